From an optimization exercise on the open Yosys and OpenROAD flow, aimed at small area; shortcuts taken in it are not production practice. Where RTL was checked, it was by simulation tests only, not by an equivalence proof against the original. Runs are listed by start time; runs that overlapped did not see each other's results, and the first one shown may already differ from the original design. Not every run is shown, and edits may drop behaviour that the tests do not exercise. The RTL of runs 4 to 8 and 10 to 12 was laid out without a check of its function.

$ cat design/flow/design.v
module ptc_decoder #(
    parameter integer W        = 32,    
    parameter integer SHORT_LO = 350,
    parameter integer SHORT_HI = 650,
    parameter integer LONG_LO  = 1050,
    parameter integer LONG_HI  = 1950,
    parameter integer SYNC_LO  = 2800,
    parameter integer SYNC_HI  = 5200,
    parameter integer KIND     = 0,     
    parameter integer VLONG    = 0,     
    parameter integer HASPAR   = 0,     
    parameter integer HASCONST = 0,     
    parameter integer REARM    = 0      
) (
    input  wire         clk,
    input  wire         rst,
    input  wire         edge_v,
    input  wire [31:0]  edge_ts,
    input  wire         do_enable,
    input  wire         do_disable,
    input  wire         do_init,
    input  wire [7:0]   init_minrep,
    input  wire         do_cbret,
    output reg          msg_stb,
    output reg  [W-1:0] msg,
    output wire         recv_next
);
    localparam integer KIND_PW2 = 0;
    localparam integer KIND_PP  = 1;
    localparam integer KIND_VAR = 2;
    localparam integer RECV_BITS = 4;
    reg         en;
    reg         insync;
    reg  [5:0]  k;
    reg         ph;
    reg         first;
    reg [W-1:0] cand;
    reg         px;
    reg [W-1:0] prev;
    reg  [7:0]  rep;
    reg  [7:0]  minrep;
    reg         in_cb;
    reg [31:0]  last_ts;
    wire [31:0] d = edge_ts - last_ts;
    wire in_short = (d >= SHORT_LO) && (d < SHORT_HI);
    wire in_long  = (d >= LONG_LO)  && (d < LONG_HI);
    wire in_sync  = (d >= SYNC_LO)  && (d < SYNC_HI);
    wire c_short = in_short;
    wire c_long  = !in_short && in_long;
    reg sym_bad, sym_more, sym_f, sym_bit, sym_b;
    always @* begin
        sym_bad  = 1'b0;
        sym_more = 1'b0;
        sym_f    = 1'b0;
        sym_bit  = 1'b0;
        sym_b    = 1'b0;
        case (KIND)
            KIND_PW2: begin
                if (!ph) begin
                    if (c_short) sym_more = 1'b1;
                    else         sym_bad  = 1'b1;
                end else begin
                    if (c_short)     begin sym_bit = 1'b1; sym_b = 1'b0; end
                    else if (c_long) begin sym_bit = 1'b1; sym_b = 1'b1; end
                    else             sym_bad = 1'b1;
                end
            end
            KIND_PP: begin
                if (!ph) begin
                    if (c_short)     begin sym_more = 1'b1; sym_f = 1'b0; end
                    else if (c_long) begin sym_more = 1'b1; sym_f = 1'b1; end
                    else             sym_bad = 1'b1;
                end else begin
                    if (!first && c_long)      begin sym_bit = 1'b1; sym_b = 1'b0; end
                    else if (first && c_short) begin sym_bit = 1'b1; sym_b = 1'b1; end
                    else                       sym_bad = 1'b1;
                end
            end
            default: begin  
                if (!ph) begin
                    if (c_long)       begin sym_bit = 1'b1; sym_b = (VLONG != 0); end
                    else if (c_short) begin sym_more = 1'b1; sym_f = 1'b0; end
                    else              sym_bad = 1'b1;
                end else begin
                    if (c_short) begin sym_bit = 1'b1; sym_b = (VLONG == 0); end
                    else         sym_bad = 1'b1;
                end
            end
        endcase
    end
    reg         n_en, n_insync, n_ph, n_first, n_px, n_in_cb;
    reg  [5:0]  n_k;
    reg [W-1:0] n_cand, n_prev, n_msg;
    reg  [7:0]  n_rep, n_minrep;
    reg [31:0]  n_last_ts;
    reg         n_msg_stb;
    reg [W-1:0] sh_cand;
    reg         sh_px;
    reg  [5:0]  sh_k;
    reg  [7:0]  r0, r1;
    reg         valid;
    always @* begin
        n_en      = en;
        n_insync  = insync;
        n_k       = k;
        n_ph      = ph;
        n_first   = first;
        n_cand    = cand;
        n_px      = px;
        n_prev    = prev;
        n_rep     = rep;
        n_minrep  = minrep;
        n_in_cb   = in_cb;
        n_last_ts = last_ts;
        n_msg     = msg;
        n_msg_stb = 1'b0;
        sh_cand = {cand[W-2:0], sym_b};
        sh_px   = px ^ sym_b;
        sh_k    = k + 6'd1;
        r0      = 8'd0;
        r1      = 8'd0;
        valid   = 1'b0;
        if (edge_v && en) begin
            n_last_ts = edge_ts;
            if (!insync) begin
                if (in_sync) begin
                    n_insync = 1'b1; n_k = 6'd0; n_ph = 1'b0; n_first = 1'b0;
                    n_cand = {W{1'b0}}; n_px = 1'b0;
                end
            end else if (sym_bad) begin
                n_insync = 1'b0; n_k = 6'd0; n_ph = 1'b0; n_first = 1'b0;
                n_cand = {W{1'b0}}; n_px = 1'b0;
            end else if (sym_more) begin
                n_ph    = 1'b1;
                n_first = sym_f;
            end else if (sym_bit) begin
                n_ph    = 1'b0;
                n_first = 1'b0;
                if (HASCONST != 0 && sh_k == 6'd9 && sh_cand[2:0] != 3'b110) begin
                    n_insync = 1'b0; n_k = 6'd0;
                    n_cand = {W{1'b0}}; n_px = 1'b0;
                end else if (sh_k == W[5:0]) begin
                    valid = (HASPAR == 0) || !sh_px;
                    n_insync = (valid && REARM != 0);
                    n_k = 6'd0;
                    n_cand = {W{1'b0}}; n_px = 1'b0;
                    if (valid) begin
                        if (sh_cand != prev) begin
                            r0     = 8'd0;
                            n_prev = sh_cand;
                        end else begin
                            r0 = rep;
                        end
                        r1 = r0 + 8'd1;
                        if (r1 >= minrep) begin
                            n_rep = 8'd0;
                            if (!in_cb) begin
                                n_in_cb   = 1'b1;
                                n_msg     = sh_cand;
                                n_msg_stb = 1'b1;
                            end
                        end else begin
                            n_rep = r1;
                        end
                    end
                end else begin
                    n_cand = sh_cand;
                    n_px   = sh_px;
                    n_k    = sh_k;
                end
            end
        end
        if (do_enable) begin
            n_en = 1'b1;
            n_insync = 1'b0; n_k = 6'd0; n_ph = 1'b0; n_first = 1'b0;
            n_cand = {W{1'b0}}; n_px = 1'b0;
        end else if (do_disable) begin
            n_en = 1'b0;
        end else if (do_init) begin
            n_minrep = init_minrep;
            n_rep    = 8'd0;
            n_prev   = {W{1'b0}};
            n_en     = 1'b1;
            n_insync = 1'b0; n_k = 6'd0; n_ph = 1'b0; n_first = 1'b0;
            n_cand = {W{1'b0}}; n_px = 1'b0;
        end else if (do_cbret) begin
            if (n_in_cb) begin
                n_in_cb  = 1'b0;
                n_insync = 1'b0; n_k = 6'd0; n_ph = 1'b0; n_first = 1'b0;
                n_cand = {W{1'b0}}; n_px = 1'b0;
            end
        end
    end
    assign recv_next = n_insync && (n_k >= RECV_BITS[5:0]);
    always @(posedge clk) begin
        if (rst) begin
            en      <= 1'b0;
            insync  <= 1'b0;
            k       <= 6'd0;
            ph      <= 1'b0;
            first   <= 1'b0;
            cand    <= {W{1'b0}};
            px      <= 1'b0;
            prev    <= {W{1'b0}};
            rep     <= 8'd0;
            minrep  <= 8'd2;
            in_cb   <= 1'b0;
            last_ts <= 32'd0;
            msg     <= {W{1'b0}};
            msg_stb <= 1'b0;
        end else begin
            en      <= n_en;
            insync  <= n_insync;
            k       <= n_k;
            ph      <= n_ph;
            first   <= n_first;
            cand    <= n_cand;
            px      <= n_px;
            prev    <= n_prev;
            rep     <= n_rep;
            minrep  <= n_minrep;
            in_cb   <= n_in_cb;
            last_ts <= n_last_ts;
            msg     <= n_msg;
            msg_stb <= n_msg_stb;
        end
    end
endmodule
module ptc_rx (
    input  wire        clk,
    input  wire        rst,
    input  wire [4:0]  edge_stb,
    input  wire [31:0] ts,
    input  wire        ms_tick,
    input  wire        cmd_stb,
    input  wire [7:0]  cmd,
    input  wire [31:0] arg_a,
    output reg         res_stb,
    output reg         res,
    output wire [4:0]  msg_stb,
    output wire [31:0] msg_aur,
    output wire [31:0] msg_wt4,
    output wire [29:0] msg_liv,
    output wire [23:0] msg_kop,
    output wire [35:0] msg_quh
);
    localparam [3:0] OP_EDGE    = 4'd1;
    localparam [3:0] OP_ENABLE  = 4'd2;
    localparam [3:0] OP_DISABLE = 4'd3;
    localparam [3:0] OP_INIT    = 4'd4;
    localparam [3:0] OP_POLL    = 4'd5;
    localparam [3:0] OP_ISRECV  = 4'd6;
    localparam [3:0] OP_CBRET   = 4'd7;
    reg        isr_pend;
    reg [2:0]  isr_pid;
    reg [15:0] isr_timeout;
    reg [15:0] isr_ticks;
    wire [3:0] op  = cmd[7:4];
    wire [2:0] pid = cmd[2:0];
    wire cmd_ok = cmd_stb && !cmd[3] && (pid < 3'd5);
    wire cmd_acc = cmd_ok && (!isr_pend || op == OP_EDGE || op == OP_CBRET);
    wire [4:0] sel = 5'b00001 << pid;
    wire [4:0] c_edge    = (cmd_acc && op == OP_EDGE)    ? sel : 5'd0;
    wire [4:0] c_enable  = (cmd_acc && op == OP_ENABLE)  ? sel : 5'd0;
    wire [4:0] c_disable = (cmd_acc && op == OP_DISABLE) ? sel : 5'd0;
    wire [4:0] c_init    = (cmd_acc && op == OP_INIT)    ? sel : 5'd0;
    wire [4:0] c_cbret   = (cmd_acc && op == OP_CBRET)   ? sel : 5'd0;
    wire       c_poll    = cmd_acc && op == OP_POLL;
    wire       c_isrecv  = cmd_acc && op == OP_ISRECV;
    wire [4:0] edge_v = edge_stb | c_edge;
    wire [31:0] ts_sel [0:4];
    genvar gi;
    generate
        for (gi = 0; gi < 5; gi = gi + 1) begin : g_ts
            assign ts_sel[gi] = edge_stb[gi] ? ts : arg_a;
        end
    endgenerate
    wire [4:0] recv_next;
    ptc_decoder #(
        .W(32), .SHORT_LO(350), .SHORT_HI(650), .LONG_LO(1050), .LONG_HI(1950),
        .SYNC_LO(2800), .SYNC_HI(5200), .KIND(0), .VLONG(0),
        .HASPAR(1), .HASCONST(0), .REARM(0)
    ) u_aur (
        .clk(clk), .rst(rst), .edge_v(edge_v[0]), .edge_ts(ts_sel[0]),
        .do_enable(c_enable[0]), .do_disable(c_disable[0]), .do_init(c_init[0]),
        .init_minrep(arg_a[7:0]), .do_cbret(c_cbret[0]),
        .msg_stb(msg_stb[0]), .msg(msg_aur), .recv_next(recv_next[0])
    );
    ptc_decoder #(
        .W(32), .SHORT_LO(700), .SHORT_HI(1300), .LONG_LO(1400), .LONG_HI(2600),
        .SYNC_LO(700), .SYNC_HI(1300), .KIND(2), .VLONG(0),
        .HASPAR(1), .HASCONST(1), .REARM(1)
    ) u_wt4 (
        .clk(clk), .rst(rst), .edge_v(edge_v[1]), .edge_ts(ts_sel[1]),
        .do_enable(c_enable[1]), .do_disable(c_disable[1]), .do_init(c_init[1]),
        .init_minrep(arg_a[7:0]), .do_cbret(c_cbret[1]),
        .msg_stb(msg_stb[1]), .msg(msg_wt4), .recv_next(recv_next[1])
    );
    ptc_decoder #(
        .W(30), .SHORT_LO(98), .SHORT_HI(182), .LONG_LO(294), .LONG_HI(546),
        .SYNC_LO(784), .SYNC_HI(1456), .KIND(2), .VLONG(1),
        .HASPAR(0), .HASCONST(0), .REARM(0)
    ) u_liv (
        .clk(clk), .rst(rst), .edge_v(edge_v[2]), .edge_ts(ts_sel[2]),
        .do_enable(c_enable[2]), .do_disable(c_disable[2]), .do_init(c_init[2]),
        .init_minrep(arg_a[7:0]), .do_cbret(c_cbret[2]),
        .msg_stb(msg_stb[2]), .msg(msg_liv), .recv_next(recv_next[2])
    );
    ptc_decoder #(
        .W(24), .SHORT_LO(84), .SHORT_HI(156), .LONG_LO(252), .LONG_HI(468),
        .SYNC_LO(672), .SYNC_HI(1248), .KIND(1), .VLONG(0),
        .HASPAR(0), .HASCONST(0), .REARM(0)
    ) u_kop (
        .clk(clk), .rst(rst), .edge_v(edge_v[3]), .edge_ts(ts_sel[3]),
        .do_enable(c_enable[3]), .do_disable(c_disable[3]), .do_init(c_init[3]),
        .init_minrep(arg_a[7:0]), .do_cbret(c_cbret[3]),
        .msg_stb(msg_stb[3]), .msg(msg_kop), .recv_next(recv_next[3])
    );
    ptc_decoder #(
        .W(36), .SHORT_LO(245), .SHORT_HI(451), .LONG_LO(900), .LONG_HI(1251),
        .SYNC_LO(1960), .SYNC_HI(3640), .KIND(0), .VLONG(0),
        .HASPAR(0), .HASCONST(0), .REARM(0)
    ) u_quh (
        .clk(clk), .rst(rst), .edge_v(edge_v[4]), .edge_ts(ts_sel[4]),
        .do_enable(c_enable[4]), .do_disable(c_disable[4]), .do_init(c_init[4]),
        .init_minrep(arg_a[7:0]), .do_cbret(c_cbret[4]),
        .msg_stb(msg_stb[4]), .msg(msg_quh), .recv_next(recv_next[4])
    );
    wire poll_cmd = recv_next[pid];
    wire poll_isr = recv_next[isr_pid];
    always @(posedge clk) begin
        if (rst) begin
            res_stb     <= 1'b0;
            res         <= 1'b0;
            isr_pend    <= 1'b0;
            isr_pid     <= 3'd0;
            isr_timeout <= 16'd0;
            isr_ticks   <= 16'd0;
        end else begin
            res_stb <= 1'b0;
            if (c_poll) begin
                res_stb <= 1'b1;
                res     <= poll_cmd;
            end else if (c_isrecv) begin
                if (poll_cmd) begin
                    res_stb <= 1'b1;
                    res     <= 1'b1;
                end else begin
                    isr_pend    <= 1'b1;
                    isr_pid     <= pid;
                    isr_timeout <= arg_a[15:0];
                    isr_ticks   <= 16'd0;
                end
            end else if (isr_pend) begin
                if (poll_isr) begin
                    res_stb  <= 1'b1;
                    res      <= 1'b1;
                    isr_pend <= 1'b0;
                end else if (ms_tick) begin
                    if (isr_ticks == isr_timeout) begin
                        res_stb  <= 1'b1;
                        res      <= 1'b0;
                        isr_pend <= 1'b0;
                    end else begin
                        isr_ticks <= isr_ticks + 16'd1;
                    end
                end
            end
        end
    end
endmodule
$ cat design/flow/run.sh
#!/bin/bash
# synth_recipe.tcl (not shown) runs the flow's synth.tcl, then flattens the netlist and writes it again
# the make line also repeats each setting of config.mk as NAME=value (left out here)
make -C /OpenROAD-flow-scripts/flow DESIGN_CONFIG=/design/flow/config.mk WORK_HOME=/design/flow/orfs CLKGATE_MAP_FILE= SYNTH_SCRIPT=/design/flow/synth_recipe.tcl finish
$ cat design/flow/config.mk
export PLATFORM = sky130hd
export DESIGN_NAME = ptc_rx
export DESIGN_NICKNAME = ptc_rx
export VERILOG_FILES = /design/flow/design.v
export SDC_FILE = /design/flow/constraint.sdc
export NUM_CORES = 4
export LEC_CHECK = 0
export CAP_MARGIN = 20
export CORE_MARGIN = 2
export CORE_UTILIZATION = 40
export PLACE_DENSITY = 0.6
export SLEW_MARGIN = 20
$ cat design/flow/constraint.sdc
create_clock -name core_clock -period 12.0 [get_ports {clk}]
set_input_delay 2.4000 -clock core_clock [delete_from_list [all_inputs] [get_ports {clk}]]
set_output_delay 2.4000 -clock core_clock [all_outputs]
set_load 0.01 [all_outputs]
==> results.json, run 1 <==
{
  "clk_path_buf_depth": 3,
  "clkSlewWorstSetupHoldPaths_ns": 0.06,
  "cp.arrival_ns": 11.65,
  "critPathKind": "input pin to flop",
  "r2r_start": "u_kop.last_ts[20]",
  "die_y_um": 352.9,
  "max_freq_ghz": 0.09014,
  "initial_core_util_pct": 40.17,
  "syn_area_mm2": 0.04870,
  "grt_max_degree": 106,
  "final_cells": 7988,
  "crit_path_start": "edge_stb[3]",
  "port_buffers": 241,
  "numCtsBuffers": 94,
  "hp-class": "flop to flop",
  "ant_nets": 0,
  "die_w_um": 352.9,
  "syn_inst": 6195,
  "synth_seq_cells": 793,
  "hold_depth": 2,
  "multi_input_area_mm2": 0.03040,
  "gp_congestion": 0.9392,
  "cp-start-kind": "input pin",
  "via_per_inst": 5.663,
  "grt-ovfl-total": 0,
  "grt_pass1_vias": 42360,
  "wirelength_mm": 155.9,
  "clock_latency_ns": 0.75,
  "rr_worst_depth": 32,
  "h-tree-depth": 3,
  "finalHoldViolCount": 0,
  "rsz0062_at_grt": "no",
  "crit_required_ns": 12.56,
  "die_area_mm2": 0.1245,
  "grt_pass1_wl_mm": 243.8,
  "wl_per_cell_um": 19.52,
  "synth_edf_count": 0,
  "post_cts_buffers": 0,
  "cts_tree": "built",
  "cts_num_sinks": 793,
  "dp_hpwl_mm": 115.4,
  "rows": 128,
  "num-fill-cells": 12080,
  "ys_async_sr_fraction_pct": 0,
  "endpoint_kind": "flop",
  "final_net_count": 6578,
  "final_layout_size_suffix_gt1_share_pct": 8.301,
  "holdBufCountCts": 0,
  "period_share_pct": 92.45,
  "setup_tns_ns": 0,
  "cts_resized": 0,
  "cts_root_buf": "clkbuf_16",
  "final_util_pct": 46.09,
  "antenna_found_initial": 7,
  "yosys_warnings": 6,
  "place_inst": 7810,
  "maxCapViolCount": 0,
  "vias": 45230,
  "area_growth_pct": 14.75,
  "syn_area_per_cell_um2": 7.861,
  "synth_ff_type": "dfxtp_1",
  "skew_ns": 0.07872,
  "core_mm2": 0.1212,
  "drc": 0,
  "tightest_slew_ns": 1.281,
  "regArea_mm2": 0.01588,
  "seq_area_frac_synth_pct": 32.60,
  "synth.distinct_cells": 109,
  "cp_slowest_stage_delay_ns": 0.74,
  "relSlewSlack_pct": 14.42,
  "slowest_stage": "or4b_2",
  "path_common_cell": "a21o_1",
  "drt_pre_antenna_iters": 6,
  "ios": 242,
  "status": "finished clean",
  "drt-initial-drc-count": 3392,
  "finalCriticalPeriod_ns": 11.09,
  "cp_max_fo": 19,
  "slew_viol_final": 0,
  "min-delay-start": "u_wt4.msg[2]",
  "track_usage_pct": 24.12,
  "setup_viol": 0
}
through the flow:
step / area [µm²] / setup slack (ns) / hold WS [ns]
floorplan: 48700 / 1.546 / 0.4363
global placement: 52590 / 0.2816 / 0.4407
detailed placement: 52600 / 0.2375 / 0.4436
CTS: 55850 / 1.003 / 0.4515
global route: 55880 / 0.2862 / 0.4655
finish: 55880 / 0.9056 / 0.4488
worst paths after layout:
path                                     end  slack (ns)
worst max-delay path            isr_ticks[7]        0.91
worst min-delay path            u_wt4.msg[2]        0.45
worst max register to register  isr_ticks[7]        3.24
worst min register to register  u_wt4.msg[2]        0.45
layout by cell type, fill, tap and decap left out, drive strengths merged, types with 34 or more instances in the layout:
| cell type | count |
|---|---|
| buf | 118 |
| a22oi | 110 |
| a21oi | 597 |
| ha | 210 |
| nor2b | 36 |
| mux2 | 151 |
| nor4 | 67 |
| dfxtp | 793 |
| nand3 | 142 |
| o21a | 54 |
| xor2 | 77 |
| or3 | 41 |
| o221ai | 37 |
| nand2b | 41 |
| clkbuf | 131 |
| a21o | 73 |
| nor3 | 102 |
| clkdlybuf4s50 | 235 |
| mux2i | 269 |
| nand2 | 858 |
| a211oi | 58 |
| nand4 | 106 |
| xnor2 | 217 |
| a22o | 35 |
| a31oi | 34 |
| o21ai | 185 |
| o211ai | 46 |
| nor2 | 706 |
| and3 | 47 |
| inv | 282 |
cell type report:
cell class | count | area share [%]
clock buffer | 131 | 4.763
clock inverter | 44 | 1.061
antenna | 2 | 0.008956
multi-input combinational | 4764 | 54.41
inverter | 276 | 1.854
sequential | 793 | 28.41
timing repair buffer | 353 | 5.857
tap | 1625 | 3.639
critical path: cells and delay by family:
family,cells,cell delay (ns)
AO/OA/AOI/OAI,16,3.97
XOR/XNOR,2,0.38
adder cells (fa/ha/maj),3,0.95
buffers and inverters,4,1.09
multiplexers,1,0.39
AND/OR/NAND/NOR,8,2.46
flip-flops by register name, summed over array words and instances, names as in the netlist, 32 cells and up:
name,cells
u_liv.last_ts,32
u_wt4.prev,32
u_aur.msg,32
u_aur.prev,32
u_kop.last_ts,32
u_quh.prev,36
u_wt4.last_ts,32
u_quh.cand,35
u_aur.last_ts,32
u_quh.msg,36
u_wt4.msg,32
u_quh.last_ts,32
synthesized netlist by cell type, types with 46 or more instances:
| master | instances | share of area (%) |
|---|---|---|
| nand2_1 | 858 | 6.6 |
| dfxtp_1 | 793 | 33 |
| nor2_1 | 705 | 5.4 |
| a21oi_1 | 590 | 6.1 |
| clkbuf_1 | 276 | 2.1 |
| inv_1 | 276 | 2.1 |
| mux2i_1 | 268 | 5.5 |
| xnor2_1 | 216 | 3.9 |
| ha_1 | 210 | 5.4 |
| o21ai_0 | 162 | 1.7 |
| mux2_2 | 151 | 3.5 |
| nand3_1 | 142 | 1.5 |
| a22oi_1 | 110 | 1.7 |
| nand4_1 | 106 | 1.4 |
| nor3_1 | 101 | 1.0 |
| xor2_1 | 77 | 1.4 |
| a21o_1 | 73 | 1.1 |
| nor4_1 | 66 | 0.85 |
| a211oi_1 | 57 | 0.88 |
| o21a_1 | 54 | 0.83 |
| buf_2 | 49 | 0.50 |
| and3_1 | 47 | 0.60 |
| o211ai_1 | 46 | 0.71 |
cell families after synthesis:
family                     share of synthesized area [%]
and+or+nand+nor                                    21.77
AOI/OAI and AO/OA                                  20.51
DFF                                                32.60
buffers and inverters                              5.164
muxes                                              9.047
xor gates and xnor gates                           5.303
adders and majority gates                          5.601
layer usage:
layer	global-route usage (%)	wire length (µm)	up-vias
met5	0	68	-
met2	39.73	71820	1182
met4	7.239	4027	10
met1	32.76	72010	21610
li1	-	-	22210
met3	3.178	8030	215
Power of run 1 is not shown: the default activity estimate is doubtful for this run.
==> run 2: changes to the inputs <==
==> design/flow/design.v (replaced) <==
module ptc_decoder #(
    parameter integer W        = 32,    
    parameter integer SHORT_LO = 350,
    parameter integer SHORT_HI = 650,
    parameter integer LONG_LO  = 1050,
    parameter integer LONG_HI  = 1950,
    parameter integer SYNC_LO  = 2800,
    parameter integer SYNC_HI  = 5200,
    parameter integer KIND     = 0,     
    parameter integer VLONG    = 0,     
    parameter integer HASPAR   = 0,     
    parameter integer HASCONST = 0,     
    parameter integer REARM    = 0,     
    parameter integer N        = 13,    
    parameter integer KW       = 5      
) (
    input  wire         clk,
    input  wire         rst,
    input  wire         ev_ts,
    input  wire         ev_arg,
    input  wire [31:0]  ts,
    input  wire [31:0]  arg,
    input  wire         do_enable,
    input  wire         do_disable,
    input  wire         do_init,
    input  wire [7:0]   init_minrep,
    input  wire         do_cbret,
    output reg          msg_stb,
    output reg  [W-1:0] msg,
    output wire         recv_next
);
    localparam integer KIND_PW2 = 0;
    localparam integer KIND_PP  = 1;
    localparam integer KIND_VAR = 2;
    reg          en;
    reg          insync;
    reg [KW-1:0] k;
    reg          ph;
    reg          first;
    reg  [W-1:0] cand;
    reg          px;
    reg  [W-1:0] prev;
    reg  [7:0]   rep;
    reg  [7:0]   minrep;
    reg          in_cb;
    reg  [31:0]  last_ts;
    wire        ev  = ev_ts | ev_arg;
    wire [31:0] x   = ev_ts ? ts : arg;
    wire        act = ev & en;
    wire [N:0]    dl = {1'b0, x[N-1:0]} - {1'b0, last_ts[N-1:0]};
    wire [N-1:0]  d  = dl[N-1:0];
    wire [31:N]   e  = x[31:N] ^ last_ts[31:N];
    wire [31:N]   u;
    assign u[N] = dl[N];
    generate
        if (N < 31) begin : g_u
            assign u[31:N+1] = e[30:N] & last_ts[30:N];
        end
    endgenerate
    wire hz = (e == u);
    wire in_short = hz && (d >= SHORT_LO) && (d < SHORT_HI);
    wire in_long  = hz && (d >= LONG_LO)  && (d < LONG_HI);
    wire in_sync  = hz && (d >= SYNC_LO)  && (d < SYNC_HI);
    wire c_short = in_short;
    wire c_long  = in_long;     
    reg sym_more, sym_bit, sym_b;
    always @* begin
        sym_more = 1'b0;
        sym_bit  = 1'b0;
        sym_b    = 1'b0;
        case (KIND)
            KIND_PW2: begin
                sym_more = !ph && c_short;
                sym_bit  = ph && (c_short || c_long);
                sym_b    = c_long;
            end
            KIND_PP: begin
                sym_more = !ph && (c_short || c_long);
                sym_bit  = ph && (first ? c_short : c_long);
                sym_b    = first;
            end
            default: begin  
                sym_more = !ph && c_short;
                sym_bit  = ph ? c_short : c_long;
                sym_b    = ph ? (VLONG == 0) : (VLONG != 0);
            end
        endcase
    end
    wire [W-1:0] sh_cand = {cand[W-2:0], sym_b};
    wire         bit_ok  = act && insync && sym_bit;
    wire         last    = (k == W - 1);
    wire         bad_cst = (HASCONST != 0) && (k == 8) && (sh_cand[2:0] != 3'b110);
    wire         done    = bit_ok && last;
    wire         valid   = done && ((HASPAR == 0) || !(px ^ sym_b));
    wire         match = (sh_cand == prev);
    wire [7:0]   r0    = match ? rep : 8'd0;
    wire [7:0]   r1    = r0 + 8'd1;
    wire         fire  = valid && (r1 >= minrep);
    wire         disp  = fire && !in_cb;
    reg e_insync;
    always @* begin
        e_insync = insync;
        if (act) begin
            if (!insync)
                e_insync = in_sync;
            else if (sym_more)
                e_insync = 1'b1;
            else if (sym_bit)
                e_insync = !bad_cst && (!last || (valid && REARM != 0));
            else
                e_insync = 1'b0;
        end
    end
    wire e_in_cb = in_cb || disp;
    wire n_in_cb = e_in_cb && !do_cbret;
    wire n_insync = e_insync && !do_enable && !do_init && !(do_cbret && e_in_cb);
    wire [KW-1:0] n_k = act ? (insync ? (sym_bit ? k + 1'b1 : k) : {KW{1'b0}}) : k;
    assign recv_next = n_insync && (n_k >= 4);
    always @(posedge clk) begin
        if (act) begin
            ph    <= insync && sym_more;
            first <= c_long;
            k     <= n_k;
            if (!insync)
                px <= 1'b0;
            else if (sym_bit)
                px <= !last && (px ^ sym_b);
        end
        if (act && sym_bit)
            cand <= sh_cand;
        if (valid)
            prev <= sh_cand;
    end
    always @(posedge clk) begin
        if (rst) begin
            en      <= 1'b0;
            insync  <= 1'b0;
            rep     <= 8'd0;
            minrep  <= 8'd2;
            in_cb   <= 1'b0;
            last_ts <= 32'd0;
            msg     <= {W{1'b0}};
            msg_stb <= 1'b0;
        end else begin
            insync  <= n_insync;
            in_cb   <= n_in_cb;
            msg_stb <= disp;
            if (act)
                last_ts <= x;
            if (disp)
                msg <= sh_cand;
            if (do_enable || do_init)
                en <= 1'b1;
            else if (do_disable)
                en <= 1'b0;
            if (do_init) begin
                rep    <= 8'd0;
                minrep <= init_minrep;
            end else if (valid) begin
                rep <= (r1 >= minrep) ? 8'd0 : r1;
            end
        end
    end
endmodule
module ptc_rx (
    input  wire        clk,
    input  wire        rst,
    input  wire [4:0]  edge_stb,
    input  wire [31:0] ts,
    input  wire        ms_tick,
    input  wire        cmd_stb,
    input  wire [7:0]  cmd,
    input  wire [31:0] arg_a,
    output reg         res_stb,
    output reg         res,
    output wire [4:0]  msg_stb,
    output wire [31:0] msg_aur,
    output wire [31:0] msg_wt4,
    output wire [29:0] msg_liv,
    output wire [23:0] msg_kop,
    output wire [35:0] msg_quh
);
    localparam [3:0] OP_EDGE    = 4'd1;
    localparam [3:0] OP_ENABLE  = 4'd2;
    localparam [3:0] OP_DISABLE = 4'd3;
    localparam [3:0] OP_INIT    = 4'd4;
    localparam [3:0] OP_POLL    = 4'd5;
    localparam [3:0] OP_ISRECV  = 4'd6;
    localparam [3:0] OP_CBRET   = 4'd7;
    reg        isr_pend;
    reg [2:0]  isr_pid;
    reg [15:0] isr_left;
    wire [3:0] op  = cmd[7:4];
    wire [2:0] pid = cmd[2:0];
    wire cmd_ok = cmd_stb && !cmd[3] && (pid < 3'd5);
    wire cmd_acc = cmd_ok && (!isr_pend || op == OP_EDGE || op == OP_CBRET);
    wire [4:0] sel = 5'b00001 << pid;
    wire [4:0] c_edge    = (cmd_acc && op == OP_EDGE)    ? sel : 5'd0;
    wire [4:0] c_enable  = (cmd_acc && op == OP_ENABLE)  ? sel : 5'd0;
    wire [4:0] c_disable = (cmd_acc && op == OP_DISABLE) ? sel : 5'd0;
    wire [4:0] c_init    = (cmd_acc && op == OP_INIT)    ? sel : 5'd0;
    wire [4:0] c_cbret   = (cmd_acc && op == OP_CBRET)   ? sel : 5'd0;
    wire       c_poll    = cmd_acc && op == OP_POLL;
    wire       c_isrecv  = cmd_acc && op == OP_ISRECV;
    wire [4:0] ev_arg = c_edge & ~edge_stb;
    wire [4:0] recv_next;
    ptc_decoder #(
        .W(32), .SHORT_LO(350), .SHORT_HI(650), .LONG_LO(1050), .LONG_HI(1950),
        .SYNC_LO(2800), .SYNC_HI(5200), .KIND(0), .VLONG(0),
        .HASPAR(1), .HASCONST(0), .REARM(0), .N(13), .KW(5)
    ) u_aur (
        .clk(clk), .rst(rst), .ev_ts(edge_stb[0]), .ev_arg(ev_arg[0]), .ts(ts), .arg(arg_a),
        .do_enable(c_enable[0]), .do_disable(c_disable[0]), .do_init(c_init[0]),
        .init_minrep(arg_a[7:0]), .do_cbret(c_cbret[0]),
        .msg_stb(msg_stb[0]), .msg(msg_aur), .recv_next(recv_next[0])
    );
    ptc_decoder #(
        .W(32), .SHORT_LO(700), .SHORT_HI(1300), .LONG_LO(1400), .LONG_HI(2600),
        .SYNC_LO(700), .SYNC_HI(1300), .KIND(2), .VLONG(0),
        .HASPAR(1), .HASCONST(1), .REARM(1), .N(12), .KW(5)
    ) u_wt4 (
        .clk(clk), .rst(rst), .ev_ts(edge_stb[1]), .ev_arg(ev_arg[1]), .ts(ts), .arg(arg_a),
        .do_enable(c_enable[1]), .do_disable(c_disable[1]), .do_init(c_init[1]),
        .init_minrep(arg_a[7:0]), .do_cbret(c_cbret[1]),
        .msg_stb(msg_stb[1]), .msg(msg_wt4), .recv_next(recv_next[1])
    );
    ptc_decoder #(
        .W(30), .SHORT_LO(98), .SHORT_HI(182), .LONG_LO(294), .LONG_HI(546),
        .SYNC_LO(784), .SYNC_HI(1456), .KIND(2), .VLONG(1),
        .HASPAR(0), .HASCONST(0), .REARM(0), .N(11), .KW(5)
    ) u_liv (
        .clk(clk), .rst(rst), .ev_ts(edge_stb[2]), .ev_arg(ev_arg[2]), .ts(ts), .arg(arg_a),
        .do_enable(c_enable[2]), .do_disable(c_disable[2]), .do_init(c_init[2]),
        .init_minrep(arg_a[7:0]), .do_cbret(c_cbret[2]),
        .msg_stb(msg_stb[2]), .msg(msg_liv), .recv_next(recv_next[2])
    );
    ptc_decoder #(
        .W(24), .SHORT_LO(84), .SHORT_HI(156), .LONG_LO(252), .LONG_HI(468),
        .SYNC_LO(672), .SYNC_HI(1248), .KIND(1), .VLONG(0),
        .HASPAR(0), .HASCONST(0), .REARM(0), .N(11), .KW(5)
    ) u_kop (
        .clk(clk), .rst(rst), .ev_ts(edge_stb[3]), .ev_arg(ev_arg[3]), .ts(ts), .arg(arg_a),
        .do_enable(c_enable[3]), .do_disable(c_disable[3]), .do_init(c_init[3]),
        .init_minrep(arg_a[7:0]), .do_cbret(c_cbret[3]),
        .msg_stb(msg_stb[3]), .msg(msg_kop), .recv_next(recv_next[3])
    );
    ptc_decoder #(
        .W(36), .SHORT_LO(245), .SHORT_HI(451), .LONG_LO(900), .LONG_HI(1251),
        .SYNC_LO(1960), .SYNC_HI(3640), .KIND(0), .VLONG(0),
        .HASPAR(0), .HASCONST(0), .REARM(0), .N(12), .KW(6)
    ) u_quh (
        .clk(clk), .rst(rst), .ev_ts(edge_stb[4]), .ev_arg(ev_arg[4]), .ts(ts), .arg(arg_a),
        .do_enable(c_enable[4]), .do_disable(c_disable[4]), .do_init(c_init[4]),
        .init_minrep(arg_a[7:0]), .do_cbret(c_cbret[4]),
        .msg_stb(msg_stb[4]), .msg(msg_quh), .recv_next(recv_next[4])
    );
    wire poll_cmd = recv_next[pid];
    wire poll_isr = recv_next[isr_pid];
    always @(posedge clk) begin
        if (rst) begin
            res_stb  <= 1'b0;
            isr_pend <= 1'b0;
        end else begin
            res_stb <= 1'b0;
            if (c_poll) begin
                res_stb <= 1'b1;
                res     <= poll_cmd;
            end else if (c_isrecv) begin
                if (poll_cmd) begin
                    res_stb <= 1'b1;
                    res     <= 1'b1;
                end else begin
                    isr_pend <= 1'b1;
                    isr_pid  <= pid;
                    isr_left <= arg_a[15:0];
                end
            end else if (isr_pend) begin
                if (poll_isr) begin
                    res_stb  <= 1'b1;
                    res      <= 1'b1;
                    isr_pend <= 1'b0;
                end else if (ms_tick) begin
                    if (isr_left == 16'd0) begin
                        res_stb  <= 1'b1;
                        res      <= 1'b0;
                        isr_pend <= 1'b0;
                    end else begin
                        isr_left <= isr_left - 16'd1;
                    end
                end
            end
        end
    end
endmodule
==> run 2 against run 1 <==
Register-to-register slack better by 1.8 ns. Via count is 33% lower. Routed wire length is 32% lower. Clock skew is 0.050 ns lower. Cell area is 17% lower. Cell count is 30% lower. Synthesized cell count is 34% lower. Critical path type unchanged. Largest cell class unchanged.
==> results.json, run 2 <==
{
  "syn_area_mm2": 0.04011,
  "rows": 116,
  "finalHoldViolCount": 0,
  "holdPathEnd": "u_quh.msg[6]",
  "grt_max_degree": 130,
  "cp_slowest_stage_delay_ns": 0.70,
  "synth_edf_count": 357,
  "dp_hpwl_mm": 73.74,
  "r2r_start": "u_aur.last_ts[30]",
  "setup_tns_ns": 0,
  "die_y_um": 320.7,
  "final_net_count": 4544,
  "slowest_stage": "nor4_1",
  "post_cts_buffers": 0,
  "endpoint_kind": "flop",
  "rr_worst_depth": 24,
  "via_per_inst": 5.400,
  "ant_nets": 0,
  "layout_commonest_cell": "nand2_1",
  "critPathKind": "input pin to flop",
  "synth.distinct_cells": 110,
  "netlist_top_cells_count": "nand2_1 (571), dfxtp_1 (416), edfxtp_1 (357)",
  "yosysTopAreaCell": "edfxtp_1",
  "cts_resized": 0,
  "initial_core_util_pct": 40.23,
  "ios": 242,
  "syn_area_per_cell_um2": 9.863,
  "track_usage_pct": 20.39,
  "grt_pass1_vias": 28960,
  "cts_root_buf": "clkbuf_16",
  "core_mm2": 0.09971,
  "synth_top_area_share_pct": 26.73,
  "regArea_mm2": 0.01905,
  "antenna_found_initial": 11,
  "grt_pass1_wl_mm": 165.8,
  "cp_max_fo": 19,
  "syn_inst": 4067,
  "cts_num_sinks": 773,
  "reg.largest.list": "u_quh.msg: 36 flops, u_quh.prev: 36 flops, u_quh.cand: 35 flops",
  "maxCapViolCount": 0,
  "seq_area_frac_synth_pct": 47.49,
  "synth_ff_type": "dfxtp_1",
  "cp.arrival_ns": 10.08,
  "hp-class": "flop to flop",
  "final_layout_size_suffix_gt1_share_pct": 7.197,
  "skew_ns": 0.02844,
  "clk_path_buf_depth": 3,
  "status": "finished clean",
  "die_w_um": 320.7,
  "clock_latency_ns": 0.67,
  "yosys_warnings": 6,
  "path_common_cell": "a21o_1",
  "gp_congestion": 0.8804,
  "min-delay-start": "u_quh.msg[6]",
  "drt-initial-drc-count": 2051,
  "area_growth_pct": 16.11,
  "cts_tree": "built",
  "slew_viol_final": 0,
  "ys_async_sr_fraction_pct": 0,
  "num-fill-cells": 9307,
  "numCtsBuffers": 88,
  "crit_required_ns": 12.58,
  "layout_common_cells": "nand2_1 (571), dfxtp_1 (416), edfxtp_1 (357)",
  "clkSlewWorstSetupHoldPaths_ns": 0.06,
  "wirelength_mm": 106.8,
  "synth_most_common_cell": "nand2_1",
  "multi_input_area_mm2": 0.01972,
  "ff2ff_setup_slack_ns": 5.09,
  "reg2reg_to": "u_aur.rep[0]",
  "relSlewSlack_pct": 28.58,
  "rsz0062_at_grt": "no",
  "vias": 30360,
  "max_freq_ghz": 0.1053,
  "synth_seq_cells": 773,
  "hold_depth": 2,
  "wl_per_cell_um": 18.99,
  "port_buffers": 241,
  "tightest_slew_ns": 1.071,
  "setup_viol": 0,
  "period_share_pct": 79.11,
  "die_area_mm2": 0.1028,
  "synth_area_leaders": "edfxtp_1 (27%), dfxtp_1 (21%), ha_1 (6.6%)",
  "holdBufCountCts": 0,
  "finalCriticalPeriod_ns": 9.493,
  "drc": 0,
  "h-tree-depth": 3,
  "crit_path_start": "edge_stb[0]",
  "drt_pre_antenna_iters": 6,
  "grt-ovfl-total": 0,
  "cp-start-kind": "input pin"
}
-- run 2: cell types whose count changed after synthesis, moves of 48 or more --
| cell | delta |
|---|---|
| a211oi_1 | +70 |
| a21oi_1 | -251 |
| a22oi_1 | -104 |
| clkbuf_1 | -142 |
| dfxtp_1 | -377 |
| edfxtp_1 | +357 |
| inv_1 | -114 |
| mux2_2 | -96 |
| mux2i_1 | -114 |
| nand2_1 | -287 |
| nand3_1 | -48 |
| nor2_1 | -407 |
| nor3_1 | -52 |
| o21ai_0 | -87 |
-- run 2: cell families after synthesis --
family          after synthesis  synth area share, %
compound gates              810                13.44
xor+xnor                    350                7.708
fa+ha+maj                   215                6.800
buf+inv                     361                3.556
flops                       773                47.49
mux                         209                5.387
simple gates               1349                15.62
-- run 2: worst max-delay path by stage --
stage	slack, ns	end	cells past startpoint
after floorplan	1.57	u_aur.msg[10]	19
after global placement	2.03	u_quh.rep[0]	28
after detailed placement	2.00	u_aur.msg[11]	28
after CTS	2.65	u_aur.msg[11]	28
after global routing	2.04	u_aur.rep[0]	27
final	2.51	u_aur.rep[0]	27
-- run 2: layout make-up --
type	count	area share, %
antenna	3	0.01612
clock buffer	121	5.212
clock inverter	42	0.7683
inverter	165	1.330
multi-input combinational	2933	42.34
sequential	773	40.90
tap	1298	3.487
timing repair buffer	287	5.948
-- run 2: worst max-delay path, delay by kind of cell --
kind	cells	cell delay [ns]
muxes	1	0.34
xor gates and xnor gates	2	0.33
buffers and inverters	2	0.77
and+or+nand+nor	11	4.03
adders and majority gates	3	0.85
AOI/OAI and AO/OA	8	1.33
-- run 2: metrics by stage --
| stage | cells | util, % | hold WS (ns) | setup slack (ns) | cell area [µm²] |
|---|---|---|---|---|---|
| final | 5622 | 46.71 | 0.4462 | 2.507 | 46570 |
| after global routing | 5620 | 46.70 | 0.4645 | 2.039 | 46570 |
| after CTS | 5617 | 46.67 | 0.4501 | 2.646 | 46530 |
| after detailed placement | 5454 | 43.87 | 0.4423 | 1.995 | 43750 |
| after global placement | 5454 | 43.86 | 0.4382 | 2.035 | 43740 |
| after floorplan | 4067 | - | 0.4319 | 1.569 | 40110 |
-- run 2: metal layers --
layer  wire length, µm  part of all wire (%)  global-route usage (%)
met1             50030                    47                   28.14
met2             47660                    45                   31.95
met3              6206                   5.8                   4.199
met4              2817                   2.6                   6.458
met5                74                 0.069                       0
Power of run 2 is not shown: the default activity estimate is doubtful for this run.
==> run 3: changes to the inputs <==
==> design/flow/flow/run.sh (new file) <==
#!/bin/bash
# The standard layout, with the smallest buffer on each port instead of the
# default port buffer.
set -euo pipefail
export BUFFER_PORTS_ARGS="-buffer_cell sky130_fd_sc_hd__buf_1"
bash standard.sh > flow_make.log 2>&1
==> design/flow/standard.sh (new file) <==
#!/bin/bash
# synth_recipe.tcl (not shown) runs the flow's synth.tcl, then flattens the netlist and writes it again
# the make line also repeats each setting of config.mk as NAME=value (left out here)
make -C /OpenROAD-flow-scripts/flow DESIGN_CONFIG=/design/flow/config.mk WORK_HOME=/design/flow/orfs CLKGATE_MAP_FILE= SYNTH_SCRIPT=/design/flow/synth_recipe.tcl "${@:-finish}"
--- a/design/flow/config.mk
+++ b/design/flow/config.mk
@@ -10,2 +10,3 @@
 export CORE_UTILIZATION = 40
+export CTS_BUF_LIST = sky130_fd_sc_hd__clkbuf_4 sky130_fd_sc_hd__clkbuf_8
 export PLACE_DENSITY = 0.6
removed: design/flow/run.sh
==> run 3 against run 2 <==
Clock-buffer cell count up 99. Synthesized cell count unchanged. Non-clock buffer count is 12 higher. Cell count increased by 1.9%. Sequential share of layout area increased by 1.1 points. Routed wire length increased by 0.97%. Via count up 1.7%.
==> results.json, run 3 <==
{
  "synth_most_common_cell": "nand2_1",
  "period_share_pct": 73.38,
  "drt_pre_antenna_iters": 8,
  "vias": 30870,
  "holdBufCountCts": 0,
  "drc": 0,
  "cts_resized": 0,
  "finalHoldViolCount": 0,
  "synth.distinct_cells": 110,
  "track_usage_pct": 20.67,
  "critPathKind": "input pin to flop",
  "seq_area_frac_synth_pct": 47.49,
  "synth_ff_type": "dfxtp_1",
  "yosys_warnings": 6,
  "reg2reg_to": "u_aur.rep[0]",
  "h-tree-depth": 4,
  "top_usage_layer": "met2",
  "endpoint_kind": "flop",
  "final_layout_size_suffix_gt1_share_pct": 9.919,
  "clkSlewWorstSetupHoldPaths_ns": 0.06,
  "ff2ff_setup_slack_ns": 5.36,
  "maxCapViolCount": 0,
  "crit_path_start": "edge_stb[0]",
  "die_w_um": 320.7,
  "setup_viol": 0,
  "use_met2_pct": 31.83,
  "core_mm2": 0.09971,
  "synth_top_area_share_pct": 26.73,
  "cp-endpoint": "u_aur.rep[0]",
  "status": "finished clean",
  "use_met3_pct": 4.066,
  "r2r_start": "u_aur.last_ts[30]",
  "crit_family": "simple AND/OR/NAND/NOR gates",
  "crit_required_ns": 12.77,
  "slowest_stage": "nor4b_2",
  "max_freq_ghz": 0.1136,
  "layout_commonest_cell": "nand2_1",
  "numCtsBuffers": 139,
  "wl_per_cell_um": 18.82,
  "syn_inst": 4067,
  "finalCriticalPeriod_ns": 8.805,
  "cts_root_buf": "clkbuf_8",
  "die_y_um": 320.7,
  "hp-class": "flop to flop",
  "skew_ns": 0.03804,
  "cp_max_fo": 33,
  "ant_nets": 0,
  "die_area_mm2": 0.1028,
  "gp_congestion": 0.8575,
  "area_growth_pct": 13.11,
  "synth_edf_count": 357,
  "wirelength_mm": 107.8,
  "path_common_cell": "a21o_1",
  "reg.largest.list": "u_quh.msg: 36 flops, u_quh.prev: 36 flops, u_quh.cand: 35 flops",
  "ios": 242,
  "rr_worst_depth": 25,
  "netlist_top_cells_count": "nand2_1 (571), dfxtp_1 (416), edfxtp_1 (357)",
  "port_buffers": 241,
  "ys_async_sr_fraction_pct": 0,
  "grt_pass1_wl_mm": 168.4,
  "cp_slowest_stage_delay_ns": 0.75,
  "slew_viol_final": 0,
  "final_net_count": 4607,
  "final_util_pct": 45.50,
  "via_per_inst": 5.388,
  "rows": 116,
  "relSlewSlack_pct": 13.29,
  "syn_area_mm2": 0.04011,
  "synth_area_leaders": "edfxtp_1 (27%), dfxtp_1 (21%), ha_1 (6.6%)",
  "dp_hpwl_mm": 72.54,
  "grt_max_degree": 167,
  "yosysTopAreaCell": "edfxtp_1",
  "drt-initial-drc-count": 2070,
  "cts_tree": "built",
  "grt-ovfl-total": 0,
  "cp.arrival_ns": 9.57,
  "setup_tns_ns": 0,
  "num-fill-cells": 9493,
  "clk_path_buf_depth": 3,
  "layout_common_cells": "nand2_1 (571), dfxtp_1 (416), edfxtp_1 (357)",
  "initial_core_util_pct": 40.23,
  "syn_area_per_cell_um2": 9.863,
  "tightest_slew_ns": 1.289,
  "grt_pass1_vias": 29520,
  "cp-start-kind": "input pin",
  "clock_latency_ns": 0.85,
  "cts_num_sinks": 773,
  "use_met1_pct": 28.69,
  "post_cts_buffers": 0,
  "synth_seq_cells": 773,
  "critical_path_buf_inv_count": 3,
  "antenna_found_initial": 11,
  "rsz0062_at_grt": "no",
  "cp.depth": 28
}
[run 3: changes by cell type in the layout (fill, tap and decap cells not counted), sizes merged]
cell | previous run | this run
buf | 52 | 293
clkinv | 30 | 23
clkbuf | 121 | 226
clkinvlp | 3 | 2
diode | 3 | 6
inv | 169 | 174
clkdlybuf4s50 | 235 | 0
bufinv | 5 | 2
[run 3: how the worst min path moves through the flow]
stage	to	cells past startpoint	from
2_1_floorplan	u_kop.last_ts[10]	2	u_kop.last_ts[10]
3_3_place_gp	u_quh.msg[18]	2	u_quh.msg[18]
3_5_place_dp	u_quh.msg[18]	2	u_quh.msg[18]
4_1_cts	u_aur.msg[29]	2	u_aur.msg[29]
5_1_grt	u_wt4.minrep[4]	2	u_wt4.minrep[4]
6_report	u_aur.msg[29]	2	u_aur.msg[29]
[run 3: cells by family (layout without fill, tap and decap cells)]
group | Yosys count | in the layout | synth area share (%)
muxes | 209 | 209 | 5.387
other | 0 | 6 | 0
DFF | 773 | 773 | 47.49
buffers and inverters | 361 | 720 | 3.556
and+or+nand+nor | 1349 | 1349 | 15.62
xor gates and xnor gates | 350 | 350 | 7.708
adders and majority gates | 215 | 215 | 6.800
AOI/OAI and AO/OA | 810 | 810 | 13.44
[run 3: final cells by class]
cell class	count	area [µm²]	area share [%]
diodes	6	15.01	0.03309
multi-input cells	2933	19700	43.43
clock buffers	220	2659	5.860
inverters	165	619.3	1.365
repair buffers	299	1388	3.058
well taps	1298	1624	3.579
clock inverters	36	315.3	0.6949
flip-flops and latches	773	19050	41.98
[run 3: through the flow]
step,worst slack [ns],instances,area [µm²],hold slack [ns]
floorplan,1.569,4067,40110,0.4319
global placement,1.782,5466,42340,0.4361
detailed placement,2.093,5466,42340,0.4439
CTS,2.972,5722,45320,0.4509
global route,2.737,5729,45370,0.4663
finish,3.195,5730,45370,0.4467
[run 3: worst reg2reg max path, stage by stage (launching register included)]
cell	delay [ns]
dfxtp_1	0.32
ha_1	0.28
xnor2_1	0.15
or4_1	0.54
nor3_1	0.20
nand4_1	0.28
nor4_1	0.71
nand2_1	0.11
nor3_1	0.28
buf_4	0.21
xnor2_1	0.12
nand3_1	0.29
nor2_1	0.27
ha_1	0.29
ha_1	0.28
a21o_1	0.16
a21o_1	0.17
a21o_1	0.17
a21o_1	0.17
a21oi_1	0.13
nor2b_1	0.05
o21ai_0	0.15
nand2b_1	0.13
nor4b_2	0.75
o21ai_0	0.19
a21oi_1	0.17
[run 3: metal layers]
metal | wire, µm | share of wire, % | up-vias
li1 | - | - | 15110
met1 | 50800 | 47 | 14810
met2 | 48380 | 45 | 737
met3 | 5711 | 5.3 | 203
met4 | 2847 | 2.6 | 12
met5 | 80 | 0.074 | -
Power of run 3 is not shown: the default activity estimate is doubtful for this run.
==> run 4: changes to the inputs <==
--- a/design/flow/design.v
+++ b/design/flow/design.v
@@ -25,6 +25,6 @@
     input  wire         do_init,
-    input  wire [7:0]   init_minrep,
+    input  wire [7:0]   init_mm1,      
     input  wire         do_cbret,
     output reg          msg_stb,
-    output reg  [W-1:0] msg,
+    output wire [W-1:0] msg,
     output wire         recv_next
@@ -39,33 +39,26 @@
     reg          first;
-    reg  [W-1:0] cand;
+    wire [W-1:0] cand;
     reg          px;
-    reg  [W-1:0] prev;
+    wire [W-1:0] prev;
     reg  [7:0]   rep;
-    reg  [7:0]   minrep;
+    reg  [7:0]   mm1;         
     reg          in_cb;
-    reg  [31:0]  last_ts;
+    wire [31:0]  ltn;         
     wire        ev  = ev_ts | ev_arg;
-    wire [31:0] x   = ev_ts ? ts : arg;
     wire        act = ev & en;
-    wire [N:0]    dl = {1'b0, x[N-1:0]} - {1'b0, last_ts[N-1:0]};
-    wire [N-1:0]  d  = dl[N-1:0];
-    wire [31:N]   e  = x[31:N] ^ last_ts[31:N];
-    wire [31:N]   u;
-    assign u[N] = dl[N];
-    generate
-        if (N < 31) begin : g_u
-            assign u[31:N+1] = e[30:N] & last_ts[30:N];
-        end
-    endgenerate
-    wire hz = (e == u);
-    wire in_short = hz && (d >= SHORT_LO) && (d < SHORT_HI);
-    wire in_long  = hz && (d >= LONG_LO)  && (d < LONG_HI);
-    wire in_sync  = hz && (d >= SYNC_LO)  && (d < SYNC_HI);
-    wire c_short = in_short;
-    wire c_long  = in_long;     
+    wire [31:0] xn;
+    wire        c_short, c_long, in_sync;
+    ptc_stamp u_stamp (
+        .clk(clk), .ts(ts), .arg(arg),
+        .s_ts(ev_ts & !rst), .s_arg(!ev_ts & !rst), .ld(act | rst),
+        .xn(xn), .ltn(ltn)
+    );
+    ptc_class #(
+        .N(N), .SHORT_LO(SHORT_LO), .SHORT_HI(SHORT_HI), .LONG_LO(LONG_LO),
+        .LONG_HI(LONG_HI), .SYNC_LO(SYNC_LO), .SYNC_HI(SYNC_HI)
+    ) u_class (
+        .xn(xn), .ltn(ltn), .c_short(c_short), .c_long(c_long), .c_sync(in_sync)
+    );
     reg sym_more, sym_bit, sym_b;
     always @* begin
-        sym_more = 1'b0;
-        sym_bit  = 1'b0;
-        sym_b    = 1'b0;
         case (KIND)
@@ -88,2 +81,12 @@
     end
+    genvar gi;
+    wire [KW:0]   kc;
+    wire [KW-1:0] k1;
+    assign kc[0] = 1'b1;
+    generate
+        for (gi = 0; gi < KW; gi = gi + 1) begin : g_k
+            assign k1[gi]   = k[gi] ^ kc[gi];
+            assign kc[gi+1] = k[gi] & kc[gi];
+        end
+    endgenerate
     wire [W-1:0] sh_cand = {cand[W-2:0], sym_b};
@@ -92,9 +95,16 @@
     wire         bad_cst = (HASCONST != 0) && (k == 8) && (sh_cand[2:0] != 3'b110);
-    wire         done    = bit_ok && last;
-    wire         valid   = done && ((HASPAR == 0) || !(px ^ sym_b));
+    wire         valid   = bit_ok && last && ((HASPAR == 0) || !(px ^ sym_b));
     wire         match = (sh_cand == prev);
-    wire [7:0]   r0    = match ? rep : 8'd0;
-    wire [7:0]   r1    = r0 + 8'd1;
-    wire         fire  = valid && (r1 >= minrep);
-    wire         disp  = fire && !in_cb;
+    wire         hit   = match ? (rep == mm1) : (mm1 == 8'd0);
+    wire [8:0]   rc;
+    wire [7:0]   rep1;
+    assign rc[0] = 1'b1;
+    generate
+        for (gi = 0; gi < 8; gi = gi + 1) begin : g_rep
+            assign rep1[gi]  = rep[gi] ^ rc[gi];
+            assign rc[gi+1]  = rep[gi] & rc[gi];
+        end
+    endgenerate
+    wire [7:0]   r1    = match ? rep1 : 8'd1;
+    wire         disp  = valid && hit && !in_cb;
     reg e_insync;
@@ -113,7 +123,7 @@
     end
-    wire e_in_cb = in_cb || disp;
-    wire n_in_cb = e_in_cb && !do_cbret;
+    wire e_in_cb  = in_cb || disp;
+    wire n_in_cb  = e_in_cb && !do_cbret;
     wire n_insync = e_insync && !do_enable && !do_init && !(do_cbret && e_in_cb);
-    wire [KW-1:0] n_k = act ? (insync ? (sym_bit ? k + 1'b1 : k) : {KW{1'b0}}) : k;
-    assign recv_next = n_insync && (n_k >= 4);
+    wire [KW-1:0] n_k = act ? (insync ? (sym_bit ? k1 : k) : {KW{1'b0}}) : k;
+    assign recv_next = n_insync && (|n_k[KW-1:2]);
     always @(posedge clk) begin
@@ -128,7 +138,7 @@
         end
-        if (act && sym_bit)
-            cand <= sh_cand;
-        if (valid)
-            prev <= sh_cand;
     end
+    ptc_shift #(.W(W)) u_cand (.clk(clk), .en(act && sym_bit), .b(sym_b), .q(cand));
+    ptc_load  #(.W(W)) u_prev (.clk(clk), .en(valid), .d(sh_cand), .q(prev));
+    ptc_hold  #(.W(W)) u_msg  (.clk(clk), .ld(disp && !rst), .hold(!disp && !rst),
+                               .d(sh_cand), .q(msg));
     always @(posedge clk) begin
@@ -138,6 +148,4 @@
             rep     <= 8'd0;
-            minrep  <= 8'd2;
+            mm1     <= 8'd1;
             in_cb   <= 1'b0;
-            last_ts <= 32'd0;
-            msg     <= {W{1'b0}};
             msg_stb <= 1'b0;
@@ -147,6 +155,2 @@
             msg_stb <= disp;
-            if (act)
-                last_ts <= x;
-            if (disp)
-                msg <= sh_cand;
             if (do_enable || do_init)
@@ -156,6 +160,6 @@
             if (do_init) begin
-                rep    <= 8'd0;
-                minrep <= init_minrep;
+                rep <= 8'd0;
+                mm1 <= init_mm1;
             end else if (valid) begin
-                rep <= (r1 >= minrep) ? 8'd0 : r1;
+                rep <= hit ? 8'd0 : r1;
             end
@@ -164,2 +168,96 @@
 endmodule
+module ptc_stamp (
+    input  wire        clk,
+    input  wire [31:0] ts,
+    input  wire [31:0] arg,
+    input  wire        s_ts,
+    input  wire        s_arg,
+    input  wire        ld,
+    output wire [31:0] xn,
+    output reg  [31:0] ltn
+);
+    assign xn = ~((ts & {32{s_ts}}) | (arg & {32{s_arg}}));
+    always @(posedge clk)
+        if (ld)
+            ltn <= xn;
+endmodule
+module ptc_class #(
+    parameter integer N        = 13,
+    parameter integer SHORT_LO = 350,
+    parameter integer SHORT_HI = 650,
+    parameter integer LONG_LO  = 1050,
+    parameter integer LONG_HI  = 1950,
+    parameter integer SYNC_LO  = 2800,
+    parameter integer SYNC_HI  = 5200
+) (
+    input  wire [31:0] xn,
+    input  wire [31:0] ltn,
+    output wire        c_short,
+    output wire        c_long,
+    output wire        c_sync
+);
+    wire [31:0] x = ~xn;
+    wire [31:0] p = x ^ ltn;
+    wire [31:0] g = x & ltn;
+    wire [N:0]  c;
+    assign c[0] = 1'b1;
+    genvar gi;
+    generate
+        for (gi = 0; gi < N; gi = gi + 1) begin : g_add
+            assign c[gi+1] = g[gi] | (p[gi] & c[gi]);
+        end
+    endgenerate
+    wire [N-1:0] d = p[N-1:0] ^ c[N-1:0];
+    wire [31:N]  z = {g[30:N] | p[30:N], c[N]};
+    wire hz = (p[31:N] == z);
+    function automatic ge_c(input [N-1:0] v, input integer cst);
+        integer i;
+        reg r;
+        begin
+            r = 1'b1;
+            for (i = 0; i < N; i = i + 1)
+                r = ((cst >> i) & 1) ? (v[i] & r) : (v[i] | r);
+            ge_c = r;
+        end
+    endfunction
+    assign c_short = hz && ge_c(d, SHORT_LO) && !ge_c(d, SHORT_HI);
+    assign c_long  = hz && ge_c(d, LONG_LO)  && !ge_c(d, LONG_HI);
+    assign c_sync  = hz && ge_c(d, SYNC_LO)  && !ge_c(d, SYNC_HI);
+endmodule
+module ptc_shift #(
+    parameter integer W = 32
+) (
+    input  wire         clk,
+    input  wire         en,
+    input  wire         b,
+    output reg  [W-1:0] q
+);
+    always @(posedge clk)
+        if (en)
+            q <= {q[W-2:0], b};
+endmodule
+module ptc_load #(
+    parameter integer W = 32
+) (
+    input  wire         clk,
+    input  wire         en,
+    input  wire [W-1:0] d,
+    output reg  [W-1:0] q
+);
+    always @(posedge clk)
+        if (en)
+            q <= d;
+endmodule
+module ptc_hold #(
+    parameter integer W = 32
+) (
+    input  wire         clk,
+    input  wire         ld,
+    input  wire         hold,
+    input  wire [W-1:0] d,
+    output reg  [W-1:0] q
+);
+    always @(posedge clk)
+        q <= (d & {W{ld}}) | (q & {W{hold}});
+endmodule
 module ptc_rx (
@@ -194,3 +292,3 @@
     wire [2:0] pid = cmd[2:0];
-    wire cmd_ok = cmd_stb && !cmd[3] && (pid < 3'd5);
+    wire cmd_ok = cmd_stb && !cmd[3] && !(pid[2] && (pid[1] || pid[0]));    
     wire cmd_acc = cmd_ok && (!isr_pend || op == OP_EDGE || op == OP_CBRET);
@@ -206,2 +304,21 @@
     wire [4:0] recv_next;
+    wire [8:0] mb;
+    wire [7:0] init_mm1;
+    assign mb[0] = |arg_a[7:0];
+    genvar gi;
+    generate
+        for (gi = 0; gi < 8; gi = gi + 1) begin : g_mm1
+            assign init_mm1[gi] = arg_a[gi] ^ mb[gi];
+            assign mb[gi+1]     = !arg_a[gi] & mb[gi];
+        end
+    endgenerate
+    wire [16:0] lb;
+    wire [15:0] left1;
+    assign lb[0] = 1'b1;
+    generate
+        for (gi = 0; gi < 16; gi = gi + 1) begin : g_left
+            assign left1[gi] = isr_left[gi] ^ lb[gi];
+            assign lb[gi+1]  = !isr_left[gi] & lb[gi];
+        end
+    endgenerate
     ptc_decoder #(
@@ -213,3 +330,3 @@
         .do_enable(c_enable[0]), .do_disable(c_disable[0]), .do_init(c_init[0]),
-        .init_minrep(arg_a[7:0]), .do_cbret(c_cbret[0]),
+        .init_mm1(init_mm1), .do_cbret(c_cbret[0]),
         .msg_stb(msg_stb[0]), .msg(msg_aur), .recv_next(recv_next[0])
@@ -223,3 +340,3 @@
         .do_enable(c_enable[1]), .do_disable(c_disable[1]), .do_init(c_init[1]),
-        .init_minrep(arg_a[7:0]), .do_cbret(c_cbret[1]),
+        .init_mm1(init_mm1), .do_cbret(c_cbret[1]),
         .msg_stb(msg_stb[1]), .msg(msg_wt4), .recv_next(recv_next[1])
@@ -233,3 +350,3 @@
         .do_enable(c_enable[2]), .do_disable(c_disable[2]), .do_init(c_init[2]),
-        .init_minrep(arg_a[7:0]), .do_cbret(c_cbret[2]),
+        .init_mm1(init_mm1), .do_cbret(c_cbret[2]),
         .msg_stb(msg_stb[2]), .msg(msg_liv), .recv_next(recv_next[2])
@@ -243,3 +360,3 @@
         .do_enable(c_enable[3]), .do_disable(c_disable[3]), .do_init(c_init[3]),
-        .init_minrep(arg_a[7:0]), .do_cbret(c_cbret[3]),
+        .init_mm1(init_mm1), .do_cbret(c_cbret[3]),
         .msg_stb(msg_stb[3]), .msg(msg_kop), .recv_next(recv_next[3])
@@ -253,3 +370,3 @@
         .do_enable(c_enable[4]), .do_disable(c_disable[4]), .do_init(c_init[4]),
-        .init_minrep(arg_a[7:0]), .do_cbret(c_cbret[4]),
+        .init_mm1(init_mm1), .do_cbret(c_cbret[4]),
         .msg_stb(msg_stb[4]), .msg(msg_quh), .recv_next(recv_next[4])
@@ -261,2 +378,3 @@
             res_stb  <= 1'b0;
+            res      <= 1'b0;
             isr_pend <= 1'b0;
@@ -287,3 +405,3 @@
                     end else begin
-                        isr_left <= isr_left - 16'd1;
+                        isr_left <= left1;
                     end
--- a/design/flow/config.mk
+++ b/design/flow/config.mk
@@ -10,4 +10,6 @@
 export CORE_UTILIZATION = 40
-export CTS_BUF_LIST = sky130_fd_sc_hd__clkbuf_4 sky130_fd_sc_hd__clkbuf_8
+export CTS_CLUSTER_DIAMETER = 100
+export CTS_CLUSTER_SIZE = 30
 export PLACE_DENSITY = 0.6
 export SLEW_MARGIN = 20
+export SYNTH_HIERARCHICAL = 1
==> run 4 against run 3 <==
Largest cell class is now registers. Sequential cell count is the same. Via count shrank 28%. Sequential share of layout area grew 11 points. Global-route usage shrank 2.7 points. Setup slack lost 2.5 ns. Critical path depth grew 5. Die area shrank 11%. Synthesized cell count shrank 33%.
==> results.json, run 4 <==
{
  "gp_congestion": 0.9330,
  "core_mm2": 0.08824,
  "via_per_inst": 5.376,
  "cp_max_fo": 16,
  "reg.largest.list": "u_quh.u_msg.q: 36 flops, u_quh.u_prev.q: 36 flops, u_quh.u_cand.q: 35 flops",
  "slowest_stage": "nor3_1",
  "grt-ovfl-total": 0,
  "die_area_mm2": 0.09126,
  "cts_root_buf": "clkbuf_16",
  "wirelength_mm": 84.53,
  "numCtsBuffers": 36,
  "area_growth_pct": 9.405,
  "syn_inst": 2717,
  "port_buffers": 241,
  "rows": 109,
  "final_cells": 4141,
  "cts_resized": 0,
  "yosys_warnings": 30,
  "cts_num_sinks": 773,
  "cts_tree": "built",
  "syn_area_per_cell_um2": 13.08,
  "tightest_slew_ns": 1.064,
  "clock_latency_ns": 0.61,
  "drt-initial-drc-count": 1942,
  "crit_required_ns": 12.29,
  "period_share_pct": 94.52,
  "rsz0062_at_grt": "no",
  "max_freq_ghz": 0.08816,
  "finalCriticalPeriod_ns": 11.34,
  "grt_pass1_wl_mm": 128.3,
  "die_y_um": 302.1,
  "skew_ns": 0.03937,
  "layout_commonest_cell": "edfxtp_1",
  "drc": 0,
  "clk_path_buf_depth": 3,
  "vias": 22260,
  "drt_pre_antenna_iters": 6,
  "die_w_um": 302.1,
  "post_dp_cell_area_mm2": 0.03764,
  "grt_max_degree": 50,
  "setup_tns_ns": 0,
  "cp_slowest_stage_delay_ns": 0.49,
  "maxCapViolCount": 0,
  "cp.arrival_ns": 11.63,
  "cp-start-kind": "input pin",
  "final_layout_size_suffix_gt1_share_pct": 6.830,
  "final_net_count": 3245,
  "final_util_pct": 44.07,
  "holdBufCountCts": 0,
  "track_usage_pct": 18.01,
  "slew_viol_final": 0,
  "finish.instance_area_mm2": 0.03889,
  "initial_core_util_pct": 40.28,
  "antenna_found_initial": 16,
  "grt_pass1_vias": 21710,
  "syn_area_mm2": 0.03555,
  "ant_nets": 0,
  "endpoint_kind": "flop",
  "critPathKind": "input pin to flop",
  "setup_viol": 0,
  "place_inst": 4071,
  "post_cts_buffers": 0,
  "clkSlewWorstSetupHoldPaths_ns": 0.11,
  "wl_per_cell_um": 20.41,
  "relSlewSlack_pct": 28.82,
  "layout_common_cells": "edfxtp_1 (516), dfxtp_1 (257), buf_1 (240)",
  "finalHoldViolCount": 0,
  "h-tree-depth": 2,
  "path_common_cell": "fa_1",
  "ios": 242,
  "hp-class": "flop to flop",
  "dp_hpwl_mm": 59.85,
  "status": "finished clean"
}
==> run 4: changes by cell type in the layout (fill, tap and decap cells not counted), moves of 62 or more <==
cell / previous run / this run
nand3_1: 94 / 24
a21oi_1: 339 / 47
dfxtp_1: 416 / 257
clkbuf_8: 161 / 1
a211oi_1: 127 / 12
edfxtp_1: 357 / 516
xnor2_1: 233 / 171
inv_1: 159 / 228
mux2i_1: 154 / 60
a22o_1: 6 / 156
nor2_1: 291 / 134
nand2_1: 571 / 87
a22oi_1: 6 / 162
==> run 4: area by class of cell <==
type / instances / area (µm²)
fillers: 8014 / 49350
flip-flops and latches: 773 / 20640
clock inverters: 19 / 240.2
clock buffers: 47 / 994.7
inverters: 228 / 857.1
well taps: 1165 / 1458
multi-input cells: 1621 / 13450
repair buffers: 284 / 1239
diodes: 4 / 10.01
==> run 4: final timing paths <==
check	cells after the start	end	startpoint	slack (ns)
max	33	isr_left[6]	rst	0.66
min	1	u_wt4.u_msg.q[6]	u_wt4.u_msg.q[6]	0.48
max reg2reg	30	isr_left[6]	u_aur.u_stamp.ltn[0]	2.76
min reg2reg	1	u_wt4.u_msg.q[6]	u_wt4.u_msg.q[6]	0.48
==> run 4: critical path, delay by kind of cell <==
kind	cells	cell delay, ns
and+or+nand+nor	8	1.85
adders and majority gates	12	4.43
muxes	1	0.29
AOI/OAI and AO/OA	7	1.75
buffers and inverters	4	0.68
xor gates and xnor gates	1	0.17
==> run 4: per-stage QoR <==
| stage | setup WS [ns] | hold WS [ns] |
|---|---|---|
| floorplan | 0.08244 | 0.4481 |
| global placement | 0.5280 | 0.4498 |
| detailed placement | 0.1653 | 0.4520 |
| CTS | 0.7674 | 0.4846 |
| global route | 0.1540 | 0.4938 |
| finish | 0.6575 | 0.4775 |
==> run 4: metal layers <==
metal	part of all wire (%)	GRT usage [%]	wire length, µm	vias to the layer above
li1	-	-	-	10450
met1	45	25.43	37740	11010
met2	46	28.75	39180	660
met3	6.8	3.354	5717	129
met4	2.1	4.231	1766	18
met5	0.14	0	122	-
Power of run 4 is not shown: the default activity estimate is doubtful for this run.
==> run 5: changes to the inputs <==
--- a/design/flow/design.v
+++ b/design/flow/design.v
@@ -50,5 +50,6 @@
     wire        c_short, c_long, in_sync;
+    wire        st_ld = act | rst;
     ptc_stamp u_stamp (
         .clk(clk), .ts(ts), .arg(arg),
-        .s_ts(ev_ts & !rst), .s_arg(!ev_ts & !rst), .ld(act | rst),
+        .s_ts(ev_ts & !rst), .s_arg(!ev_ts & !rst), .ld(st_ld), .hold(!st_ld),
         .xn(xn), .ltn(ltn)
@@ -139,4 +140,5 @@
     end
-    ptc_shift #(.W(W)) u_cand (.clk(clk), .en(act && sym_bit), .b(sym_b), .q(cand));
-    ptc_load  #(.W(W)) u_prev (.clk(clk), .en(valid), .d(sh_cand), .q(prev));
+    wire c_sh = act && sym_bit;
+    ptc_shift #(.W(W)) u_cand (.clk(clk), .ld(c_sh), .hold(!c_sh), .b(sym_b), .q(cand));
+    ptc_hold  #(.W(W)) u_prev (.clk(clk), .ld(valid), .hold(!valid), .d(sh_cand), .q(prev));
     ptc_hold  #(.W(W)) u_msg  (.clk(clk), .ld(disp && !rst), .hold(!disp && !rst),
@@ -175,2 +177,3 @@
     input  wire        ld,
+    input  wire        hold,
     output wire [31:0] xn,
@@ -180,4 +183,3 @@
     always @(posedge clk)
-        if (ld)
-            ltn <= xn;
+        ltn <= (xn & {32{ld}}) | (ltn & {32{hold}});
 endmodule
@@ -230,3 +232,4 @@
     input  wire         clk,
-    input  wire         en,
+    input  wire         ld,
+    input  wire         hold,
     input  wire         b,
@@ -235,16 +238,3 @@
     always @(posedge clk)
-        if (en)
-            q <= {q[W-2:0], b};
-endmodule
-module ptc_load #(
-    parameter integer W = 32
-) (
-    input  wire         clk,
-    input  wire         en,
-    input  wire [W-1:0] d,
-    output reg  [W-1:0] q
-);
-    always @(posedge clk)
-        if (en)
-            q <= d;
+        q <= ({q[W-2:0], b} & {W{ld}}) | (q & {W{hold}});
 endmodule
@@ -289,3 +279,3 @@
     reg [2:0]  isr_pid;
-    reg [15:0] isr_left;
+    reg [15:0] isr_leftn;    
     wire [3:0] op  = cmd[7:4];
@@ -314,9 +304,9 @@
     endgenerate
-    wire [16:0] lb;
-    wire [15:0] left1;
-    assign lb[0] = 1'b1;
+    wire [16:0] lc;
+    wire [15:0] leftn1;
+    assign lc[0] = 1'b1;
     generate
         for (gi = 0; gi < 16; gi = gi + 1) begin : g_left
-            assign left1[gi] = isr_left[gi] ^ lb[gi];
-            assign lb[gi+1]  = !isr_left[gi] & lb[gi];
+            assign leftn1[gi] = isr_leftn[gi] ^ lc[gi];
+            assign lc[gi+1]   = isr_leftn[gi] & lc[gi];
         end
@@ -392,3 +382,3 @@
                     isr_pid  <= pid;
-                    isr_left <= arg_a[15:0];
+                    isr_leftn <= ~arg_a[15:0];
                 end
@@ -400,3 +390,3 @@
                 end else if (ms_tick) begin
-                    if (isr_left == 16'd0) begin
+                    if (&isr_leftn) begin
                         res_stb  <= 1'b1;
@@ -405,3 +395,3 @@
                     end else begin
-                        isr_left <= left1;
+                        isr_leftn <= leftn1;
                     end
==> design/flow/flow/run.sh (replaced) <==
#!/bin/bash
# The standard layout, with the smallest buffer on each port instead of the
# default port buffer, and the synthesis buffers removed at floorplan so that
# repair_design buffers only what the placed design needs.
set -euo pipefail
export BUFFER_PORTS_ARGS="-buffer_cell sky130_fd_sc_hd__buf_1"
export REMOVE_ABC_BUFFERS=1
bash standard.sh > flow_make.log 2>&1
--- a/design/flow/config.mk
+++ b/design/flow/config.mk
@@ -10,4 +10,4 @@
 export CORE_UTILIZATION = 40
-export CTS_CLUSTER_DIAMETER = 100
-export CTS_CLUSTER_SIZE = 30
+export CTS_CLUSTER_DIAMETER = 60
+export CTS_CLUSTER_SIZE = 20
 export PLACE_DENSITY = 0.6
==> run 5 against run 4 <==
Critical endpoint is now isr_leftn[1]. Highest routed layer unchanged. Routed wire length rose by 11%. Synthesized cell count rose by 21%. Sequential cell count did not move. Critical path type unchanged.
==> results.json, run 5 <==
{
  "critical_path_buf_inv_count": 3,
  "dp_slack_ns": 0.4386,
  "wirelength_mm": 93.88,
  "final_layout_size_suffix_gt1_share_pct": 8.771,
  "num_antenna_cells": 0,
  "dp_hpwl_mm": 64.09,
  "rsz0062_at_grt": "no",
  "finish.instance_area_mm2": 0.03963,
  "final_net_count": 3767,
  "drt_pre_antenna_iters": 6,
  "via_per_inst": 5.545,
  "track_usage_pct": 19.94,
  "h-tree-depth": 3,
  "setup_viol": 0,
  "critPathKind": "input pin to flop",
  "slowest_stage": "or4b_4",
  "grt_max_degree": 59,
  "syn_area_per_cell_um2": 10.86,
  "max_freq_ghz": 0.09112,
  "initial_core_util_pct": 40.36,
  "path_common_cell": "fa_1",
  "multi_input_area_mm2": 0.01754,
  "port_buffers": 241,
  "cts_num_sinks": 773,
  "cp_slowest_stage_delay_ns": 0.48,
  "grt-ovfl-total": 0,
  "regArea_mm2": 0.01601,
  "maxCapViolCount": 0,
  "period_share_pct": 91.45,
  "endpoint_kind": "flop",
  "layout_common_cells": "dfxtp_1 (720), a22o_1 (590), buf_1 (240)",
  "cts_tree": "built",
  "num-fill-cells": 8454,
  "numCtsBuffers": 72,
  "syn_area_mm2": 0.03567,
  "finalCriticalPeriod_ns": 10.97,
  "clk_path_buf_depth": 3,
  "post_cts_buffers": 0,
  "cp-start-kind": "input pin",
  "clock_latency_ns": 0.64,
  "clkSlewWorstSetupHoldPaths_ns": 0.07,
  "die_area_mm2": 0.09158,
  "ant_nets": 0,
  "layout_commonest_cell": "dfxtp_1",
  "cp.arrival_ns": 11.28,
  "yosys_warnings": 26,
  "skew_ns": 0.02944,
  "hp-class": "flop to flop",
  "tightest_slew_ns": 1.108,
  "crit_family": "adder cells",
  "reg.largest.list": "u_quh.u_msg.q: 36 flops, u_quh.u_prev.q: 36 flops, u_quh.u_cand.q: 35 flops",
  "die_w_um": 302.6,
  "grt_pass1_wl_mm": 144.0,
  "setup_tns_ns": 0,
  "die_y_um": 302.6,
  "ios": 242,
  "gp_congestion": 0.9354,
  "relSlewSlack_pct": 26.04,
  "drc": 0,
  "rows": 109,
  "area_growth_pct": 11.10,
  "crit_required_ns": 12.31,
  "core_mm2": 0.08837,
  "fin_ws_ns": 1.025,
  "cts_root_buf": "clkbuf_16",
  "post_dp_cell_area_mm2": 0.03710,
  "wl_per_cell_um": 20.03,
  "vias": 26000,
  "syn_inst": 3283,
  "holdBufCountCts": 0,
  "slew_viol_final": 0,
  "cts_resized": 0,
  "cp_max_fo": 31,
  "finalHoldViolCount": 0,
  "drt-initial-drc-count": 1783,
  "status": "finished clean",
  "antenna_found_initial": 3,
  "grt_pass1_vias": 24670
}
run 5: area by class of cell:
| type | count | share of cell area [%] |
|---|---|---|
| Inverter | 221 | 2.093 |
| Clock buffer | 79 | 4.717 |
| Timing Repair Buffer | 291 | 3.299 |
| Clock inverter | 52 | 1.560 |
| Tap cell | 1165 | 3.678 |
| Multi-Input combinational cell | 2107 | 44.26 |
| Sequential cell | 773 | 40.39 |
run 5: worst paths after layout:
kind	startpoint	endpoint	slack, ns	cells past startpoint
worst max-delay path	edge_stb[1]	isr_leftn[1]	1.03	31
worst min-delay path	u_wt4.u_msg.q[24]	u_wt4.u_msg.q[24]	0.47	1
worst max register to register	u_wt4.u_stamp.ltn[1]	isr_leftn[1]	3.24	27
worst min register to register	u_wt4.u_msg.q[24]	u_wt4.u_msg.q[24]	0.47	1
run 5: through the flow:
stage               util [%]  hold slack, ns  instances
global route           44.84          0.4859       4688
CTS                    44.79          0.4734       4686
finish                 44.84          0.4682       4688
global placement       41.98          0.4509       4555
detailed placement     41.98          0.4522       4555
floorplan                  -          0.4178       3101
run 5: per-layer routing:
| metal | track usage, % | share of wire [%] | vias up |
|---|---|---|---|
| met5 | 1.346 | 0.21 | - |
| met4 | 7.424 | 3.7 | 10 |
| met3 | 4.039 | 6.8 | 195 |
| met2 | 30.67 | 44 | 758 |
| met1 | 27.50 | 45 | 12550 |
| li1 | - | - | 12480 |
Power of run 5 is not shown: the default activity estimate is doubtful for this run.
==> run 6: changes to the inputs <==
--- a/design/flow/config.mk
+++ b/design/flow/config.mk
@@ -10,4 +10,5 @@
 export CORE_UTILIZATION = 40
-export CTS_CLUSTER_DIAMETER = 60
-export CTS_CLUSTER_SIZE = 20
+export CTS_BUF_LIST = sky130_fd_sc_hd__clkbuf_8
+export CTS_CLUSTER_DIAMETER = 50
+export CTS_CLUSTER_SIZE = 16
 export PLACE_DENSITY = 0.6
==> run 6 against run 5 <==
Still clean on timing, DRC and antenna. Cell area decreased by 0.78%. Clock-buffer cell count increased by 20. Core utilization decreased by 0.35 points. Non-clock buffer count unchanged. Global-route usage about the same.
==> results.json, run 6 <==
{
  "gp_congestion": 0.9354,
  "ant_nets": 0,
  "post_cts_buffers": 0,
  "syn_inst": 3283,
  "relSlewSlack_pct": 28.13,
  "die_y_um": 302.6,
  "rows": 109,
  "layout_commonest_cell": "dfxtp_1",
  "cp-start-kind": "input pin",
  "rr_worst_depth": 27,
  "cts_tree": "built",
  "finalHoldViolCount": 0,
  "cp_max_fo": 31,
  "path_common_cell": "fa_1",
  "area_growth_pct": 10.24,
  "cts_num_sinks": 773,
  "grt_pass1_wl_mm": 143.9,
  "holdWs_ns": 0.4697,
  "max_freq_ghz": 0.09188,
  "antenna_found_initial": 4,
  "setup_viol": 0,
  "cp.arrival_ns": 11.32,
  "crit_path_start": "edge_stb[1]",
  "port_buffers": 241,
  "syn_area_per_cell_um2": 10.86,
  "clkSlewWorstSetupHoldPaths_ns": 0.08,
  "syn_area_mm2": 0.03567,
  "h-tree-depth": 3,
  "r2r_start": "u_wt4.u_stamp.ltn[1]",
  "layout_common_cells": "dfxtp_1 (720), a22o_1 (590), buf_1 (240)",
  "die_w_um": 302.6,
  "rsz0062_at_grt": "no",
  "skew_ns": 0.06586,
  "die_area_mm2": 0.09158,
  "cp_slowest_stage_delay_ns": 0.48,
  "grt_max_degree": 59,
  "clk_path_buf_depth": 3,
  "slowest_stage": "or4b_4",
  "endpoint_kind": "flop",
  "drt_pre_antenna_iters": 6,
  "hp-class": "flop to flop",
  "track_usage_pct": 19.92,
  "maxCapViolCount": 0,
  "setup_tns_ns": 0,
  "core_mm2": 0.08837,
  "drc": 0,
  "holdBufCountCts": 0,
  "wl_per_cell_um": 19.84,
  "final_net_count": 3789,
  "crit_required_ns": 12.43,
  "grt_pass1_vias": 24930,
  "grt-ovfl-total": 0,
  "reg.largest.list": "u_quh.u_msg.q: 36 flops, u_quh.u_prev.q: 36 flops, u_quh.u_cand.q: 35 flops",
  "initial_core_util_pct": 40.36,
  "min-delay-start": "u_liv.u_msg.q[25]",
  "via_per_inst": 5.502,
  "ios": 242,
  "numCtsBuffers": 94,
  "tightest_slew_ns": 1.077,
  "critPathKind": "input pin to flop",
  "drt-initial-drc-count": 1858,
  "status": "finished clean",
  "slew_viol_final": 0,
  "final_layout_size_suffix_gt1_share_pct": 9.781,
  "cts_resized": 0,
  "vias": 26060,
  "yosys_warnings": 26,
  "dp_hpwl_mm": 64.09,
  "hold_depth": 1,
  "cts_root_buf": "clkbuf_8",
  "period_share_pct": 90.70,
  "post_dp_cell_area_mm2": 0.03710,
  "clock_latency_ns": 0.76,
  "finalCriticalPeriod_ns": 10.88,
  "finish.instance_area_mm2": 0.03932,
  "wirelength_mm": 93.96
}
==> run 6: critical path, delay by kind of cell <==
kind	cells	cell delay, ns
simple gates	10	2.63
mux	3	0.70
buf+inv	3	0.71
fa+ha+maj	10	3.92
xor+xnor	1	0.17
compound gates	4	0.77
==> run 6: worst paths after layout <==
check / slack [ns] / endpoint
worst min-delay path: 0.47 / u_liv.u_msg.q[25]
worst max register to register: 3.23 / isr_leftn[3]
worst min register to register: 0.47 / u_liv.u_msg.q[25]
worst max-delay path: 1.12 / isr_leftn[3]
==> run 6: layer usage <==
| metal | share of wire [%] | global-route usage (%) | vias up |
|---|---|---|---|
| met1 | 46 | 27.18 | 12560 |
| met5 | 0.17 | 0.9834 | - |
| met4 | 3.2 | 7.155 | 8 |
| met3 | 6.9 | 4.654 | 198 |
| met2 | 44 | 30.68 | 747 |
| li1 | - | - | 12540 |
==> run 6: stage by stage <==
step,instances,util (%),setup WS [ns]
floorplan,3101,-,-1.569
global placement,4555,41.98,0.6201
global route,4734,44.49,0.4814
CTS,4731,44.43,1.216
detailed placement,4555,41.98,0.4386
finish,4736,44.49,1.116
==> run 6: layout make-up <==
| type | count | area (µm²) |
|---|---|---|
| sequential | 773 | 16010 |
| fill | 8546 | 49050 |
| timing repair buffer | 291 | 1311 |
| tap | 1165 | 1458 |
| clock buffer | 99 | 1363 |
| multi-input combinational | 2107 | 17540 |
| antenna | 3 | 7.507 |
| clock inverter | 77 | 805.8 |
| inverter | 221 | 829.5 |
Power of run 6 is not shown: the default activity estimate is doubtful for this run.
==> run 7: changes to the inputs <==
--- a/design/flow/design.v
+++ b/design/flow/design.v
@@ -41,2 +41,3 @@
     reg          px;
+    reg          pm;          
     wire [W-1:0] prev;
@@ -97,3 +98,4 @@
     wire         valid   = bit_ok && last && ((HASPAR == 0) || !(px ^ sym_b));
-    wire         match = (sh_cand == prev);
+    wire         bmatch = (sym_b == cand[W-1]);
+    wire         match  = pm && bmatch;
     wire         hit   = match ? (rep == mm1) : (mm1 == 8'd0);
@@ -134,10 +136,15 @@
             k     <= n_k;
-            if (!insync)
+            if (!insync) begin
                 px <= 1'b0;
-            else if (sym_bit)
+                pm <= 1'b1;
+            end else if (sym_bit) begin
                 px <= !last && (px ^ sym_b);
+                pm <= last || (pm && bmatch);
+            end
         end
     end
-    wire c_sh = act && sym_bit;
-    ptc_shift #(.W(W)) u_cand (.clk(clk), .ld(c_sh), .hold(!c_sh), .b(sym_b), .q(cand));
+    wire c_sh = act && insync && sym_bit;
+    wire c_pl = act && !insync;
+    ptc_cand #(.W(W)) u_cand (.clk(clk), .pl(c_pl), .sh(c_sh), .hold(!c_sh && !c_pl),
+                              .p(prev), .b(sym_b), .q(cand));
     ptc_hold  #(.W(W)) u_prev (.clk(clk), .ld(valid), .hold(!valid), .d(sh_cand), .q(prev));
@@ -228,3 +235,3 @@
 endmodule
-module ptc_shift #(
+module ptc_cand #(
     parameter integer W = 32
@@ -232,4 +239,6 @@
     input  wire         clk,
-    input  wire         ld,
+    input  wire         pl,
+    input  wire         sh,
     input  wire         hold,
+    input  wire [W-1:0] p,
     input  wire         b,
@@ -238,3 +247,3 @@
     always @(posedge clk)
-        q <= ({q[W-2:0], b} & {W{ld}}) | (q & {W{hold}});
+        q <= (p & {W{pl}}) | ({q[W-2:0], b} & {W{sh}}) | (q & {W{hold}});
 endmodule
--- a/design/flow/config.mk
+++ b/design/flow/config.mk
@@ -9,7 +9,6 @@
 export CORE_MARGIN = 2
-export CORE_UTILIZATION = 40
-export CTS_BUF_LIST = sky130_fd_sc_hd__clkbuf_8
-export CTS_CLUSTER_DIAMETER = 50
-export CTS_CLUSTER_SIZE = 16
-export PLACE_DENSITY = 0.6
+export CORE_UTILIZATION = 65
+export CTS_CLUSTER_DIAMETER = 100
+export CTS_CLUSTER_SIZE = 30
+export PLACE_DENSITY = 0.75
 export SLEW_MARGIN = 20
==> run 7 against run 6 <==
Still clean on timing, DRC and antenna. Die area decreased by 39%. Register-to-register slack got worse by 0.13 ns. First-iteration DRC count increased by 54%. Synthesized cell count increased by 0.12%. Fmax decreased by 0.86%. Highest routed layer unchanged.
==> results.json, run 7 <==
{
  "clk_path_buf_depth": 3,
  "reg.largest.list": "u_quh.u_cand.q: 36 flops, u_quh.u_msg.q: 36 flops, u_quh.u_prev.q: 36 flops",
  "grt_max_degree": 46,
  "core_mm2": 0.05371,
  "use_met3_pct": 6.482,
  "numCtsBuffers": 34,
  "track_usage_pct": 29.92,
  "cp-start-kind": "input pin",
  "status": "finished clean",
  "crit_required_ns": 12.28,
  "synth_ff_type": "dfxtp_1",
  "cts_resized": 0,
  "post_cts_buffers": 0,
  "relSlewSlack_pct": 27.05,
  "synth_seq_cells": 783,
  "dp_hpwl_mm": 59.49,
  "rows": 85,
  "synth_top_area_share_pct": 41.16,
  "cp_slowest_stage_delay_ns": 0.64,
  "seq_area_frac_synth_pct": 46.10,
  "synth_most_common_cell": "dfxtp_1",
  "cts_num_sinks": 783,
  "netlist_top_cells_count": "dfxtp_1 (725), a22o_1 (446), inv_1 (380)",
  "use_met2_pct": 48.57,
  "clock_latency_ns": 0.60,
  "slew_viol_final": 0,
  "endpoint_kind": "flop",
  "area_growth_pct": 5.585,
  "slowest_stage": "nor4_2",
  "maxCapViolCount": 0,
  "grt_pass1_vias": 25710,
  "finalHoldViolCount": 0,
  "critPathKind": "input pin to flop",
  "drt_pre_antenna_iters": 10,
  "wirelength_mm": 86.40,
  "synth_edf_count": 58,
  "syn_inst": 3287,
  "ys_async_sr_fraction_pct": 0,
  "antenna_found_initial": 22,
  "final_layout_size_suffix_gt1_share_pct": 6.381,
  "die_y_um": 236.9,
  "period_share_pct": 91.49,
  "initial_core_util_pct": 65.66,
  "cts_root_buf": "clkbuf_16",
  "max_freq_ghz": 0.09109,
  "rsz0062_at_grt": "no",
  "die_area_mm2": 0.05613,
  "regArea_mm2": 0.01626,
  "holdWs_ns": 0.4767,
  "ant_nets": 0,
  "via_per_inst": 6.502,
  "layout_common_cells": "dfxtp_1 (725), a22o_1 (446), inv_1 (380)",
  "top_usage_layer": "met2",
  "cp.arrival_ns": 11.26,
  "tightest_slew_ns": 1.093,
  "yosysTopAreaCell": "dfxtp_1",
  "setup_viol": 0,
  "h-tree-depth": 2,
  "ios": 242,
  "yosys_warnings": 26,
  "port_buffers": 241,
  "cp_max_fo": 16,
  "grt_pass1_wl_mm": 137.6,
  "synth_area_leaders": "dfxtp_1 (41%), a22o_1 (11%), ha_1 (6.0%)",
  "final_net_count": 3716,
  "syn_area_mm2": 0.03526,
  "num-fill-cells": 4166,
  "die_w_um": 236.9,
  "multi_input_area_mm2": 0.01623,
  "layout_commonest_cell": "dfxtp_1",
  "drt-initial-drc-count": 2864,
  "path_common_cell": "fa_1",
  "skew_ns": 0.01953,
  "gp_congestion": 0.9912,
  "clkSlewWorstSetupHoldPaths_ns": 0.11,
  "vias": 26880,
  "drc": 0,
  "grt-ovfl-total": 0,
  "use_met1_pct": 40.10,
  "synth.distinct_cells": 100,
  "finalCriticalPeriod_ns": 10.98,
  "wl_per_cell_um": 20.90,
  "cts_tree": "built",
  "hp-class": "flop to flop",
  "holdBufCountCts": 0,
  "syn_area_per_cell_um2": 10.73
}
[run 7: stage by stage]
| stage | setup WS, ns | util [%] | setup TNS (ns) | std cells | instance area [µm²] |
|---|---|---|---|---|---|
| floorplan | -1.228 | - | -109.73 | 3083 | 33790 |
| global placement | 0.6623 | 67.22 | 0 | 4073 | 36100 |
| detailed placement | 0.4540 | 67.22 | 0 | 4073 | 36100 |
| CTS | 1.099 | 69.20 | 0 | 4126 | 37160 |
| global route | 0.5396 | 69.32 | 0 | 4134 | 37230 |
| finish | 1.021 | 69.32 | 0 | 4135 | 37230 |
[run 7: final timing paths]
path,slack (ns),start,cells after the start,to
min,0.48,u_aur.u_msg.q[17],1,u_aur.u_msg.q[17]
min reg2reg,0.48,u_aur.u_msg.q[17],1,u_aur.u_msg.q[17]
max,1.02,rst,31,isr_leftn[9]
max reg2reg,3.10,u_aur.u_stamp.ltn[0],28,isr_leftn[9]
[run 7: metal layers]
layer | share of wire (%) | wire length (µm)
met5 | 0.24 | 204
met3 | 7.4 | 6429
met4 | 2.6 | 2213
met2 | 47 | 40470
met1 | 43 | 37080
[run 7: final cells by class]
cell class	instances	area share [%]
Antenna cell	7	0.04705
Clock buffer	45	2.594
Clock inverter	8	0.2621
Inverter	385	3.888
Multi-Input combinational cell	1915	43.59
Sequential cell	783	43.66
Tap cell	696	2.339
Timing Repair Buffer	296	3.623
[run 7: cell families after synthesis]
family                     count (synthesis)  synth area share (%)
adders and majority gates                220                 8.913
buffers and inverters                    589                 8.274
xor gates and xnor gates                 157                 3.960
muxes                                     48                 1.402
AOI/OAI and AO/OA                        995                 23.68
and+or+nand+nor                          495                 7.675
DFF                                      783                 46.10
[run 7: worst max-delay path, delay by kind of cell]
family / cells / cell delay, ns
muxes: 1 / 0.14
adders and majority gates: 12 / 4.45
AOI/OAI and AO/OA: 5 / 1.33
xor gates and xnor gates: 1 / 0.16
and+or+nand+nor: 7 / 2.05
buffers and inverters: 5 / 0.73
[run 7: modules after synthesis (local to each module, per instance), a selection]
module,times used,flip-flops and latches
ptc_stamp,5,32
ptc_rx,1,22
Power of run 7 is not shown: the default activity estimate is doubtful for this run.
==> run 8: changes to the inputs <==
--- a/design/flow/config.mk
+++ b/design/flow/config.mk
@@ -9,6 +9,6 @@
 export CORE_MARGIN = 2
-export CORE_UTILIZATION = 65
+export CORE_UTILIZATION = 50
 export CTS_CLUSTER_DIAMETER = 100
 export CTS_CLUSTER_SIZE = 30
-export PLACE_DENSITY = 0.75
+export PLACE_DENSITY = 0.65
 export SLEW_MARGIN = 20
==> run 8 against run 7 <==
Core utilization shrank 16 points. Setup slack worse by 0.25 ns. Fmax down 2.3%. Hold slack barely moved. Largest cell class unchanged. Sequential share of layout area decreased by 0.45 points. Synthesized cell count stayed put.
==> results.json, run 8 <==
{
  "syn_area_per_cell_um2": 10.73,
  "cts_resized": 0,
  "area_growth_pct": 6.692,
  "tightest_slew_ns": 1.108,
  "hp-class": "flop to flop",
  "synth_top_area_share_pct": 41.16,
  "cp.arrival_ns": 11.53,
  "rsz0062_at_grt": "no",
  "dp_hpwl_mm": 60.82,
  "drt-initial-drc-count": 2989,
  "relSlewSlack_pct": 26.06,
  "slew_viol_final": 0,
  "period_share_pct": 93.61,
  "finalCriticalPeriod_ns": 11.23,
  "die_y_um": 269.6,
  "final_layout_size_suffix_gt1_share_pct": 6.696,
  "finalHoldViolCount": 0,
  "cts_root_buf": "clkbuf_16",
  "via_per_inst": 6.058,
  "cts_num_sinks": 783,
  "crit_family": "adder cells",
  "place_inst": 4317,
  "yosysTopAreaCell": "dfxtp_1",
  "clock_latency_ns": 0.60,
  "setup_tns_ns": 0,
  "layout_commonest_cell": "dfxtp_1",
  "grt-ovfl-total": 0,
  "core_mm2": 0.06991,
  "synth_seq_cells": 783,
  "holdBufCountCts": 0,
  "critPathKind": "input pin to flop",
  "path_common_cell": "fa_1",
  "ant_nets": 0,
  "antenna_found_initial": 22,
  "status": "finished clean",
  "cp-start-kind": "input pin",
  "synth.distinct_cells": 100,
  "die_area_mm2": 0.07267,
  "reg.largest.list": "u_quh.u_cand.q: 36 flops, u_quh.u_msg.q: 36 flops, u_quh.u_prev.q: 36 flops",
  "synth_most_common_cell": "dfxtp_1",
  "grt_pass1_wl_mm": 140.0,
  "post_cts_buffers": 0,
  "drt_pre_antenna_iters": 8,
  "h-tree-depth": 2,
  "layout_common_cells": "dfxtp_1 (725), a22o_1 (446), inv_1 (379)",
  "maxCapViolCount": 0,
  "critical_path_buf_inv_count": 5,
  "die_w_um": 269.6,
  "clk_path_buf_depth": 3,
  "numCtsBuffers": 37,
  "max_freq_ghz": 0.08902,
  "netlist_top_cells_count": "dfxtp_1 (725), a22o_1 (446), inv_1 (380)",
  "final_net_count": 3718,
  "ys_async_sr_fraction_pct": 0,
  "synth_ff_type": "dfxtp_1",
  "holdWs_ns": 0.4766,
  "cp_slowest_stage_delay_ns": 0.64,
  "vias": 26560,
  "syn_area_mm2": 0.03526,
  "drc": 0,
  "endpoint_kind": "flop",
  "port_buffers": 241,
  "synth_area_leaders": "dfxtp_1 (41%), a22o_1 (11%), ha_1 (6.0%)",
  "initial_core_util_pct": 50.44,
  "grt_max_degree": 72,
  "gp_congestion": 0.9574,
  "seq_area_frac_synth_pct": 46.10,
  "synth_edf_count": 58,
  "wirelength_mm": 88.39,
  "clkSlewWorstSetupHoldPaths_ns": 0.11,
  "ios": 242,
  "yosys_warnings": 26,
  "slowest_stage": "nor4_2",
  "wl_per_cell_um": 20.16,
  "syn_inst": 3287,
  "track_usage_pct": 23.39,
  "setup_viol": 0,
  "grt_pass1_vias": 25400,
  "rows": 97,
  "final_cells": 4384,
  "cts_tree": "built",
  "crit_required_ns": 12.30,
  "skew_ns": 0.02484,
  "cp_max_fo": 30
}
-- run 8: cell types whose count changed in the layout (fill, tap and decap cells not counted), moves of 2 or more --
cell | before | now
nor3_2 | 5 | 7
clkbuf_1 | 7 | 2
clkinvlp_4 | 0 | 2
clkinv_8 | 0 | 5
diode_2 | 7 | 9
-- run 8: Yosys stat by module, one instance, submodules excluded, excerpt --
module     flip-flops and latches  times used  area, µm²  cells inside
ptc_stamp                      32           5       1214           108
ptc_rx                         22           1       1653           186
-- run 8: area by class of cell --
cell class              count  area (µm²)
diodes                      9       22.52
repair buffers            295        1321
well taps                 940        1176
multi-input cells        1915       16230
clock buffers              40       947.2
inverters                 385        1448
clock inverters            17       222.7
flip-flops and latches    783       16260
fillers                  6232       32280
-- run 8: metal layers --
| layer | up-vias | wire (µm) | track usage [%] | share of wire (%) |
|---|---|---|---|---|
| met2 | 830 | 40720 | 37.38 | 46 |
| met3 | 138 | 6950 | 5.539 | 7.9 |
| met1 | 13090 | 38490 | 31.67 | 44 |
| met5 | - | 186 | 0 | 0.21 |
| met4 | 30 | 2050 | 6.447 | 2.3 |
| li1 | 12470 | - | - | - |
-- run 8: logic make-up after synthesis --
| logic type | count (synthesis) | synth area share (%) |
|---|---|---|
| flip-flops | 783 | 46.10 |
| AND/OR/NAND/NOR | 495 | 7.675 |
| AO/OA/AOI/OAI | 995 | 23.68 |
| XOR/XNOR | 157 | 3.960 |
| buffers and inverters | 589 | 8.274 |
| adder cells (fa/ha/maj) | 220 | 8.913 |
| multiplexers | 48 | 1.402 |
-- run 8: stage by stage --
step	area (µm²)	utilization, %	setup slack (ns)
2_1_floorplan	33790	-	-1.228
3_3_place_gp	36400	52.08	0.4733
3_5_place_dp	36400	52.08	0.2422
4_1_cts	37570	53.75	0.8622
5_1_grt	37600	53.79	0.3208
6_report	37620	53.82	0.7671
-- run 8: worst paths after layout --
| kind | from | end | slack (ns) | cells after the start |
|---|---|---|---|---|
| worst min register to register | u_liv.u_msg.q[10] | u_liv.u_msg.q[10] | 0.48 | 1 |
| worst min-delay path | u_liv.u_msg.q[10] | u_liv.u_msg.q[10] | 0.48 | 1 |
| worst max-delay path | rst | isr_leftn[3] | 0.77 | 31 |
| worst max register to register | u_aur.u_stamp.ltn[0] | isr_leftn[3] | 3.00 | 28 |
Power of run 8 is not shown: the default activity estimate is doubtful for this run.
==> run 9: changes to the inputs <==
--- a/design/flow/design.v
+++ b/design/flow/design.v
@@ -46,3 +46,3 @@
     reg          in_cb;
-    wire [31:0]  ltn;         
+    wire [31:0]  lt;          
     wire        ev  = ev_ts | ev_arg;
@@ -54,4 +54,4 @@
         .clk(clk), .ts(ts), .arg(arg),
-        .s_ts(ev_ts & !rst), .s_arg(!ev_ts & !rst), .ld(st_ld), .hold(!st_ld),
-        .xn(xn), .ltn(ltn)
+        .s_ts(ev_ts & !rst), .s_arg(!ev_ts & !rst), .ldn(!st_ld), .hold(!st_ld),
+        .xn(xn), .lt(lt)
     );
@@ -61,3 +61,3 @@
     ) u_class (
-        .xn(xn), .ltn(ltn), .c_short(c_short), .c_long(c_long), .c_sync(in_sync)
+        .xn(xn), .lt(lt), .c_short(c_short), .c_long(c_long), .c_sync(in_sync)
     );
@@ -183,6 +183,6 @@
     input  wire        s_arg,
-    input  wire        ld,
-    input  wire        hold,
+    input  wire        ldn,       
+    input  wire        hold,      
     output wire [31:0] xn,
-    output reg  [31:0] ltn
+    output reg  [31:0] lt
 );
@@ -190,3 +190,3 @@
     always @(posedge clk)
-        ltn <= (xn & {32{ld}}) | (ltn & {32{hold}});
+        lt <= (~xn & ~{32{ldn}}) | (lt & {32{hold}});
 endmodule
@@ -202,3 +202,3 @@
     input  wire [31:0] xn,
-    input  wire [31:0] ltn,
+    input  wire [31:0] lt,
     output wire        c_short,
@@ -207,7 +207,6 @@
 );
-    wire [31:0] x = ~xn;
-    wire [31:0] p = x ^ ltn;
-    wire [31:0] g = x & ltn;
+    wire [31:0] p = xn ^ lt;
+    wire [31:0] g = xn & lt;
     wire [N:0]  c;
-    assign c[0] = 1'b1;
+    assign c[0] = 1'b0;
     genvar gi;
@@ -218,5 +217,5 @@
     endgenerate
-    wire [N-1:0] d = p[N-1:0] ^ c[N-1:0];
-    wire [31:N]  z = {g[30:N] | p[30:N], c[N]};
-    wire hz = (p[31:N] == z);
+    wire [N-1:0] d  = ~(p[N-1:0] ^ c[N-1:0]);
+    wire [31:N]  cy = {g[30:N], c[N]};
+    wire hz = &(p[31:N] ^ cy);
     function automatic ge_c(input [N-1:0] v, input integer cst);
--- a/design/flow/config.mk
+++ b/design/flow/config.mk
@@ -9,6 +9,6 @@
 export CORE_MARGIN = 2
-export CORE_UTILIZATION = 50
-export CTS_CLUSTER_DIAMETER = 100
-export CTS_CLUSTER_SIZE = 30
-export PLACE_DENSITY = 0.65
+export CORE_UTILIZATION = 55
+export CTS_CLUSTER_DIAMETER = 90
+export CTS_CLUSTER_SIZE = 25
+export PLACE_DENSITY = 0.68
 export SLEW_MARGIN = 20
==> run 9 against run 8 <==
Clock-buffer cell count grew 8. Largest cell class unchanged. Via count is essentially flat. Cell count shrank 0.27%. Cell area shrank 0.84%. Setup slack lost 0.014 ns. Synthesized cell count grew 2.6%.
==> results.json, run 9 <==
{
  "drt-initial-drc-count": 2875,
  "holdWs_ns": 0.4681,
  "grt-ovfl-total": 0,
  "synth.distinct_cells": 94,
  "yosysTopAreaCell": "dfxtp_1",
  "layout_commonest_cell": "dfxtp_1",
  "cp.arrival_ns": 11.54,
  "ios": 242,
  "cp-start-kind": "input pin",
  "cts_resized": 0,
  "max_freq_ghz": 0.08891,
  "clkSlewWorstSetupHoldPaths_ns": 0.09,
  "synth_area_leaders": "dfxtp_1 (41%), a22o_1 (7.2%), ha_1 (6.0%)",
  "vias": 26570,
  "via_per_inst": 6.078,
  "drc": 0,
  "track_usage_pct": 25.28,
  "post_dp_cell_area_mm2": 0.03598,
  "ys_async_sr_fraction_pct": 0,
  "cts_num_sinks": 783,
  "post_cts_buffers": 0,
  "grt_max_degree": 65,
  "hp-class": "flop to flop",
  "ant_nets": 0,
  "clk_path_buf_depth": 3,
  "cp_slowest_stage_delay_ns": 0.68,
  "rsz0062_at_grt": "no",
  "h-tree-depth": 2,
  "maxCapViolCount": 0,
  "synth_seq_cells": 783,
  "setup_viol": 0,
  "cts_root_buf": "clkbuf_16",
  "syn_area_mm2": 0.03498,
  "die_w_um": 256.2,
  "seq_area_frac_synth_pct": 46.47,
  "slowest_stage": "a2111oi_2",
  "ff2ff_setup_slack_ns": 2.80,
  "rows": 92,
  "cts_tree": "built",
  "synth_edf_count": 58,
  "final_layout_size_suffix_gt1_share_pct": 6.470,
  "finish.instance_area_mm2": 0.03731,
  "finalCriticalPeriod_ns": 11.25,
  "final_net_count": 3807,
  "wl_per_cell_um": 19.52,
  "setup_tns_ns": 0,
  "core_mm2": 0.06297,
  "initial_core_util_pct": 55.55,
  "finalHoldViolCount": 0,
  "tightest_slew_ns": 1.123,
  "synth_ff_type": "dfxtp_1",
  "wirelength_mm": 85.32,
  "status": "finished clean",
  "clock_latency_ns": 0.60,
  "syn_area_per_cell_um2": 10.37,
  "syn_inst": 3372,
  "numCtsBuffers": 40,
  "netlist_top_cells_count": "dfxtp_1 (725), inv_1 (309), a22o_1 (286)",
  "endpoint_kind": "flop",
  "die_area_mm2": 0.06563,
  "layout_common_cells": "dfxtp_1 (725), inv_1 (309), a22o_1 (286)",
  "period_share_pct": 93.73,
  "area_growth_pct": 6.657,
  "synth_most_common_cell": "dfxtp_1",
  "dp_hpwl_mm": 59.17,
  "die_y_um": 256.2,
  "grt_pass1_wl_mm": 137.5,
  "drt_pre_antenna_iters": 9,
  "skew_ns": 0.01774,
  "gp_congestion": 0.9039,
  "holdBufCountCts": 0,
  "cp_max_fo": 34,
  "crit_required_ns": 12.29,
  "path_common_cell": "fa_1",
  "synth_top_area_share_pct": 41.50,
  "grt_pass1_vias": 25850,
  "reg.largest.list": "u_quh.u_cand.q: 36 flops, u_quh.u_msg.q: 36 flops, u_quh.u_prev.q: 36 flops",
  "relSlewSlack_pct": 24.88,
  "slew_viol_final": 0,
  "yosys_warnings": 26,
  "antenna_found_initial": 2,
  "port_buffers": 241,
  "critPathKind": "input pin to flop"
}
[run 9: routing by layer]
metal / GRT usage, % / routed length (µm)
met3: 3.648 / 4897
met5: 0 / 0
met2: 43.00 / 41010
met4: 7.537 / 2494
met1: 33.40 / 36920
[run 9: through the flow]
stage | instances | util, % | setup WS (ns)
finish | 4372 | 59.25 | 0.7527
global placement | 4304 | 57.12 | 0.3778
global route | 4370 | 59.24 | 0.1558
detailed placement | 4305 | 57.15 | 0.08347
CTS | 4365 | 59.08 | 0.7101
floorplan | 3169 | - | -1.243
[run 9: layout make-up]
cell class,instances,area (µm²)
well taps,846,1059
clock buffers,48,1095
inverters,315,1185
flip-flops and latches,783,16260
repair buffers,295,1384
diodes,2,5.005
fillers,5340,25660
multi-input cells,2071,16210
clock inverters,12,117.6
[run 9: cell families after synthesis]
family                     share of synthesized area [%]
AOI/OAI and AO/OA                                  22.03
xor gates and xnor gates                           3.978
adders and majority gates                          8.986
buffers and inverters                              7.687
DFF                                                46.47
muxes                                              1.413
and+or+nand+nor                                    9.429
[run 9: worst paths after layout]
kind / startpoint / endpoint / cells after the start
worst max register to register: u_aur.u_stamp.lt[1] / isr_leftn[10] / 29
worst max-delay path: edge_stb[0] / isr_leftn[10] / 32
worst min register to register: u_wt4.u_stamp.lt[7] / u_wt4.u_stamp.lt[7] / 2
worst min-delay path: u_wt4.u_stamp.lt[7] / u_wt4.u_stamp.lt[7] / 2
[run 9: Yosys stat by module, one instance, submodules excluded, a selection]
module / times used / area (µm²) / flip-flops and latches
ptc_rx: 1 / 1653 / 22
ptc_stamp: 5 / 1219 / 32
[run 9: worst max-delay path: cells and delay by family]
kind | cells | cell delay [ns]
buffers and inverters | 6 | 0.88
AOI/OAI and AO/OA | 7 | 2.27
muxes | 1 | 0.17
xor gates and xnor gates | 1 | 0.15
adders and majority gates | 12 | 4.23
and+or+nand+nor | 5 | 1.42
Power of run 9 is not shown: the default activity estimate is doubtful for this run.
==> run 10: changes to the inputs <==
--- a/design/flow/design.v
+++ b/design/flow/design.v
@@ -207,13 +207,20 @@
 );
-    wire [31:0] p = xn ^ lt;
-    wire [31:0] g = xn & lt;
-    wire [N:0]  c;
-    assign c[0] = 1'b0;
+    wire [31:0]  p, g;
+    wire [N:0]   c;
+    wire [N-1:0] s;
     genvar gi;
     generate
-        for (gi = 0; gi < N; gi = gi + 1) begin : g_add
-            assign c[gi+1] = g[gi] | (p[gi] & c[gi]);
+        for (gi = 0; gi < 32; gi = gi + 1) begin : g_ha
+            if (gi == 0 || gi >= N) begin : g_h
+                ptc_ha u_ha (.a(xn[gi]), .b(lt[gi]), .s(p[gi]), .co(g[gi]));
+            end
+        end
+        for (gi = 1; gi < N; gi = gi + 1) begin : g_fa
+            ptc_fa u_fa (.a(xn[gi]), .b(lt[gi]), .ci(c[gi]), .s(s[gi]), .co(c[gi+1]));
         end
     endgenerate
-    wire [N-1:0] d  = ~(p[N-1:0] ^ c[N-1:0]);
+    assign c[0] = 1'b0;
+    assign c[1] = g[0];
+    assign s[0] = p[0];
+    wire [N-1:0] d  = ~s;
     wire [31:N]  cy = {g[30:N], c[N]};
@@ -260,2 +267,21 @@
 endmodule
+module ptc_ha (
+    input  wire a,
+    input  wire b,
+    output wire s,
+    output wire co
+);
+    assign s  = a ^ b;
+    assign co = a & b;
+endmodule
+module ptc_fa (
+    input  wire a,
+    input  wire b,
+    input  wire ci,
+    output wire s,
+    output wire co
+);
+    assign s  = a ^ b ^ ci;
+    assign co = (a & b) | (ci & (a ^ b));
+endmodule
 module ptc_rx (
--- a/design/flow/config.mk
+++ b/design/flow/config.mk
@@ -10,4 +10,4 @@
 export CORE_UTILIZATION = 55
-export CTS_CLUSTER_DIAMETER = 90
-export CTS_CLUSTER_SIZE = 25
+export CTS_CLUSTER_DIAMETER = 60
+export CTS_CLUSTER_SIZE = 30
 export PLACE_DENSITY = 0.68
==> run 10 against run 9 <==
Clock skew rose by 0.027 ns. Routed wire length up 1.7%. Die area is 0.86% lower. Still clean on timing, DRC and antenna. Hold slack got worse by 0.011 ns. Critical endpoint is now isr_leftn[1]. Critical path type unchanged. Synthesized cell count is 3.0% lower.
==> results.json, run 10 <==
{
  "holdWs_ns": 0.4576,
  "multi_input_area_mm2": 0.01628,
  "ant_nets": 0,
  "final_layout_size_suffix_gt1_share_pct": 7.979,
  "synth_most_common_cell": "dfxtp_1",
  "crit_path_start": "edge_stb[0]",
  "setup_viol": 0,
  "clkSlewWorstSetupHoldPaths_ns": 0.10,
  "final_cells": 4310,
  "ys_async_sr_fraction_pct": 0,
  "hp-class": "flop to flop",
  "tightest_slew_ns": 1.084,
  "wirelength_mm": 86.81,
  "synth_edf_count": 58,
  "synth_seq_cells": 783,
  "antenna_found_initial": 7,
  "endpoint_kind": "flop",
  "drt_pre_antenna_iters": 9,
  "drt-initial-drc-count": 2730,
  "path_common_cell": "fa_1",
  "die_w_um": 255.1,
  "skew_ns": 0.04441,
  "rsz0062_at_grt": "no",
  "cp_max_fo": 16,
  "initial_core_util_pct": 55.27,
  "grt-ovfl-total": 0,
  "regArea_mm2": 0.01626,
  "synth.distinct_cells": 93,
  "ios": 242,
  "yosysTopAreaCell": "dfxtp_1",
  "num-fill-cells": 5262,
  "rows": 92,
  "cts_root_buf": "clkbuf_16",
  "reg.largest.list": "u_quh.u_cand.q: 36 flops, u_quh.u_msg.q: 36 flops, u_quh.u_prev.q: 36 flops",
  "final_net_count": 3728,
  "critPathKind": "input pin to flop",
  "period_share_pct": 90.46,
  "min-delay-start": "u_aur.u_prev.q[2]",
  "grt_pass1_vias": 24990,
  "port_buffers": 241,
  "core_mm2": 0.06274,
  "holdBufCountCts": 0,
  "grt_max_degree": 65,
  "r2r_start": "u_aur.u_stamp.lt[0]",
  "area_growth_pct": 8.607,
  "track_usage_pct": 25.81,
  "cts_num_sinks": 783,
  "yosys_warnings": 26,
  "setup_tns_ns": 0,
  "relSlewSlack_pct": 27.45,
  "seq_area_frac_synth_pct": 46.88,
  "numCtsBuffers": 49,
  "h-tree-depth": 2,
  "status": "finished clean",
  "synth_top_area_share_pct": 41.86,
  "die_area_mm2": 0.06506,
  "layout_commonest_cell": "dfxtp_1",
  "cp_slowest_stage_delay_ns": 0.53,
  "slowest_stage": "or4b_4",
  "synth_ff_type": "dfxtp_1",
  "place_inst": 4207,
  "syn_area_mm2": 0.03467,
  "post_cts_buffers": 0,
  "cp.arrival_ns": 11.20,
  "syn_inst": 3271,
  "finalHoldViolCount": 0,
  "maxCapViolCount": 0,
  "cp-start-kind": "input pin",
  "syn_area_per_cell_um2": 10.60,
  "clock_latency_ns": 0.65,
  "die_y_um": 255.1,
  "cts_tree": "built",
  "clk_path_buf_depth": 3,
  "via_per_inst": 6.138,
  "drc": 0,
  "vias": 26460,
  "crit_required_ns": 12.34,
  "max_freq_ghz": 0.09212,
  "finalCriticalPeriod_ns": 10.86,
  "wl_per_cell_um": 20.14,
  "cts_resized": 0,
  "grt_pass1_wl_mm": 135.5,
  "slew_viol_final": 0,
  "synth_area_leaders": "dfxtp_1 (42%), a22o_1 (7.2%), ha_1 (6.3%)",
  "gp_congestion": 0.9167,
  "layout_common_cells": "dfxtp_1 (725), a22o_1 (286), nand2_1 (262)",
  "netlist_top_cells_count": "dfxtp_1 (725), a22o_1 (286), nand2_1 (262)",
  "dp_hpwl_mm": 59.51
}
-- run 10: cell count changes after synthesis, sizes merged, moves of 3 or more --
| cell | delta |
|---|---|
| nor2 | -3 |
| a21oi | +3 |
| a31oi | -3 |
| nor3 | +5 |
| nand3b | -4 |
| inv | -103 |
| a2111oi | +3 |
| nand2 | +7 |
| xnor2 | +3 |
| o21ai | +3 |
| o21a | -3 |
| xor2 | -8 |
| ha | +7 |
-- run 10: path summary, 6_finish.rpt --
path / end / slack, ns / cells past startpoint
setup / recovery: isr_leftn[1] / 1.14 / 30
hold / removal: u_aur.u_cand.q[2] / 0.46 / 2
setup reg to reg: isr_leftn[1] / 3.20 / 27
hold reg to reg: u_aur.u_cand.q[2] / 0.46 / 2
-- run 10: final cells by class --
class | instances | share of cell area, %
Tap cell | 846 | 2.811
Timing Repair Buffer | 299 | 3.838
Sequential cell | 783 | 43.17
Inverter | 212 | 2.120
Multi-Input combinational cell | 2073 | 43.24
Clock inverter | 39 | 1.299
Antenna cell | 5 | 0.03323
Clock buffer | 53 | 3.492
-- run 10: stage by stage --
step           cell area (µm²)  setup WS, ns  utilization, %
2_1_floorplan            33170        -1.965               -
3_3_place_gp             35710        0.7707           56.91
3_5_place_dp             35710        0.4847           56.91
4_1_cts                  37510         1.156           59.79
5_1_grt                  37650        0.6476           60.01
6_report                 37660         1.144           60.02
-- run 10: cells by family (layout without fill, tap and decap cells) --
logic type,after synthesis,after routing,synth area share (%)
flip-flops,783,783,46.88
multiplexers,48,48,1.425
other,0,5,0
AND/OR/NAND/NOR,648,648,9.429
XOR/XNOR,153,153,3.887
buffers and inverters,415,603,6.640
AO/OA/AOI/OAI,995,995,22.30
adder cells (fa/ha/maj),229,229,9.433
-- run 10: modules after synthesis (local to each module, per instance), a selection --
module     times used  flip-flops and latches  area (µm²)
ptc_fa             54                       0       20.02
ptc_stamp           5                      32        1219
ptc_ha            106                       0       12.51
ptc_rx              1                      22        1653
-- run 10: critical path: cells and delay by family --
family | cells | cell delay (ns)
adders and majority gates | 13 | 4.89
and+or+nand+nor | 6 | 1.48
muxes | 1 | 0.18
AOI/OAI and AO/OA | 6 | 1.43
buffers and inverters | 3 | 0.64
xor gates and xnor gates | 1 | 0.14
-- run 10: routing by layer --
layer	global-route usage, %	vias up	wire, µm
met3	3.681	157	5246
met5	0	-	46
met4	8.070	6	2402
met1	34.45	12900	37790
met2	43.31	892	41320
li1	-	12500	-
Power of run 10 is not shown: the default activity estimate is doubtful for this run.
==> run 11: changes to the inputs <==
--- a/design/flow/design.v
+++ b/design/flow/design.v
@@ -84,9 +84,12 @@
     genvar gi;
+    wire          k_clr = act && !insync;
+    wire          k_inc = act && insync && sym_bit;
+    wire [KW-1:0] k0 = k & {KW{!k_clr}};
     wire [KW:0]   kc;
-    wire [KW-1:0] k1;
-    assign kc[0] = 1'b1;
+    wire [KW-1:0] n_k;
+    assign kc[0] = k_inc;
     generate
         for (gi = 0; gi < KW; gi = gi + 1) begin : g_k
-            assign k1[gi]   = k[gi] ^ kc[gi];
-            assign kc[gi+1] = k[gi] & kc[gi];
+            assign n_k[gi]  = k0[gi] ^ kc[gi];
+            assign kc[gi+1] = k0[gi] & kc[gi];
         end
@@ -101,12 +104,14 @@
     wire         hit   = match ? (rep == mm1) : (mm1 == 8'd0);
+    wire         r_keep = !rst && !do_init && (!valid || (match && !hit));
+    wire         r_inc  = !rst && !do_init && valid && !hit;
+    wire [7:0]   r0     = rep & {8{r_keep}};
     wire [8:0]   rc;
-    wire [7:0]   rep1;
-    assign rc[0] = 1'b1;
+    wire [7:0]   n_rep;
+    assign rc[0] = r_inc;
     generate
         for (gi = 0; gi < 8; gi = gi + 1) begin : g_rep
-            assign rep1[gi]  = rep[gi] ^ rc[gi];
-            assign rc[gi+1]  = rep[gi] & rc[gi];
+            assign n_rep[gi] = r0[gi] ^ rc[gi];
+            assign rc[gi+1]  = r0[gi] & rc[gi];
         end
     endgenerate
-    wire [7:0]   r1    = match ? rep1 : 8'd1;
     wire         disp  = valid && hit && !in_cb;
@@ -129,5 +134,6 @@
     wire n_insync = e_insync && !do_enable && !do_init && !(do_cbret && e_in_cb);
-    wire [KW-1:0] n_k = act ? (insync ? (sym_bit ? k1 : k) : {KW{1'b0}}) : k;
     assign recv_next = n_insync && (|n_k[KW-1:2]);
     always @(posedge clk) begin
+        k   <= n_k;
+        rep <= n_rep;
         if (act) begin
@@ -135,3 +141,2 @@
             first <= c_long;
-            k     <= n_k;
             if (!insync) begin
@@ -156,3 +161,2 @@
             insync  <= 1'b0;
-            rep     <= 8'd0;
             mm1     <= 8'd1;
@@ -168,8 +172,4 @@
                 en <= 1'b0;
-            if (do_init) begin
-                rep <= 8'd0;
+            if (do_init)
                 mm1 <= init_mm1;
-            end else if (valid) begin
-                rep <= hit ? 8'd0 : r1;
-            end
         end
@@ -340,3 +340,3 @@
     wire [15:0] leftn1;
-    assign lc[0] = 1'b1;
+    assign lc[0] = ms_tick;
     generate
@@ -399,2 +399,4 @@
     wire poll_isr = recv_next[isr_pid];
+    always @(posedge clk)
+        isr_leftn <= c_isrecv ? ~arg_a[15:0] : leftn1;
     always @(posedge clk) begin
@@ -416,3 +418,2 @@
                     isr_pid  <= pid;
-                    isr_leftn <= ~arg_a[15:0];
                 end
@@ -428,4 +429,2 @@
                         isr_pend <= 1'b0;
-                    end else begin
-                        isr_leftn <= leftn1;
                     end
==> design/flow/flow/run.sh (replaced) <==
#!/bin/bash
# The standard layout (standard.sh, which logs each step under orfs/logs),
# with three changes: the smallest buffer on each port instead of the default
# port buffer; the synthesis buffers removed at floorplan so that
# repair_design buffers only what the placed design needs; and no dummy loads
# in the clock tree.
set -euo pipefail
export BUFFER_PORTS_ARGS="-buffer_cell sky130_fd_sc_hd__buf_1"
export REMOVE_ABC_BUFFERS=1
export CTS_ARGS="-sink_clustering_enable -repair_clock_nets -sink_clustering_size 25 -sink_clustering_max_diameter 90 -dont_use_dummy_load"
bash standard.sh > flow_make.log 2>&1
--- a/design/flow/config.mk
+++ b/design/flow/config.mk
@@ -9,6 +9,6 @@
 export CORE_MARGIN = 2
-export CORE_UTILIZATION = 55
-export CTS_CLUSTER_DIAMETER = 60
-export CTS_CLUSTER_SIZE = 30
-export PLACE_DENSITY = 0.68
+export CORE_UTILIZATION = 45
+export CTS_CLUSTER_DIAMETER = 90
+export CTS_CLUSTER_SIZE = 25
+export PLACE_DENSITY = 0.6
 export SLEW_MARGIN = 20
==> run 11 against run 10 <==
Register-to-register slack worse by 0.49 ns. Non-clock buffer count shrank 3. Cell count fell by 0.81%. Still clean. Largest cell class unchanged. Sequential share of layout area grew 0.68 points. Clock skew grew 0.019 ns. First-iteration DRC count shrank 9.0%. Highest routed layer unchanged. Routed wire length decreased by 3.7%. Synthesized cell count down 3.5%.
==> results.json, run 11 <==
{
  "cts_root_buf": "clkbuf_16",
  "cts_resized": 0,
  "reg.largest.list": "u_quh.u_cand.q: 36 flops, u_quh.u_msg.q: 36 flops, u_quh.u_prev.q: 36 flops",
  "slew_viol_final": 0,
  "period_share_pct": 95.10,
  "dp_slack_ns": 0.03796,
  "die_w_um": 278.0,
  "clkSlewWorstSetupHoldPaths_ns": 0.10,
  "syn_area_per_cell_um2": 10.71,
  "rsz0062_at_grt": "no",
  "crit_required_ns": 12.26,
  "final_layout_size_suffix_gt1_share_pct": 6.519,
  "cp_slowest_stage_delay_ns": 0.70,
  "cp.arrival_ns": 11.67,
  "post_cts_buffers": 0,
  "port_buffers": 241,
  "setup_viol": 0,
  "synth_compound_area_share_pct": 22.09,
  "synth_ff_type": "dfxtp_1",
  "critical_path_buf_inv_count": 1,
  "path_common_cell": "fa_1",
  "synth_top_area_share_pct": 45.44,
  "drc": 0,
  "skew_ns": 0.06317,
  "synth_simple_gate_area_share_pct": 9.019,
  "h-tree-depth": 2,
  "via_per_inst": 5.839,
  "numCtsBuffers": 39,
  "die_area_mm2": 0.07731,
  "endpoint_kind": "flop",
  "layout_commonest_cell": "dfxtp_1",
  "grt_pass1_vias": 23790,
  "drt_pre_antenna_iters": 9,
  "wl_per_cell_um": 19.55,
  "yosysTopAreaCell": "dfxtp_1",
  "synth_comb_area_leader": "compound AO/OA/AOI/OAI gates",
  "max_freq_ghz": 0.08763,
  "layout_common_cells": "dfxtp_1 (767), a22o_1 (283), buf_1 (240)",
  "setup_tns_ns": 0,
  "vias": 24960,
  "core_mm2": 0.07445,
  "dp_hpwl_mm": 58.65,
  "ios": 242,
  "die_y_um": 278.0,
  "synth_most_common_cell": "dfxtp_1",
  "netlist_top_cells_count": "dfxtp_1 (767), a22o_1 (283), nand2_1 (225)",
  "synth_seq_cells": 783,
  "holdWs_ns": 0.4550,
  "yosys_warnings": 26,
  "ant_nets": 0,
  "gp_congestion": 0.9067,
  "final_net_count": 3619,
  "initial_core_util_pct": 45.39,
  "tightest_slew_ns": 0.9924,
  "synth_edf_count": 16,
  "yosys-mux-area-fraction_pct": 1.222,
  "crit_family": "adder cells",
  "maxCapViolCount": 0,
  "fin_ws_ns": 0.5877,
  "rows": 100,
  "clk_path_buf_depth": 3,
  "cts_num_sinks": 783,
  "wirelength_mm": 83.58,
  "track_usage_pct": 20.78,
  "grt_max_degree": 65,
  "ys_async_sr_fraction_pct": 0,
  "cts_tree": "built",
  "grt_pass1_wl_mm": 131.1,
  "synth_xor_area_share_pct": 4.228,
  "grt-ovfl-total": 0,
  "area_growth_pct": 6.853,
  "clock_latency_ns": 0.61,
  "cp-start-kind": "input pin",
  "syn_area_mm2": 0.03379,
  "synth_fa_ha_area_share_pct": 10.01,
  "slowest_stage": "nor4_1",
  "synth.distinct_cells": 93,
  "cp_max_fo": 14,
  "status": "finished clean",
  "hp-class": "flop to flop",
  "drt-initial-drc-count": 2484,
  "synth_area_leaders": "dfxtp_1 (45%), a22o_1 (7.3%), ha_1 (6.8%)",
  "antenna_found_initial": 25,
  "finalCriticalPeriod_ns": 11.41,
  "seq_area_frac_synth_pct": 46.86,
  "syn_inst": 3156,
  "finalHoldViolCount": 0,
  "holdBufCountCts": 0,
  "relSlewSlack_pct": 33.60,
  "critPathKind": "input pin to flop"
}
[run 11: cell count changes in the layout (fill, tap and decap cells not counted), moves of 12 or more]
cell and delta:
inv_1 -12, nand2_1 -39, and2_1 +35, dfxtp_1 +42
clkbuf_16 -13, nor2_1 -16, a21oi_1 -22, o21ai_0 -20
nor2b_1 +18, edfxtp_1 -42, o21ai_1 +14, nand3_1 -26
[run 11: final cells by class]
cell class | count | area [µm²]
multi-input combinational | 1979 | 15900
inverter | 201 | 764.5
antenna | 8 | 20.02
sequential | 783 | 15840
clock buffer | 39 | 975.9
tap | 969 | 1212
timing repair buffer | 296 | 1404
fill | 6822 | 38340
[run 11: Yosys stat by module (local to each module, per instance), excerpt]
module | flops+latches | cell area, µm² | copies in the design | cells inside
ptc_stamp | 32 | 1219 | 5 | 140
ptc_rx | 22 | 1430 | 1 | 178
ptc_ha | 0 | 12.51 | 106 | 1
ptc_fa | 0 | 20.02 | 54 | 1
[run 11: path summary, 6_finish.rpt]
check,from,to,slack (ns),depth (start not counted)
setup / recovery,rst,isr_pid[0],0.59,31
hold reg to reg,u_quh.u_prev.q[23],u_quh.u_cand.q[23],0.46,2
hold / removal,u_quh.u_prev.q[23],u_quh.u_cand.q[23],0.46,2
setup reg to reg,u_quh.u_stamp.lt[0],isr_pid[0],2.71,28
[run 11: tightest hold or removal path: cells and delay by family, from the launching register on]
family | cells | cell delay [ns]
compound gates | 1 | 0.08
buf+inv | 1 | 0.05
flops | 1 | 0.33
[run 11: stage by stage]
stage | instances | util (%) | area [µm²]
after CTS | 4261 | 48.29 | 35950
after global routing | 4268 | 48.48 | 36090
after global placement | 4222 | 46.98 | 34970
after floorplan | 2963 | - | 32340
final | 4275 | 48.50 | 36110
after detailed placement | 4222 | 46.98 | 34970
[run 11: cells by family after synthesis]
group | after synthesis
and+or+nand+nor | 593
adders and majority gates | 238
AOI/OAI and AO/OA | 946
xor gates and xnor gates | 161
buffers and inverters | 394
muxes | 41
DFF | 783
[run 11: routing by layer]
| metal | vias to the layer above | GRT usage (%) | part of all wire (%) |
|---|---|---|---|
| met5 | - | 0 | 0.25 |
| met4 | 32 | 5.641 | 2.4 |
| met3 | 145 | 4.768 | 7.0 |
| met2 | 766 | 33.35 | 46 |
| met1 | 12060 | 28.09 | 45 |
| li1 | 11960 | - | - |
Power of run 11 is not shown: the default activity estimate is doubtful for this run.
==> run 12: changes to the inputs <==
--- a/design/flow/flow/run.sh
+++ b/design/flow/flow/run.sh
@@ -9,3 +9,3 @@
 export REMOVE_ABC_BUFFERS=1
-export CTS_ARGS="-sink_clustering_enable -repair_clock_nets -sink_clustering_size 25 -sink_clustering_max_diameter 90 -dont_use_dummy_load"
+export CTS_ARGS="-sink_clustering_enable -repair_clock_nets -sink_clustering_size 30 -sink_clustering_max_diameter 110 -dont_use_dummy_load"
 bash standard.sh > flow_make.log 2>&1
--- a/design/flow/config.mk
+++ b/design/flow/config.mk
@@ -10,4 +10,4 @@
 export CORE_UTILIZATION = 45
-export CTS_CLUSTER_DIAMETER = 90
-export CTS_CLUSTER_SIZE = 25
+export CTS_CLUSTER_DIAMETER = 110
+export CTS_CLUSTER_SIZE = 30
 export PLACE_DENSITY = 0.6
==> run 12 against run 11 <==
Critical endpoint unchanged. Largest cell class unchanged. Still clean on timing, DRC and antenna. First-iteration DRC count grew 0.32%. Sequential share of layout area grew 0.15 points. Die area is the same.
==> results.json, run 12 <==
{
  "status": "finished clean",
  "finalCriticalPeriod_ns": 11.36,
  "track_usage_pct": 20.74,
  "ys_async_sr_fraction_pct": 0,
  "clock_latency_ns": 0.59,
  "grt_pass1_vias": 23810,
  "period_share_pct": 94.69,
  "post_dp_cell_area_mm2": 0.03497,
  "grt_max_degree": 65,
  "h-tree-depth": 2,
  "cts_num_sinks": 783,
  "cts_root_buf": "clkbuf_16",
  "tightest_slew_ns": 0.9950,
  "dp_hpwl_mm": 58.65,
  "holdBufCountCts": 0,
  "hold_depth": 2,
  "cts_resized": 0,
  "synth_edf_count": 16,
  "maxCapViolCount": 0,
  "r2r_start": "u_quh.u_stamp.lt[0]",
  "antenna_found_initial": 25,
  "vias": 24830,
  "syn_area_per_cell_um2": 10.71,
  "synth_top_area_share_pct": 45.44,
  "grt-ovfl-total": 0,
  "synth.distinct_cells": 93,
  "initial_core_util_pct": 45.39,
  "post_cts_buffers": 0,
  "relSlewSlack_pct": 33.42,
  "reg.largest.list": "u_quh.u_cand.q: 36 flops, u_quh.u_msg.q: 36 flops, u_quh.u_prev.q: 36 flops",
  "rsz0062_at_grt": "no",
  "num-fill-cells": 6827,
  "ant_nets": 0,
  "final_cells": 4272,
  "via_per_inst": 5.811,
  "clk_path_buf_depth": 3,
  "holdPathEnd": "u_aur.u_stamp.lt[21]",
  "drt_pre_antenna_iters": 7,
  "synth_most_common_cell": "dfxtp_1",
  "cts_tree": "built",
  "syn_area_mm2": 0.03379,
  "gp_congestion": 0.9067,
  "grt_pass1_wl_mm": 130.9,
  "hp-class": "flop to flop",
  "critPathKind": "input pin to flop",
  "crit_required_ns": 12.23,
  "final_net_count": 3614,
  "regArea_mm2": 0.01584,
  "area_growth_pct": 6.498,
  "seq_area_frac_synth_pct": 46.86,
  "syn_inst": 3156,
  "yosys_warnings": 26,
  "drt-initial-drc-count": 2492,
  "wirelength_mm": 83.22,
  "drc": 0,
  "reg2reg_to": "isr_pid[0]",
  "setup_viol": 0,
  "cp_max_fo": 14,
  "netlist_top_cells_count": "dfxtp_1 (767), a22o_1 (283), nand2_1 (225)",
  "skew_ns": 0.05292,
  "min-delay-start": "u_aur.u_stamp.lt[21]",
  "ios": 242,
  "port_buffers": 241,
  "die_y_um": 278.0,
  "numCtsBuffers": 34,
  "ff2ff_setup_slack_ns": 2.78,
  "path_common_cell": "fa_1",
  "core_mm2": 0.07445,
  "slew_viol_final": 0,
  "synth_ff_type": "dfxtp_1",
  "die_w_um": 278.0,
  "die_area_mm2": 0.07731,
  "cp_slowest_stage_delay_ns": 0.68,
  "synth_area_leaders": "dfxtp_1 (45%), a22o_1 (7.3%), ha_1 (6.8%)",
  "finalHoldViolCount": 0,
  "yosysTopAreaCell": "dfxtp_1",
  "layout_common_cells": "dfxtp_1 (767), a22o_1 (283), buf_1 (240)",
  "rr_worst_depth": 28,
  "slowest_stage": "nor4_1",
  "max_freq_ghz": 0.08800,
  "clkSlewWorstSetupHoldPaths_ns": 0.09,
  "multi_input_area_mm2": 0.01590,
  "cp.arrival_ns": 11.59,
  "finish.instance_area_mm2": 0.03599,
  "synth_seq_cells": 783,
  "layout_commonest_cell": "dfxtp_1",
  "final_layout_size_suffix_gt1_share_pct": 6.377,
  "cp-start-kind": "input pin",
  "rows": 100,
  "setup_tns_ns": 0,
  "wl_per_cell_um": 19.48,
  "place_inst": 4222,
  "endpoint_kind": "flop"
}
## run 12: how the worst max path moves through the flow
stage                      startpoint    endpoint
after detailed placement          rst  isr_pid[1]
final                             rst  isr_pid[0]
after CTS                         rst  isr_pid[0]
after global placement            rst  isr_pid[0]
after global routing      edge_stb[4]  isr_pid[0]
after floorplan           edge_stb[0]  isr_pid[0]
## run 12: per-layer routing
layer | GRT usage, % | part of all wire [%]
met5 | 0 | 0.25
met4 | 5.184 | 2.2
met2 | 33.42 | 46
met1 | 28.11 | 45
met3 | 4.735 | 7.2
## run 12: layout make-up
| class | instances | area share, % |
|---|---|---|
| Inverter | 201 | 2.124 |
| Multi-Input combinational cell | 1979 | 44.17 |
| Antenna cell | 10 | 0.06953 |
| Sequential cell | 783 | 44.00 |
| Tap cell | 969 | 3.369 |
| Timing Repair Buffer | 296 | 3.901 |
| Clock buffer | 34 | 2.364 |
## run 12: logic make-up after synthesis
kind of cell               Yosys count  share of synthesized area, %
muxes                               41                         1.222
DFF                                783                         46.86
AOI/OAI and AO/OA                  946                         22.09
and+or+nand+nor                    593                         9.019
buffers and inverters              394                         6.572
xor gates and xnor gates           161                         4.228
adders and majority gates          238                         10.01
## run 12: metrics by stage
stage          util [%]  setup slack (ns)  hold slack, ns
2_1_floorplan         -            -1.560          0.4291
3_3_place_gp      46.98            0.3946          0.4397
3_5_place_dp      46.98           0.03796          0.4495
4_1_cts           48.12            0.6824          0.4701
5_1_grt           48.31            0.1385          0.4911
6_report          48.34            0.6368          0.4636
## run 12: modules after synthesis, one instance, submodules excluded, a selection
module,flops+latches,copies in the design,cells inside
ptc_rx,22,1,178
ptc_stamp,32,5,140
ptc_ha,0,106,1
ptc_fa,0,54,1
## run 12: critical path: cells and delay by family
| kind | cells | cell delay (ns) |
|---|---|---|
| multiplexers | 1 | 0.30 |
| AND/OR/NAND/NOR | 8 | 2.26 |
| XOR/XNOR | 1 | 0.15 |
| AO/OA/AOI/OAI | 3 | 0.81 |
| buffers and inverters | 1 | 0.24 |
| adder cells (fa/ha/maj) | 17 | 5.39 |
Power of run 12 is not shown: the default activity estimate is doubtful for this run.
==> run 13: changes to the inputs <==
--- a/design/flow/design.v
+++ b/design/flow/design.v
@@ -161,3 +161,2 @@
             insync  <= 1'b0;
-            mm1     <= 8'd1;
             in_cb   <= 1'b0;
@@ -172,6 +171,8 @@
                 en <= 1'b0;
-            if (do_init)
-                mm1 <= init_mm1;
         end
     end
+    wire m_ld   = do_init && !rst;
+    wire m_hold = !do_init && !rst;
+    always @(posedge clk)
+        mm1 <= (init_mm1 & {8{m_ld}}) | (mm1 & {8{m_hold}}) | {7'd0, rst};
 endmodule
--- a/design/flow/flow/run.sh
+++ b/design/flow/flow/run.sh
@@ -9,3 +9,3 @@
 export REMOVE_ABC_BUFFERS=1
-export CTS_ARGS="-sink_clustering_enable -repair_clock_nets -sink_clustering_size 30 -sink_clustering_max_diameter 110 -dont_use_dummy_load"
+export CTS_ARGS="-sink_clustering_enable -repair_clock_nets -sink_clustering_size 25 -sink_clustering_max_diameter 90 -dont_use_dummy_load"
 bash standard.sh > flow_make.log 2>&1
--- a/design/flow/config.mk
+++ b/design/flow/config.mk
@@ -10,4 +10,4 @@
 export CORE_UTILIZATION = 45
-export CTS_CLUSTER_DIAMETER = 110
-export CTS_CLUSTER_SIZE = 30
+export CTS_CLUSTER_DIAMETER = 90
+export CTS_CLUSTER_SIZE = 25
 export PLACE_DENSITY = 0.6
==> run 13 against run 12 <==
Synthesized cell count hardly changed. Global-route usage is 0.33 points higher. Clock skew is 0.0075 ns lower. Critical path depth stayed put. Sequential share of layout area is 0.10 points lower.
==> results.json, run 13 <==
{
  "grt-ovfl-total": 0,
  "status": "finished clean",
  "final_net_count": 3621,
  "synth_most_common_cell": "dfxtp_1",
  "cp_slowest_stage_delay_ns": 0.74,
  "post_cts_buffers": 0,
  "cp_max_fo": 4,
  "num-fill-cells": 6872,
  "port_buffers": 241,
  "antenna_found_initial": 18,
  "netlist_top_cells_count": "dfxtp_1 (767), a22o_1 (282), nand2_1 (224)",
  "grt_max_degree": 65,
  "ant_nets": 0,
  "h-tree-depth": 2,
  "finalCriticalPeriod_ns": 11.50,
  "grt_pass1_vias": 24320,
  "crit_required_ns": 12.25,
  "wl_per_cell_um": 19.53,
  "ys_async_sr_fraction_pct": 0,
  "period_share_pct": 95.82,
  "regArea_mm2": 0.01584,
  "via_per_inst": 5.803,
  "synth_top_area_share_pct": 45.57,
  "die_w_um": 277.6,
  "finalHoldViolCount": 0,
  "max_freq_ghz": 0.08697,
  "rsz0062_at_grt": "no",
  "critPathKind": "input pin to flop",
  "layout_commonest_cell": "dfxtp_1",
  "setup_tns_ns": 0,
  "holdBufCountCts": 0,
  "seq_area_frac_synth_pct": 46.99,
  "vias": 24820,
  "clock_latency_ns": 0.60,
  "drt-initial-drc-count": 2623,
  "final_layout_size_suffix_gt1_share_pct": 6.515,
  "wirelength_mm": 83.51,
  "relSlewSlack_pct": 31.07,
  "die_area_mm2": 0.07708,
  "cts_resized": 0,
  "syn_inst": 3153,
  "slowest_stage": "nor4_1",
  "maxCapViolCount": 0,
  "skew_ns": 0.04540,
  "area_growth_pct": 7.059,
  "syn_area_mm2": 0.03370,
  "drc": 0,
  "synth.distinct_cells": 90,
  "core_mm2": 0.07432,
  "numCtsBuffers": 40,
  "yosysTopAreaCell": "dfxtp_1",
  "synth_area_leaders": "dfxtp_1 (46%), a22o_1 (7.3%), ha_1 (6.8%)",
  "reg.largest.list": "u_quh.u_cand.q: 36 flops, u_quh.u_msg.q: 36 flops, u_quh.u_prev.q: 36 flops",
  "dp_hpwl_mm": 59.07,
  "layout_common_cells": "dfxtp_1 (767), a22o_1 (282), buf_1 (240)",
  "hp-class": "flop to flop",
  "endpoint_kind": "flop",
  "ios": 242,
  "grt_pass1_wl_mm": 133.2,
  "cts_num_sinks": 783,
  "gp_congestion": 0.9197,
  "cp-start-kind": "input pin",
  "synth_edf_count": 16,
  "synth_ff_type": "dfxtp_1",
  "clkSlewWorstSetupHoldPaths_ns": 0.10,
  "track_usage_pct": 21.07,
  "die_y_um": 277.6,
  "cp.arrival_ns": 11.75,
  "cts_tree": "built",
  "initial_core_util_pct": 45.34,
  "setup_viol": 0,
  "multi_input_area_mm2": 0.01583,
  "drt_pre_antenna_iters": 7,
  "synth_seq_cells": 783,
  "tightest_slew_ns": 1.032,
  "syn_area_per_cell_um2": 10.69,
  "rows": 100,
  "yosys_warnings": 26,
  "cts_root_buf": "clkbuf_16",
  "path_common_cell": "fa_1",
  "clk_path_buf_depth": 3,
  "slew_viol_final": 0
}
==> run 13: cell count changes after synthesis, moves of 3 or more <==
cell	change
a21oi_1	+5
nor3b_1	-3
nand3_1	-3
o21ai_0	-3
nor2_1	+3
==> run 13: per-layer routing <==
layer  vias to the layer above  global-route usage [%]  part of all wire [%]
met4                        20                   4.962                   2.1
met5                         -                       0                  0.14
met1                     12060                   27.68                    45
met2                       668                   35.63                    47
met3                       124                   4.194                   5.8
li1                      11950                       -                     -
==> run 13: path summary, 6_finish.rpt <==
check | startpoint | endpoint | slack, ns | cells after the start
min reg2reg | u_aur.u_prev.q[30] | u_aur.u_cand.q[30] | 0.46 | 2
min | u_aur.u_prev.q[30] | u_aur.u_cand.q[30] | 0.46 | 2
max | edge_stb[4] | isr_pid[2] | 0.50 | 31
max reg2reg | u_quh.u_stamp.lt[0] | isr_pid[2] | 2.61 | 28
==> run 13: cell type report <==
cell class                 count  share of cell area [%]
timing repair buffer         298                   3.933
clock buffer                  40                   2.775
antenna                        8                 0.05549
inverter                     200                   2.088
sequential                   783                   43.90
tap                          969                   3.361
multi-input combinational   1979                   43.89
==> run 13: modules after synthesis (local to each module, per instance), a selection <==
module	area (µm²)	cells	flops+latches
ptc_fa	20.02	1	0
ptc_rx	1430	178	22
ptc_stamp	1219	140	32
ptc_ha	12.51	1	0
==> run 13: kinds of logic after synthesis <==
logic type | count (synthesis) | share of synthesized area [%]
adders and majority gates | 238 | 10.04
DFF | 783 | 46.99
and+or+nand+nor | 590 | 8.934
buffers and inverters | 391 | 6.480
muxes | 43 | 1.285
AOI/OAI and AO/OA | 947 | 22.08
xor gates and xnor gates | 161 | 4.185
==> run 13: worst max-delay path: cells and delay by family <==
family	cells	cell delay, ns
buffers and inverters	1	0.20
AOI/OAI and AO/OA	4	0.95
and+or+nand+nor	7	2.33
xor gates and xnor gates	1	0.15
adders and majority gates	17	5.36
muxes	1	0.33
==> run 13: stage by stage <==
step | area [µm²] | setup WS [ns] | utilization, % | hold slack, ns | std cells
2_1_floorplan | 32270 | -1.560 | - | 0.4291 | 2962
3_3_place_gp | 34920 | 0.3360 | 46.99 | 0.4406 | 4223
3_5_place_dp | 34940 | -0.04292 | 47.01 | 0.4522 | 4224
4_1_cts | 35940 | 0.5906 | 48.36 | 0.4605 | 4264
5_1_grt | 36060 | 0.07139 | 48.52 | 0.4849 | 4270
6_report | 36070 | 0.5013 | 48.54 | 0.4599 | 4277
Power of run 13 is not shown: the default activity estimate is doubtful for this run.
==> run 14: changes to the inputs <==
--- a/design/flow/flow/run.sh
+++ b/design/flow/flow/run.sh
@@ -5,3 +5,4 @@
 # repair_design buffers only what the placed design needs; and no dummy loads
-# in the clock tree.
+# in the clock tree; and, after global routing, non-critical gates downsized
+# (repair_timing -recover_power).
 set -euo pipefail
@@ -9,2 +10,3 @@
 export REMOVE_ABC_BUFFERS=1
+export RECOVER_POWER=100
 export CTS_ARGS="-sink_clustering_enable -repair_clock_nets -sink_clustering_size 25 -sink_clustering_max_diameter 90 -dont_use_dummy_load"
==> run 14 against run 13 <==
Die area stayed put. Hold slack better by 0.0051 ns. Critical path depth is 2 higher. Critical path type unchanged. The layout now fails its checks (capacitance limit, slew limit). Sequential cell count stayed put. Largest cell class unchanged. Setup slack worse by 0.063 ns.
==> results.json, run 14 <==
{
  "status": "complete, but fails checks",
  "failed_checks": "capacitance limit, slew limit",
  "clk_path_buf_depth": 3,
  "cts_tree": "built",
  "rsz0062_at_grt": "no",
  "hp-class": "flop to flop",
  "gp_congestion": 0.9197,
  "cts_num_sinks": 783,
  "dp_hpwl_mm": 59.07,
  "ios": 242,
  "synth.distinct_cells": 90,
  "reg.largest.list": "u_quh.u_cand.q: 36 flops, u_quh.u_msg.q: 36 flops, u_quh.u_prev.q: 36 flops",
  "grt_max_degree": 65,
  "max_freq_ghz": 0.08649,
  "critPathKind": "input pin to flop",
  "final_layout_size_suffix_gt1_share_pct": 5.061,
  "synth_seq_cells": 783,
  "synth_top_area_share_pct": 45.57,
  "rows": 100,
  "netlist_top_cells_count": "dfxtp_1 (767), a22o_1 (282), nand2_1 (224)",
  "grt_pass1_vias": 24320,
  "die_y_um": 277.6,
  "drt_pre_antenna_iters": 7,
  "die_w_um": 277.6,
  "period_share_pct": 96.35,
  "skew_ns": 0.04764,
  "crit_required_ns": 12.48,
  "cp_slowest_stage_delay_ns": 0.66,
  "cts_resized": 0,
  "syn_area_per_cell_um2": 10.69,
  "drc": 0,
  "area_growth_pct": 6.260,
  "syn_area_mm2": 0.03370,
  "setup_viol": 0,
  "hold_depth": 2,
  "via_per_inst": 5.822,
  "holdBufCountCts": 0,
  "synth_ff_type": "dfxtp_1",
  "syn_inst": 3153,
  "seq_area_frac_synth_pct": 46.99,
  "layout_common_cells": "dfxtp_1 (767), a22o_1 (282), buf_1 (235)",
  "ant_nets": 0,
  "yosys_warnings": 26,
  "clock_latency_ns": 0.60,
  "post_cts_buffers": 0,
  "finalHoldViolCount": 0,
  "cp_max_fo": 8,
  "cp.arrival_ns": 12.04,
  "slew_viol_final": 266,
  "wl_per_cell_um": 19.55,
  "drt-initial-drc-count": 2581,
  "port_buffers": 241,
  "numCtsBuffers": 40,
  "final_net_count": 3621,
  "finalCriticalPeriod_ns": 11.56,
  "cts_root_buf": "clkbuf_16",
  "initial_core_util_pct": 45.34,
  "yosysTopAreaCell": "dfxtp_1",
  "path_common_cell": "fa_1",
  "grt_pass1_wl_mm": 133.2,
  "final_cells": 4277,
  "vias": 24900,
  "cp-start-kind": "input pin",
  "synth_most_common_cell": "dfxtp_1",
  "grt-ovfl-total": 0,
  "slowest_stage": "nor4_1",
  "holdWs_ns": 0.4649,
  "endpoint_kind": "flop",
  "h-tree-depth": 2,
  "clkSlewWorstSetupHoldPaths_ns": 0.10,
  "setup_tns_ns": 0,
  "maxCapViolCount": 6,
  "layout_commonest_cell": "dfxtp_1",
  "relSlewSlack_pct": -20.16,
  "core_mm2": 0.07432,
  "track_usage_pct": 21.07,
  "antenna_found_initial": 18,
  "die_area_mm2": 0.07708,
  "place_inst": 4224,
  "ys_async_sr_fraction_pct": 0,
  "synth_area_leaders": "dfxtp_1 (46%), a22o_1 (7.3%), ha_1 (6.8%)",
  "rr_worst_depth": 30,
  "tightest_slew_ns": 1.802,
  "synth_edf_count": 16,
  "wirelength_mm": 83.61
}
-- run 14: cell counts after synthesis --
No cell type changed its count.
-- run 14: per-module statistics from Yosys (local to each module, per instance), excerpt --
module	times used	cells	area (µm²)
ptc_stamp	5	140	1219
ptc_rx	1	178	1430
ptc_ha	106	1	12.51
ptc_fa	54	1	20.02
-- run 14: area by class of cell --
cell class / count / area (µm²)
Sequential cell: 783 / 15840
Fill cell: 6914 / 38520
Inverter: 200 / 753.2
Clock buffer: 40 / 1001
Antenna cell: 8 / 20.02
Timing Repair Buffer: 298 / 1279
Multi-Input combinational cell: 1979 / 15710
Tap cell: 969 / 1212
-- run 14: per-stage QoR --
stage | setup slack [ns] | area (µm²) | util [%]
global route | 0.07194 | 35790 | 48.15
finish | 0.4382 | 35810 | 48.18
CTS | 0.5906 | 35940 | 48.36
detailed placement | -0.04292 | 34940 | 47.01
global placement | 0.3360 | 34920 | 46.99
floorplan | -1.560 | 32270 | -
-- run 14: metal layers --
metal | wire (µm) | track usage, % | up-vias
li1 | - | - | 11940
met1 | 37190 | 27.68 | 12120
met2 | 39510 | 35.63 | 684
met3 | 5092 | 4.194 | 125
met4 | 1687 | 4.962 | 22
met5 | 126 | 0 | -
-- run 14: logic make-up after synthesis --
| logic type | after synthesis | synth area share [%] |
|---|---|---|
| adders and majority gates | 238 | 10.04 |
| xor gates and xnor gates | 161 | 4.185 |
| buffers and inverters | 391 | 6.480 |
| AOI/OAI and AO/OA | 947 | 22.08 |
| muxes | 43 | 1.285 |
| and+or+nand+nor | 590 | 8.934 |
| DFF | 783 | 46.99 |
-- run 14: worst max-delay path, delay by kind of cell --
kind	cells	cell delay, ns
buffers and inverters	2	0.60
xor gates and xnor gates	2	0.30
and+or+nand+nor	6	2.01
AOI/OAI and AO/OA	3	0.42
adders and majority gates	20	6.26
-- run 14: path summary, 6_finish.rpt --
kind / start / end / slack [ns]
hold / removal: u_liv.u_stamp.lt[25] / u_liv.u_stamp.lt[25] / 0.46
setup reg to reg: u_aur.u_stamp.lt[0] / u_aur.rep[7] / 2.59
hold reg to reg: u_liv.u_stamp.lt[25] / u_liv.u_stamp.lt[25] / 0.46
setup / recovery: edge_stb[0] / u_aur.rep[7] / 0.44
Power of run 14 is not shown: the default activity estimate is doubtful for this run.
==> run 15: changes to the inputs <==
--- a/design/flow/design.v
+++ b/design/flow/design.v
@@ -51,6 +51,5 @@
     wire        c_short, c_long, in_sync;
-    wire        st_ld = act | rst;
     ptc_stamp u_stamp (
         .clk(clk), .ts(ts), .arg(arg),
-        .s_ts(ev_ts & !rst), .s_arg(!ev_ts & !rst), .ldn(!st_ld), .hold(!st_ld),
+        .s_ts(ev_ts & en & !rst), .s_arg(!ev_ts & ev_arg & en & !rst), .hold(!act & !rst),
         .xn(xn), .lt(lt)
@@ -184,4 +183,3 @@
     input  wire        s_arg,
-    input  wire        ldn,       
-    input  wire        hold,      
+    input  wire        hold,
     output wire [31:0] xn,
@@ -189,5 +187,5 @@
 );
-    assign xn = ~((ts & {32{s_ts}}) | (arg & {32{s_arg}}));
+    assign xn = ~((ts & {32{s_ts}}) | (arg & {32{s_arg}}) | (lt & {32{hold}}));
     always @(posedge clk)
-        lt <= (~xn & ~{32{ldn}}) | (lt & {32{hold}});
+        lt <= ~xn;
 endmodule
--- a/design/flow/flow/run.sh
+++ b/design/flow/flow/run.sh
@@ -5,4 +5,3 @@
 # repair_design buffers only what the placed design needs; and no dummy loads
-# in the clock tree; and, after global routing, non-critical gates downsized
-# (repair_timing -recover_power).
+# in the clock tree.
 set -euo pipefail
@@ -10,3 +9,2 @@
 export REMOVE_ABC_BUFFERS=1
-export RECOVER_POWER=100
 export CTS_ARGS="-sink_clustering_enable -repair_clock_nets -sink_clustering_size 25 -sink_clustering_max_diameter 90 -dont_use_dummy_load"
==> run 15 against run 14 <==
Now clean on timing, DRC and antenna. Synthesized cell count is 5.6% lower. Area after synthesis decreased by 0.71%. Die area decreased by 0.69%. First-iteration DRC count grew 16%. Setup slack worse by 0.048 ns. Clock skew shrank 0.011 ns. Largest cell class unchanged. Highest routed layer is now met4.
==> results.json, run 15 <==
{
  "status": "finished clean",
  "drc": 0,
  "area_growth_pct": 8.369,
  "yosysTopAreaCell": "dfxtp_1",
  "clkSlewWorstSetupHoldPaths_ns": 0.09,
  "gp_congestion": 0.8454,
  "clock_latency_ns": 0.60,
  "max_freq_ghz": 0.08613,
  "synth_area_leaders": "dfxtp_1 (46%), a222oi_1 (9.4%), a22o_1 (7.4%)",
  "rsz0062_at_grt": "yes",
  "synth_ff_type": "dfxtp_1",
  "synth_edf_count": 16,
  "skew_ns": 0.03621,
  "numCtsBuffers": 39,
  "synth_most_common_cell": "dfxtp_1",
  "antenna_found_initial": 2,
  "relSlewSlack_pct": 25.02,
  "ant_nets": 0,
  "hp-class": "flop to flop",
  "grt_pass1_wl_mm": 137.4,
  "initial_core_util_pct": 45.63,
  "via_per_inst": 5.971,
  "syn_inst": 2978,
  "crit_path_start": "cmd[0]",
  "core_mm2": 0.07333,
  "die_w_um": 276.7,
  "seq_area_frac_synth_pct": 47.33,
  "layout_commonest_cell": "dfxtp_1",
  "crit_required_ns": 12.29,
  "path_common_cell": "fa_1",
  "ff2ff_setup_slack_ns": 2.70,
  "wirelength_mm": 86.26,
  "fin_ws_ns": 0.3898,
  "grt-ovfl-total": 0,
  "yosys_warnings": 26,
  "dp_hpwl_mm": 59.41,
  "slew_viol_final": 0,
  "maxCapViolCount": 0,
  "rr_worst_depth": 33,
  "setup_viol": 0,
  "holdBufCountCts": 0,
  "cp.arrival_ns": 11.90,
  "ys_async_sr_fraction_pct": 0,
  "post_dp_cell_area_mm2": 0.03515,
  "endpoint_kind": "flop",
  "clk_path_buf_depth": 3,
  "synth.distinct_cells": 95,
  "final_layout_size_suffix_gt1_share_pct": 9.097,
  "synth_top_area_share_pct": 45.89,
  "critPathKind": "input pin to flop",
  "finalCriticalPeriod_ns": 11.61,
  "grt_pass1_vias": 24570,
  "netlist_top_cells_count": "dfxtp_1 (767), inv_1 (354), a222oi_1 (314)",
  "cp_max_fo": 4,
  "finish.instance_area_mm2": 0.03626,
  "reg2reg_to": "u_aur.rep[7]",
  "vias": 24910,
  "drt-initial-drc-count": 2982,
  "cts_root_buf": "clkbuf_16",
  "syn_area_mm2": 0.03346,
  "num-fill-cells": 6695,
  "cts_num_sinks": 783,
  "track_usage_pct": 21.89,
  "cts_tree": "built",
  "tightest_slew_ns": 1.125,
  "ios": 242,
  "layout_common_cells": "dfxtp_1 (767), inv_1 (354), a222oi_1 (314)",
  "cp-endpoint": "isr_pid[2]",
  "final_net_count": 3531,
  "syn_area_per_cell_um2": 11.24,
  "slowest_stage": "fa_1",
  "r2r_start": "u_aur.en",
  "reg.largest.list": "u_quh.u_cand.q: 36 flops, u_quh.u_msg.q: 36 flops, u_quh.u_prev.q: 36 flops",
  "synth_seq_cells": 783,
  "cp-start-kind": "input pin",
  "die_y_um": 276.7,
  "die_area_mm2": 0.07655,
  "period_share_pct": 96.75,
  "dp_slack_ns": -0.5399,
  "port_buffers": 241,
  "h-tree-depth": 2,
  "cp_slowest_stage_delay_ns": 0.40,
  "drt_pre_antenna_iters": 13,
  "grt_max_degree": 47,
  "finalHoldViolCount": 0,
  "rows": 99,
  "wl_per_cell_um": 20.68
}
-- run 15: final cells by class --
cell class              count  area [µm²]  share of cell area (%)
diodes                      3       7.507                 0.02070
clock buffers              39       975.9                   2.692
inverters                 361        1358                   3.744
multi-input cells        1658       14970                   41.28
flip-flops and latches    783       15840                   43.67
well taps                 959        1200                   3.309
repair buffers            369        1914                   5.280
-- run 15: worst min-delay path by stage --
| stage | startpoint | end | cells past startpoint |
|---|---|---|---|
| 6_report | u_aur.u_prev.q[0] | u_aur.u_cand.q[0] | 2 |
| 5_1_grt | u_aur.u_prev.q[0] | u_aur.u_cand.q[0] | 2 |
| 4_1_cts | u_aur.u_prev.q[0] | u_aur.u_cand.q[0] | 2 |
| 3_5_place_dp | u_wt4.u_msg.q[25] | u_wt4.u_msg.q[25] | 1 |
| 3_3_place_gp | u_quh.u_prev.q[34] | u_quh.u_cand.q[34] | 2 |
| 2_1_floorplan | u_aur.u_prev.q[30] | u_aur.u_cand.q[30] | 2 |
-- run 15: what timing repair did --
item	CTS	global route
setup buffers	0	4
setup endpoints to repair	0	9
resized for setup	0	22
-- run 15: cell families after synthesis --
family                     synth area share (%)
muxes                                     1.264
DFF                                       47.33
xor gates and xnor gates                  4.214
AOI/OAI and AO/OA                         21.09
buffers and inverters                     8.672
and+or+nand+nor                           7.315
adders and majority gates                 10.11
-- run 15: per-module statistics from Yosys, one instance, submodules excluded, a selection --
module     cells  cell area (µm²)
ptc_fa         1            20.02
ptc_ha         1            12.51
ptc_rx       178             1430
ptc_stamp    105             1161
-- run 15: critical path: cells and delay by family --
family,cells,cell delay (ns)
buffers and inverters,4,0.58
xor gates and xnor gates,1,0.15
adders and majority gates,17,5.39
AOI/OAI and AO/OA,5,0.94
and+or+nand+nor,11,2.11
muxes,1,0.32
-- run 15: through the flow --
step / TNS, ns / hold slack, ns / util, % / std cells
after floorplan: -963.46 / 0.4344 / - / 2802
after global placement: -0.9834 / 0.4443 / 47.94 / 4126
after detailed placement: -4.136 / 0.4506 / 47.94 / 4126
after CTS: 0 / 0.4657 / 49.27 / 4165
after global routing: -0.03397 / 0.4837 / 49.44 / 4169
final: 0 / 0.4718 / 49.45 / 4172
-- run 15: layer usage --
layer / global-route usage [%] / routed length (µm) / vias up
met1: 29.31 / 38220 / 12370
met3: 2.843 / 5167 / 132
li1: - / - / 11620
met2: 36.83 / 40330 / 784
met4: 6.605 / 2539 / 0
met5: 0 / 0 / -
Power of run 15 is not shown: the default activity estimate is doubtful for this run.
==> run 16: changes to the inputs <==
--- a/design/flow/design.v
+++ b/design/flow/design.v
@@ -51,5 +51,6 @@
     wire        c_short, c_long, in_sync;
+    wire        st_ld = act | rst;
     ptc_stamp u_stamp (
         .clk(clk), .ts(ts), .arg(arg),
-        .s_ts(ev_ts & en & !rst), .s_arg(!ev_ts & ev_arg & en & !rst), .hold(!act & !rst),
+        .s_ts(ev_ts & !rst), .s_arg(!ev_ts & !rst), .ldn(!st_ld), .hold(!st_ld),
         .xn(xn), .lt(lt)
@@ -133,3 +134,7 @@
     wire n_insync = e_insync && !do_enable && !do_init && !(do_cbret && e_in_cb);
-    assign recv_next = n_insync && (|n_k[KW-1:2]);
+    wire k_ge4  = |k[KW-1:2];
+    wire k_eq3  = !(|k[KW-1:2]) && k[1] && k[0];
+    wire k_ones = &k;
+    assign recv_next = n_insync && !k_clr &&
+                       ((k_ge4 && !(k_inc && k_ones)) || (k_inc && k_eq3));
     always @(posedge clk) begin
@@ -183,3 +188,4 @@
     input  wire        s_arg,
-    input  wire        hold,
+    input  wire        ldn,       
+    input  wire        hold,      
     output wire [31:0] xn,
@@ -187,5 +193,5 @@
 );
-    assign xn = ~((ts & {32{s_ts}}) | (arg & {32{s_arg}}) | (lt & {32{hold}}));
+    assign xn = ~((ts & {32{s_ts}}) | (arg & {32{s_arg}}));
     always @(posedge clk)
-        lt <= ~xn;
+        lt <= (~xn & ~{32{ldn}}) | (lt & {32{hold}});
 endmodule
==> run 16 against run 15 <==
Via count rose by 1.3%. Highest routed layer is now met5. Core utilization is 0.77 points lower. Non-clock buffer count down 66. Area after synthesis up 1.2%. Clock skew up 0.019 ns. Critical endpoint is now u_aur.rep[7]. Register-to-register slack better by 0.33 ns. Clock-buffer cell count stayed put. Routed wire length decreased by 2.2%. Die area up 1.2%.
==> results.json, run 16 <==
{
  "dp_hpwl_mm": 58.34,
  "synth_area_leaders": "dfxtp_1 (45%), a22o_1 (7.3%), ha_1 (6.8%)",
  "synth_ff_type": "dfxtp_1",
  "layout_common_cells": "dfxtp_1 (767), a22o_1 (282), buf_1 (240)",
  "post_cts_buffers": 0,
  "relSlewSlack_pct": 27.46,
  "max_freq_ghz": 0.09046,
  "drc": 0,
  "wirelength_mm": 84.35,
  "period_share_pct": 92.12,
  "track_usage_pct": 21.19,
  "die_y_um": 278.4,
  "reg.largest.list": "u_quh.u_cand.q: 36 flops, u_quh.u_msg.q: 36 flops, u_quh.u_prev.q: 36 flops",
  "grt_max_degree": 65,
  "syn_inst": 3171,
  "final_layout_size_suffix_gt1_share_pct": 6.835,
  "clk_path_buf_depth": 3,
  "place_inst": 4247,
  "cts_tree": "built",
  "grt-ovfl-total": 0,
  "endpoint_kind": "flop",
  "synth_seq_cells": 783,
  "synth_top_area_share_pct": 45.33,
  "cp_slowest_stage_delay_ns": 0.55,
  "clock_latency_ns": 0.60,
  "holdBufCountCts": 0,
  "rsz0062_at_grt": "no",
  "cp.arrival_ns": 11.53,
  "synth_edf_count": 16,
  "cts_num_sinks": 783,
  "netlist_top_cells_count": "dfxtp_1 (767), a22o_1 (282), nand2_1 (221)",
  "grt_pass1_wl_mm": 133.9,
  "cp_max_fo": 7,
  "ant_nets": 0,
  "via_per_inst": 5.868,
  "slowest_stage": "a2111oi_2",
  "path_common_cell": "fa_1",
  "numCtsBuffers": 39,
  "ios": 242,
  "gp_congestion": 0.8926,
  "antenna_found_initial": 24,
  "top_layer": "met5",
  "final_cells": 4299,
  "clkSlewWorstSetupHoldPaths_ns": 0.09,
  "area_growth_pct": 6.970,
  "skew_ns": 0.05473,
  "setup_viol": 0,
  "port_buffers": 241,
  "h-tree-depth": 2,
  "syn_area_mm2": 0.03387,
  "die_w_um": 278.4,
  "vias": 25230,
  "crit_required_ns": 12.48,
  "slew_viol_final": 0,
  "min-delay-start": "u_kop.u_stamp.lt[31]",
  "wl_per_cell_um": 19.62,
  "cts_root_buf": "clkbuf_16",
  "critical_path_buf_inv_count": 1,
  "tightest_slew_ns": 1.087,
  "cts_resized": 0,
  "die_area_mm2": 0.07748,
  "hp-class": "flop to flop",
  "critPathKind": "input pin to flop",
  "route.met2.wl_mm": 38.65,
  "drt_pre_antenna_iters": 9,
  "ys_async_sr_fraction_pct": 0,
  "synth.distinct_cells": 95,
  "crit_family": "adder cells",
  "yosys_warnings": 26,
  "initial_core_util_pct": 45.50,
  "cp-start-kind": "input pin",
  "rows": 100,
  "drt-initial-drc-count": 2482,
  "grt_pass1_vias": 24340,
  "maxCapViolCount": 0,
  "synth_most_common_cell": "dfxtp_1",
  "crit_path_start": "edge_stb[0]",
  "core_mm2": 0.07445,
  "status": "finished clean",
  "layout_commonest_cell": "dfxtp_1",
  "seq_area_frac_synth_pct": 46.75,
  "drt-met1-wl_mm": 37.82,
  "yosysTopAreaCell": "dfxtp_1",
  "dr_wl_met3_mm": 6.104,
  "syn_area_per_cell_um2": 10.68,
  "finalCriticalPeriod_ns": 11.05,
  "r2r_start": "u_aur.u_stamp.lt[0]",
  "final_net_count": 3642,
  "finalHoldViolCount": 0
}
## run 16: cell types whose count changed after synthesis, sizes merged, moves of 7 or more
cell and delta:
a211oi -7, a222oi -160, a22oi +160, clkbuf +20, inv -159, nand2 +156
nor2 +9, o21ai +164
## run 16: through the flow
| step | hold slack, ns | util (%) | worst slack [ns] | setup TNS (ns) | instance area [µm²] |
|---|---|---|---|---|---|
| 6_report | 0.4660 | 48.67 | 0.9454 | 0 | 36230 |
| 5_1_grt | 0.4858 | 48.64 | 0.3379 | 0 | 36210 |
| 4_1_cts | 0.4690 | 48.52 | 0.9050 | 0 | 36120 |
| 3_5_place_dp | 0.4500 | 47.21 | 0.2772 | 0 | 35140 |
| 3_3_place_gp | 0.4389 | 47.18 | 0.4439 | 0 | 35120 |
| 2_1_floorplan | 0.4291 | - | -1.715 | -164.41 | 32430 |
## run 16: final cells by class
type                    instances  area [µm²]
diodes                          9       22.52
clock buffers                  39       975.9
fillers                      6779       38210
inverters                     202       763.2
multi-input cells            1994       15980
flip-flops and latches        783       15840
well taps                     969        1212
repair buffers                303        1444
## run 16: worst min-delay path: cells and delay by family (launching register included)
family | cells | cell delay (ns)
and+or+nand+nor | 1 | 0.05
DFF | 1 | 0.33
AOI/OAI and AO/OA | 1 | 0.05
## run 16: cell families after synthesis
group           share of synthesized area [%]
compound gates                          22.10
simple gates                            9.172
xor+xnor                                4.163
mux                                     1.322
fa+ha+maj                               9.988
flops                                   46.75
buf+inv                                 6.501
## run 16: worst paths after layout
path,to,slack [ns],cells after the start
max reg2reg,u_aur.rep[7],3.03,30
min reg2reg,u_kop.u_stamp.lt[31],0.47,2
min,u_kop.u_stamp.lt[31],0.47,2
max,u_aur.rep[7],0.95,33
## run 16: per-layer routing
layer / up-vias / global-route usage, %
met5: - / 0
met4: 28 / 4.990
met3: 127 / 4.810
met2: 731 / 34.34
met1: 12330 / 28.69
li1: 12020 / -
## run 16: per-module statistics from Yosys, one instance, submodules excluded, a selection
| module | copies in the design | area [µm²] | flip-flops and latches | cells |
|---|---|---|---|---|
| ptc_fa | 54 | 20.02 | 0 | 1 |
| ptc_ha | 106 | 12.51 | 0 | 1 |
| ptc_rx | 1 | 1430 | 22 | 178 |
| ptc_stamp | 5 | 1219 | 32 | 140 |
Power of run 16 is not shown: the default activity estimate is doubtful for this run.
==> run 17: changes to the inputs <==
--- a/design/flow/config.mk
+++ b/design/flow/config.mk
@@ -9,6 +9,6 @@
 export CORE_MARGIN = 2
-export CORE_UTILIZATION = 45
+export CORE_UTILIZATION = 50
 export CTS_CLUSTER_DIAMETER = 90
 export CTS_CLUSTER_SIZE = 25
-export PLACE_DENSITY = 0.6
+export PLACE_DENSITY = 0.65
 export SLEW_MARGIN = 20
==> run 17 against run 16 <==
Still clean. Register-to-register slack improved by 0.02 ns. Hold slack lost 0.0085 ns. Global-route usage up 1.7 points. Setup slack worse by 0.030 ns. Core utilization is 5.1 points higher. Largest cell class unchanged. Highest routed layer unchanged.
==> results.json, run 17 <==
{
  "rsz0062_at_grt": "no",
  "yosys_warnings": 26,
  "numCtsBuffers": 40,
  "cts_root_buf": "clkbuf_16",
  "clkSlewWorstSetupHoldPaths_ns": 0.10,
  "rr_worst_depth": 30,
  "die_w_um": 264.3,
  "area_growth_pct": 6.623,
  "rows": 95,
  "grt_pass1_wl_mm": 131.5,
  "final_net_count": 3642,
  "max_freq_ghz": 0.09022,
  "via_per_inst": 6.009,
  "syn_area_per_cell_um2": 10.68,
  "synth.distinct_cells": 95,
  "layout_common_cells": "dfxtp_1 (767), a22o_1 (282), buf_1 (240)",
  "cp_slowest_stage_delay_ns": 0.55,
  "cts_num_sinks": 783,
  "post_dp_cell_area_mm2": 0.03499,
  "syn_area_mm2": 0.03387,
  "ios": 242,
  "port_buffers": 241,
  "netlist_top_cells_count": "dfxtp_1 (767), a22o_1 (282), nand2_1 (221)",
  "final_layout_size_suffix_gt1_share_pct": 6.805,
  "dp_slack_ns": 0.2911,
  "hold_depth": 2,
  "drt-initial-drc-count": 2558,
  "gp_congestion": 0.8933,
  "skew_ns": 0.05593,
  "holdBufCountCts": 0,
  "cts_resized": 0,
  "cp.arrival_ns": 11.55,
  "tightest_slew_ns": 1.170,
  "vias": 25240,
  "post_cts_buffers": 0,
  "antenna_found_initial": 19,
  "synth_top_area_share_pct": 45.33,
  "ff2ff_setup_slack_ns": 3.05,
  "dp_hpwl_mm": 57.69,
  "yosysTopAreaCell": "dfxtp_1",
  "setup_tns_ns": 0,
  "reg2reg_to": "u_aur.rep[7]",
  "seq_area_frac_synth_pct": 46.75,
  "drc": 0,
  "status": "finished clean",
  "cts_tree": "built",
  "track_usage_pct": 22.85,
  "r2r_start": "u_aur.u_stamp.lt[0]",
  "die_y_um": 264.3,
  "synth_edf_count": 16,
  "min-delay-start": "u_wt4.u_prev.q[3]",
  "initial_core_util_pct": 50.44,
  "maxCapViolCount": 0,
  "endpoint_kind": "flop",
  "ant_nets": 0,
  "synth_seq_cells": 783,
  "grt-ovfl-total": 0,
  "core_mm2": 0.06716,
  "hp-class": "flop to flop",
  "grt_max_degree": 65,
  "fin_ws_ns": 0.9156,
  "setup_viol": 0,
  "relSlewSlack_pct": 21.79,
  "reg.largest.list": "u_quh.u_cand.q: 36 flops, u_quh.u_msg.q: 36 flops, u_quh.u_prev.q: 36 flops",
  "layout_commonest_cell": "dfxtp_1",
  "finish.instance_area_mm2": 0.03612,
  "synth_area_leaders": "dfxtp_1 (45%), a22o_1 (7.3%), ha_1 (6.8%)",
  "slowest_stage": "a2111oi_2",
  "wl_per_cell_um": 19.69,
  "die_area_mm2": 0.06984,
  "critPathKind": "input pin to flop",
  "clock_latency_ns": 0.59,
  "clk_path_buf_depth": 3,
  "crit_required_ns": 12.46,
  "synth_most_common_cell": "dfxtp_1",
  "grt_pass1_vias": 24330,
  "period_share_pct": 92.37,
  "slew_viol_final": 0,
  "drt_pre_antenna_iters": 8,
  "h-tree-depth": 2,
  "finalCriticalPeriod_ns": 11.08,
  "holdWs_ns": 0.4575,
  "synth_ff_type": "dfxtp_1",
  "cp-start-kind": "input pin",
  "finalHoldViolCount": 0,
  "holdPathEnd": "u_wt4.u_cand.q[3]",
  "syn_inst": 3171,
  "ys_async_sr_fraction_pct": 0,
  "wirelength_mm": 82.74,
  "cp_max_fo": 7,
  "num-fill-cells": 5832,
  "path_common_cell": "fa_1"
}
==> run 17: cell counts after synthesis <==
No cell type changed its count.
==> run 17: how the worst max path moves through the flow <==
stage,from,endpoint,slack [ns],cells past startpoint
after CTS,edge_stb[0],u_aur.rep[7],0.89,33
final,edge_stb[0],u_aur.rep[7],0.92,33
after floorplan,edge_stb[0],u_aur.u_msg.q[31],-1.72,23
after global placement,edge_stb[0],u_aur.rep[7],0.45,33
after detailed placement,edge_stb[0],u_aur.rep[7],0.29,33
after global routing,edge_stb[0],u_aur.rep[7],0.51,33
==> run 17: cell type report <==
class | instances | area [µm²] | area share [%]
diodes | 7 | 17.52 | 0.04850
flip-flops and latches | 783 | 15840 | 43.85
inverters | 202 | 763.2 | 2.113
well taps | 873 | 1092 | 3.024
clock buffers | 40 | 1001 | 2.772
repair buffers | 302 | 1429 | 3.956
multi-input cells | 1994 | 15980 | 44.24
==> run 17: routing by layer <==
| layer | track usage [%] | share of wire [%] | up-vias |
|---|---|---|---|
| met2 | 37.71 | 47 | 755 |
| li1 | - | - | 12030 |
| met1 | 30.80 | 45 | 12310 |
| met5 | 0 | 0.29 | - |
| met4 | 5.144 | 1.8 | 24 |
| met3 | 4.754 | 6.5 | 123 |
==> run 17: cell families after synthesis <==
logic type / synth area share, %
mux: 1.322
flops: 46.75
fa+ha+maj: 9.988
buf+inv: 6.501
xor+xnor: 4.163
simple gates: 9.172
compound gates: 22.10
==> run 17: modules after synthesis (local to each module, per instance), a selection <==
| module | cells inside | area [µm²] | flops+latches |
|---|---|---|---|
| ptc_fa | 1 | 20.02 | 0 |
| ptc_ha | 1 | 12.51 | 0 |
| ptc_rx | 178 | 1430 | 22 |
| ptc_stamp | 140 | 1219 | 32 |
==> run 17: worst max-delay path, delay by kind of cell <==
kind | cells | cell delay [ns]
AND/OR/NAND/NOR | 6 | 1.42
AO/OA/AOI/OAI | 4 | 0.98
XOR/XNOR | 2 | 0.26
adder cells (fa/ha/maj) | 20 | 6.29
buffers and inverters | 1 | 0.22
==> run 17: per-stage QoR <==
stage | util (%) | instances
6_report | 53.78 | 4201
5_1_grt | 53.76 | 4196
4_1_cts | 53.60 | 4189
3_5_place_dp | 52.11 | 4149
3_3_place_gp | 52.11 | 4149
2_1_floorplan | - | 2979
Power of run 17 is not shown: the default activity estimate is doubtful for this run.
==> run 18: changes to the inputs <==
--- a/design/flow/design.v
+++ b/design/flow/design.v
@@ -134,7 +134,3 @@
     wire n_insync = e_insync && !do_enable && !do_init && !(do_cbret && e_in_cb);
-    wire k_ge4  = |k[KW-1:2];
-    wire k_eq3  = !(|k[KW-1:2]) && k[1] && k[0];
-    wire k_ones = &k;
-    assign recv_next = n_insync && !k_clr &&
-                       ((k_ge4 && !(k_inc && k_ones)) || (k_inc && k_eq3));
+    assign recv_next = n_insync && (|n_k[KW-1:2]);
     always @(posedge clk) begin
--- a/design/flow/flow/run.sh
+++ b/design/flow/flow/run.sh
@@ -5,3 +5,3 @@
 # repair_design buffers only what the placed design needs; and no dummy loads
-# in the clock tree.
+# in the clock tree, whose leaf buffers are clkbuf_8.
 set -euo pipefail
@@ -9,3 +9,3 @@
 export REMOVE_ABC_BUFFERS=1
-export CTS_ARGS="-sink_clustering_enable -repair_clock_nets -sink_clustering_size 25 -sink_clustering_max_diameter 90 -dont_use_dummy_load"
+export CTS_ARGS="-sink_clustering_enable -repair_clock_nets -sink_clustering_size 15 -sink_clustering_max_diameter 60 -sink_clustering_buffer sky130_fd_sc_hd__clkbuf_8 -dont_use_dummy_load"
 bash standard.sh > flow_make.log 2>&1
--- a/design/flow/config.mk
+++ b/design/flow/config.mk
@@ -9,6 +9,6 @@
 export CORE_MARGIN = 2
-export CORE_UTILIZATION = 50
-export CTS_CLUSTER_DIAMETER = 90
-export CTS_CLUSTER_SIZE = 25
-export PLACE_DENSITY = 0.65
+export CORE_UTILIZATION = 45
+export CTS_CLUSTER_DIAMETER = 60
+export CTS_CLUSTER_SIZE = 15
+export PLACE_DENSITY = 0.6
 export SLEW_MARGIN = 20
==> run 18 against run 17 <==
Sequential share of layout area is essentially flat. First-iteration DRC count shrank 2.6%. Via count fell by 0.94%. Critical endpoint is now isr_pid[1]. Critical path type unchanged.
==> results.json, run 18 <==
{
  "cp_slowest_stage_delay_ns": 0.74,
  "relSlewSlack_pct": 29.23,
  "clock_latency_ns": 0.59,
  "setup_viol": 0,
  "initial_core_util_pct": 45.34,
  "seq_area_frac_synth_pct": 46.99,
  "grt_pass1_wl_mm": 134.0,
  "rows": 100,
  "skew_ns": 0.05194,
  "numCtsBuffers": 70,
  "final_layout_size_suffix_gt1_share_pct": 7.357,
  "gp_congestion": 0.9197,
  "use_met3_pct": 4.649,
  "ys_async_sr_fraction_pct": 0,
  "grt-ovfl-total": 0,
  "final_net_count": 3651,
  "dp_hpwl_mm": 59.07,
  "synth_seq_cells": 783,
  "synth_ff_type": "dfxtp_1",
  "syn_area_per_cell_um2": 10.69,
  "syn_inst": 3153,
  "die_y_um": 277.6,
  "area_growth_pct": 7.233,
  "cts_resized": 0,
  "multi_input_area_mm2": 0.01583,
  "track_usage_pct": 21.24,
  "num-fill-cells": 6883,
  "syn_area_mm2": 0.03370,
  "path_common_cell": "fa_1",
  "clkSlewWorstSetupHoldPaths_ns": 0.07,
  "slowest_stage": "nor4_1",
  "yosys_warnings": 26,
  "holdWs_ns": 0.4655,
  "clk_path_buf_depth": 3,
  "finish.instance_area_mm2": 0.03613,
  "yosysTopAreaCell": "dfxtp_1",
  "rsz0062_at_grt": "no",
  "place_inst": 4224,
  "reg.largest.list": "u_quh.u_cand.q: 36 flops, u_quh.u_msg.q: 36 flops, u_quh.u_prev.q: 36 flops",
  "via_per_inst": 5.809,
  "endpoint_kind": "flop",
  "finalCriticalPeriod_ns": 11.49,
  "cp_max_fo": 4,
  "post_dp_cell_area_mm2": 0.03494,
  "setup_tns_ns": 0,
  "die_w_um": 277.6,
  "cp.arrival_ns": 11.73,
  "die_area_mm2": 0.07708,
  "max_freq_ghz": 0.08702,
  "use_met2_pct": 35.33,
  "grt_max_degree": 65,
  "period_share_pct": 95.76,
  "port_buffers": 241,
  "cts_tree": "built",
  "grt_pass1_vias": 24640,
  "regArea_mm2": 0.01584,
  "cts_num_sinks": 783,
  "synth_area_leaders": "dfxtp_1 (46%), a22o_1 (7.3%), ha_1 (6.8%)",
  "tightest_slew_ns": 1.059,
  "holdBufCountCts": 0,
  "synth_most_common_cell": "dfxtp_1",
  "layout_common_cells": "dfxtp_1 (767), a22o_1 (282), buf_1 (240)",
  "synth_edf_count": 16,
  "wl_per_cell_um": 19.46,
  "critPathKind": "input pin to flop",
  "drt-initial-drc-count": 2491,
  "top_usage_layer": "met2",
  "ant_nets": 0,
  "cp-start-kind": "input pin",
  "ios": 242,
  "final_cells": 4305,
  "h-tree-depth": 3,
  "status": "finished clean",
  "drt_pre_antenna_iters": 10,
  "netlist_top_cells_count": "dfxtp_1 (767), a22o_1 (282), nand2_1 (224)",
  "antenna_found_initial": 17,
  "maxCapViolCount": 0,
  "hp-class": "flop to flop",
  "synth_top_area_share_pct": 45.57,
  "post_cts_buffers": 0,
  "drc": 0,
  "core_mm2": 0.07432,
  "vias": 25010,
  "wirelength_mm": 83.79,
  "layout_commonest_cell": "dfxtp_1",
  "synth.distinct_cells": 90,
  "finalHoldViolCount": 0,
  "slew_viol_final": 0,
  "crit_required_ns": 12.24,
  "use_met1_pct": 27.70,
  "cts_root_buf": "clkbuf_16"
}
==> run 18: cell count changes after synthesis, moves of 4 or more <==
cell	before	now
nor3_1	36	32
o211ai_1	7	3
a211oi_1	5	13
o21a_1	6	2
a2111oi_0	7	3
==> run 18: per-module statistics from Yosys, one instance, submodules excluded, a selection <==
module,copies in the design,cells inside,cell area (µm²)
ptc_rx,1,178,1430
ptc_ha,106,1,12.51
ptc_fa,54,1,20.02
ptc_stamp,5,140,1219
==> run 18: logic make-up (layout without fill, tap and decap cells) <==
family	count (synthesis)	in the layout	share of synthesized area, %
AOI/OAI and AO/OA	947	947	22.08
xor gates and xnor gates	161	161	4.185
adders and majority gates	238	238	10.04
buffers and inverters	391	568	6.480
DFF	783	783	46.99
muxes	43	43	1.285
other	0	6	0
and+or+nand+nor	590	590	8.934
==> run 18: final timing paths <==
check / from / depth (start not counted) / slack [ns] / to
worst min register to register: u_kop.u_prev.q[13] / 2 / 0.47 / u_kop.u_cand.q[13]
worst max-delay path: edge_stb[4] / 31 / 0.51 / isr_pid[1]
worst max register to register: u_quh.u_stamp.lt[0] / 28 / 2.62 / isr_pid[1]
worst min-delay path: u_kop.u_prev.q[13] / 2 / 0.47 / u_kop.u_cand.q[13]
==> run 18: cell type report <==
type	count	share of cell area [%]
Antenna cell	6	0.04155
Clock buffer	70	2.947
Inverter	200	2.085
Multi-Input combinational cell	1979	43.82
Sequential cell	783	43.82
Tap cell	969	3.355
Timing Repair Buffer	298	3.927
==> run 18: metal layers <==
layer | up-vias | wire length, µm
met3 | 171 | 5069
met5 | - | 119
li1 | 12000 | -
met1 | 12140 | 37010
met2 | 683 | 39350
met4 | 20 | 2243
==> run 18: worst max-delay path, delay by kind of cell <==
kind | cells | cell delay [ns]
adder cells (fa/ha/maj) | 17 | 5.35
AND/OR/NAND/NOR | 7 | 2.29
buffers and inverters | 1 | 0.20
XOR/XNOR | 1 | 0.15
multiplexers | 1 | 0.34
AO/OA/AOI/OAI | 4 | 0.96
==> run 18: metrics by stage <==
step | setup WS, ns | util [%]
after floorplan | -1.560 | -
after global placement | 0.3360 | 46.99
after detailed placement | -0.04292 | 47.01
after CTS | 0.5866 | 48.44
after global routing | 0.06775 | 48.60
final | 0.5090 | 48.62
Power of run 18 is not shown: the default activity estimate is doubtful for this run.
==> run 19: changes to the inputs <==
==> design/flow/flow/run.sh (replaced) <==
#!/bin/bash
# The standard layout (standard.sh, which logs each step under orfs/logs),
# with three changes: the smallest buffer on each port instead of the default
# port buffer; the synthesis buffers removed at floorplan so that
# repair_design buffers only what the placed design needs; and no dummy loads
# in the clock tree.
set -euo pipefail
export BUFFER_PORTS_ARGS="-buffer_cell sky130_fd_sc_hd__buf_1"
export REMOVE_ABC_BUFFERS=1
export CTS_ARGS="-sink_clustering_enable -repair_clock_nets -sink_clustering_size 25 -sink_clustering_max_diameter 90 -dont_use_dummy_load"
bash standard.sh > flow_make.log 2>&1
--- a/design/flow/config.mk
+++ b/design/flow/config.mk
@@ -7,9 +7,9 @@
 export LEC_CHECK = 0
-export CAP_MARGIN = 20
+export CAP_MARGIN = 10
 export CORE_MARGIN = 2
 export CORE_UTILIZATION = 45
-export CTS_CLUSTER_DIAMETER = 60
-export CTS_CLUSTER_SIZE = 15
+export CTS_CLUSTER_DIAMETER = 90
+export CTS_CLUSTER_SIZE = 25
 export PLACE_DENSITY = 0.6
-export SLEW_MARGIN = 20
+export SLEW_MARGIN = 10
 export SYNTH_HIERARCHICAL = 1
==> run 19 against run 18 <==
Still clean. Die area unchanged. Sequential share of layout area is 0.15 points higher. Synthesized cell count unchanged. Area after synthesis unchanged. Global-route usage is 0.13 points lower. Routed wire length shrank 0.37%. Non-clock buffer count fell by 3. Via count down 0.77%. Clock skew rose by 0.017 ns. Core utilization shrank 0.17 points.
==> results.json, run 19 <==
{
  "status": "finished clean",
  "h-tree-depth": 2,
  "vias": 24810,
  "period_share_pct": 95.68,
  "die_area_mm2": 0.07708,
  "synth_most_common_cell": "dfxtp_1",
  "relSlewSlack_pct": 16.86,
  "core_mm2": 0.07432,
  "synth_ff_type": "dfxtp_1",
  "finalCriticalPeriod_ns": 11.48,
  "drt_pre_antenna_iters": 10,
  "drt-initial-drc-count": 2647,
  "synth_top_area_share_pct": 45.57,
  "holdBufCountCts": 0,
  "synth_edf_count": 16,
  "cts_resized": 0,
  "synth_seq_cells": 783,
  "final_net_count": 3618,
  "gp_congestion": 0.9197,
  "synth_area_leaders": "dfxtp_1 (46%), a22o_1 (7.3%), ha_1 (6.8%)",
  "slew_viol_final": 0,
  "ant_nets": 0,
  "initial_core_util_pct": 45.34,
  "final_layout_size_suffix_gt1_share_pct": 6.339,
  "rsz0062_at_grt": "no",
  "synth.distinct_cells": 90,
  "maxCapViolCount": 0,
  "skew_ns": 0.06934,
  "post_cts_buffers": 0,
  "layout_common_cells": "dfxtp_1 (767), a22o_1 (282), buf_1 (240)",
  "ios": 242,
  "place_inst": 4223,
  "hp-class": "flop to flop",
  "die_w_um": 277.6,
  "die_y_um": 277.6,
  "regArea_mm2": 0.01584,
  "num-fill-cells": 6829,
  "cts_root_buf": "clkbuf_16",
  "r2r_start": "u_quh.u_stamp.lt[0]",
  "rows": 100,
  "final_util_pct": 48.45,
  "cts_tree": "built",
  "area_growth_pct": 6.866,
  "final_cells": 4272,
  "grt_pass1_vias": 24410,
  "finish.instance_area_mm2": 0.03601,
  "slowest_stage": "nor4_1",
  "via_per_inst": 5.809,
  "setup_viol": 0,
  "netlist_top_cells_count": "dfxtp_1 (767), a22o_1 (282), nand2_1 (224)",
  "reg2reg_to": "isr_pid[1]",
  "cp_max_fo": 4,
  "antenna_found_initial": 19,
  "min-delay-start": "u_aur.u_prev.q[30]",
  "port_buffers": 241,
  "reg.largest.list": "u_quh.u_cand.q: 36 flops, u_quh.u_msg.q: 36 flops, u_quh.u_prev.q: 36 flops",
  "yosys_warnings": 26,
  "syn_area_per_cell_um2": 10.69,
  "crit_required_ns": 12.28,
  "cp_slowest_stage_delay_ns": 0.75,
  "syn_area_mm2": 0.03370,
  "path_common_cell": "fa_1",
  "cp.arrival_ns": 11.76,
  "grt_pass1_wl_mm": 133.7,
  "clkSlewWorstSetupHoldPaths_ns": 0.10,
  "drc": 0,
  "setup_tns_ns": 0,
  "hold_depth": 2,
  "max_freq_ghz": 0.08710,
  "endpoint_kind": "flop",
  "numCtsBuffers": 40,
  "rr_worst_depth": 28,
  "yosysTopAreaCell": "dfxtp_1",
  "wl_per_cell_um": 19.54,
  "ys_async_sr_fraction_pct": 0,
  "critPathKind": "input pin to flop",
  "grt_max_degree": 65,
  "finalHoldViolCount": 0,
  "clk_path_buf_depth": 3,
  "wirelength_mm": 83.48,
  "multi_input_area_mm2": 0.01583,
  "ff2ff_setup_slack_ns": 2.69,
  "clock_latency_ns": 0.62,
  "seq_area_frac_synth_pct": 46.99,
  "tightest_slew_ns": 1.244,
  "holdPathEnd": "u_aur.u_cand.q[30]",
  "cts_num_sinks": 783,
  "layout_commonest_cell": "dfxtp_1",
  "cp-start-kind": "input pin",
  "track_usage_pct": 21.11,
  "syn_inst": 3153,
  "post_dp_cell_area_mm2": 0.03492,
  "grt-ovfl-total": 0,
  "crit_path_start": "edge_stb[4]",
  "dp_hpwl_mm": 58.97
}
-- run 19: cell types whose count changed in the layout (fill, tap and decap cells not counted) --
cell       change
buf_12         -2
clkbuf_8      -61
buf_8          -1
clkbuf_16     +31
nand2_1        +2
or2_2          -1
or2_1          +1
nand2_2        -2
-- run 19: final cells by class --
class | instances | share of cell area, %
multi-input combinational | 1979 | 43.96
inverter | 200 | 2.092
clock buffer | 40 | 2.780
tap | 969 | 3.367
timing repair buffer | 295 | 3.787
sequential | 783 | 43.98
antenna | 6 | 0.04170
-- run 19: Yosys stat by module (local to each module, per instance), a selection --
module | cells inside | cell area [µm²] | flops+latches
ptc_ha | 1 | 12.51 | 0
ptc_fa | 1 | 20.02 | 0
ptc_rx | 178 | 1430 | 22
ptc_stamp | 140 | 1219 | 32
-- run 19: logic make-up (layout without fill, tap and decap cells) --
| logic type | after synthesis | count (layout) | share of synthesized area (%) |
|---|---|---|---|
| compound gates | 947 | 947 | 22.08 |
| xor+xnor | 161 | 161 | 4.185 |
| fa+ha+maj | 238 | 238 | 10.04 |
| buf+inv | 391 | 535 | 6.480 |
| flops | 783 | 783 | 46.99 |
| mux | 43 | 43 | 1.285 |
| other cells | 0 | 6 | 0 |
| simple gates | 590 | 590 | 8.934 |
-- run 19: through the flow --
| step | setup slack [ns] | hold slack, ns |
|---|---|---|
| after floorplan | -1.560 | 0.4291 |
| after global placement | 0.3360 | 0.4406 |
| after detailed placement | -0.05917 | 0.4523 |
| after CTS | 0.5475 | 0.4508 |
| after global routing | 0.02966 | 0.4879 |
| final | 0.5184 | 0.4590 |
-- run 19: routing by layer --
layer  share of wire, %  routed length (µm)  vias up  GRT usage, %
met5               0.19                 157        -             0
met4                1.9                1572       24         4.574
met3                6.7                5588      120         4.674
met2                 47               39510      665         35.51
met1                 44               36650    12070         27.76
li1                   -                   -    11940             -
-- run 19: how the worst max path moves through the flow --
stage / slack [ns] / cells past startpoint / endpoint
floorplan: -1.56 / 30 / isr_pid[0]
global placement: 0.34 / 31 / isr_pid[1]
detailed placement: -0.06 / 31 / isr_pid[1]
CTS: 0.55 / 31 / isr_pid[1]
global route: 0.03 / 32 / isr_pid[1]
finish: 0.52 / 31 / isr_pid[1]
-- run 19: critical path, delay by kind of cell --
family | cells | cell delay [ns]
fa+ha+maj | 17 | 5.35
simple gates | 7 | 2.33
compound gates | 4 | 0.95
mux | 1 | 0.33
buf+inv | 1 | 0.21
xor+xnor | 1 | 0.15
Power of run 19 is not shown: the default activity estimate is doubtful for this run.
==> run 20: changes to the inputs <==
--- a/design/flow/config.mk
+++ b/design/flow/config.mk
@@ -7,3 +7,3 @@
 export LEC_CHECK = 0
-export CAP_MARGIN = 10
+export CAP_MARGIN = 5
 export CORE_MARGIN = 2
@@ -13,3 +13,3 @@
 export PLACE_DENSITY = 0.6
-export SLEW_MARGIN = 10
+export SLEW_MARGIN = 5
 export SYNTH_HIERARCHICAL = 1
==> run 20 against run 19 <==
First-iteration DRC count fell by 0.98%. Sequential cell count stayed put. Cell area down 0.20%. Via count about the same. Register-to-register slack got worse by 0.03 ns. Hold slack got worse by 0.0021 ns. Largest cell class unchanged. Routed wire length rose by 0.13%. Cell count about the same. Clock skew decreased by 0.0017 ns.
==> results.json, run 20 <==
{
  "final_net_count": 3615,
  "clk_path_buf_depth": 3,
  "ios": 242,
  "reg.largest.list": "u_quh.u_cand.q: 36 flops, u_quh.u_msg.q: 36 flops, u_quh.u_prev.q: 36 flops",
  "antenna_found_initial": 19,
  "synth.distinct_cells": 90,
  "die_y_um": 277.6,
  "grt_pass1_vias": 24410,
  "final_layout_size_suffix_gt1_share_pct": 6.254,
  "holdBufCountCts": 0,
  "synth_seq_cells": 783,
  "cts_root_buf": "clkbuf_16",
  "drt-initial-drc-count": 2621,
  "cts_resized": 0,
  "layout_common_cells": "dfxtp_1 (767), a22o_1 (282), buf_1 (240)",
  "vias": 24840,
  "cp_max_fo": 4,
  "numCtsBuffers": 40,
  "drt_pre_antenna_iters": 10,
  "wirelength_mm": 83.59,
  "syn_area_mm2": 0.03370,
  "post_dp_cell_area_mm2": 0.03492,
  "skew_ns": 0.06768,
  "initial_core_util_pct": 45.34,
  "finalHoldViolCount": 0,
  "max_freq_ghz": 0.08698,
  "endpoint_kind": "flop",
  "path_common_cell": "fa_1",
  "top_layer": "met5",
  "h-tree-depth": 2,
  "ant_nets": 0,
  "route.met2.wl_mm": 39.34,
  "clock_latency_ns": 0.62,
  "dp_hpwl_mm": 58.97,
  "cp.arrival_ns": 11.78,
  "slew_viol_final": 0,
  "finish.instance_area_mm2": 0.03594,
  "grt_max_degree": 65,
  "syn_area_per_cell_um2": 10.69,
  "cp-start-kind": "input pin",
  "critPathKind": "input pin to flop",
  "post_cts_buffers": 0,
  "cp_slowest_stage_delay_ns": 0.75,
  "cts_num_sinks": 783,
  "num-fill-cells": 6834,
  "wl_per_cell_um": 19.58,
  "yosysTopAreaCell": "dfxtp_1",
  "yosys_warnings": 26,
  "drt-met1-wl_mm": 36.63,
  "grt-ovfl-total": 0,
  "crit_required_ns": 12.28,
  "rsz0062_at_grt": "no",
  "drc": 0,
  "synth_edf_count": 16,
  "rows": 100,
  "ys_async_sr_fraction_pct": 0,
  "setup_viol": 0,
  "slowest_stage": "nor4_1",
  "finalCriticalPeriod_ns": 11.50,
  "synth_top_area_share_pct": 45.57,
  "core_mm2": 0.07432,
  "synth_most_common_cell": "dfxtp_1",
  "cts_tree": "built",
  "port_buffers": 241,
  "period_share_pct": 95.81,
  "hp-class": "flop to flop",
  "synth_area_leaders": "dfxtp_1 (46%), a22o_1 (7.3%), ha_1 (6.8%)",
  "via_per_inst": 5.819,
  "seq_area_frac_synth_pct": 46.99,
  "clkSlewWorstSetupHoldPaths_ns": 0.10,
  "die_area_mm2": 0.07708,
  "relSlewSlack_pct": 16.99,
  "dr_wl_met3_mm": 5.853,
  "dp_slack_ns": -0.05917,
  "tightest_slew_ns": 1.242,
  "gp_congestion": 0.9197,
  "fin_ws_ns": 0.5027,
  "syn_inst": 3153,
  "die_w_um": 277.6,
  "area_growth_pct": 6.654,
  "maxCapViolCount": 0,
  "layout_commonest_cell": "dfxtp_1",
  "track_usage_pct": 21.11,
  "status": "finished clean",
  "synth_ff_type": "dfxtp_1",
  "grt_pass1_wl_mm": 133.7,
  "netlist_top_cells_count": "dfxtp_1 (767), a22o_1 (282), nand2_1 (224)"
}
run 20: cell families (layout without fill, tap and decap cells):
logic type / after synthesis / after routing / share of synthesized area, %
AO/OA/AOI/OAI: 947 / 947 / 22.08
flip-flops: 783 / 783 / 46.99
AND/OR/NAND/NOR: 590 / 590 / 8.934
buffers and inverters: 391 / 532 / 6.480
adder cells (fa/ha/maj): 238 / 238 / 10.04
XOR/XNOR: 161 / 161 / 4.185
multiplexers: 43 / 43 / 1.285
other: 0 / 5 / 0
run 20: final timing paths:
path | cells after the start | startpoint | endpoint | slack (ns)
hold / removal | 2 | u_aur.u_prev.q[30] | u_aur.u_cand.q[30] | 0.46
setup reg to reg | 29 | u_quh.u_stamp.lt[0] | isr_pid[1] | 2.66
setup / recovery | 32 | edge_stb[4] | isr_pid[1] | 0.50
hold reg to reg | 2 | u_aur.u_prev.q[30] | u_aur.u_cand.q[30] | 0.46
run 20: area by class of cell:
type / instances / area [µm²] / share of cell area [%]
repair buffers: 292 / 1304 / 3.628
diodes: 5 / 12.51 / 0.03482
flip-flops and latches: 783 / 15840 / 44.06
well taps: 969 / 1212 / 3.374
clock buffers: 40 / 1001 / 2.785
multi-input cells: 1979 / 15820 / 44.02
inverters: 200 / 753.2 / 2.096
run 20: per-module statistics from Yosys (local to each module, per instance), excerpt:
module,flip-flops and latches,cell area (µm²),cells inside,times used
ptc_ha,0,12.51,1,106
ptc_stamp,32,1219,140,5
ptc_rx,22,1430,178,1
ptc_fa,0,20.02,1,54
run 20: per-stage QoR:
| step | hold WS (ns) | TNS [ns] | instances | util [%] |
|---|---|---|---|---|
| finish | 0.4568 | 0 | 4268 | 48.36 |
| global route | 0.4879 | 0 | 4264 | 48.34 |
| CTS | 0.4508 | 0 | 4263 | 48.34 |
| detailed placement | 0.4523 | -0.1775 | 4223 | 46.99 |
| global placement | 0.4406 | 0 | 4223 | 46.99 |
| floorplan | 0.4291 | -151.77 | 2962 | - |
run 20: worst max-delay path: cells and delay by family:
family / cells / cell delay, ns
simple gates: 7 / 2.28
fa+ha+maj: 17 / 5.32
compound gates: 4 / 0.95
mux: 1 / 0.33
xor+xnor: 2 / 0.26
buf+inv: 1 / 0.20
run 20: routing by layer:
layer	track usage [%]	up-vias
met2	35.51	703
met4	4.574	24
met3	4.674	124
met1	27.76	12060
met5	0	-
li1	-	11920
Power of run 20 is not shown: the default activity estimate is doubtful for this run.
==> run 21: changes to the inputs <==
--- a/design/flow/flow/run.sh
+++ b/design/flow/flow/run.sh
@@ -9,3 +9,3 @@
 export REMOVE_ABC_BUFFERS=1
-export CTS_ARGS="-sink_clustering_enable -repair_clock_nets -sink_clustering_size 25 -sink_clustering_max_diameter 90 -dont_use_dummy_load"
+export CTS_ARGS="-sink_clustering_enable -repair_clock_nets -sink_clustering_size 28 -sink_clustering_max_diameter 85 -dont_use_dummy_load"
 bash standard.sh > flow_make.log 2>&1
--- a/design/flow/config.mk
+++ b/design/flow/config.mk
@@ -7,9 +7,9 @@
 export LEC_CHECK = 0
-export CAP_MARGIN = 5
+export CAP_MARGIN = 10
 export CORE_MARGIN = 2
 export CORE_UTILIZATION = 45
-export CTS_CLUSTER_DIAMETER = 90
-export CTS_CLUSTER_SIZE = 25
+export CTS_CLUSTER_DIAMETER = 85
+export CTS_CLUSTER_SIZE = 28
 export PLACE_DENSITY = 0.6
-export SLEW_MARGIN = 5
+export SLEW_MARGIN = 10
 export SYNTH_HIERARCHICAL = 1
==> run 21 against run 20 <==
Still clean on timing, DRC and antenna. Core utilization increased by 0.13 points. Non-clock buffer count increased by 3. Largest cell class unchanged. Routed wire length decreased by 0.16%. Critical path depth decreased by 1. Hold slack improved by 0.011 ns. First-iteration DRC count decreased by 6.6%. Die area unchanged. Fmax increased by 0.13%. Highest routed layer unchanged. Sequential cell count unchanged.
==> results.json, run 21 <==
{
  "core_mm2": 0.07432,
  "slowest_stage": "nor4_1",
  "relSlewSlack_pct": 16.54,
  "finalHoldViolCount": 0,
  "use_met2_pct": 35.18,
  "max_freq_ghz": 0.08709,
  "clkSlewWorstSetupHoldPaths_ns": 0.09,
  "skew_ns": 0.04433,
  "synth.distinct_cells": 90,
  "initial_core_util_pct": 45.34,
  "synth_seq_cells": 783,
  "yosysTopAreaCell": "dfxtp_1",
  "rsz0062_at_grt": "no",
  "h-tree-depth": 2,
  "crit_required_ns": 12.26,
  "synth_most_common_cell": "dfxtp_1",
  "yosys_warnings": 26,
  "rows": 100,
  "vias": 24820,
  "maxCapViolCount": 0,
  "path_common_cell": "fa_1",
  "die_y_um": 277.6,
  "synth_area_leaders": "dfxtp_1 (46%), a22o_1 (7.3%), ha_1 (6.8%)",
  "hp-class": "flop to flop",
  "critPathKind": "input pin to flop",
  "grt_max_degree": 65,
  "syn_area_mm2": 0.03370,
  "ios": 242,
  "area_growth_pct": 6.947,
  "post_cts_buffers": 0,
  "status": "finished clean",
  "dp_hpwl_mm": 58.97,
  "top_usage_layer": "met2",
  "cts_resized": 0,
  "die_area_mm2": 0.07708,
  "cts_root_buf": "clkbuf_16",
  "cts_num_sinks": 783,
  "fin_ws_ns": 0.5181,
  "reg.largest.list": "u_quh.u_cand.q: 36 flops, u_quh.u_msg.q: 36 flops, u_quh.u_prev.q: 36 flops",
  "wirelength_mm": 83.46,
  "setup_viol": 0,
  "cp-start-kind": "input pin",
  "die_w_um": 277.6,
  "track_usage_pct": 21.03,
  "clock_latency_ns": 0.61,
  "synth_top_area_share_pct": 45.57,
  "use_met3_pct": 4.043,
  "tightest_slew_ns": 1.249,
  "final_net_count": 3619,
  "grt_pass1_vias": 24410,
  "drt-initial-drc-count": 2448,
  "slew_viol_final": 0,
  "clk_path_buf_depth": 3,
  "grt_pass1_wl_mm": 133.3,
  "use_met1_pct": 27.83,
  "layout_common_cells": "dfxtp_1 (767), a22o_1 (282), buf_1 (240)",
  "min-delay-start": "u_liv.u_stamp.lt[25]",
  "r2r_start": "u_quh.u_stamp.lt[0]",
  "cp_max_fo": 4,
  "grt-ovfl-total": 0,
  "seq_area_frac_synth_pct": 46.99,
  "ys_async_sr_fraction_pct": 0,
  "holdBufCountCts": 0,
  "holdWs_ns": 0.4676,
  "synth_ff_type": "dfxtp_1",
  "port_buffers": 241,
  "numCtsBuffers": 41,
  "endpoint_kind": "flop",
  "cts_tree": "built",
  "via_per_inst": 5.807,
  "cp_slowest_stage_delay_ns": 0.76,
  "antenna_found_initial": 18,
  "drt_pre_antenna_iters": 9,
  "layout_commonest_cell": "dfxtp_1",
  "period_share_pct": 95.68,
  "final_layout_size_suffix_gt1_share_pct": 6.367,
  "netlist_top_cells_count": "dfxtp_1 (767), a22o_1 (282), nand2_1 (224)",
  "crit_path_start": "edge_stb[4]",
  "ant_nets": 0,
  "gp_congestion": 0.9197,
  "syn_inst": 3153,
  "syn_area_per_cell_um2": 10.69,
  "cp.arrival_ns": 11.74,
  "finalCriticalPeriod_ns": 11.48,
  "drc": 0,
  "synth_edf_count": 16,
  "dp_slack_ns": -0.05917,
  "wl_per_cell_um": 19.53
}
-- run 21: cell types whose count changed in the layout (fill, tap and decap cells not counted) --
cell,before,now
clkbuf_16,40,41
a31oi_4,0,1
a31oi_2,2,1
diode_2,5,7
buf_12,1,4
-- run 21: modules after synthesis, one instance, submodules excluded, excerpt --
module	flops+latches	copies in the design
ptc_ha	0	106
ptc_stamp	32	5
ptc_rx	22	1
ptc_fa	0	54
-- run 21: final timing paths --
path	endpoint	slack (ns)	depth (start not counted)
hold reg to reg	u_liv.u_stamp.lt[25]	0.47	2
hold / removal	u_liv.u_stamp.lt[25]	0.47	2
setup reg to reg	isr_pid[2]	2.64	28
setup / recovery	isr_pid[2]	0.52	31
-- run 21: cell type report --
cell class	instances	area, µm²
inverter	200	753.2
antenna	7	17.52
multi-input combinational	1979	15830
fill	6841	38280
timing repair buffer	295	1364
sequential	783	15840
tap	969	1212
clock buffer	41	1026
-- run 21: per-stage QoR --
step	std cells	utilization, %	setup TNS, ns	instance area (µm²)
2_1_floorplan	2962	-	-151.77	32270
3_3_place_gp	4223	46.99	0	34920
3_5_place_dp	4223	46.99	-0.1775	34920
4_1_cts	4264	48.37	0	35950
5_1_grt	4267	48.46	0	36020
6_report	4274	48.49	0	36040
-- run 21: cells by family after synthesis --
group,Yosys count,share of synthesized area [%]
AOI/OAI and AO/OA,947,22.08
DFF,783,46.99
and+or+nand+nor,590,8.934
buffers and inverters,391,6.480
adders and majority gates,238,10.04
xor gates and xnor gates,161,4.185
muxes,43,1.285
-- run 21: critical path, delay by kind of cell --
| family | cells | cell delay [ns] |
|---|---|---|
| buffers and inverters | 1 | 0.21 |
| AND/OR/NAND/NOR | 7 | 2.32 |
| adder cells (fa/ha/maj) | 17 | 5.36 |
| multiplexers | 1 | 0.33 |
| XOR/XNOR | 1 | 0.15 |
| AO/OA/AOI/OAI | 4 | 0.95 |
-- run 21: per-layer routing --
metal,vias up,share of wire [%]
li1,11940,-
met1,12060,44
met2,671,47
met3,127,6.3
met4,22,2.2
met5,-,0.17
Power of run 21 is not shown: the default activity estimate is doubtful for this run.
==> run 22: changes to the inputs <==
--- a/design/flow/flow/run.sh
+++ b/design/flow/flow/run.sh
@@ -9,3 +9,3 @@
 export REMOVE_ABC_BUFFERS=1
-export CTS_ARGS="-sink_clustering_enable -repair_clock_nets -sink_clustering_size 28 -sink_clustering_max_diameter 85 -dont_use_dummy_load"
+export CTS_ARGS="-sink_clustering_enable -repair_clock_nets -sink_clustering_size 25 -sink_clustering_max_diameter 90 -dont_use_dummy_load"
 bash standard.sh > flow_make.log 2>&1
--- a/design/flow/config.mk
+++ b/design/flow/config.mk
@@ -7,9 +7,9 @@
 export LEC_CHECK = 0
-export CAP_MARGIN = 10
+export CAP_MARGIN = 0
 export CORE_MARGIN = 2
 export CORE_UTILIZATION = 45
-export CTS_CLUSTER_DIAMETER = 85
-export CTS_CLUSTER_SIZE = 28
+export CTS_CLUSTER_DIAMETER = 90
+export CTS_CLUSTER_SIZE = 25
 export PLACE_DENSITY = 0.6
-export SLEW_MARGIN = 10
+export SLEW_MARGIN = 0
 export SYNTH_HIERARCHICAL = 1
==> run 22 against run 21 <==
Global-route usage up 0.077 points. Non-clock buffer count down 3. Routed wire length up 0.16%. Highest routed layer unchanged.
==> results.json, run 22 <==
{
  "period_share_pct": 95.81,
  "synth_most_common_cell": "dfxtp_1",
  "hp-class": "flop to flop",
  "grt_pass1_wl_mm": 133.7,
  "wl_per_cell_um": 19.58,
  "clkSlewWorstSetupHoldPaths_ns": 0.10,
  "post_cts_buffers": 0,
  "antenna_found_initial": 19,
  "netlist_top_cells_count": "dfxtp_1 (767), a22o_1 (282), nand2_1 (224)",
  "crit_required_ns": 12.28,
  "yosysTopAreaCell": "dfxtp_1",
  "slowest_stage": "nor4_1",
  "rsz0062_at_grt": "no",
  "slew_viol_final": 0,
  "die_y_um": 277.6,
  "synth_area_leaders": "dfxtp_1 (46%), a22o_1 (7.3%), ha_1 (6.8%)",
  "syn_area_mm2": 0.03370,
  "setup_viol": 0,
  "reg.largest.list": "u_quh.u_cand.q: 36 flops, u_quh.u_msg.q: 36 flops, u_quh.u_prev.q: 36 flops",
  "synth_seq_cells": 783,
  "cts_root_buf": "clkbuf_16",
  "ant_nets": 0,
  "cts_num_sinks": 783,
  "rows": 100,
  "r2r_start": "u_quh.u_stamp.lt[0]",
  "finish.instance_area_mm2": 0.03594,
  "numCtsBuffers": 40,
  "synth_ff_type": "dfxtp_1",
  "area_growth_pct": 6.654,
  "layout_commonest_cell": "dfxtp_1",
  "place_inst": 4223,
  "cts_resized": 0,
  "via_per_inst": 5.819,
  "crit_path_start": "edge_stb[4]",
  "ys_async_sr_fraction_pct": 0,
  "gp_congestion": 0.9197,
  "relSlewSlack_pct": 16.99,
  "maxCapViolCount": 0,
  "grt_pass1_vias": 24410,
  "synth.distinct_cells": 90,
  "syn_area_per_cell_um2": 10.69,
  "cts_tree": "built",
  "endpoint_kind": "flop",
  "holdBufCountCts": 0,
  "clk_path_buf_depth": 3,
  "initial_core_util_pct": 45.34,
  "final_net_count": 3615,
  "wirelength_mm": 83.59,
  "dp_hpwl_mm": 58.97,
  "setup_tns_ns": 0,
  "final_layout_size_suffix_gt1_share_pct": 6.254,
  "port_buffers": 241,
  "skew_ns": 0.06768,
  "h-tree-depth": 2,
  "grt-ovfl-total": 0,
  "layout_common_cells": "dfxtp_1 (767), a22o_1 (282), buf_1 (240)",
  "drt-initial-drc-count": 2621,
  "drt_pre_antenna_iters": 10,
  "min-delay-start": "u_aur.u_prev.q[30]",
  "track_usage_pct": 21.11,
  "synth_top_area_share_pct": 45.57,
  "clock_latency_ns": 0.62,
  "cp_max_fo": 4,
  "core_mm2": 0.07432,
  "yosys_warnings": 26,
  "post_dp_cell_area_mm2": 0.03492,
  "synth_edf_count": 16,
  "final_cells": 4268,
  "grt_max_degree": 65,
  "finalHoldViolCount": 0,
  "drc": 0,
  "cp-start-kind": "input pin",
  "syn_inst": 3153,
  "critical_path_buf_inv_count": 1,
  "cp.arrival_ns": 11.78,
  "status": "finished clean",
  "max_freq_ghz": 0.08698,
  "crit_family": "adder cells",
  "die_area_mm2": 0.07708,
  "finalCriticalPeriod_ns": 11.50,
  "tightest_slew_ns": 1.242,
  "num-fill-cells": 6834,
  "vias": 24840,
  "ios": 242,
  "critPathKind": "input pin to flop",
  "seq_area_frac_synth_pct": 46.99,
  "die_w_um": 277.6,
  "cp_slowest_stage_delay_ns": 0.75,
  "path_common_cell": "fa_1"
}
==> run 22: cell types whose count changed in the layout (fill, tap and decap cells not counted) <==
cell / delta
a31oi_4: -1
a31oi_2: +1
clkbuf_16: -1
diode_2: -2
buf_12: -3
==> run 22: worst register-to-register path: cells and delay by family (launching register included) <==
family          cells  cell delay, ns
fa+ha+maj          17            5.28
simple gates        6            2.04
mux                 1            0.33
flops               1            0.32
xor+xnor            2            0.26
compound gates      3            0.82
==> run 22: Yosys stat by module, one instance, submodules excluded, excerpt <==
module,flops+latches,cells inside
ptc_stamp,32,140
ptc_fa,0,1
ptc_ha,0,1
ptc_rx,22,178
==> run 22: worst paths after layout <==
kind | endpoint | slack (ns) | cells past startpoint
setup reg to reg | isr_pid[1] | 2.66 | 29
setup / recovery | isr_pid[1] | 0.50 | 32
hold / removal | u_aur.u_cand.q[30] | 0.46 | 2
hold reg to reg | u_aur.u_cand.q[30] | 0.46 | 2
==> run 22: layout make-up <==
type                    count  area (µm²)  area share, %
flip-flops and latches    783       15840          44.06
diodes                      5       12.51        0.03482
inverters                 200       753.2          2.096
multi-input cells        1979       15820          44.02
well taps                 969        1212          3.374
repair buffers            292        1304          3.628
clock buffers              40        1001          2.785
==> run 22: cell families after synthesis <==
| kind of cell | Yosys count | synth area share, % |
|---|---|---|
| XOR/XNOR | 161 | 4.185 |
| multiplexers | 43 | 1.285 |
| AO/OA/AOI/OAI | 947 | 22.08 |
| AND/OR/NAND/NOR | 590 | 8.934 |
| buffers and inverters | 391 | 6.480 |
| adder cells (fa/ha/maj) | 238 | 10.04 |
| flip-flops | 783 | 46.99 |
==> run 22: routing by layer <==
metal / vias up / GRT usage [%] / routed length [µm]
li1: 11920 / - / -
met1: 12060 / 27.76 / 36630
met2: 703 / 35.51 / 39340
met3: 124 / 4.674 / 5853
met4: 24 / 4.574 / 1609
met5: - / 0 / 157
==> run 22: per-stage QoR <==
stage | hold slack [ns] | setup slack, ns | utilization (%)
finish | 0.4568 | 0.5027 | 48.36
global route | 0.4879 | 0.02966 | 48.34
CTS | 0.4508 | 0.5475 | 48.34
detailed placement | 0.4523 | -0.05917 | 46.99
global placement | 0.4406 | 0.3360 | 46.99
floorplan | 0.4291 | -1.560 | -
Power of run 22 is not shown: the default activity estimate is doubtful for this run.

## static timing again, ports no longer ideal
The flow's constraints put no driver on any port. The routed layouts listed below were extracted and timed again, unchanged, in two steps.
Step 1, drivers: a clkbuf_16 drives clk and a buf_2 each remaining input, both assumed.
Step 2 times the ports against the registers' clock, not the clock port: input delays grow and output delays shrink by t, the midpoint of the rising clock arrivals with the driver on.
a / b / c = no drivers / after step 1 / after step 2; a / b = the first two.
run	t, ns	slack for setup (ns)	worst data-port slew with drivers (ns)
run 1	0.785	0.906 / 0.957 / 0.172	0.15
run 2	0.728	2.507 / 2.491 / 1.763	0.15
run 3	0.895	3.195 / 3.160 / 2.265	0.15
run 4	0.661	0.657 / 0.687 / 0.026	0.14
run 5	0.690	1.025 / 1.030 / 0.340	0.15
run 6	0.796	1.116 / 1.122 / 0.326	0.16
run 7	0.649	1.021 / 1.014 / 0.366	0.13
run 8	0.653	0.767 / 0.718 / 0.065	0.15
run 9	0.663	0.753 / 0.791 / 0.127	0.14
run 10	0.689	1.144 / 1.187 / 0.498	0.11
run 11	0.644	0.588 / 0.561 / -0.083	0.15
run 12	0.631	0.637 / 0.599 / -0.032	0.14
run 13	0.642	0.501 / 0.461 / -0.181	0.14
run 14	0.642	0.438 / 0.374 / -0.268	0.14
run 15	0.647	0.390 / 0.434 / -0.213	0.12
run 16	0.643	0.945 / 0.939 / 0.297	0.13
run 17	0.629	0.916 / 0.910 / 0.282	0.13
run 18	0.638	0.509 / 0.472 / -0.166	0.14
run 19	0.651	0.518 / 0.472 / -0.178	0.15
run 20	0.650	0.503 / 0.458 / -0.192	0.14
run 21	0.653	0.518 / 0.480 / -0.174	0.14
run 22	0.650	0.503 / 0.458 / -0.192	0.14
For run 3, which loses most, drivers alone change the setup slack by -0.035 ns; drivers and shift together by -0.930 ns.
